This design comes from an exercise in tuning for small area, a short achievable clock period and few clock cycles per item on the open sky130 flow, not from production work.
Where RTL was checked, it was by simulation tests only, not by an equivalence proof against the original.
Runs are listed by start time; runs that overlapped did not see each other's results, and the first one shown may already differ from the original design.
Some runs may be left out. An edit can pass the tests and still lose a function that they never use.
The RTL of runs 5 to 13 and 16 to 19 was laid out without a check of its function.
Power and IR drop assume default switching activity.

**design/flow/run.sh**
```bash
#!/bin/bash
# synth_recipe.tcl (not shown) runs the flow's synth.tcl, then flattens the netlist and writes it again
# the make line also repeats each setting of config.mk as NAME=value (left out here)
make -C /OpenROAD-flow-scripts/flow DESIGN_CONFIG=/design/flow/config.mk WORK_HOME=/design/flow/orfs CLKGATE_MAP_FILE= SYNTH_SCRIPT=/design/flow/synth_recipe.tcl finish
```
**design/flow/config.mk**
```make
export PLATFORM = sky130hd
export DESIGN_NAME = frame_encoder
export DESIGN_NICKNAME = frame_encoder
export VERILOG_FILES = /design/flow/design.v
export SDC_FILE = /design/flow/constraint.sdc
export NUM_CORES = 4
export LEC_CHECK = 0
export CAP_MARGIN = 20
export CORE_MARGIN = 2
export CORE_UTILIZATION = 40
export PLACE_DENSITY = 0.6
export SLEW_MARGIN = 20
```
**design/flow/constraint.sdc**
```tcl
create_clock -name core_clock -period 6.0 [get_ports {clk}]
set_input_delay 1.2000 -clock core_clock [delete_from_list [all_inputs] [get_ports {clk}]]
set_output_delay 1.2000 -clock core_clock [all_outputs]
set_load 0.01 [all_outputs]
```
**design/flow/design.v**
```verilog
module frame_encoder #(
    parameter MAX_LEN = 64
) (
    input  wire       clk,
    input  wire       rst,
    input  wire       in_valid,
    output wire       in_ready,
    input  wire [7:0] in_data,
    input  wire       in_last,
    input  wire       in_corrupt,
    output reg        out_valid,
    input  wire       out_ready,
    output reg  [7:0] out_data,
    output reg        out_last
);
    localparam BUF_LEN = MAX_LEN + 2;   
    localparam PW      = $clog2(BUF_LEN + 1);
    localparam S_LOAD    = 3'd0;
    localparam S_TRAILER = 3'd1;
    localparam S_OPEN    = 3'd2;
    localparam S_SCAN    = 3'd3;
    localparam S_CODE    = 3'd4;
    localparam S_DATA    = 3'd5;
    localparam S_NEXT    = 3'd6;
    localparam S_CLOSE   = 3'd7;
    function [15:0] crc_step(input [15:0] c, input [7:0] b);
        reg [7:0] x;
        begin
            x = c[15:8] ^ b;
            x = x ^ (x >> 4);
            crc_step = (c << 8) ^ ({8'd0, x} << 12) ^ ({8'd0, x} << 5) ^ {8'd0, x};
        end
    endfunction
    reg [7:0]    buffer [0:BUF_LEN-1];
    reg [2:0]    state;
    reg [PW-1:0] len;         
    reg [15:0]   crc;
    reg          corrupt;
    reg [PW-1:0] grp_start;   
    reg [PW-1:0] scan_ptr;    
    reg [PW-1:0] rd_ptr;      
    wire out_free = !out_valid || out_ready;
    wire in_fire  = in_valid && in_ready;
    assign in_ready = (state == S_LOAD);
    wire [7:0] scan_byte = buffer[scan_ptr];
    wire [7:0] rd_byte   = buffer[rd_ptr];
    wire [7:0] crc_lo    = corrupt ? crc[15:8] : crc[7:0];
    wire [7:0] crc_hi    = corrupt ? crc[7:0]  : crc[15:8];
    always @(posedge clk) begin
        if (state == S_LOAD && in_fire) begin
            buffer[len] <= in_data;
        end
        if (state == S_TRAILER) begin
            buffer[len]      <= crc_lo;
            buffer[len + 1]  <= crc_hi;
        end
    end
    always @(posedge clk) begin
        if (rst) begin
            state     <= S_LOAD;
            len       <= 0;
            crc       <= 16'hFFFF;
            corrupt   <= 1'b0;
            grp_start <= 0;
            scan_ptr  <= 0;
            rd_ptr    <= 0;
            out_valid <= 1'b0;
            out_data  <= 8'h00;
            out_last  <= 1'b0;
        end else begin
            if (out_valid && out_ready) out_valid <= 1'b0;
            case (state)
                S_LOAD: begin
                    if (in_fire) begin
                        len <= len + 1'b1;
                        crc <= crc_step(crc, in_data);
                        if (in_last) begin
                            corrupt <= in_corrupt;
                            state   <= S_TRAILER;
                        end
                    end
                end
                S_TRAILER: begin
                    len   <= len + 2'd2;
                    state <= S_OPEN;
                end
                S_OPEN: begin
                    if (out_free) begin
                        out_valid <= 1'b1;
                        out_data  <= 8'h00;
                        out_last  <= 1'b0;
                        grp_start <= 0;
                        scan_ptr  <= 0;
                        state     <= S_SCAN;
                    end
                end
                S_SCAN: begin
                    if (scan_ptr == len || scan_byte == 8'h00)
                        state <= S_CODE;
                    else
                        scan_ptr <= scan_ptr + 1'b1;
                end
                S_CODE: begin
                    if (out_free) begin
                        out_valid <= 1'b1;
                        out_data  <= scan_ptr - grp_start + 1'b1;
                        out_last  <= 1'b0;
                        rd_ptr    <= grp_start;
                        state     <= (scan_ptr == grp_start) ? S_NEXT : S_DATA;
                    end
                end
                S_DATA: begin
                    if (out_free) begin
                        out_valid <= 1'b1;
                        out_data  <= rd_byte;
                        out_last  <= 1'b0;
                        rd_ptr    <= rd_ptr + 1'b1;
                        if (rd_ptr + 1'b1 == scan_ptr) state <= S_NEXT;
                    end
                end
                S_NEXT: begin
                    if (scan_ptr == len) begin
                        state <= S_CLOSE;
                    end else begin
                        grp_start <= scan_ptr + 1'b1;
                        scan_ptr  <= scan_ptr + 1'b1;
                        state     <= S_SCAN;
                    end
                end
                S_CLOSE: begin
                    if (out_free) begin
                        out_valid <= 1'b1;
                        out_data  <= 8'h00;
                        out_last  <= 1'b1;
                        len       <= 0;
                        crc       <= 16'hFFFF;
                        state     <= S_LOAD;
                    end
                end
                default: state <= S_LOAD;
            endcase
        end
    end
endmodule
```
==> results.py, run 1 <==
metrics = {
    "status": {
        "status": "timing/DRC/antenna clean",
    },
    "synthesis": {
        "yosysSeqAreaShare": 0.530,
        "ys_ff_latch": 600,
        "syn-instance-count": 2979,
        "synth_flop_cell": "edfxtp_1",
        "synth-async-reset-ratio": 0,
        "synth_area_um2": 32600,
        "synth_edf_count": 528,
        "yosys_warnings": 1,
        "syn-num-nets": 3014,
        "synth.avg_cell_area_um2": 10.9,
        "synthDistinctLibCells": 64,
    },
    "setup_path": {
        "cp_max_fo": 21,
        "crit_path_end_kind": "flip-flop",
        "rr_startpoint": "state[0]",
        "critPathKind": "reg2reg",
        "critPathRequiredTime_ns": 6.24,
        "cp-start-kind": "flip-flop",
        "crit_start": "state[0]",
        "arrival_ns": 4.52,
    },
    "timing": {
        "rsz0062_at_grt": "false",
        "fin_setup_tns_ns": 0,
        "report.final.setup_viol": 0,
        "fin_crit_ns": 4.28,
        "slew_viol_final": 0,
        "finClkSkew_ns": 0.0302,
        "fin_crit_sh": 0.713,
        "tightest_slew_ns": 1.14,
        "finalHoldViolCount": 0,
        "relSlewSlack": 0.239,
        "whs_ns": 0.488,
        "max_clock_freq_mhz": 234,
    },
    "clocking": {
        "clk_latency_ns": 0.64,
        "cts_buffers": 69,
        "cts_tree": "built",
        "cts_resized": 0,
        "ctsHoldBuffers": 0,
        "htree_levels": 3,
        "post-cts-setup-buffers": 0,
        "clockRootBuffer": "clkbuf_16",
        "path_clk_slew_ns": 0.06,
        "clkSinkCount": 600,
        "clk_path_buf_depth": 3,
    },
    "drt": {
        "drc": 0,
        "wl_um": 118000,
        "viasPerCell": 6.51,
        "drt_iter0_markers": 3807,
        "num_vias": 25760,
        "ant_nets": 0,
        "avgRoutedWirePerCell_um": 29.8,
        "firstDrtPassIters": 9,
    },
    "grt": {
        "grt_pass1_vias": 24338,
        "antenna_found_initial": 1,
        "overflow": 0,
        "grt_first_pass_wirelength_um": 169000,
        "grt_usage": 0.279,
        "grt_max_degree": 66,
    },
    "cells_and_area": {
        "fill_cells": 7373,
        "final_cell_count_no_fill": 3958,
        "antenna_cells": 0,
        "drive_above_1_share": 0.120,
        "synthToLayoutAreaGrowth_pct": 9.64,
        "layout_commonest_cell": "nand2_1",
        "finish.utilization": 0.443,
        "layout_common_cells": "nand2_1 (541), edfxtp_1 (528), o21ai_0 (492), mux4_2 (172), nor2_1 (162)",
        "nNetsFinal": 2882,
    },
    "floorplanning": {
        "core_um2": 80700,
        "die_h_um": 290,
        "pin_count": 25,
        "start_util": 0.404,
        "die_w_um": 290,
        "die_area_um2": 83800,
        "num_rows": 104,
    },
    "power": {
        "power.leakage_nw": 10.6,
        "pwr_density_cell_nw_per_um2": 425,
        "peakVddDrop_uv": 310,
    },
    "worst_hold_path": {
        "hold_class": "reg2reg",
        "hp-start": "out_last",
    },
    "job": {
        "maxCapViolCount": 0,
    },
    "placed_design": {
        "dpl.hpwl_um": 76700,
        "dp.cells": 3835,
        "gp_congestion": 0.979,
        "numPortBuffers": 24,
    },
}
-- worst paths after layout --
| path | end | slack [ns] | cells past startpoint |
|---|---|---|---|
| min reg2reg | out_last | 0.49 | 2 |
| min | out_last | 0.49 | 2 |
| max | buffer[13][7] | 1.72 | 6 |
| max reg2reg | buffer[13][7] | 1.72 | 6 |
-- kinds of logic after synthesis --
family / synth area share
muxes: 0.149
AOI/OAI and AO/OA: 0.130
and+or+nand+nor: 0.129
DFF: 0.530
xor gates and xnor gates: 0.0156
buffers and inverters: 0.0372
adders and majority gates: 0.00829
-- per-layer routing --
layer,GRT usage,up-vias,wire length (um)
met3,0.0567,394,14100
met1,0.365,12490,43600
met4,0.141,2,6970
met2,0.443,1914,53400
li1,-,10960,-
met5,0,-,11
-- per-stage QoR --
stage / instance area (um2) / setup slack (ns) / total power [mW]
floorplan: 32600 / 3.10 / 8.67
global placement: 33600 / 1.29 / 10.8
detailed placement: 33600 / 1.22 / 11.0
CTS: 35700 / 1.83 / 15.0
global route: 35800 / 1.56 / 15.6
finish: 35800 / 1.72 / 15.2
-- registers in the layout (all words and copies together) (netlist names), named ones only --
register / cells
out_data: 8
out_last: 1
rd_ptr: 7
len: 7
crc: 16
out_valid: 1
scan_ptr: 7
buffer: 528
grp_start: 7
state: 3
corrupt: 1
-- critical path: stages, from the launching register on --
cell and delay [ns]:
dfxtp_1 0.55, or3_1 0.53, inv_1 0.10, nand2_1 0.29, nand2_1 0.56, nand3_1 0.75, o21ai_0 1.11
-- synth_stat cells, types with 20 or more instances --
master / count / area, um2
mux4_2: 172 / 3870
buf_2: 21 / 105
inv_1: 25 / 93.8
clkbuf_1: 236 / 886
o22ai_1: 69 / 432
nand3_1: 44 / 220
nand2_1: 541 / 2030
xor2_1: 23 / 201
a21oi_1: 65 / 325
nand2b_1: 25 / 156
dfxtp_1: 72 / 1440
ha_1: 20 / 250
nor2_1: 163 / 612
mux2i_1: 91 / 911
nor3_1: 47 / 235
edfxtp_1: 528 / 15900
xnor2_1: 35 / 307
o21ai_0: 496 / 2480
nor4_1: 86 / 538
a211oi_1: 23 / 173
-- area by class of cell --
type / count / area (um2) / area share
Clock buffer: 90 / 1900 / 0.0531
Clock inverter: 32 / 246 / 0.00689
Inverter: 27 / 101 / 0.00283
Multi-Input combinational cell: 2073 / 14200 / 0.397
Sequential cell: 600 / 17300 / 0.484
Tap cell: 1060 / 1330 / 0.0371
Timing Repair Buffer: 76 / 661 / 0.0185
-- power breakdown --
| group | switching, mW | internal, mW | total [mW] |
|---|---|---|---|
| sequential | 0.250 | 5.49 | 5.74 |
| combinational | 3.94 | 1.43 | 5.37 |
| clock | 1.79 | 2.29 | 4.08 |
Testbench counts, summed over its fixed seeds: cycles 141,941, frames 1,200.
==> run 2, diff against run 1 <==
==> design/flow/design.v (replaced) <==
module frame_encoder #(
    parameter MAX_LEN = 64
) (
    input  wire       clk,
    input  wire       rst,
    input  wire       in_valid,
    output reg        in_ready,
    input  wire [7:0] in_data,
    input  wire       in_last,
    input  wire       in_corrupt,
    output reg        out_valid,
    input  wire       out_ready,
    output reg  [7:0] out_data,
    output reg        out_last
);
    localparam DEPTH = 64;
    localparam AW    = 6;
    localparam I_LOAD = 2'd0;
    localparam I_FIN1 = 2'd1;
    localparam I_FIN2 = 2'd2;
    localparam I_FIN3 = 2'd3;
    localparam O_OPEN  = 2'd0;
    localparam O_CODE0 = 2'd1;
    localparam O_DATA  = 2'd2;
    function [15:0] crc_step(input [15:0] c, input [7:0] b);
        reg [7:0] x;
        begin
            x = c[15:8] ^ b;
            x = x ^ (x >> 4);
            crc_step = (c << 8) ^ ({8'd0, x} << 12) ^ ({8'd0, x} << 5) ^ {8'd0, x};
        end
    endfunction
    reg [7:0]    buffer [0:DEPTH-1];
    reg          h_valid;
    reg  [7:0]   h_data;
    reg          h_zero;
    reg          h_last;
    reg          h_corrupt;
    reg  [1:0]   i_state;
    reg          i_first;     
    reg          in_idx;      
    reg  [AW:0]  wr_ptr;
    reg  [AW:0]  cm_ptr;      
    reg  [AW-1:0] pend_ptr;   
    reg          pend_head;   
    reg  [6:0]   grp;         
    reg  [15:0]  crc;
    reg          corrupt;
    reg  [6:0]   d_code0 [0:1];
    reg  [1:0]   d_c0v;
    reg  [1:0]   d_done;
    reg  [1:0]   d_busy;
    reg  [AW:0]  d_end [0:1];
    reg  [1:0]   o_state;
    reg          out_idx;
    reg  [AW:0]  rd_ptr;
    wire out_free = !out_valid || out_ready;
    wire in_fire  = in_valid && in_ready;
    wire [AW:0] count   = wr_ptr - rd_ptr;
    wire        space   = !count[AW];
    wire        proc_ok = (i_state == I_LOAD) && space && (!i_first || !d_busy[in_idx]);
    wire        proc    = h_valid && proc_ok;
    wire [7:0] lo = corrupt ? crc[15:8] : crc[7:0];
    wire [7:0] hi = corrupt ? crc[7:0]  : crc[15:8];
    wire       lo_nz = |lo;
    wire       hi_nz = |hi;
    wire [7:0] t1 = lo_nz ? lo : (hi_nz ? 8'd2 : 8'd1);
    wire [7:0] t2 = hi_nz ? hi : 8'd1;
    wire [6:0] fin_code = grp + 7'd1 + (lo_nz ? (hi_nz ? 7'd2 : 7'd1) : 7'd0);
    reg          w_en;
    reg  [AW-1:0] w_addr;
    reg  [7:0]   w_data;
    always @* begin
        w_en   = 1'b0;
        w_addr = wr_ptr[AW-1:0];
        w_data = h_data;
        if (proc) begin
            if (!h_zero) begin
                w_en = 1'b1;
            end else if (!pend_head) begin
                w_en   = 1'b1;
                w_addr = pend_ptr;
                w_data = {1'b0, grp + 7'd1};
            end
        end else if (i_state == I_FIN1) begin
            w_en   = !pend_head;
            w_addr = pend_ptr;
            w_data = {1'b0, fin_code};
        end else if (i_state == I_FIN2) begin
            w_en   = space;
            w_data = t1;
        end else if (i_state == I_FIN3) begin
            w_en   = space;
            w_data = t2;
        end
    end
    always @(posedge clk) begin
        if (w_en) buffer[w_addr] <= w_data;
    end
    wire [7:0] rd_byte  = buffer[rd_ptr[AW-1:0]];
    wire       o_done   = d_done[out_idx];
    wire       at_end   = o_done && (rd_ptr == d_end[out_idx]);
    wire       can_read = o_done ? (rd_ptr != d_end[out_idx]) : (rd_ptr != cm_ptr);
    wire       o_close  = (o_state == O_DATA) && out_free && at_end;
    wire       o_read   = (o_state == O_DATA) && out_free && can_read;
    reg  [1:0]  i_state_n;
    reg         i_first_n;
    reg         in_idx_n;
    reg  [AW:0] wr_ptr_n;
    reg  [1:0]  d_busy_n;
    reg         h_valid_n;
    always @* begin
        i_state_n = i_state;
        i_first_n = i_first;
        in_idx_n  = in_idx;
        wr_ptr_n  = wr_ptr;
        d_busy_n  = d_busy;
        if (o_close) d_busy_n[out_idx] = 1'b0;
        if (proc) begin
            wr_ptr_n = wr_ptr + 1'b1;
            i_first_n = 1'b0;
            if (i_first) d_busy_n[in_idx] = 1'b1;
            if (h_last) i_state_n = I_FIN1;
        end
        case (i_state)
            I_FIN1: i_state_n = I_FIN2;
            I_FIN2: if (space) begin
                wr_ptr_n  = wr_ptr + 1'b1;
                i_state_n = I_FIN3;
            end
            I_FIN3: if (space) begin
                wr_ptr_n  = wr_ptr + 1'b1;
                i_state_n = I_LOAD;
                i_first_n = 1'b1;
                in_idx_n  = !in_idx;
            end
            default: ;
        endcase
        h_valid_n = in_fire || (h_valid && !proc);
    end
    wire [AW:0] count_n = wr_ptr_n - rd_ptr;   
    always @(posedge clk) begin
        if (rst) begin
            h_valid   <= 1'b0;
            in_ready  <= 1'b1;
            i_state   <= I_LOAD;
            i_first   <= 1'b1;
            in_idx    <= 1'b0;
            wr_ptr    <= 0;
            cm_ptr    <= 0;
            pend_head <= 1'b1;
            grp       <= 7'd0;
            crc       <= 16'hFFFF;
            corrupt   <= 1'b0;
            d_c0v     <= 2'b00;
            d_done    <= 2'b00;
            d_busy    <= 2'b00;
            o_state   <= O_OPEN;
            out_idx   <= 1'b0;
            rd_ptr    <= 0;
            out_valid <= 1'b0;
            out_data  <= 8'h00;
            out_last  <= 1'b0;
        end else begin
            if (in_fire) begin
                h_data    <= in_data;
                h_zero    <= (in_data == 8'h00);
                h_last    <= in_last;
                h_corrupt <= in_corrupt;
            end
            h_valid  <= h_valid_n;
            in_ready <= !h_valid_n ||
                        ((i_state_n == I_LOAD) && !count_n[AW] &&
                         (!i_first_n || !d_busy_n[in_idx_n]));
            i_state <= i_state_n;
            i_first <= i_first_n;
            in_idx  <= in_idx_n;
            wr_ptr  <= wr_ptr_n;
            d_busy  <= d_busy_n;
            if (proc) begin
                crc <= crc_step(crc, h_data);
                if (h_zero) begin
                    if (pend_head) begin
                        d_code0[in_idx] <= grp + 7'd1;
                        d_c0v[in_idx]   <= 1'b1;
                    end
                    pend_ptr  <= wr_ptr[AW-1:0];
                    pend_head <= 1'b0;
                    cm_ptr    <= wr_ptr;
                    grp       <= 7'd0;
                end else begin
                    grp <= grp + 7'd1;
                end
                if (h_last) corrupt <= h_corrupt;
            end
            case (i_state)
                I_FIN1: begin
                    if (pend_head) begin
                        d_code0[in_idx] <= fin_code;
                        d_c0v[in_idx]   <= 1'b1;
                    end
                    cm_ptr <= wr_ptr;
                end
                I_FIN2: if (space) cm_ptr <= wr_ptr + 1'b1;
                I_FIN3: if (space) begin
                    cm_ptr          <= wr_ptr + 1'b1;
                    d_end[in_idx]   <= wr_ptr + 1'b1;
                    d_done[in_idx]  <= 1'b1;
                    pend_head       <= 1'b1;
                    grp             <= 7'd0;
                    crc             <= 16'hFFFF;
                end
                default: ;
            endcase
            if (out_valid && out_ready) out_valid <= 1'b0;
            case (o_state)
                O_OPEN: if (d_busy[out_idx] && out_free) begin
                    out_valid <= 1'b1;
                    out_data  <= 8'h00;
                    out_last  <= 1'b0;
                    o_state   <= O_CODE0;
                end
                O_CODE0: if (d_c0v[out_idx] && out_free) begin
                    out_valid <= 1'b1;
                    out_data  <= {1'b0, d_code0[out_idx]};
                    out_last  <= 1'b0;
                    o_state   <= O_DATA;
                end
                default: begin
                    if (o_close) begin
                        out_valid       <= 1'b1;
                        out_data        <= 8'h00;
                        out_last        <= 1'b1;
                        d_c0v[out_idx]  <= 1'b0;
                        d_done[out_idx] <= 1'b0;
                        out_idx         <= !out_idx;
                        o_state         <= O_OPEN;
                    end else if (o_read) begin
                        out_valid <= 1'b1;
                        out_data  <= rd_byte;
                        out_last  <= 1'b0;
                        rd_ptr    <= rd_ptr + 1'b1;
                    end
                end
            endcase
        end
    end
endmodule
==> results.py, run 2 <==
metrics = {
    "status": {
        "status": "timing/DRC/antenna clean",
    },
    "timing": {
        "max_clock_freq_mhz": 236,
        "finalHoldViolCount": 0,
        "rsz0062_at_grt": "false",
        "fin_crit_ns": 4.23,
        "tightest_slew_ns": 1.06,
        "slew_viol_final": 0,
        "report.final.setup_viol": 0,
        "finClkSkew_ns": 0.0150,
        "fin_setup_tns_ns": 0,
        "relSlewSlack": 0.290,
        "fin_crit_sh": 0.706,
    },
    "setup_path": {
        "arrival_ns": 4.45,
        "crit_path_end_kind": "flip-flop",
        "critPathKind": "reg2reg",
        "critPathRequiredTime_ns": 6.22,
        "r2r_slack_ns": 1.77,
        "cp_max_fo": 20,
        "cp-start-kind": "flip-flop",
    },
    "floorplanning": {
        "start_util": 0.404,
        "die_h_um": 261,
        "pin_count": 25,
        "num_rows": 94,
        "core_um2": 65600,
        "die_w_um": 261,
        "die_area_um2": 68300,
    },
    "clocking": {
        "cts_buffers": 66,
        "htree_levels": 3,
        "clk_latency_ns": 0.59,
        "post-cts-setup-buffers": 0,
        "clkSinkCount": 635,
        "clk_path_buf_depth": 3,
        "cts_tree": "built",
        "path_clk_slew_ns": 0.06,
        "cts_resized": 0,
        "ctsHoldBuffers": 0,
        "clockRootBuffer": "clkbuf_16",
    },
    "drt": {
        "num_vias": 14263,
        "firstDrtPassIters": 6,
        "ant_nets": 0,
        "viasPerCell": 5.60,
        "drt_iter0_markers": 1214,
        "wl_um": 61400,
        "avgRoutedWirePerCell_um": 24.1,
        "drc": 0,
    },
    "grt": {
        "overflow": 0,
        "grt_pass1_vias": 14680,
        "grt_first_pass_wirelength_um": 93600,
        "grt_max_degree": 65,
        "antenna_found_initial": 0,
        "grt.busiest_layer": "met2",
        "use_met2": 0.296,
        "grt_usage": 0.184,
        "grt_use_met3": 0.0270,
        "use_met1": 0.262,
    },
    "placed_design": {
        "dpl.hpwl_um": 39500,
        "dp.cells": 2433,
        "numPortBuffers": 24,
        "gp_congestion": 0.862,
    },
    "cells_and_area": {
        "synthToLayoutAreaGrowth_pct": 12.3,
        "fill_cells": 5656,
        "drive_above_1_share": 0.177,
        "nNetsFinal": 1667,
        "finish.utilization": 0.454,
        "antenna_cells": 0,
        "top_regs": "buffer (512), crc (16)",
        "layout_commonest_cell": "edfxtp_1",
        "final_cell_count_no_fill": 2549,
        "layout_common_cells": "edfxtp_1 (557), mux4_2 (130), nor2_1 (128), nand2_1 (88), dfxtp_1 (76)",
        "largest_reg_flops": 512,
        "area.sequential_um2": 18300,
        "multi_input_area_um2": 7800,
        "regMostFlops": "buffer",
    },
    "synthesis": {
        "syn-num-nets": 1645,
        "yosysTopAreaCell": "edfxtp_1",
        "yosys_warnings": 1,
        "synthDistinctLibCells": 69,
        "yosysMostFrequentCell": "edfxtp_1",
        "synth_common_cells": "edfxtp_1 (557), mux4_2 (130), nor2_1 (130), nand2_1 (88), dfxtp_1 (78)",
        "yosysSeqAreaShare": 0.690,
        "yosys-top-cells-area": "edfxtp_1 (63%), mux4_2 (11%), dfxtp_1 (5.9%)",
        "synth.avg_cell_area_um2": 16.4,
        "synth-async-reset-ratio": 0,
        "synth_top_area_share": 0.631,
        "synth_area_um2": 26500,
        "syn-instance-count": 1615,
        "synth_flop_cell": "edfxtp_1",
        "ys_ff_latch": 635,
        "synth_edf_count": 557,
    },
    "power": {
        "power.leakage_nw": 9.21,
        "power_mw": 10.5,
        "peakVddDrop_uv": 237,
        "pwr_density_cell_nw_per_um2": 354,
    },
    "worst_hold_path": {
        "hold_class": "reg2reg",
    },
    "job": {
        "maxCapViolCount": 0,
    },
}
## run 2: changes by cell type after synthesis, sizes merged, moves of 63 or more
cell / delta
nor4: -83
o21ai: -478
a22oi: +63
o22ai: -68
clkbuf: -187
nand2: -446
## run 2: layer usage
layer  up-vias  part of all wire
met1      7411              0.44
li1       6359                 -
met2       407              0.49
met3        86             0.052
met4         0             0.020
met5         -                 0
## run 2: kinds of logic after synthesis
logic type	count (synthesis)	share of synthesized area
xor+xnor	78	0.0263
mux	191	0.136
simple gates	366	0.0648
flops	635	0.690
compound gates	212	0.0553
buf+inv	117	0.0194
fa+ha+maj	16	0.00784
## run 2: final timing paths
path                                endpoint  startpoint  cells past startpoint
worst max register to register  buffer[3][0]  i_state[0]                      6
worst min-delay path                out_last    out_last                      2
worst min register to register      out_last    out_last                      2
worst max-delay path            buffer[3][0]  i_state[0]                      6
## run 2: final cells by class
cell class,instances,share of cell area
Clock buffer,83,0.0612
Clock inverter,33,0.00828
Inverter,24,0.00303
Multi-Input combinational cell,863,0.262
Sequential cell,635,0.615
Tap cell,864,0.0363
Timing Repair Buffer,47,0.0143
## run 2: metrics by stage
step	instance area, um2	setup WS (ns)	hold WS, ns
finish	29800	1.77	0.469
CTS	29800	1.80	0.465
detailed placement	27700	1.81	0.453
global placement	27700	1.83	0.455
floorplan	26500	0.814	0.431
global route	29800	1.48	0.502
## run 2: worst max-delay path, stage by stage (launching register included)
cell      delay (ns)
dfxtp_1         0.90
nor2b_1         0.80
mux2i_1         0.36
mux2i_1         0.22
or2_2           0.40
nand2b_1        0.42
nor2_1          0.75
## run 2: power breakdown
| part | internal [mW] | switching [mW] |
|---|---|---|
| clock network | 2.28 | 1.66 |
| registers | 5.26 | 0.0989 |
| logic | 0.363 | 0.891 |
Testbench counts for the RTL of run 2, summed over its fixed seeds: cycles 47,372, frames 1,200.
==> run 3, diff against run 2 <==
--- a/design/flow/config.mk
+++ b/design/flow/config.mk
@@ -5,8 +5,10 @@
 export SDC_FILE = /design/flow/constraint.sdc
 export NUM_CORES = 4
 export LEC_CHECK = 0
+export ABC_CLOCK_PERIOD_IN_PS = 3000
 export CAP_MARGIN = 20
 export CORE_MARGIN = 2
 export CORE_UTILIZATION = 40
 export PLACE_DENSITY = 0.6
+export SETUP_SLACK_MARGIN = 3
 export SLEW_MARGIN = 20
==> results.py, run 3 <==
metrics = {
    "status": {
        "status": "timing/DRC/antenna clean",
    },
    "synthesis": {
        "syn-num-nets": 1645,
        "synth-async-reset-ratio": 0,
        "yosysSeqAreaShare": 0.690,
        "synthDistinctLibCells": 69,
        "ys_ff_latch": 635,
        "synth_edf_count": 557,
        "synth_common_cells": "edfxtp_1 (557), mux4_2 (130), nor2_1 (130), nand2_1 (88), dfxtp_1 (78)",
        "yosysMostFrequentCell": "edfxtp_1",
        "yosys_warnings": 1,
        "synth_area_um2": 26500,
        "yosysTopAreaCell": "edfxtp_1",
        "synth_flop_cell": "edfxtp_1",
        "synth_top_area_share": 0.631,
        "synth.avg_cell_area_um2": 16.4,
        "syn-instance-count": 1615,
        "yosys-top-cells-area": "edfxtp_1 (63%), mux4_2 (11%), dfxtp_1 (5.9%)",
    },
    "timing": {
        "tightest_slew_ns": 1.02,
        "whs_ns": 0.472,
        "setup_slack_ns": 2.46,
        "report.final.setup_viol": 0,
        "finalHoldViolCount": 0,
        "slew_viol_final": 0,
        "relSlewSlack": 0.317,
        "finClkSkew_ns": 0.0246,
        "max_clock_freq_mhz": 283,
        "rsz0062_at_grt": "true",
        "fin_crit_sh": 0.590,
        "fin_crit_ns": 3.54,
        "fin_setup_tns_ns": 0,
    },
    "clocking": {
        "htree_levels": 3,
        "clk_path_buf_depth": 3,
        "cts_buffers": 66,
        "clkSinkCount": 635,
        "clk_latency_ns": 0.61,
        "path_clk_slew_ns": 0.06,
        "ctsHoldBuffers": 0,
        "clockRootBuffer": "clkbuf_16",
        "cts_tree": "built",
    },
    "cells_and_area": {
        "final_cell_count_no_fill": 2734,
        "fill_cells": 5164,
        "layout_common_cells": "edfxtp_1 (557), mux4_2 (130), nand2_1 (78), clkbuf_16 (78), buf_12 (76)",
        "top_regs": "buffer (512), crc (16)",
        "finish.utilization": 0.520,
        "fin_area_um2": 34100,
        "synthToLayoutAreaGrowth_pct": 28.7,
        "drive_above_1_share": 0.344,
        "layout_commonest_cell": "edfxtp_1",
        "largest_reg_flops": 512,
        "regMostFlops": "buffer",
        "nNetsFinal": 1851,
    },
    "placed_design": {
        "dpl_cell_area_um2": 28100,
        "gp_congestion": 0.822,
        "dpl.hpwl_um": 37800,
        "place_ws_ns": 1.80,
        "dp.cells": 2429,
        "numPortBuffers": 24,
    },
    "setup_path": {
        "slowest_delay_ns": 0.55,
        "arrival_ns": 3.81,
        "crit_path_end_kind": "flip-flop",
        "critPathRequiredTime_ns": 6.27,
        "crit_family": "simple AND/OR/NAND/NOR gates",
        "cp.buffers_inverters": 1,
        "cp_max_fo": 64,
        "critPathKind": "reg2reg",
        "critPathSlowestCell": "or4_4",
        "crit_path_frequent_cell": "nand2_2",
        "cp-start-kind": "flip-flop",
        "path_cells": "or4_4 > nor2_4 > nand2_2 > mux2i_2 > ha_2 > fa_2 > nand2_2 > or2_1 > nor3_2 > xnor2_1 > mux2_4 > o211ai_1 > o21ai_4 > buf_12",
    },
    "drt": {
        "avgRoutedWirePerCell_um": 25.7,
        "wl_um": 70300,
        "firstDrtPassIters": 5,
        "drt_iter0_markers": 1532,
        "drc": 0,
        "viasPerCell": 5.68,
        "ant_nets": 0,
        "num_vias": 15533,
    },
    "grt": {
        "antenna_found_initial": 4,
        "overflow": 0,
        "grt_usage": 0.201,
        "grt_first_pass_wirelength_um": 100000,
        "grt_max_degree": 65,
        "grt_pass1_vias": 15527,
    },
    "power": {
        "power_mw": 11.7,
        "switching_share": 0.264,
        "combPwrFrac": 0.203,
        "p_seq_frac": 0.457,
        "peakVddDrop_uv": 200,
        "p_int_mw": 8.62,
        "pwr-share-clk": 0.340,
        "power.leakage_nw": 10.9,
        "p_sw_mw": 3.10,
        "pwr_density_cell_nw_per_um2": 344,
    },
    "floorplanning": {
        "num_rows": 94,
        "die_w_um": 261,
        "core_um2": 65600,
        "die_h_um": 261,
        "pin_count": 25,
        "die_area_um2": 68300,
        "start_util": 0.404,
    },
    "job": {
        "maxCapViolCount": 0,
    },
    "worst_hold_path": {
        "hold_class": "reg2reg",
    },
}
run 3: cell count changes in the layout (fill, tap and decap cells not counted), sizes merged, moves of 3 or more:
cell,delta
buf,+169
inv,+3
bufbuf,+3
clkinv,-7
clkbuf,+14
nor2,+3
run 3: area by class of cell:
cell class	count	area [um2]	share of cell area
Clock buffer	88	1880	0.0551
Sequential cell	635	18300	0.538
Clock inverter	28	216	0.00635
Antenna cell	1	2.50	0.0000734
Tap cell	864	1080	0.0317
Timing Repair Buffer	227	3470	0.102
Multi-Input combinational cell	867	9010	0.264
Inverter	24	100	0.00293
run 3: repair_timing:
action | CTS | global route
setup buffers | 120 | 34
gates cloned | 22 | 12
hold endpoints to repair | 0 | 0
pin swaps | 83 | 64
gates resized for setup | 212 | 68
setup endpoints to repair | 1105 | 1091
run 3: kinds of logic (layout without fill, tap and decap cells):
group	Yosys count	in the layout	synth area share
adders and majority gates	16	16	0.00784
muxes	191	192	0.136
other	0	1	0
and+or+nand+nor	366	369	0.0648
buffers and inverters	117	367	0.0194
DFF	635	635	0.690
xor gates and xnor gates	78	78	0.0263
AOI/OAI and AO/OA	212	212	0.0553
run 3: power groups by stage:
stage / registers, mW / clock network (mW) / logic (mW)
global placement: 5.45 / 0 / 1.26
floorplan: 5.41 / 0 / 0.828
finish: 5.35 / 3.98 / 2.38
CTS: 5.35 / 4.05 / 2.07
detailed placement: 5.46 / 0 / 1.29
global route: 5.36 / 4.21 / 2.49
run 3: worst paths after layout:
check	slack [ns]	to	from	cells after the start
setup / recovery	2.46	buffer[43][6]	crc[12]	14
hold / removal	0.47	out_last	out_last	2
setup reg to reg	2.46	buffer[43][6]	crc[12]	14
hold reg to reg	0.47	out_last	out_last	2
run 3: tightest hold or removal path, delay by kind of cell (launching register included):
kind,cells,cell delay (ns)
compound gates,1,0.06
flops,1,0.31
simple gates,1,0.05
run 3: metal layers:
layer	up-vias	part of all wire	wire length [um]	global-route usage
met5	-	0	0	0
li1	6783	-	-	-
met3	102	0.067	4730	0.0358
met4	0	0.029	2030	0.0773
met2	545	0.48	34000	0.324
met1	8103	0.42	29500	0.272
==> run 4, diff against run 3 <==
==> design/flow/config.mk (replaced) <==
export PLATFORM = sky130hd
export DESIGN_NAME = frame_encoder
export DESIGN_NICKNAME = frame_encoder
export VERILOG_FILES = /design/flow/design.v
export SDC_FILE = /design/flow/constraint.sdc
export NUM_CORES = 4
export LEC_CHECK = 0
export ABC_CLOCK_PERIOD_IN_PS = 2000
export CAP_MARGIN = 20
export CORE_MARGIN = 2
export CORE_UTILIZATION = 40
export PLACE_DENSITY = 0.6
export SETUP_SLACK_MARGIN = 4
export SLEW_MARGIN = 20
==> results.py, run 4 <==
metrics = {
    "clocking": {
        "clk_path_buf_depth": 3,
        "path_clk_slew_ns": 0.06,
        "cts_tree": "built",
        "htree_levels": 3,
        "clk_latency_ns": 0.63,
        "cts_buffers": 69,
        "ctsHoldBuffers": 0,
        "clockRootBuffer": "clkbuf_16",
        "clkSinkCount": 635,
    },
    "synthesis": {
        "yosys-top-cells-area": "edfxtp_1 (63%), mux4_2 (11%), dfxtp_1 (5.9%)",
        "syn-instance-count": 1615,
        "synth.avg_cell_area_um2": 16.4,
        "synth_common_cells": "edfxtp_1 (557), mux4_2 (130), nor2_1 (130), nand2_1 (88), dfxtp_1 (78)",
        "yosysMostFrequentCell": "edfxtp_1",
        "yosysTopAreaCell": "edfxtp_1",
        "yosysSeqAreaShare": 0.690,
        "ys_ff_latch": 635,
        "synth_flop_cell": "edfxtp_1",
        "synth_edf_count": 557,
        "synth-async-reset-ratio": 0,
        "synth_area_um2": 26500,
        "yosys_warnings": 1,
        "synthDistinctLibCells": 69,
        "syn-num-nets": 1645,
        "synth_top_area_share": 0.631,
    },
    "placed_design": {
        "numPortBuffers": 24,
        "gp_congestion": 0.807,
        "place_ws_ns": 1.63,
        "dpl.hpwl_um": 38400,
    },
    "grt": {
        "grt_max_degree": 65,
        "grt_usage": 0.236,
        "overflow": 0,
        "antenna_found_initial": 2,
        "grt_pass1_vias": 16925,
        "grt_first_pass_wirelength_um": 116000,
    },
    "floorplanning": {
        "pin_count": 25,
        "num_rows": 94,
        "core_um2": 65600,
        "die_h_um": 261,
        "die_w_um": 261,
        "die_area_um2": 68300,
        "start_util": 0.404,
    },
    "setup_path": {
        "crit_family": "simple AND/OR/NAND/NOR gates",
        "cp.buffers_inverters": 5,
        "regToRegEndpoint": "buffer[11][2]",
        "reg2reg_depth": 16,
        "slowest_delay_ns": 0.54,
        "path_cells": "or4_4 > nor2_4 > inv_2 > nand2_2 > mux2i_1 > ha_2 > fa_2 > buf_4 > buf_6 > or2_4 > a311oi_2 > a21oi_1 > nand2_1 > o21ai_4 > buf_6 > clkbuf_16",
        "r2r_slack_ns": 2.38,
        "rr_startpoint": "crc[12]",
        "arrival_ns": 3.98,
        "crit_path_frequent_cell": "buf_6",
        "critPathKind": "reg2reg",
        "critPathSlowestCell": "or4_4",
        "critPathRequiredTime_ns": 6.36,
        "cp-start-kind": "flip-flop",
        "crit_path_end_kind": "flip-flop",
        "cp_max_fo": 8,
    },
    "timing": {
        "fin_crit_sh": 0.603,
        "max_clock_freq_mhz": 276,
        "slew_viol_final": 0,
        "relSlewSlack": 0.332,
        "fin_crit_ns": 3.62,
        "report.final.setup_viol": 0,
        "finalHoldViolCount": 0,
        "tightest_slew_ns": 0.999,
        "fin_setup_tns_ns": 0,
        "finClkSkew_ns": 0.0317,
        "setup_slack_ns": 2.38,
        "rsz0062_at_grt": "true",
    },
    "drt": {
        "drc": 0,
        "avgRoutedWirePerCell_um": 28.1,
        "viasPerCell": 5.86,
        "wl_um": 82500,
        "ant_nets": 0,
        "drt_iter0_markers": 1802,
        "firstDrtPassIters": 6,
        "num_vias": 17167,
    },
    "power": {
        "power_mw": 12.8,
        "p_seq_frac": 0.419,
        "switching_share": 0.279,
        "peakVddDrop_uv": 249,
        "p_sw_mw": 3.56,
        "pwr_density_cell_nw_per_um2": 338,
        "p_int_mw": 9.21,
        "power.leakage_nw": 12.5,
        "combPwrFrac": 0.255,
        "pwr-share-clk": 0.325,
    },
    "job": {
        "maxCapViolCount": 0,
    },
    "cells_and_area": {
        "nNetsFinal": 2041,
        "layout_commonest_cell": "edfxtp_1",
        "fill_cells": 4652,
        "top_regs": "buffer (512), crc (16)",
        "synthToLayoutAreaGrowth_pct": 42.8,
        "drive_above_1_share": 0.489,
        "regMostFlops": "buffer",
        "layout_common_cells": "edfxtp_1 (557), mux4_2 (130), buf_4 (124), buf_6 (107), buf_12 (106)",
        "largest_reg_flops": 512,
        "antenna_cells": 0,
    },
    "worst_hold_path": {
        "whs_path_depth": 2,
        "holdPathEnd": "out_data[7]",
        "hold_class": "reg2reg",
        "hp-start": "out_data[7]",
    },
    "status": {
        "status": "timing/DRC/antenna clean",
    },
}
==> run 4: how the worst max path moves through the flow <==
stage / start / to / slack (ns) / cells past startpoint
finish: crc[12] / buffer[11][2] / 2.38 / 16
global route: crc[12] / buffer[11][2] / 2.31 / 16
CTS: crc[11] / buffer[22][4] / 2.51 / 14
detailed placement: wr_ptr[3] / buffer[8][4] / 1.63 / 8
global placement: wr_ptr[3] / buffer[9][4] / 1.70 / 8
floorplan: crc[11] / buffer[0][6] / 2.72 / 14
==> run 4: cell type report <==
type	count	area, um2	share of cell area
Timing Repair Buffer	417	6120	0.162
Inverter	24	105	0.00278
Sequential cell	635	18400	0.485
Tap cell	864	1080	0.0286
Multi-Input combinational cell	864	10000	0.264
Clock buffer	89	1830	0.0484
Clock inverter	37	350	0.00925
==> run 4: cell families (layout without fill, tap and decap cells) <==
logic type | Yosys count | after routing | share of synthesized area
adder cells (fa/ha/maj) | 16 | 16 | 0.00784
XOR/XNOR | 78 | 78 | 0.0263
multiplexers | 191 | 192 | 0.136
flip-flops | 635 | 635 | 0.690
AND/OR/NAND/NOR | 366 | 366 | 0.0648
buffers and inverters | 117 | 567 | 0.0194
AO/OA/AOI/OAI | 212 | 212 | 0.0553
==> run 4: power groups by stage <==
| stage | clock network [mW] | registers, mW | logic, mW |
|---|---|---|---|
| floorplan | 0 | 5.41 | 0.882 |
| global placement | 0 | 5.45 | 1.31 |
| detailed placement | 0 | 5.45 | 1.34 |
| CTS | 4.19 | 5.35 | 2.91 |
| global route | 4.39 | 5.37 | 3.35 |
| finish | 4.16 | 5.36 | 3.26 |
==> run 4: what timing repair did <==
item / 4_1_cts / 5_1_grt
pin swaps: 132 / 99
gates resized for setup: 483 / 112
setup buffers: 232 / 84
setup endpoints to repair: 1160 / 1162
cloned: 51 / 5
==> run 4: metrics by stage <==
step / utilization / area, um2 / hold WS (ns) / std cells
global route: 0.577 / 37900 / 0.479 / 2930
finish: 0.577 / 37900 / 0.471 / 2930
detailed placement: 0.434 / 28500 / 0.449 / 2432
CTS: 0.555 / 36400 / 0.467 / 2841
global placement: 0.434 / 28500 / 0.446 / 2432
floorplan: - / 27500 / 0.435 / 1615
==> run 4: layer usage <==
metal	global-route usage	share of wire	wire [um]	up-vias
met1	0.311	0.39	31800	8869
met3	0.0472	0.085	7000	206
met4	0.0941	0.049	4060	0
met2	0.385	0.48	39600	925
met5	0	0	0	-
li1	-	-	-	7167
==> run 4: worst reg2reg max path, stage by stage (launching register included) <==
cell and delay, ns:
dfxtp_4 0.35, or4_4 0.54, nor2_4 0.14, inv_2 0.06, nand2_2 0.07, mux2i_1 0.08
ha_2 0.23, fa_2 0.39, buf_4 0.15, buf_6 0.10, or2_4 0.24, a311oi_2 0.29
a21oi_1 0.07, nand2_1 0.12, o21ai_4 0.16, buf_6 0.21, clkbuf_16 0.17
==> run 5, diff against run 4 <==
==> design/flow/design.v (replaced) <==
module frame_encoder #(
    parameter MAX_LEN = 64
) (
    input  wire       clk,
    input  wire       rst,
    input  wire       in_valid,
    output reg        in_ready,
    input  wire [7:0] in_data,
    input  wire       in_last,
    input  wire       in_corrupt,
    output reg        out_valid,
    input  wire       out_ready,
    output reg  [7:0] out_data,
    output reg        out_last
);
    localparam DEPTH = 64;
    localparam AW    = 6;
    function [15:0] crc_step(input [15:0] c, input [7:0] b);
        reg [7:0] x;
        begin
            x = c[15:8] ^ b;
            x = x ^ (x >> 4);
            crc_step = (c << 8) ^ ({8'd0, x} << 12) ^ ({8'd0, x} << 5) ^ {8'd0, x};
        end
    endfunction
    reg [7:0]    buffer [0:DEPTH-1];
    reg          h_valid;
    reg  [7:0]   h_data;
    reg          h_zero;
    reg          h_last;
    reg          h_corrupt;
    reg          proc_ok;     
    reg          space;       
    reg          fin1, fin2, fin3;   
    reg          i_first;     
    reg          in_idx;      
    reg  [AW:0]  wr_ptr;
    reg  [AW:0]  cm_ptr;      
    reg  [AW-1:0] pend_ptr;   
    reg          pend_head;   
    reg  [6:0]   code;        
    reg  [15:0]  crc;         
    reg          lo_z, hi_z;  
    reg  [6:0]   d_code0 [0:1];
    reg  [1:0]   d_c0v;
    reg  [1:0]   d_done;
    reg  [1:0]   d_busy;
    reg  [AW:0]  d_end [0:1];
    reg          o_open, o_code0, o_data;
    reg          out_idx;
    reg  [AW:0]  rd_ptr;
    wire out_free = !out_valid || out_ready;
    wire in_fire  = in_valid && in_ready;
    wire proc     = h_valid && proc_ok;
    wire [15:0] crc_nx  = crc_step(crc, h_data);
    wire [15:0] crc_upd = (h_last && h_corrupt) ? {crc_nx[7:0], crc_nx[15:8]} : crc_nx;
    wire       fin_b  = (fin1 || fin2) && space;
    wire       b_val  = proc || fin_b;
    wire       b_zero = proc ? h_zero : (fin1 ? lo_z : hi_z);
    wire [7:0] b_data = proc ? h_data : (fin1 ? crc[7:0] : crc[15:8]);
    wire we_wr = b_val && !b_zero;
    wire we_pd = ((b_val && b_zero) || fin3) && !pend_head;
    wire [7:0] w_data = we_wr ? b_data : {1'b0, code};
    integer i;
    always @(posedge clk) begin
        for (i = 0; i < DEPTH; i = i + 1)
            if ((we_wr && wr_ptr[AW-1:0] == i) || (we_pd && pend_ptr == i))
                buffer[i] <= w_data;
    end
    wire [7:0] rd_byte  = buffer[rd_ptr[AW-1:0]];
    wire       o_done   = d_done[out_idx];
    wire       at_end   = rd_ptr == d_end[out_idx];
    wire       can_read = o_done ? !at_end : (rd_ptr != cm_ptr);
    wire       o_close  = o_data && out_free && o_done && at_end;
    wire       o_read   = o_data && out_free && can_read;
    wire        last_b    = proc && h_last;
    wire        fin1_n    = last_b || (fin1 && !space);
    wire        fin2_n    = (fin1 && space) || (fin2 && !space);
    wire        fin3_n    = fin2 && space;
    wire        load_n    = !fin1_n && !fin2_n && !fin3_n;
    wire        i_first_n = fin3 || (i_first && !proc);
    wire        in_idx_n  = in_idx ^ fin3;
    reg  [1:0]  d_busy_n;
    always @* begin
        d_busy_n = d_busy;
        if (o_close) d_busy_n[out_idx] = 1'b0;
        if (proc && i_first) d_busy_n[in_idx] = 1'b1;
    end
    wire [AW:0] wr_ptr_n  = wr_ptr + b_val;
    wire        h_valid_n = in_fire || (h_valid && !proc);
    wire [AW:0] count_n   = wr_ptr_n - rd_ptr;    
    wire        space_n   = !count_n[AW];
    wire        proc_ok_n = load_n && space_n && !(i_first_n && d_busy_n[in_idx_n]);
    always @(posedge clk) begin
        if (rst) begin
            h_valid   <= 1'b0;
            in_ready  <= 1'b1;
            proc_ok   <= 1'b1;
            space     <= 1'b1;
            fin1      <= 1'b0;
            fin2      <= 1'b0;
            fin3      <= 1'b0;
            i_first   <= 1'b1;
            in_idx    <= 1'b0;
            wr_ptr    <= 0;
            cm_ptr    <= 0;
            pend_head <= 1'b1;
            code      <= 7'd1;
            crc       <= 16'hFFFF;
            d_c0v     <= 2'b00;
            d_done    <= 2'b00;
            d_busy    <= 2'b00;
            o_open    <= 1'b1;
            o_code0   <= 1'b0;
            o_data    <= 1'b0;
            out_idx   <= 1'b0;
            rd_ptr    <= 0;
            out_valid <= 1'b0;
            out_data  <= 8'h00;
            out_last  <= 1'b0;
        end else begin
            if (in_fire) begin
                h_data    <= in_data;
                h_zero    <= (in_data == 8'h00);
                h_last    <= in_last;
                h_corrupt <= in_corrupt;
            end
            h_valid  <= h_valid_n;
            in_ready <= !h_valid_n || proc_ok_n;
            proc_ok  <= proc_ok_n;
            space    <= space_n;
            fin1     <= fin1_n;
            fin2     <= fin2_n;
            fin3     <= fin3_n;
            i_first  <= i_first_n;
            in_idx   <= in_idx_n;
            wr_ptr   <= wr_ptr_n;
            d_busy   <= d_busy_n;
            if (proc) begin
                crc  <= crc_upd;
                lo_z <= (crc_upd[7:0] == 8'h00);
                hi_z <= (crc_upd[15:8] == 8'h00);
            end
            if (b_val) begin
                if (b_zero) begin
                    if (pend_head) begin
                        d_code0[in_idx] <= code;
                        d_c0v[in_idx]   <= 1'b1;
                    end
                    pend_ptr  <= wr_ptr[AW-1:0];
                    pend_head <= 1'b0;
                    cm_ptr    <= wr_ptr;
                    code      <= 7'd1;
                end else begin
                    code <= code + 7'd1;
                end
            end
            if (fin3) begin
                if (pend_head) begin
                    d_code0[in_idx] <= code;
                    d_c0v[in_idx]   <= 1'b1;
                end
                cm_ptr         <= wr_ptr;
                d_end[in_idx]  <= wr_ptr;
                d_done[in_idx] <= 1'b1;
                pend_head      <= 1'b1;
                code           <= 7'd1;
                crc            <= 16'hFFFF;
            end
            if (out_valid && out_ready) out_valid <= 1'b0;
            if (o_open && d_busy[out_idx] && out_free) begin
                out_valid <= 1'b1;
                out_data  <= 8'h00;
                out_last  <= 1'b0;
                o_open    <= 1'b0;
                o_code0   <= 1'b1;
            end
            if (o_code0 && d_c0v[out_idx] && out_free) begin
                out_valid <= 1'b1;
                out_data  <= {1'b0, d_code0[out_idx]};
                out_last  <= 1'b0;
                o_code0   <= 1'b0;
                o_data    <= 1'b1;
            end
            if (o_close) begin
                out_valid       <= 1'b1;
                out_data        <= 8'h00;
                out_last        <= 1'b1;
                d_c0v[out_idx]  <= 1'b0;
                d_done[out_idx] <= 1'b0;
                out_idx         <= !out_idx;
                o_data          <= 1'b0;
                o_open          <= 1'b1;
            end else if (o_read) begin
                out_valid <= 1'b1;
                out_data  <= rd_byte;
                out_last  <= 1'b0;
                rd_ptr    <= rd_ptr + 1'b1;
            end
        end
    end
endmodule
==> design/flow/config.mk (replaced) <==
export PLATFORM = sky130hd
export DESIGN_NAME = frame_encoder
export DESIGN_NICKNAME = frame_encoder
export VERILOG_FILES = /design/flow/design.v
export SDC_FILE = /design/flow/constraint.sdc
export NUM_CORES = 4
export LEC_CHECK = 0
export CAP_MARGIN = 20
export CORE_MARGIN = 2
export CORE_UTILIZATION = 40
export PLACE_DENSITY = 0.6
export SLEW_MARGIN = 20
==> results.py, run 5 <==
metrics = {
    "floorplanning": {
        "core_um2": 63300,
        "pin_count": 25,
        "start_util": 0.406,
        "die_area_um2": 66200,
        "die_w_um": 257,
        "die_h_um": 257,
        "num_rows": 92,
    },
    "status": {
        "status": "timing/DRC/antenna clean",
    },
    "cells_and_area": {
        "synthToLayoutAreaGrowth_pct": 17.0,
        "fin_area_um2": 30100,
        "fill_cells": 5613,
        "layout_commonest_cell": "edfxtp_1",
        "top_regs": "buffer (512), crc (16)",
        "multi_input_area_um2": 7320,
        "area.sequential_um2": 18300,
        "drive_above_1_share": 0.148,
        "largest_reg_flops": 512,
        "layout_common_cells": "edfxtp_1 (559), a22oi_1 (118), nor2_1 (117), nand2_1 (105), buf_4 (86)",
        "regMostFlops": "buffer",
        "nNetsFinal": 1942,
    },
    "worst_hold_path": {
        "hold_class": "reg2reg",
        "whs_path_depth": 2,
    },
    "drt": {
        "num_vias": 18570,
        "wl_met2_um": 46300,
        "drt_iter0_markers": 2962,
        "wl_met1_um": 43600,
        "viasPerCell": 6.60,
        "dr_wl_met3_um": 13500,
        "top_layer": "met5",
        "avgRoutedWirePerCell_um": 38.6,
        "ant_nets": 0,
        "wl_um": 109000,
        "firstDrtPassIters": 6,
        "drc": 0,
    },
    "clocking": {
        "path_clk_slew_ns": 0.06,
        "post-cts-setup-buffers": 0,
        "htree_levels": 3,
        "clk_path_buf_depth": 3,
        "clkSinkCount": 634,
        "clk_latency_ns": 0.63,
        "cts_resized": 0,
        "cts_tree": "built",
        "cts_buffers": 71,
        "ctsHoldBuffers": 0,
        "clockRootBuffer": "clkbuf_16",
    },
    "grt": {
        "grt_usage": 0.326,
        "antenna_found_initial": 7,
        "overflow": 0,
        "grt_max_degree": 65,
        "grt_pass1_vias": 17415,
        "grt_first_pass_wirelength_um": 147000,
    },
    "synthesis": {
        "synth.avg_cell_area_um2": 14.1,
        "synth_area_um2": 25700,
        "synth_common_cells": "edfxtp_1 (559), nor2_1 (121), a22oi_1 (118), nand2_1 (105), dfxtp_1 (75)",
        "yosys-top-cells-area": "edfxtp_1 (65%), dfxtp_1 (5.8%), a22oi_1 (3.4%)",
        "synth-async-reset-ratio": 0,
        "synth_edf_count": 559,
        "yosysMostFrequentCell": "edfxtp_1",
        "yosysSeqAreaShare": 0.712,
        "yosys_warnings": 2,
        "syn-num-nets": 1842,
        "synth_flop_cell": "edfxtp_1",
        "synth_top_area_share": 0.654,
        "yosysTopAreaCell": "edfxtp_1",
        "synthDistinctLibCells": 61,
        "ys_ff_latch": 634,
        "syn-instance-count": 1816,
    },
    "timing": {
        "report.final.setup_viol": 0,
        "finalHoldViolCount": 0,
        "finClkSkew_ns": 0.0334,
        "tightest_slew_ns": 1.26,
        "relSlewSlack": 0.157,
        "whs_ns": 0.457,
        "fin_crit_sh": 0.737,
        "rsz0062_at_grt": "false",
        "fin_crit_ns": 4.42,
        "slew_viol_final": 0,
        "max_clock_freq_mhz": 226,
        "fin_setup_tns_ns": 0,
    },
    "placed_design": {
        "gp_congestion": 1.05,
        "numPortBuffers": 24,
        "dpl_cell_area_um2": 27800,
        "dpl.hpwl_um": 76300,
    },
    "setup_path": {
        "crit_path_end": "buffer[24][5]",
        "crit_path_end_kind": "flip-flop",
        "critPathRequiredTime_ns": 6.31,
        "arrival_ns": 4.74,
        "crit_start": "fin1",
        "cp_max_fo": 13,
        "rr_startpoint": "fin1",
        "cp-start-kind": "flip-flop",
        "r2r_slack_ns": 1.58,
        "critPathKind": "reg2reg",
        "reg2reg_depth": 8,
        "regToRegEndpoint": "buffer[24][5]",
    },
    "power": {
        "power.leakage_nw": 9.85,
        "pwr_density_cell_nw_per_um2": 328,
        "power_mw": 9.86,
        "peakVddDrop_uv": 274,
    },
    "job": {
        "maxCapViolCount": 0,
    },
}
## run 5: cell types whose count changed in the layout (fill, tap and decap cells not counted), sizes merged, moves of 13 or more
cell / change
buf: -295
mux4: -130
o22ai: +67
a22oi: +53
and3: +49
a32oi: +48
nand4: +44
nand3: +34
inv: -18
a2111oi: +17
a221oi: +16
nor4: +14
a22o: +13
mux2i: -13
## run 5: worst min-delay path by stage
stage	slack, ns	end	startpoint
2_1_floorplan	0.43	o_open	o_open
3_3_place_gp	0.44	o_open	o_open
3_5_place_dp	0.45	fin3	fin2
4_1_cts	0.46	fin3	fin2
5_1_grt	0.48	fin3	fin2
6_report	0.46	fin3	fin2
## run 5: power by group
part           internal [mW]  leakage (nW)  switching (mW)
Sequential              4.95          5.71          0.0441
Clock                   2.50          1.09            1.81
Combinational          0.136          3.04           0.420
Total                   7.58          9.85            2.28
## run 5: cell families after synthesis
group | synth area share
multiplexers | 0.0176
AO/OA/AOI/OAI | 0.118
buffers and inverters | 0.0187
XOR/XNOR | 0.0194
AND/OR/NAND/NOR | 0.109
flip-flops | 0.712
adder cells (fa/ha/maj) | 0.00585
## run 5: critical path, stage by stage (launching register included)
cell     delay (ns)
dfxtp_1        0.75
mux2i_1        0.15
o21ai_0        0.51
a21oi_1        0.14
buf_4          0.23
nor4_1         0.71
nand2_1        0.26
o22ai_1        1.02
buf_4          0.33
## run 5: stage by stage
stage	utilization	std cells	setup WS, ns
6_report	0.475	2815	1.58
4_1_cts	0.474	2813	1.69
3_5_place_dp	0.438	2688	1.60
3_3_place_gp	0.431	2668	1.26
2_1_floorplan	-	1816	1.24
5_1_grt	0.475	2814	1.37
## run 5: layout make-up
type,count,share of cell area
Antenna cell,1,0.0000833
Clock buffer,93,0.0646
Clock inverter,32,0.00999
Inverter,9,0.00112
Multi-Input combinational cell,1071,0.243
Sequential cell,634,0.609
Tap cell,846,0.0352
Timing Repair Buffer,129,0.0368
## run 5: metal layers
metal,vias to the layer above,global-route usage
li1,7458,-
met1,9420,0.455
met2,1415,0.471
met3,267,0.0947
met4,10,0.144
met5,-,0
==> run 6, diff against run 5 <==
--- a/design/flow/config.mk
+++ b/design/flow/config.mk
@@ -9,4 +9,5 @@
 export CORE_MARGIN = 2
 export CORE_UTILIZATION = 40
 export PLACE_DENSITY = 0.6
+export SETUP_SLACK_MARGIN = 3
 export SLEW_MARGIN = 20
==> results.py, run 6 <==
metrics = {
    "timing": {
        "setup_slack_ns": 2.98,
        "report.final.setup_viol": 0,
        "tightest_slew_ns": 1.02,
        "relSlewSlack": 0.321,
        "finClkSkew_ns": 0.0259,
        "slew_viol_final": 0,
        "finalHoldViolCount": 0,
        "fin_crit_ns": 3.02,
        "max_clock_freq_mhz": 331,
        "fin_setup_tns_ns": 0,
        "fin_crit_sh": 0.504,
        "rsz0062_at_grt": "true",
        "whs_ns": 0.458,
    },
    "floorplanning": {
        "start_util": 0.406,
        "pin_count": 25,
        "die_area_um2": 66200,
        "die_h_um": 257,
        "core_um2": 63300,
        "num_rows": 92,
        "die_w_um": 257,
    },
    "drt": {
        "avgRoutedWirePerCell_um": 39.6,
        "drc": 0,
        "drt_iter0_markers": 3483,
        "viasPerCell": 6.70,
        "wl_um": 114000,
        "num_vias": 19348,
        "ant_nets": 0,
        "firstDrtPassIters": 6,
    },
    "job": {
        "maxCapViolCount": 0,
    },
    "setup_path": {
        "crit_path_end_kind": "flip-flop",
        "rr_startpoint": "rd_ptr[1]",
        "critPathKind": "reg2reg",
        "crit_start": "rd_ptr[1]",
        "crit_family": "simple AND/OR/NAND/NOR gates",
        "critPathRequiredTime_ns": 6.51,
        "arrival_ns": 3.53,
        "cp-start-kind": "flip-flop",
        "cp.buffers_inverters": 3,
        "slowest_delay_ns": 0.45,
        "critPathSlowestCell": "a2111oi_4",
        "path_cells": "ha_4 > buf_8 > nor3b_2 > buf_6 > buf_12 > and3_1 > a2111oi_1 > and3_2 > nand4_1 > a2111oi_4 > nor3_1",
        "cp_max_fo": 13,
    },
    "synthesis": {
        "synth_edf_count": 559,
        "syn-num-nets": 1842,
        "synth_flop_cell": "edfxtp_1",
        "yosysMostFrequentCell": "edfxtp_1",
        "yosysSeqAreaShare": 0.712,
        "syn-instance-count": 1816,
        "synth.avg_cell_area_um2": 14.1,
        "synth_area_um2": 25700,
        "synth_common_cells": "edfxtp_1 (559), nor2_1 (121), a22oi_1 (118), nand2_1 (105), dfxtp_1 (75)",
        "yosys-top-cells-area": "edfxtp_1 (65%), dfxtp_1 (5.8%), a22oi_1 (3.4%)",
        "synthDistinctLibCells": 61,
        "yosys_warnings": 2,
        "synth_top_area_share": 0.654,
        "yosysTopAreaCell": "edfxtp_1",
        "ys_ff_latch": 634,
        "synth-async-reset-ratio": 0,
    },
    "grt": {
        "overflow": 0,
        "antenna_found_initial": 4,
        "grt_usage": 0.342,
        "grt_pass1_vias": 18126,
        "grt_max_degree": 65,
        "grt_first_pass_wirelength_um": 155000,
    },
    "status": {
        "status": "timing/DRC/antenna clean",
    },
    "cells_and_area": {
        "layout_common_cells": "edfxtp_1 (559), buf_4 (118), a22oi_1 (105), nor2_1 (100), nand2_1 (99)",
        "top_regs": "buffer (512), crc (16)",
        "fill_cells": 5357,
        "regMostFlops": "buffer",
        "area.sequential_um2": 18300,
        "nNetsFinal": 2013,
        "synthToLayoutAreaGrowth_pct": 25.0,
        "drive_above_1_share": 0.240,
        "multi_input_area_um2": 8430,
        "layout_commonest_cell": "edfxtp_1",
        "largest_reg_flops": 512,
    },
    "placed_design": {
        "dpl.hpwl_um": 76700,
        "numPortBuffers": 24,
        "place_ws_ns": 1.27,
        "gp_congestion": 1.03,
    },
    "clocking": {
        "path_clk_slew_ns": 0.06,
        "htree_levels": 3,
        "clkSinkCount": 634,
        "clk_path_buf_depth": 3,
        "cts_buffers": 70,
        "clk_latency_ns": 0.64,
        "cts_tree": "built",
        "clockRootBuffer": "clkbuf_16",
        "ctsHoldBuffers": 0,
    },
    "worst_hold_path": {
        "hold_class": "reg2reg",
        "hp-start": "out_last",
    },
    "power": {
        "power.leakage_nw": 10.4,
        "pwr_density_cell_nw_per_um2": 309,
        "peakVddDrop_uv": 217,
        "power_mw": 9.93,
    },
}
## run 6: cell counts after synthesis
Identical to the previous run, type by type.
## run 6: worst reg2reg max path, cell delays in order, from the launching register on
cell,delay (ns)
dfxtp_4,0.37
ha_4,0.19
buf_8,0.16
nor3b_2,0.16
buf_6,0.17
buf_12,0.17
and3_1,0.16
a2111oi_1,0.32
and3_2,0.30
nand4_1,0.38
a2111oi_4,0.46
nor3_1,0.08
## run 6: final timing paths
path / end / slack (ns) / depth (start not counted)
setup / recovery: out_data[0] / 2.98 / 11
hold / removal: out_last / 0.46 / 2
setup reg to reg: out_data[0] / 2.98 / 11
hold reg to reg: out_last / 0.46 / 2
## run 6: cell families (layout without fill, tap and decap cells)
family | after synthesis | count (layout) | synth area share
xor+xnor | 57 | 57 | 0.0194
flops | 634 | 634 | 0.712
fa+ha+maj | 12 | 12 | 0.00585
buf+inv | 111 | 330 | 0.0187
other cells | 0 | 1 | 0
compound gates | 421 | 424 | 0.118
mux | 44 | 44 | 0.0176
simple gates | 537 | 538 | 0.109
## run 6: per-stage QoR
stage,instance area (um2),cells,utilization
floorplan,25700,1816,-
global placement,27300,2665,0.431
detailed placement,27600,2678,0.436
CTS,31700,2873,0.500
global route,32100,2885,0.507
finish,32100,2886,0.507
## run 6: cell type report
| type | count | area share |
|---|---|---|
| clock buffer | 90 | 0.0595 |
| sequential | 634 | 0.571 |
| inverter | 9 | 0.00121 |
| antenna | 1 | 0.0000780 |
| timing repair buffer | 197 | 0.0618 |
| clock inverter | 34 | 0.0108 |
| multi-input combinational | 1075 | 0.263 |
| tap | 846 | 0.0330 |
## run 6: timing repair
action	in CTS	in global routing
setup buffers	64	11
endpoints found under the setup margin	1044	680
gates resized for setup	233	59
cloned	7	1
pin swaps	36	13
## run 6: routing by layer
metal	global-route usage	vias to the layer above	part of all wire
met4	0.195	6	0.076
met2	0.490	1608	0.42
li1	-	7632	-
met1	0.452	9738	0.37
met3	0.119	364	0.14
met5	0	-	0.00031
## run 6: power breakdown
part	leakage, nW	total [mW]	internal [mW]	switching [mW]
clock network	1.11	4.31	2.51	1.79
registers	5.72	5.00	4.95	0.0524
logic	3.61	0.624	0.164	0.460
total	10.4	9.93	7.62	2.31
==> run 7, diff against run 6 <==
--- a/design/flow/design.v
+++ b/design/flow/design.v
@@ -29,7 +29,7 @@
     reg          h_zero;
     reg          h_last;
     reg          h_corrupt;
-    reg          proc_ok;     
+    reg          proc;        
     reg          space;       
     reg          fin1, fin2, fin3;   
     reg          i_first;     
@@ -49,9 +49,10 @@
     reg          o_open, o_code0, o_data;
     reg          out_idx;
     reg  [AW:0]  rd_ptr;
+    reg  [DEPTH-1:0] rd_oh;   
+    reg  [AW:0]  avail;       
     wire out_free = !out_valid || out_ready;
     wire in_fire  = in_valid && in_ready;
-    wire proc     = h_valid && proc_ok;
     wire [15:0] crc_nx  = crc_step(crc, h_data);
     wire [15:0] crc_upd = (h_last && h_corrupt) ? {crc_nx[7:0], crc_nx[15:8]} : crc_nx;
     wire       fin_b  = (fin1 || fin2) && space;
@@ -67,12 +68,16 @@
             if ((we_wr && wr_ptr[AW-1:0] == i) || (we_pd && pend_ptr == i))
                 buffer[i] <= w_data;
     end
-    wire [7:0] rd_byte  = buffer[rd_ptr[AW-1:0]];
+    reg  [7:0] rd_byte;
+    always @* begin
+        rd_byte = 8'h00;
+        for (i = 0; i < DEPTH; i = i + 1)
+            rd_byte = rd_byte | (buffer[i] & {8{rd_oh[i]}});
+    end
     wire       o_done   = d_done[out_idx];
-    wire       at_end   = rd_ptr == d_end[out_idx];
-    wire       can_read = o_done ? !at_end : (rd_ptr != cm_ptr);
-    wire       o_close  = o_data && out_free && o_done && at_end;
-    wire       o_read   = o_data && out_free && can_read;
+    wire       o_empty  = (avail == 0);
+    wire       o_close  = o_data && out_free && o_done && o_empty;
+    wire       o_read   = o_data && out_free && !o_empty;
     wire        last_b    = proc && h_last;
     wire        fin1_n    = last_b || (fin1 && !space);
     wire        fin2_n    = (fin1 && space) || (fin2 && !space);
@@ -88,14 +93,23 @@
     end
     wire [AW:0] wr_ptr_n  = wr_ptr + b_val;
     wire        h_valid_n = in_fire || (h_valid && !proc);
-    wire [AW:0] count_n   = wr_ptr_n - rd_ptr;    
-    wire        space_n   = !count_n[AW];
+    wire [AW:0] count     = wr_ptr - rd_ptr;      
+    wire        space_n   = b_val ? (!count[AW] && count[AW-1:0] != {AW{1'b1}})
+                                  : !count[AW];
     wire        proc_ok_n = load_n && space_n && !(i_first_n && d_busy_n[in_idx_n]);
+    wire        cm_mv     = (b_val && b_zero) || fin3;
+    wire [AW:0] cm_ptr_n  = cm_mv ? wr_ptr : cm_ptr;
+    wire        out_idx_n = out_idx ^ o_close;
+    wire        fin_here  = fin3 && (in_idx == out_idx_n);
+    wire [AW:0] lim_n     = fin_here ? wr_ptr :
+                            d_done[out_idx_n] ? d_end[out_idx_n] : cm_ptr_n;
+    wire [AW:0] avail_b   = lim_n - rd_ptr;
+    wire [AW:0] avail_n   = o_read ? avail_b - 1'b1 : avail_b;
     always @(posedge clk) begin
         if (rst) begin
             h_valid   <= 1'b0;
             in_ready  <= 1'b1;
-            proc_ok   <= 1'b1;
+            proc      <= 1'b0;
             space     <= 1'b1;
             fin1      <= 1'b0;
             fin2      <= 1'b0;
@@ -115,6 +129,8 @@
             o_data    <= 1'b0;
             out_idx   <= 1'b0;
             rd_ptr    <= 0;
+            rd_oh     <= {{(DEPTH-1){1'b0}}, 1'b1};
+            avail     <= 0;
             out_valid <= 1'b0;
             out_data  <= 8'h00;
             out_last  <= 1'b0;
@@ -127,7 +143,8 @@
             end
             h_valid  <= h_valid_n;
             in_ready <= !h_valid_n || proc_ok_n;
-            proc_ok  <= proc_ok_n;
+            proc     <= h_valid_n && proc_ok_n;
+            avail    <= avail_n;
             space    <= space_n;
             fin1     <= fin1_n;
             fin2     <= fin2_n;
@@ -196,6 +213,7 @@
                 out_data  <= rd_byte;
                 out_last  <= 1'b0;
                 rd_ptr    <= rd_ptr + 1'b1;
+                rd_oh     <= {rd_oh[DEPTH-2:0], rd_oh[DEPTH-1]};
             end
         end
     end
--- a/design/flow/config.mk
+++ b/design/flow/config.mk
@@ -9,5 +9,5 @@
 export CORE_MARGIN = 2
 export CORE_UTILIZATION = 40
 export PLACE_DENSITY = 0.6
-export SETUP_SLACK_MARGIN = 3
+export SETUP_SLACK_MARGIN = 3.5
 export SLEW_MARGIN = 20
==> results.py, run 7 <==
metrics = {
    "synthesis": {
        "syn-instance-count": 1943,
        "synth_common_cells": "edfxtp_1 (559), nand2_1 (253), dfxtp_1 (146), a22o_1 (119), clkbuf_1 (118)",
        "yosysSeqAreaShare": 0.722,
        "yosys-top-cells-area": "edfxtp_1 (62%), dfxtp_1 (11%), a22o_1 (3.8%)",
        "yosys_warnings": 2,
        "synth_area_um2": 27300,
        "syn-num-nets": 1976,
        "yosysMostFrequentCell": "edfxtp_1",
        "synth_top_area_share": 0.615,
        "synth.avg_cell_area_um2": 14.0,
        "synth_edf_count": 559,
        "synthDistinctLibCells": 60,
        "ys_ff_latch": 705,
        "synth-async-reset-ratio": 0,
        "synth_flop_cell": "edfxtp_1",
        "yosysTopAreaCell": "edfxtp_1",
    },
    "placed_design": {
        "numPortBuffers": 24,
        "dpl.hpwl_um": 60500,
        "gp_congestion": 0.932,
    },
    "cells_and_area": {
        "multi_input_area_um2": 9520,
        "fill_cells": 5272,
        "area.sequential_um2": 19800,
        "synthToLayoutAreaGrowth_pct": 31.2,
        "layout_commonest_cell": "edfxtp_1",
        "regMostFlops": "buffer",
        "layout_common_cells": "edfxtp_1 (559), nand2_1 (221), a22o_1 (117), a21oi_1 (100), dfxtp_1 (94)",
        "finish.utilization": 0.531,
        "nNetsFinal": 2151,
        "drive_above_1_share": 0.282,
        "largest_reg_flops": 512,
        "top_regs": "buffer (512), rd_oh (64), crc (16)",
    },
    "floorplanning": {
        "die_h_um": 265,
        "num_rows": 95,
        "die_w_um": 265,
        "pin_count": 25,
        "start_util": 0.405,
        "die_area_um2": 70300,
        "core_um2": 67400,
    },
    "timing": {
        "rsz0062_at_grt": "true",
        "max_clock_freq_mhz": 269,
        "fin_crit_ns": 3.72,
        "fin_setup_tns_ns": 0,
        "report.final.setup_viol": 0,
        "fin_crit_sh": 0.620,
        "finalHoldViolCount": 0,
        "finClkSkew_ns": 0.0575,
        "relSlewSlack": 0.260,
        "tightest_slew_ns": 1.11,
        "slew_viol_final": 0,
    },
    "clocking": {
        "cts_buffers": 73,
        "clk_latency_ns": 0.66,
        "path_clk_slew_ns": 0.06,
        "htree_levels": 3,
        "clk_path_buf_depth": 3,
        "clkSinkCount": 705,
        "cts_tree": "built",
        "clockRootBuffer": "clkbuf_16",
    },
    "grt": {
        "grt_usage": 0.277,
        "grt_max_degree": 65,
        "antenna_found_initial": 4,
        "overflow": 0,
        "grt_first_pass_wirelength_um": 137000,
        "grt_pass1_vias": 18100,
    },
    "drt": {
        "drt_iter0_markers": 2743,
        "wl_um": 101000,
        "firstDrtPassIters": 7,
        "ant_nets": 0,
        "num_vias": 19316,
        "avgRoutedWirePerCell_um": 33.1,
        "drc": 0,
        "viasPerCell": 6.33,
    },
    "setup_path": {
        "crit_path_end_kind": "flip-flop",
        "cp_max_fo": 5,
        "cp-start-kind": "input port",
        "critPathRequiredTime_ns": 6.56,
        "critPathKind": "in2reg",
        "arrival_ns": 4.28,
    },
    "power": {
        "power.leakage_nw": 11.5,
        "peakVddDrop_uv": 212,
        "pwr_density_cell_nw_per_um2": 325,
    },
    "job": {
        "maxCapViolCount": 0,
    },
    "worst_hold_path": {
        "hold_class": "reg2reg",
    },
    "status": {
        "status": "timing/DRC/antenna clean",
    },
}
[run 7: changes by cell type after synthesis, moves of 61 or more]
cell	previous run	this run
a22oi_1	118	32
nor2_1	121	55
a22o_1	13	119
a21oi_1	45	106
dfxtp_1	75	146
nand2_1	105	253
a221oi_1	17	117
[run 7: routing by layer]
layer | part of all wire | track usage | up-vias
met5 | 0.00013 | 0 | -
met4 | 0.073 | 0.139 | 2
met3 | 0.12 | 0.0550 | 345
met2 | 0.46 | 0.438 | 1287
met1 | 0.36 | 0.364 | 9686
li1 | - | - | 7996
[run 7: per-stage QoR]
step / hold slack [ns] / power [mW] / std cells / setup slack [ns] / area, um2
after floorplan: 0.424 / 6.44 / 1943 / 1.97 / 27800
after global placement: 0.440 / 6.85 / 2751 / 0.865 / 29000
after detailed placement: 0.445 / 6.88 / 2752 / 0.721 / 29000
final: 0.463 / 11.6 / 3052 / 2.28 / 35800
after global routing: 0.479 / 11.9 / 3050 / 2.16 / 35800
after CTS: 0.459 / 11.4 / 2988 / 2.33 / 34000
[run 7: path summary, 6_finish.rpt]
| path | start | to | slack [ns] | depth (start not counted) |
|---|---|---|---|---|
| worst max register to register | avail[4] | avail[6] | 2.36 | 17 |
| worst min register to register | o_open | o_open | 0.46 | 1 |
| worst max-delay path | out_ready | avail[6] | 2.28 | 18 |
| worst min-delay path | o_open | o_open | 0.46 | 1 |
[run 7: cells by family after synthesis]
family | share of synthesized area
compound gates | 0.137
xor+xnor | 0.0166
fa+ha+maj | 0.00926
buf+inv | 0.0206
flops | 0.722
mux | 0.0141
simple gates | 0.0802
[run 7: layout make-up]
| cell class | instances | share of cell area |
|---|---|---|
| sequential | 705 | 0.553 |
| inverter | 19 | 0.00241 |
| tap | 873 | 0.0305 |
| antenna | 2 | 0.000140 |
| multi-input combinational | 1089 | 0.266 |
| clock inverter | 28 | 0.00839 |
| clock buffer | 106 | 0.0570 |
| timing repair buffer | 230 | 0.0825 |
[run 7: power breakdown]
| part | internal (mW) | switching [mW] | total (mW) |
|---|---|---|---|
| Clock | 2.52 | 1.93 | 4.46 |
| Sequential | 5.64 | 0.0847 | 5.72 |
| Combinational | 0.494 | 0.955 | 1.45 |
| Total | 8.65 | 2.97 | 11.6 |
[run 7: worst max-delay path: stages]
cell and delay [ns]:
buf_12 0.10, nand2b_4 0.15, nand2_8 0.07, nor4_4 0.28, buf_4 0.17, nor2_4 0.05, buf_12 0.14, mux2i_1 0.15
o21ai_1 0.09, a22o_1 0.24, ha_4 0.26, nor2b_1 0.17, a221oi_2 0.23, o311a_1 0.26, o2111ai_2 0.12, xor2_1 0.17
or3_1 0.32, a21oi_1 0.12
[run 7: what timing repair did]
action | 4_1_cts | 5_1_grt
setup buffers | 101 | 58
pin swaps | 80 | 83
resized for setup | 283 | 229
hold buffers | 0 | 0
setup endpoints to repair | 1156 | 977
cloned | 1 | 1
==> run 8, diff against run 7 <==
--- a/design/flow/config.mk
+++ b/design/flow/config.mk
@@ -9,5 +9,5 @@
 export CORE_MARGIN = 2
 export CORE_UTILIZATION = 40
 export PLACE_DENSITY = 0.6
-export SETUP_SLACK_MARGIN = 3.5
+export SETUP_SLACK_MARGIN = 3.0
 export SLEW_MARGIN = 20
==> results.py, run 8 <==
metrics = {
    "drt": {
        "firstDrtPassIters": 7,
        "num_vias": 18765,
        "ant_nets": 0,
        "drc": 0,
        "viasPerCell": 6.27,
        "avgRoutedWirePerCell_um": 32.3,
        "wl_um": 96600,
        "drt_iter0_markers": 2321,
    },
    "synthesis": {
        "synth_fa_ha_area_frac": 0.00926,
        "yosysTopAreaCell": "edfxtp_1",
        "synth_compound_area_frac": 0.137,
        "synthXorXnorAreaFrac": 0.0166,
        "syn-num-nets": 1976,
        "synth_flop_cell": "edfxtp_1",
        "synth.mux.area_fraction": 0.0141,
        "yosys_warnings": 2,
        "synth_top_area_share": 0.615,
        "yosys-top-cells-area": "edfxtp_1 (62%), dfxtp_1 (11%), a22o_1 (3.8%)",
        "ys_ff_latch": 705,
        "syn-instance-count": 1943,
        "synth_common_cells": "edfxtp_1 (559), nand2_1 (253), dfxtp_1 (146), a22o_1 (119), clkbuf_1 (118)",
        "yosysMostFrequentCell": "edfxtp_1",
        "synth-async-reset-ratio": 0,
        "synth_area_um2": 27300,
        "synth_comb_area_leader": "compound AO/OA/AOI/OAI gates",
        "synth_edf_count": 559,
        "yosysSeqAreaShare": 0.722,
        "synthDistinctLibCells": 60,
        "synth.avg_cell_area_um2": 14.0,
        "synthSimpleGateAreaFrac": 0.0802,
    },
    "worst_hold_path": {
        "hp-start": "h_valid",
        "hold_class": "reg2reg",
    },
    "grt": {
        "overflow": 0,
        "grt_pass1_vias": 17600,
        "grt_max_degree": 65,
        "antenna_found_initial": 8,
        "grt_usage": 0.271,
        "grt_first_pass_wirelength_um": 134000,
    },
    "placed_design": {
        "dp.cells": 2768,
        "numPortBuffers": 24,
        "dpl_cell_area_um2": 29100,
        "dpl.hpwl_um": 61100,
        "gp_congestion": 0.951,
    },
    "floorplanning": {
        "start_util": 0.405,
        "die_h_um": 265,
        "pin_count": 25,
        "die_area_um2": 70300,
        "num_rows": 95,
        "die_w_um": 265,
        "core_um2": 67400,
    },
    "power": {
        "power.leakage_nw": 10.7,
        "peakVddDrop_uv": 218,
        "pwr_density_cell_nw_per_um2": 348,
        "power_mw": 11.6,
    },
    "timing": {
        "finClkSkew_ns": 0.0459,
        "slew_viol_final": 0,
        "fin_crit_ns": 3.74,
        "fin_setup_tns_ns": 0,
        "finalHoldViolCount": 0,
        "fin_crit_sh": 0.623,
        "report.final.setup_viol": 0,
        "max_clock_freq_mhz": 267,
        "tightest_slew_ns": 1.22,
        "rsz0062_at_grt": "true",
        "relSlewSlack": 0.187,
    },
    "setup_path": {
        "rr_startpoint": "fin1",
        "crit_path_end_kind": "flip-flop",
        "crit_family": "simple AND/OR/NAND/NOR gates",
        "cp-start-kind": "flip-flop",
        "critPathRequiredTime_ns": 6.55,
        "arrival_ns": 4.29,
        "slowest_delay_ns": 0.57,
        "path_cells": "or2_2 > a21oi_2 > inv_1 > buf_4 > a21oi_4 > and3_4 > nand2_1 > o21ai_1 > a22oi_2 > ha_2 > fa_2 > ha_4 > and3_4 > o2111ai_2 > xor2_1 > or3_1 > a21oi_2",
        "critPathKind": "reg2reg",
        "cp.buffers_inverters": 2,
        "crit_start": "fin1",
        "critPathSlowestCell": "fa_2",
        "cp_max_fo": 13,
    },
    "cells_and_area": {
        "layout_commonest_cell": "edfxtp_1",
        "finish.utilization": 0.494,
        "drive_above_1_share": 0.186,
        "layout_common_cells": "edfxtp_1 (559), nand2_1 (240), dfxtp_1 (142), a22o_1 (119), a221oi_1 (108)",
        "area.sequential_um2": 19700,
        "multi_input_area_um2": 8120,
        "fill_cells": 5648,
        "regMostFlops": "buffer",
        "largest_reg_flops": 512,
        "synthToLayoutAreaGrowth_pct": 22.0,
        "fin_area_um2": 33300,
        "nNetsFinal": 2088,
        "final_cell_count_no_fill": 2993,
        "top_regs": "buffer (512), rd_oh (64), crc (16)",
    },
    "clocking": {
        "path_clk_slew_ns": 0.06,
        "cts_tree": "built",
        "ctsHoldBuffers": 0,
        "clkSinkCount": 705,
        "cts_buffers": 74,
        "clockRootBuffer": "clkbuf_16",
        "clk_latency_ns": 0.64,
        "htree_levels": 3,
        "clk_path_buf_depth": 3,
    },
    "status": {
        "status": "timing/DRC/antenna clean",
    },
    "job": {
        "maxCapViolCount": 0,
    },
}
run 8: cell counts after synthesis:
No cell type changed its count.
run 8: what timing repair did:
| action | 4_1_cts | 5_1_grt |
|---|---|---|
| setup buffers | 70 | 12 |
| setup endpoints to repair | 1029 | 494 |
| cloned | 0 | 1 |
| gates resized for setup | 94 | 33 |
| pin swaps | 53 | 14 |
run 8: per-layer routing:
| metal | vias up | wire length, um | GRT usage |
|---|---|---|---|
| li1 | 7867 | - | - |
| met1 | 9417 | 36100 | 0.354 |
| met2 | 1205 | 43600 | 0.416 |
| met3 | 270 | 10800 | 0.0634 |
| met4 | 6 | 6040 | 0.154 |
| met5 | - | 41 | 0 |
run 8: metrics by stage:
step                      setup WS (ns)  hold slack (ns)
final                              2.26            0.465
after global routing               2.07            0.483
after CTS                          2.32            0.453
after detailed placement          0.805            0.444
after global placement            0.891            0.433
after floorplan                    1.97            0.424
run 8: final timing paths:
kind / end / slack [ns] / depth (start not counted)
max: avail[6] / 2.26 / 17
min: h_valid / 0.46 / 2
max reg2reg: avail[6] / 2.26 / 17
min reg2reg: h_valid / 0.46 / 2
run 8: logic make-up (layout without fill, tap and decap cells):
kind of cell,Yosys count,in the layout
AOI/OAI and AO/OA,511,512
xor gates and xnor gates,49,49
adders and majority gates,19,19
buffers and inverters,150,322
DFF,705,705
muxes,36,36
other,0,4
and+or+nand+nor,473,473
run 8: area by class of cell:
type	count	share of cell area
Clock buffer	107	0.0624
Clock inverter	30	0.0115
Sequential cell	705	0.592
Multi-Input combinational cell	1089	0.244
Antenna cell	4	0.000301
Inverter	19	0.00252
Timing Repair Buffer	166	0.0543
Tap cell	873	0.0328
run 8: power by group:
part	total, mW	internal (mW)	switching [mW]
clock network	4.66	2.70	1.96
registers	5.72	5.64	0.0797
logic	1.20	0.334	0.864
run 8: worst reg2reg max path: cells and delay by family (launching register included):
kind / cells / cell delay, ns
AND/OR/NAND/NOR: 5 / 1.13
XOR/XNOR: 1 / 0.17
AO/OA/AOI/OAI: 6 / 0.86
buffers and inverters: 2 / 0.25
adder cells (fa/ha/maj): 3 / 0.92
flip-flops: 1 / 0.34
==> run 9, diff against run 8 <==
--- a/design/flow/design.v
+++ b/design/flow/design.v
@@ -39,26 +39,28 @@
     reg  [AW-1:0] pend_ptr;   
     reg          pend_head;   
     reg  [6:0]   code;        
-    reg  [15:0]  crc;         
+    reg  [15:0]  crc;
+    reg          corrupt;     
     reg          lo_z, hi_z;  
     reg  [6:0]   d_code0 [0:1];
     reg  [1:0]   d_c0v;
     reg  [1:0]   d_done;
     reg  [1:0]   d_busy;
-    reg  [AW:0]  d_end [0:1];
     reg          o_open, o_code0, o_data;
     reg          out_idx;
     reg  [AW:0]  rd_ptr;
-    reg  [DEPTH-1:0] rd_oh;   
+    reg  [7:0]   rd_lo;       
+    reg  [7:0]   rd_hi;       
     reg  [AW:0]  avail;       
+    reg  [AW:0]  o_end;       
     wire out_free = !out_valid || out_ready;
     wire in_fire  = in_valid && in_ready;
     wire [15:0] crc_nx  = crc_step(crc, h_data);
-    wire [15:0] crc_upd = (h_last && h_corrupt) ? {crc_nx[7:0], crc_nx[15:8]} : crc_nx;
+    wire        t_hi    = fin1 ^ !corrupt;
     wire       fin_b  = (fin1 || fin2) && space;
     wire       b_val  = proc || fin_b;
-    wire       b_zero = proc ? h_zero : (fin1 ? lo_z : hi_z);
-    wire [7:0] b_data = proc ? h_data : (fin1 ? crc[7:0] : crc[15:8]);
+    wire       b_zero = proc ? h_zero : (t_hi ? hi_z : lo_z);
+    wire [7:0] b_data = proc ? h_data : (t_hi ? crc[15:8] : crc[7:0]);
     wire we_wr = b_val && !b_zero;
     wire we_pd = ((b_val && b_zero) || fin3) && !pend_head;
     wire [7:0] w_data = we_wr ? b_data : {1'b0, code};
@@ -69,10 +71,16 @@
                 buffer[i] <= w_data;
     end
     reg  [7:0] rd_byte;
+    reg  [7:0] rd_row;
+    integer j;
     always @* begin
         rd_byte = 8'h00;
-        for (i = 0; i < DEPTH; i = i + 1)
-            rd_byte = rd_byte | (buffer[i] & {8{rd_oh[i]}});
+        for (j = 0; j < 8; j = j + 1) begin
+            rd_row = 8'h00;
+            for (i = 0; i < 8; i = i + 1)
+                rd_row = rd_row | (buffer[8*j+i] & {8{rd_lo[i]}});
+            rd_byte = rd_byte | (rd_row & {8{rd_hi[j]}});
+        end
     end
     wire       o_done   = d_done[out_idx];
     wire       o_empty  = (avail == 0);
@@ -97,14 +105,12 @@
     wire        space_n   = b_val ? (!count[AW] && count[AW-1:0] != {AW{1'b1}})
                                   : !count[AW];
     wire        proc_ok_n = load_n && space_n && !(i_first_n && d_busy_n[in_idx_n]);
-    wire        cm_mv     = (b_val && b_zero) || fin3;
-    wire [AW:0] cm_ptr_n  = cm_mv ? wr_ptr : cm_ptr;
-    wire        out_idx_n = out_idx ^ o_close;
-    wire        fin_here  = fin3 && (in_idx == out_idx_n);
-    wire [AW:0] lim_n     = fin_here ? wr_ptr :
-                            d_done[out_idx_n] ? d_end[out_idx_n] : cm_ptr_n;
-    wire [AW:0] avail_b   = lim_n - rd_ptr;
-    wire [AW:0] avail_n   = o_read ? avail_b - 1'b1 : avail_b;
+    wire        fin_here  = fin3 && (in_idx == out_idx);
+    wire [AW:0] lim       = fin_here ? wr_ptr :
+                            d_done[out_idx] ? o_end : cm_ptr;
+    wire [AW:0] avail_b   = lim - rd_ptr;
+    wire [AW:0] avail_b1  = lim + ~rd_ptr;
+    wire [AW:0] avail_n   = o_read ? avail_b1 : avail_b;
     always @(posedge clk) begin
         if (rst) begin
             h_valid   <= 1'b0;
@@ -129,7 +135,8 @@
             o_data    <= 1'b0;
             out_idx   <= 1'b0;
             rd_ptr    <= 0;
-            rd_oh     <= {{(DEPTH-1){1'b0}}, 1'b1};
+            rd_lo     <= 8'd1;
+            rd_hi     <= 8'd1;
             avail     <= 0;
             out_valid <= 1'b0;
             out_data  <= 8'h00;
@@ -154,9 +161,10 @@
             wr_ptr   <= wr_ptr_n;
             d_busy   <= d_busy_n;
             if (proc) begin
-                crc  <= crc_upd;
-                lo_z <= (crc_upd[7:0] == 8'h00);
-                hi_z <= (crc_upd[15:8] == 8'h00);
+                crc  <= crc_nx;
+                lo_z <= (crc_nx[7:0] == 8'h00);
+                hi_z <= (crc_nx[15:8] == 8'h00);
+                if (h_last) corrupt <= h_corrupt;
             end
             if (b_val) begin
                 if (b_zero) begin
@@ -178,7 +186,6 @@
                     d_c0v[in_idx]   <= 1'b1;
                 end
                 cm_ptr         <= wr_ptr;
-                d_end[in_idx]  <= wr_ptr;
                 d_done[in_idx] <= 1'b1;
                 pend_head      <= 1'b1;
                 code           <= 7'd1;
@@ -213,8 +220,13 @@
                 out_data  <= rd_byte;
                 out_last  <= 1'b0;
                 rd_ptr    <= rd_ptr + 1'b1;
-                rd_oh     <= {rd_oh[DEPTH-2:0], rd_oh[DEPTH-1]};
-            end
+                rd_lo     <= {rd_lo[6:0], rd_lo[7]};
+                if (rd_lo[7]) rd_hi <= {rd_hi[6:0], rd_hi[7]};
+            end
+            if (fin_here)
+                o_end <= wr_ptr;
+            else if (o_close)
+                o_end <= (fin3 && in_idx != out_idx) ? wr_ptr : cm_ptr;
         end
     end
 endmodule
--- a/design/flow/config.mk
+++ b/design/flow/config.mk
@@ -5,9 +5,10 @@
 export SDC_FILE = /design/flow/constraint.sdc
 export NUM_CORES = 4
 export LEC_CHECK = 0
+export ABC_AREA = 1
 export CAP_MARGIN = 20
 export CORE_MARGIN = 2
 export CORE_UTILIZATION = 40
 export PLACE_DENSITY = 0.6
-export SETUP_SLACK_MARGIN = 3.0
+export SETUP_SLACK_MARGIN = 3.5
 export SLEW_MARGIN = 20
==> results.py, run 9 <==
metrics = {
    "cells_and_area": {
        "synthToLayoutAreaGrowth_pct": 16.1,
        "layout_common_cells": "nand2_1 (1,142), edfxtp_1 (553), nor2_1 (249), inv_1 (102), nand3_1 (93)",
        "antenna_cells": 0,
        "nNetsFinal": 2799,
        "drive_above_1_share": 0.111,
        "largest_reg_flops": 512,
        "fill_cells": 6238,
        "finish.utilization": 0.467,
        "top_regs": "buffer (512), crc (16), d_code0 (14)",
        "layout_commonest_cell": "nand2_1",
        "regMostFlops": "buffer",
    },
    "job": {
        "maxCapViolCount": 0,
    },
    "synthesis": {
        "synthSimpleGateAreaFrac": 0.228,
        "yosysMostFrequentCell": "nand2_1",
        "syn-instance-count": 2706,
        "yosys_warnings": 2,
        "synth.mux.area_fraction": 0.00287,
        "synth_area_um2": 27500,
        "synth_compound_area_frac": 0.0401,
        "yosysTopAreaCell": "edfxtp_1",
        "synth-async-reset-ratio": 0,
        "synth_comb_area_leader": "simple AND/OR/NAND/NOR gates",
        "synth.avg_cell_area_um2": 10.2,
        "synth_flop_cell": "edfxtp_1",
        "yosysSeqAreaShare": 0.675,
        "synth_edf_count": 553,
        "synth_top_area_share": 0.604,
        "synth_common_cells": "nand2_1 (1,156), edfxtp_1 (553), nor2_1 (256), inv_1 (106), dfxtp_1 (98)",
        "ys_ff_latch": 651,
        "syn-num-nets": 2739,
        "yosys-top-cells-area": "edfxtp_1 (60%), nand2_1 (16%), dfxtp_1 (7.1%)",
        "synth_fa_ha_area_frac": 0.00919,
        "synthDistinctLibCells": 42,
        "synthXorXnorAreaFrac": 0.0102,
    },
    "drt": {
        "firstDrtPassIters": 6,
        "num_vias": 19126,
        "viasPerCell": 5.17,
        "wl_um": 74000,
        "drt_iter0_markers": 1639,
        "avgRoutedWirePerCell_um": 20.0,
        "ant_nets": 0,
        "drc": 0,
    },
    "timing": {
        "fin_setup_tns_ns": 0,
        "fin_crit_sh": 0.431,
        "rsz0062_at_grt": "true",
        "report.final.setup_viol": 0,
        "finalHoldViolCount": 0,
        "fin_crit_ns": 2.59,
        "max_clock_freq_mhz": 386,
        "finClkSkew_ns": 0.0283,
        "slew_viol_final": 0,
        "relSlewSlack": 0.333,
        "tightest_slew_ns": 0.999,
    },
    "setup_path": {
        "critPathRequiredTime_ns": 6.54,
        "critPathKind": "in2reg",
        "cp-start-kind": "input port",
        "crit_start": "out_ready",
        "arrival_ns": 3.13,
        "cp.buffers_inverters": 6,
        "crit_family": "compound AO/OA/AOI/OAI gates",
        "rr_startpoint": "avail[1]",
        "critPathSlowestCell": "ha_4",
        "slowest_delay_ns": 0.24,
        "cp_max_fo": 5,
        "path_cells": "buf_6 > inv_12 > nand2_8 > nand2_8 > inv_4 > o21ai_4 > buf_4 > buf_6 > nand2_2 > xor2_1 > inv_1 > ha_4 > a21oi_4 > nand2_2 > nand2_1 > nand2_1 > a21oi_2 > o21ai_1 > a21oi_1",
        "crit_path_end_kind": "flip-flop",
    },
    "clocking": {
        "clkSinkCount": 651,
        "ctsHoldBuffers": 0,
        "htree_levels": 3,
        "cts_tree": "built",
        "path_clk_slew_ns": 0.06,
        "clk_latency_ns": 0.60,
        "clk_path_buf_depth": 3,
        "cts_buffers": 69,
        "clockRootBuffer": "clkbuf_16",
    },
    "power": {
        "pwr_density_cell_nw_per_um2": 321,
        "peakVddDrop_uv": 230,
        "power.leakage_nw": 12.3,
    },
    "floorplanning": {
        "start_util": 0.402,
        "die_h_um": 266,
        "die_w_um": 266,
        "pin_count": 25,
        "core_um2": 68300,
        "num_rows": 96,
        "die_area_um2": 70800,
    },
    "worst_hold_path": {
        "hp-start": "h_corrupt",
        "hold_class": "reg2reg",
    },
    "status": {
        "status": "timing/DRC/antenna clean",
    },
    "grt": {
        "grt_usage": 0.209,
        "overflow": 0,
        "grt_max_degree": 67,
        "antenna_found_initial": 0,
        "grt_pass1_vias": 18773,
        "grt_first_pass_wirelength_um": 112000,
    },
    "placed_design": {
        "dpl.hpwl_um": 44500,
        "numPortBuffers": 24,
        "gp_congestion": 0.943,
    },
}
## run 9: kinds of logic after synthesis
logic type,after synthesis
xor gates and xnor gates,32
muxes,7
DFF,651
adders and majority gates,19
buffers and inverters,221
and+or+nand+nor,1570
AOI/OAI and AO/OA,206
## run 9: worst paths after layout
path	endpoint	slack, ns	cells past startpoint
worst max register to register	avail[6]	3.45	15
worst min register to register	corrupt	0.42	0
worst max-delay path	avail[5]	3.41	19
worst min-delay path	corrupt	0.42	0
## run 9: through the flow
step                area [um2]  setup slack, ns  power [mW]  hold WS [ns]  cells
finish                   31900             3.41        10.2         0.419   3698
CTS                      31500             3.51        10.3         0.421   3686
floorplan                27700             2.79        5.82         0.400   2706
detailed placement       28900             1.98        6.16         0.408   3547
global placement         28900             1.98        6.14         0.409   3547
global route             31900             3.29        10.6         0.426   3698
## run 9: what timing repair did
action / CTS / global route
gates resized for setup: 111 / 66
setup buffers: 16 / 10
cloned: 2 / 2
pin swaps: 15 / 11
endpoints found under the setup margin: 1079 / 842
## run 9: layout make-up
| type | instances | area (um2) | area share |
|---|---|---|---|
| Multi-Input combinational cell | 1836 | 8610 | 0.270 |
| Clock inverter | 25 | 234 | 0.00733 |
| Inverter | 113 | 469 | 0.0147 |
| Timing Repair Buffer | 94 | 972 | 0.0305 |
| Timing Repair inverter | 1 | 8.76 | 0.000275 |
| Clock buffer | 96 | 1900 | 0.0596 |
| Tap cell | 882 | 1100 | 0.0346 |
| Sequential cell | 651 | 18600 | 0.583 |
## run 9: per-layer routing
layer | routed length (um) | GRT usage | vias up
met5 | 0 | 0 | -
li1 | - | - | 9093
met3 | 5170 | 0.0393 | 143
met2 | 35200 | 0.344 | 696
met1 | 31600 | 0.277 | 9194
met4 | 2050 | 0.0714 | 0
## run 9: report_power, final
group / total, mW / internal, mW / switching, mW
registers: 5.23 / 5.17 / 0.0626
clock network: 4.11 / 2.42 / 1.70
logic: 0.907 / 0.225 / 0.682
==> run 10, diff against run 9 <==
--- a/design/flow/config.mk
+++ b/design/flow/config.mk
@@ -9,6 +9,7 @@
 export CAP_MARGIN = 20
 export CORE_MARGIN = 2
 export CORE_UTILIZATION = 40
+export CTS_BUF_LIST = sky130_fd_sc_hd__clkbuf_4 sky130_fd_sc_hd__clkbuf_8
 export PLACE_DENSITY = 0.6
 export SETUP_SLACK_MARGIN = 3.5
 export SLEW_MARGIN = 20
==> results.py, run 10 <==
metrics = {
    "status": {
        "status": "timing/DRC/antenna clean",
    },
    "clocking": {
        "htree_levels": 3,
        "cts_buffers": 105,
        "clk_latency_ns": 0.71,
        "clk_path_buf_depth": 3,
        "clkSinkCount": 651,
        "cts_tree": "built",
        "clockRootBuffer": "clkbuf_8",
        "ctsHoldBuffers": 0,
        "path_clk_slew_ns": 0.06,
    },
    "cells_and_area": {
        "layout_commonest_cell": "nand2_1",
        "top_regs": "buffer (512), crc (16), d_code0 (14)",
        "final_cell_count_no_fill": 3766,
        "layout_common_cells": "nand2_1 (1,143), edfxtp_1 (553), nor2_1 (246), clkbuf_8 (118), inv_1 (104)",
        "synthToLayoutAreaGrowth_pct": 15.5,
        "nNetsFinal": 2828,
        "regMostFlops": "buffer",
        "drive_above_1_share": 0.143,
        "largest_reg_flops": 512,
    },
    "setup_path": {
        "crit_path_end": "buffer[27][7]",
        "critPathSlowestCell": "edfxtp_1",
        "cp.buffers_inverters": 4,
        "path_cells": "inv_1 > nand2_2 > nand2_4 > nand2_2 > nand3_4 > nand3_4 > buf_4 > inv_6 > nand2_1 > o21ai_0 > buf_4",
        "rr_startpoint": "corrupt",
        "cp-start-kind": "flip-flop",
        "crit_path_end_kind": "flip-flop",
        "cp_max_fo": 15,
        "arrival_ns": 2.86,
        "critPathRequiredTime_ns": 6.40,
        "slowest_delay_ns": 0.41,
        "critPathKind": "reg2reg",
        "cp_num_cells": 11,
        "r2r_slack_ns": 3.53,
        "regToRegEndpoint": "buffer[27][7]",
        "crit_family": "simple AND/OR/NAND/NOR gates",
        "reg2reg_depth": 11,
        "crit_start": "corrupt",
    },
    "placed_design": {
        "numPortBuffers": 24,
        "dp.cells": 3547,
        "gp_congestion": 0.943,
        "dpl.hpwl_um": 44500,
    },
    "grt": {
        "overflow": 0,
        "grt_max_degree": 67,
        "grt_first_pass_wirelength_um": 112000,
        "antenna_found_initial": 1,
        "grt_pass1_vias": 19217,
        "grt_usage": 0.209,
    },
    "floorplanning": {
        "pin_count": 25,
        "die_area_um2": 70800,
        "start_util": 0.402,
        "die_h_um": 266,
        "core_um2": 68300,
        "num_rows": 96,
        "die_w_um": 266,
    },
    "worst_hold_path": {
        "hold_class": "reg2reg",
        "hp-start": "h_corrupt",
    },
    "synthesis": {
        "yosysMostFrequentCell": "nand2_1",
        "synth.avg_cell_area_um2": 10.2,
        "yosys_warnings": 2,
        "synth_edf_count": 553,
        "yosys-top-cells-area": "edfxtp_1 (60%), nand2_1 (16%), dfxtp_1 (7.1%)",
        "yosysSeqAreaShare": 0.675,
        "ys_ff_latch": 651,
        "syn-instance-count": 2706,
        "synthDistinctLibCells": 42,
        "synth_common_cells": "nand2_1 (1,156), edfxtp_1 (553), nor2_1 (256), inv_1 (106), dfxtp_1 (98)",
        "synth_flop_cell": "edfxtp_1",
        "yosysTopAreaCell": "edfxtp_1",
        "synth_top_area_share": 0.604,
        "syn-num-nets": 2739,
        "synth-async-reset-ratio": 0,
        "synth_area_um2": 27500,
    },
    "drt": {
        "avgRoutedWirePerCell_um": 19.5,
        "firstDrtPassIters": 5,
        "ant_nets": 0,
        "wl_um": 73500,
        "viasPerCell": 5.11,
        "num_vias": 19238,
        "drc": 0,
        "drt_iter0_markers": 1633,
    },
    "timing": {
        "report.final.setup_viol": 0,
        "relSlewSlack": 0.320,
        "finalHoldViolCount": 0,
        "fin_crit_ns": 2.47,
        "finClkSkew_ns": 0.0371,
        "max_clock_freq_mhz": 406,
        "rsz0062_at_grt": "true",
        "fin_crit_sh": 0.411,
        "fin_setup_tns_ns": 0,
        "whs_ns": 0.423,
        "slew_viol_final": 0,
        "tightest_slew_ns": 1.02,
    },
    "power": {
        "combPwrFrac": 0.088,
        "p_seq_frac": 0.519,
        "switching_share": 0.249,
        "p_sw_mw": 2.51,
        "p_int_mw": 7.58,
        "power.leakage_nw": 12.4,
        "pwr-share-clk": 0.393,
        "pwr_density_cell_nw_per_um2": 318,
        "peakVddDrop_uv": 215,
    },
    "job": {
        "maxCapViolCount": 0,
    },
}
==> run 10: cell counts after synthesis <==
No cell type changed its count.
==> run 10: layout make-up <==
cell class / instances / area, um2
fill: 6321 / 36600
tap: 882 / 1100
clock inverter: 34 / 255
timing repair buffer: 88 / 835
timing repair inverter: 1 / 8.76
multi-input combinational: 1835 / 8530
sequential: 651 / 18600
antenna: 2 / 5.00
clock buffer: 160 / 1940
inverter: 113 / 469
==> run 10: power by group through the flow <==
stage	clock, mW	combinational [mW]	sequential [mW]
detailed placement	0	0.833	5.33
CTS	4.04	0.872	5.23
finish	3.97	0.887	5.23
global route	4.23	0.965	5.24
global placement	0	0.818	5.33
floorplan	0	0.499	5.32
==> run 10: timing repair <==
action                     4_1_cts  5_1_grt
pin swaps                        4       10
gates resized for setup        138       52
setup endpoints to repair     1078      540
setup buffers                   12        9
gates cloned                     2        0
==> run 10: cells by family after synthesis <==
family | after synthesis | synth area share
AOI/OAI and AO/OA | 206 | 0.0401
xor gates and xnor gates | 32 | 0.0102
adders and majority gates | 19 | 0.00919
buffers and inverters | 221 | 0.0344
DFF | 651 | 0.675
muxes | 7 | 0.00287
and+or+nand+nor | 1570 | 0.228
==> run 10: metrics by stage <==
stage | setup WS [ns] | power [mW] | area [um2] | utilization
2_1_floorplan | 2.79 | 5.82 | 27700 | -
3_3_place_gp | 1.98 | 6.14 | 28900 | 0.423
3_5_place_dp | 1.98 | 6.16 | 28900 | 0.423
4_1_cts | 3.51 | 10.1 | 31500 | 0.461
5_1_grt | 3.43 | 10.4 | 31700 | 0.464
6_report | 3.53 | 10.1 | 31700 | 0.464
==> run 10: worst min path at each step <==
stage	to	depth (start not counted)
6_report	corrupt	0
5_1_grt	corrupt	0
3_5_place_dp	corrupt	0
4_1_cts	corrupt	0
3_3_place_gp	corrupt	0
2_1_floorplan	corrupt	0
==> run 10: layer usage <==
metal / vias up / routed length, um / track usage
met5: - / 0 / 0
met4: 0 / 1910 / 0.0762
met3: 127 / 5220 / 0.0404
met2: 682 / 34900 / 0.345
met1: 9255 / 31500 / 0.276
li1: 9174 / - / -
==> run 10: worst reg2reg max path, cell delays in order (launching register included) <==
cell      delay (ns)
edfxtp_1        0.41
inv_1           0.10
nand2_2         0.06
nand2_4         0.16
nand2_2         0.09
nand3_4         0.10
nand3_4         0.13
buf_4           0.19
inv_6           0.17
nand2_1         0.20
o21ai_0         0.27
buf_4           0.26
==> run 11, diff against run 10 <==
--- a/design/flow/design.v
+++ b/design/flow/design.v
@@ -52,6 +52,7 @@
     reg  [7:0]   rd_lo;       
     reg  [7:0]   rd_hi;       
     reg  [AW:0]  avail;       
+    reg          rd_last;     
     reg  [AW:0]  o_end;       
     wire out_free = !out_valid || out_ready;
     wire in_fire  = in_valid && in_ready;
@@ -83,7 +84,7 @@
         end
     end
     wire       o_done   = d_done[out_idx];
-    wire       o_empty  = (avail == 0);
+    wire       o_empty  = (avail == {{AW{1'b0}}, rd_last});
     wire       o_close  = o_data && out_free && o_done && o_empty;
     wire       o_read   = o_data && out_free && !o_empty;
     wire        last_b    = proc && h_last;
@@ -104,13 +105,11 @@
     wire [AW:0] count     = wr_ptr - rd_ptr;      
     wire        space_n   = b_val ? (!count[AW] && count[AW-1:0] != {AW{1'b1}})
                                   : !count[AW];
-    wire        proc_ok_n = load_n && space_n && !(i_first_n && d_busy_n[in_idx_n]);
+    wire        proc_ok_n = load_n && space_n && !(i_first_n && d_busy[in_idx_n]);
     wire        fin_here  = fin3 && (in_idx == out_idx);
     wire [AW:0] lim       = fin_here ? wr_ptr :
                             d_done[out_idx] ? o_end : cm_ptr;
-    wire [AW:0] avail_b   = lim - rd_ptr;
-    wire [AW:0] avail_b1  = lim + ~rd_ptr;
-    wire [AW:0] avail_n   = o_read ? avail_b1 : avail_b;
+    wire [AW:0] avail_n   = lim - rd_ptr;
     always @(posedge clk) begin
         if (rst) begin
             h_valid   <= 1'b0;
@@ -138,6 +137,7 @@
             rd_lo     <= 8'd1;
             rd_hi     <= 8'd1;
             avail     <= 0;
+            rd_last   <= 1'b0;
             out_valid <= 1'b0;
             out_data  <= 8'h00;
             out_last  <= 1'b0;
@@ -152,6 +152,7 @@
             in_ready <= !h_valid_n || proc_ok_n;
             proc     <= h_valid_n && proc_ok_n;
             avail    <= avail_n;
+            rd_last  <= o_read;
             space    <= space_n;
             fin1     <= fin1_n;
             fin2     <= fin2_n;
--- a/design/flow/config.mk
+++ b/design/flow/config.mk
@@ -9,7 +9,6 @@
 export CAP_MARGIN = 20
 export CORE_MARGIN = 2
 export CORE_UTILIZATION = 40
-export CTS_BUF_LIST = sky130_fd_sc_hd__clkbuf_4 sky130_fd_sc_hd__clkbuf_8
 export PLACE_DENSITY = 0.6
 export SETUP_SLACK_MARGIN = 3.5
 export SLEW_MARGIN = 20
==> results.py, run 11 <==
metrics = {
    "setup_path": {
        "slowest_delay_ns": 0.47,
        "crit_path_frequent_cell": "nand2_1",
        "regToRegEndpoint": "avail[4]",
        "crit_start": "out_ready",
        "cp.buffers_inverters": 3,
        "r2r_slack_ns": 3.57,
        "crit_path_end_kind": "flip-flop",
        "crit_family": "buffers and inverters",
        "path_cells": "clkdlybuf4s50_1 > inv_1 > nand2_1 > nand2_1 > nor3_1 > inv_2 > a21oi_4",
        "reg2reg_depth": 15,
        "critPathRequiredTime_ns": 6.27,
        "cp_num_cells": 7,
        "cp_max_fo": 7,
        "arrival_ns": 2.80,
        "rr_startpoint": "out_idx",
        "critPathKind": "in2reg",
        "cp-start-kind": "input port",
        "crit_path_end": "o_end[4]",
        "critPathSlowestCell": "clkdlybuf4s50_1",
    },
    "grt": {
        "antenna_found_initial": 0,
        "grt_max_degree": 67,
        "grt_usage": 0.209,
        "grt_pass1_vias": 18404,
        "grt_first_pass_wirelength_um": 111000,
        "overflow": 0,
    },
    "drt": {
        "num_vias": 18879,
        "drc": 0,
        "firstDrtPassIters": 5,
        "avgRoutedWirePerCell_um": 20.1,
        "dr_wl_met3_um": 4890,
        "drt_iter0_markers": 1579,
        "viasPerCell": 5.15,
        "wl_met2_um": 34300,
        "wl_met1_um": 32300,
        "top_layer": "met4",
        "ant_nets": 0,
        "wl_um": 73800,
    },
    "timing": {
        "max_clock_freq_mhz": 397,
        "finClkSkew_ns": 0.0302,
        "fin_crit_ns": 2.52,
        "fin_setup_tns_ns": 0,
        "finalHoldViolCount": 0,
        "report.final.setup_viol": 0,
        "tightest_slew_ns": 1.01,
        "fin_crit_sh": 0.420,
        "rsz0062_at_grt": "true",
        "relSlewSlack": 0.324,
        "whs_ns": 0.417,
        "slew_viol_final": 0,
    },
    "synthesis": {
        "yosys-top-cells-area": "edfxtp_1 (61%), nand2_1 (16%), dfxtp_1 (7.3%)",
        "synth-async-reset-ratio": 0,
        "yosysSeqAreaShare": 0.682,
        "synth_top_area_share": 0.610,
        "synthDistinctLibCells": 38,
        "syn-num-nets": 2699,
        "synth_flop_cell": "edfxtp_1",
        "syn-instance-count": 2667,
        "synth.avg_cell_area_um2": 10.2,
        "yosys_warnings": 2,
        "synth_area_um2": 27200,
        "synth_common_cells": "nand2_1 (1,125), edfxtp_1 (553), nor2_1 (269), nand3_1 (106), o21ai_0 (104)",
        "ys_ff_latch": 652,
        "synth_edf_count": 553,
        "yosysMostFrequentCell": "nand2_1",
        "yosysTopAreaCell": "edfxtp_1",
    },
    "floorplanning": {
        "die_w_um": 265,
        "start_util": 0.405,
        "core_um2": 67300,
        "die_area_um2": 70200,
        "num_rows": 95,
        "die_h_um": 265,
        "pin_count": 25,
    },
    "power": {
        "pwr_density_cell_nw_per_um2": 315,
        "power.leakage_nw": 12.3,
        "pwr-share-clk": 0.405,
        "peakVddDrop_uv": 223,
        "p_sw_mw": 2.38,
        "combPwrFrac": 0.079,
        "p_int_mw": 7.67,
        "switching_share": 0.237,
        "p_seq_frac": 0.516,
    },
    "cells_and_area": {
        "layout_commonest_cell": "nand2_1",
        "drive_above_1_share": 0.109,
        "layout_common_cells": "nand2_1 (1,112), edfxtp_1 (553), nor2_1 (263), nand3_1 (104), inv_1 (93)",
        "regMostFlops": "buffer",
        "antenna_cells": 0,
        "top_regs": "buffer (512), crc (16), d_code0 (14)",
        "largest_reg_flops": 512,
        "synthToLayoutAreaGrowth_pct": 17.2,
        "fill_cells": 6034,
        "nNetsFinal": 2771,
    },
    "clocking": {
        "cts_buffers": 69,
        "clk_latency_ns": 0.62,
        "ctsHoldBuffers": 0,
        "clk_path_buf_depth": 3,
        "clockRootBuffer": "clkbuf_16",
        "htree_levels": 3,
        "clkSinkCount": 652,
        "cts_tree": "built",
        "path_clk_slew_ns": 0.06,
    },
    "status": {
        "status": "timing/DRC/antenna clean",
    },
    "placed_design": {
        "gp_congestion": 0.917,
        "dpl.hpwl_um": 44500,
        "numPortBuffers": 24,
    },
    "worst_hold_path": {
        "hold_class": "reg2reg",
    },
    "job": {
        "maxCapViolCount": 0,
    },
}
-- run 11: what timing repair did --
| action | 4_1_cts | 5_1_grt |
|---|---|---|
| endpoints found under the hold margin | 0 | 0 |
| gates cloned | 2 | 2 |
| setup endpoints to repair | 1113 | 732 |
| pin swaps | 26 | 3 |
| resized for setup | 160 | 36 |
| setup buffers | 36 | 7 |
-- run 11: per-layer routing --
metal / up-vias / global-route usage
met5: - / 0
met4: 0 / 0.0698
met3: 158 / 0.0385
met2: 609 / 0.337
met1: 9115 / 0.287
li1: 8997 / -
-- run 11: logic make-up (layout without fill, tap and decap cells) --
family	after synthesis	after routing	share of synthesized area
AO/OA/AOI/OAI	219	219	0.0421
flip-flops	652	652	0.682
AND/OR/NAND/NOR	1531	1531	0.221
adder cells (fa/ha/maj)	18	18	0.00882
XOR/XNOR	30	30	0.00965
buffers and inverters	210	334	0.0336
multiplexers	7	7	0.00289
-- run 11: cell type report --
class	instances	area (um2)	area share
Tap cell	873	1090	0.0342
Inverter	106	462	0.0145
Multi-Input combinational cell	1805	8410	0.263
Clock buffer	102	1940	0.0608
Timing Repair Buffer	103	1200	0.0377
Sequential cell	652	18600	0.583
Timing Repair inverter	2	16.3	0.000509
Clock inverter	21	181	0.00568
-- run 11: power groups by stage --
stage | sequential [mW] | clock, mW | combinational, mW
floorplan | 5.27 | 0 | 0.431
global placement | 5.28 | 0 | 0.703
detailed placement | 5.29 | 0 | 0.719
CTS | 5.19 | 4.15 | 0.773
global route | 5.19 | 4.34 | 0.869
finish | 5.19 | 4.07 | 0.795
-- run 11: how the worst min path moves through the flow --
| stage | start | to | slack [ns] | cells after the start |
|---|---|---|---|---|
| finish | h_corrupt | corrupt | 0.42 | 0 |
| global route | h_corrupt | corrupt | 0.42 | 0 |
| CTS | h_corrupt | corrupt | 0.42 | 0 |
| detailed placement | h_corrupt | corrupt | 0.40 | 0 |
| global placement | h_corrupt | corrupt | 0.41 | 0 |
| floorplan | h_corrupt | corrupt | 0.40 | 0 |
-- run 11: stage by stage --
stage | instances | setup slack [ns] | area, um2 | power, mW | util
after global routing | 3664 | 3.30 | 31900 | 10.4 | 0.475
after detailed placement | 3494 | 2.38 | 28400 | 6.01 | 0.423
final | 3664 | 3.48 | 31900 | 10.1 | 0.475
after CTS | 3655 | 3.49 | 31700 | 10.1 | 0.472
after floorplan | 2667 | 2.78 | 27300 | 5.70 | -
after global placement | 3494 | 2.55 | 28400 | 5.99 | 0.423
==> run 12, diff against run 11 <==
==> design/flow/design.v (replaced) <==
module frame_encoder #(
    parameter MAX_LEN = 64
) (
    input  wire       clk,
    input  wire       rst,
    input  wire       in_valid,
    output reg        in_ready,
    input  wire [7:0] in_data,
    input  wire       in_last,
    input  wire       in_corrupt,
    output reg        out_valid,
    input  wire       out_ready,
    output reg  [7:0] out_data,
    output reg        out_last
);
    localparam N  = 69;
    localparam PW = 7;
    localparam W_OPEN  = 3'd0;
    localparam W_CODE0 = 3'd1;
    localparam W_DATA  = 3'd2;
    localparam W_T1    = 3'd3;
    localparam W_T2    = 3'd4;
    localparam W_CLOSE = 3'd5;
    localparam R_OPEN  = 2'd0;
    localparam R_CODE0 = 2'd1;
    localparam R_BODY  = 2'd2;
    function [15:0] crc_step(input [15:0] c, input [7:0] b);
        reg [7:0] x;
        begin
            x = c[15:8] ^ b;
            x = x ^ (x >> 4);
            crc_step = (c << 8) ^ ({8'd0, x} << 12) ^ ({8'd0, x} << 5) ^ {8'd0, x};
        end
    endfunction
    function [PW-1:0] inc(input [PW-1:0] a);
        inc = (a == N - 1) ? {PW{1'b0}} : a + 1'b1;
    endfunction
    reg  [7:0]   r_data [0:N-1];
    reg  [N-1:0] r_flag;
    reg  [PW-1:0] ph;
    reg          init;        
    reg  [PW-1:0] ws;         
    reg  [PW-1:0] rs;         
    reg  [PW-1:0] cnt;        
    reg          cons;        
    reg          h_valid;
    reg  [7:0]   h_data;
    reg          h_zero;
    reg          h_last;
    reg          h_corrupt;
    reg  [2:0]   w_state;
    reg  [15:0]  crc;
    reg          corrupt;     
    reg          lo_z, hi_z;  
    reg  [1:0]   r_state;
    wire out_free = !out_valid || out_ready;
    wire in_fire  = in_valid && in_ready;
    wire [PW-1:0] ph1 = inc(ph);
    wire       t_hi   = (w_state == W_T1) ^ !corrupt;
    wire [7:0] t_byte = t_hi ? crc[15:8] : crc[7:0];
    wire       t_zero = t_hi ? hi_z : lo_z;
    wire w_turn = (ws == ph) && (cnt != N);
    wire w_src  = (w_state == W_OPEN || w_state == W_DATA) ? h_valid : 1'b1;
    wire write  = w_turn && w_src;
    wire proc   = write && (w_state == W_DATA);    
    reg        w_flag;
    reg  [7:0] w_byte;
    always @* begin
        w_flag = 1'b0;
        w_byte = h_data;
        case (w_state)
            W_DATA:  w_flag = h_zero;
            W_T1, W_T2: begin
                w_flag = t_zero;
                w_byte = t_byte;
            end
            W_CLOSE: begin
                w_flag = 1'b1;
                w_byte = 8'd1;
            end
            default: ;
        endcase
    end
    reg  [2:0] w_state_n;
    always @* begin
        w_state_n = w_state;
        if (write) begin
            case (w_state)
                W_OPEN:  w_state_n = W_CODE0;
                W_CODE0: w_state_n = W_DATA;
                W_DATA:  if (h_last) w_state_n = W_T1;
                W_T1:    w_state_n = W_T2;
                W_T2:    w_state_n = W_CLOSE;
                default: w_state_n = W_OPEN;
            endcase
        end
    end
    wire       s_flag = r_flag[N-2];
    wire [7:0] s_byte = r_data[N-2];
    reg  [6:0] gap;
    integer p;
    always @* begin
        gap = 7'd0;
        for (p = 0; p <= N - 3; p = p + 1)
            if (r_flag[p]) gap = N - 2 - p;
    end
    wire found = |r_flag[N-3:0];
    wire r_turn    = (rs == ph1) && (cnt != 0);
    wire is_close  = s_flag && s_byte[0];
    wire need_code = (r_state == R_CODE0) || ((r_state == R_BODY) && s_flag && !s_byte[0]);
    wire consume   = r_turn && out_free && (!need_code || found);
    wire [PW-1:0] cnt_n = cnt + write - consume;
    wire [PW-1:0] ws_a  = write ? inc(ws) : ws;
    wire [PW-1:0] rs_a  = consume ? inc(rs) : rs;
    wire          empty = (cnt == 0) && !write;      
    wire [PW-1:0] ws_n  = empty ? ph1 : ws_a;
    wire [PW-1:0] rs_n  = empty ? ph1 : rs_a;
    wire [PW-1:0] ph_n  = ph1;
    wire          h_valid_n = in_fire || (h_valid && !proc);
    wire          proc_n    = (w_state_n == W_DATA) && (ws_n == ph_n) && (cnt_n != N);
    integer i;
    always @(posedge clk) begin
        for (i = 1; i < N; i = i + 1)
            r_data[i] <= r_data[i-1];
        r_data[0] <= write ? w_byte : r_data[N-1];
    end
    always @(posedge clk) begin
        if (rst) begin
            r_flag    <= {N{1'b0}};
        end else begin
            r_flag    <= {r_flag[N-2:0],
                          write ? w_flag : (r_flag[N-1] && !cons && !init)};
        end
    end
    always @(posedge clk) begin
        if (rst) begin
            ph        <= 0;
            init      <= 1'b1;
            ws        <= 0;
            rs        <= 0;
            cnt       <= 0;
            cons      <= 1'b0;
            h_valid   <= 1'b0;
            in_ready  <= 1'b1;
            w_state   <= W_OPEN;
            crc       <= 16'hFFFF;
            r_state   <= R_OPEN;
            out_valid <= 1'b0;
            out_data  <= 8'h00;
            out_last  <= 1'b0;
        end else begin
            ph      <= ph_n;
            if (ph == N - 1) init <= 1'b0;
            ws      <= ws_n;
            rs      <= rs_n;
            cnt     <= cnt_n;
            cons    <= consume;
            w_state <= w_state_n;
            if (in_fire) begin
                h_data    <= in_data;
                h_zero    <= (in_data == 8'h00);
                h_last    <= in_last;
                h_corrupt <= in_corrupt;
            end
            h_valid  <= h_valid_n;
            in_ready <= !h_valid_n || proc_n;
            if (proc) begin
                crc  <= crc_step(crc, h_data);
                lo_z <= (crc_step(crc, h_data) & 16'h00FF) == 16'h0000;
                hi_z <= (crc_step(crc, h_data) & 16'hFF00) == 16'h0000;
                if (h_last) corrupt <= h_corrupt;
            end
            if (write && w_state == W_CLOSE) crc <= 16'hFFFF;
            if (out_valid && out_ready) out_valid <= 1'b0;
            if (consume) begin
                out_valid <= 1'b1;
                out_last  <= 1'b0;
                case (r_state)
                    R_OPEN: begin
                        out_data <= 8'h00;
                        r_state  <= R_CODE0;
                    end
                    R_CODE0: begin
                        out_data <= {1'b0, gap};
                        r_state  <= R_BODY;
                    end
                    default: begin
                        if (!s_flag) begin
                            out_data <= s_byte;
                        end else if (is_close) begin
                            out_data <= 8'h00;
                            out_last <= 1'b1;
                            r_state  <= R_OPEN;
                        end else begin
                            out_data <= {1'b0, gap};
                        end
                    end
                endcase
            end
        end
    end
endmodule
--- a/design/flow/config.mk
+++ b/design/flow/config.mk
@@ -9,6 +9,8 @@
 export CAP_MARGIN = 20
 export CORE_MARGIN = 2
 export CORE_UTILIZATION = 40
+export CTS_CLUSTER_DIAMETER = 100
+export CTS_CLUSTER_SIZE = 24
 export PLACE_DENSITY = 0.6
 export SETUP_SLACK_MARGIN = 3.5
 export SLEW_MARGIN = 20
==> results.py, run 12 <==
metrics = {
    "floorplanning": {
        "core_um2": 45100,
        "num_rows": 78,
        "pin_count": 25,
        "die_area_um2": 47100,
        "start_util": 0.403,
        "die_h_um": 217,
        "die_w_um": 217,
    },
    "grt": {
        "overflow": 0,
        "antenna_found_initial": 0,
        "grt_max_degree": 56,
        "grt_first_pass_wirelength_um": 45400,
        "grt_usage": 0.119,
        "grt_pass1_vias": 9135,
    },
    "synthesis": {
        "synth_edf_count": 14,
        "yosysTopAreaCell": "dfxtp_1",
        "yosys-top-cells-area": "dfxtp_1 (75%), nand2_1 (4.1%), nor2_1 (4.1%)",
        "synth-async-reset-ratio": 0,
        "yosys_warnings": 2,
        "yosysMostFrequentCell": "dfxtp_1",
        "syn-instance-count": 1528,
        "synth_top_area_share": 0.754,
        "syn-num-nets": 1558,
        "synth_area_um2": 18100,
        "synth.avg_cell_area_um2": 11.9,
        "synthDistinctLibCells": 39,
        "ys_ff_latch": 698,
        "synth_flop_cell": "dfxtp_1",
        "yosysSeqAreaShare": 0.778,
        "synth_common_cells": "dfxtp_1 (684), nand2_1 (200), nor2_1 (196), inv_1 (128), a21oi_1 (57)",
    },
    "power": {
        "p_seq_frac": 0.616,
        "p_int_mw": 7.36,
        "switching_share": 0.246,
        "p_sw_mw": 2.40,
        "pwr-share-clk": 0.251,
        "combPwrFrac": 0.134,
        "peakVddDrop_uv": 196,
        "power.leakage_nw": 8.58,
        "pwr_density_cell_nw_per_um2": 470,
    },
    "setup_path": {
        "arrival_ns": 4.50,
        "cp-start-kind": "flip-flop",
        "crit_family": "simple AND/OR/NAND/NOR gates",
        "cp_max_fo": 7,
        "crit_path_frequent_cell": "ha_4",
        "cp.buffers_inverters": 3,
        "critPathSlowestCell": "dfxtp_4",
        "critPathRequiredTime_ns": 6.52,
        "slowest_delay_ns": 0.37,
        "critPathKind": "reg2reg",
        "crit_path_end_kind": "flip-flop",
        "path_cells": "inv_4 > ha_4 > nand3_4 > nor4_4 > inv_2 > nand3_4 > o22ai_1 > a2111oi_4 > nand3_2 > nor2_4 > ha_4 > inv_2 > ha_4 > fa_2 > a21oi_2 > o21bai_1 > a21oi_1 > nor2_1 > nor2_1 > xor2_1 > o221ai_1 > a21oi_1 > nand4_1 > nand2_1",
    },
    "drt": {
        "avgRoutedWirePerCell_um": 12.6,
        "num_vias": 9419,
        "wl_um": 27800,
        "ant_nets": 0,
        "viasPerCell": 4.27,
        "drc": 0,
        "drt_iter0_markers": 543,
        "firstDrtPassIters": 4,
    },
    "clocking": {
        "cts_tree": "built",
        "cts_buffers": 35,
        "htree_levels": 2,
        "ctsHoldBuffers": 0,
        "clkSinkCount": 698,
        "clk_latency_ns": 0.57,
        "clockRootBuffer": "clkbuf_16",
        "clk_path_buf_depth": 3,
        "path_clk_slew_ns": 0.10,
    },
    "timing": {
        "tightest_slew_ns": 0.669,
        "rsz0062_at_grt": "true",
        "finalHoldViolCount": 0,
        "whs_ns": 0.322,
        "max_clock_freq_mhz": 252,
        "relSlewSlack": 0.554,
        "report.final.setup_viol": 0,
        "fin_crit_sh": 0.663,
        "finClkSkew_ns": 0.0330,
        "slew_viol_final": 0,
        "fin_crit_ns": 3.98,
        "fin_setup_tns_ns": 0,
        "setup_slack_ns": 2.02,
    },
    "worst_hold_path": {
        "hold_class": "reg2reg",
    },
    "cells_and_area": {
        "drive_above_1_share": 0.111,
        "layout_commonest_cell": "dfxtp_1",
        "largest_reg_flops": 552,
        "antenna_cells": 0,
        "final_cell_count_no_fill": 2205,
        "synthToLayoutAreaGrowth_pct": 14.4,
        "top_regs": "r_data (552), r_flag (69), crc (16)",
        "regMostFlops": "r_data",
        "nNetsFinal": 1630,
        "fill_cells": 4118,
        "layout_common_cells": "dfxtp_1 (680), nand2_1 (192), nor2_1 (186), inv_1 (113), a21oi_1 (48)",
    },
    "placed_design": {
        "dpl.hpwl_um": 16900,
        "numPortBuffers": 24,
        "dp.cells": 2130,
        "gp_congestion": 0.807,
        "place_ws_ns": 1.40,
    },
    "status": {
        "status": "timing/DRC/antenna clean",
    },
    "job": {
        "maxCapViolCount": 0,
    },
}
run 12: cell type report:
cell class                 count  area (um2)  area share
inverter                     150         802      0.0386
timing repair buffer          56         541      0.0260
sequential                   698       14100       0.680
clock buffer                  38         897      0.0432
timing repair inverter         2        15.0    0.000723
clock inverter                 4        46.3     0.00223
tap                          600         751      0.0362
multi-input combinational    657        3590       0.173
run 12: worst paths after layout:
kind                 start             to  slack (ns)  cells past startpoint
min          r_data[32][5]  r_data[33][5]        0.32                      0
min reg2reg  r_data[32][5]  r_data[33][5]        0.32                      0
max                  ph[0]       in_ready        2.02                     24
max reg2reg          ph[0]       in_ready        2.02                     24
run 12: power by group through the flow:
stage,clock (mW),sequential (mW),combinational (mW)
floorplan,0,6.01,0.693
global placement,0,6.10,0.930
detailed placement,0,6.11,0.931
CTS,2.55,6.03,1.03
global route,2.71,6.13,1.44
finish,2.44,6.00,1.31
run 12: metal layers:
layer | part of all wire | vias to the layer above | track usage
met5 | 0 | - | 0
li1 | - | 4884 | -
met4 | 0.021 | 0 | 0.0379
met2 | 0.41 | 113 | 0.172
met3 | 0.037 | 46 | 0.0295
met1 | 0.53 | 4376 | 0.173
run 12: worst register-to-register path, delay by kind of cell, from the launching register on:
family / cells / cell delay (ns)
AO/OA/AOI/OAI: 7 / 1.15
buffers and inverters: 3 / 0.22
flip-flops: 1 / 0.37
adder cells (fa/ha/maj): 4 / 0.80
XOR/XNOR: 1 / 0.21
AND/OR/NAND/NOR: 9 / 1.17
run 12: cell families after synthesis:
group | share of synthesized area
DFF | 0.778
and+or+nand+nor | 0.104
buffers and inverters | 0.0476
AOI/OAI and AO/OA | 0.0414
xor gates and xnor gates | 0.0179
adders and majority gates | 0.0114
run 12: repair_timing:
action | in CTS | in global routing
endpoints found under the setup margin | 74 | 51
resized for setup | 58 | 62
gates cloned | 2 | 4
setup buffers | 12 | 15
pin swaps | 19 | 29
run 12: stage by stage:
step                      power (mW)   util  cell area [um2]
after floorplan                 6.70      -            18200
after global placement          7.03  0.424            19100
after detailed placement        7.04  0.424            19100
after CTS                       9.61  0.451            20300
after global routing            10.3  0.461            20800
final                           9.75  0.461            20800
==> run 13, diff against run 12 <==
--- a/design/flow/design.v
+++ b/design/flow/design.v
@@ -32,16 +32,18 @@
             crc_step = (c << 8) ^ ({8'd0, x} << 12) ^ ({8'd0, x} << 5) ^ {8'd0, x};
         end
     endfunction
-    function [PW-1:0] inc(input [PW-1:0] a);
-        inc = (a == N - 1) ? {PW{1'b0}} : a + 1'b1;
-    endfunction
     reg  [7:0]   r_data [0:N-1];
     reg  [N-1:0] r_flag;
-    reg  [PW-1:0] ph;
+    reg  [PW-1:0] ic;         
     reg          init;        
-    reg  [PW-1:0] ws;         
-    reg  [PW-1:0] rs;         
+    reg  [PW-1:0] w_wait;     
+    reg  [PW-1:0] r_wait;     
+    reg          w_turn;      
+    reg          r_turn;      
     reg  [PW-1:0] cnt;        
+    reg          c_zero;      
+    reg          c_full;      
+    reg          c_high;      
     reg          cons;        
     reg          h_valid;
     reg  [7:0]   h_data;
@@ -55,13 +57,11 @@
     reg  [1:0]   r_state;
     wire out_free = !out_valid || out_ready;
     wire in_fire  = in_valid && in_ready;
-    wire [PW-1:0] ph1 = inc(ph);
     wire       t_hi   = (w_state == W_T1) ^ !corrupt;
     wire [7:0] t_byte = t_hi ? crc[15:8] : crc[7:0];
     wire       t_zero = t_hi ? hi_z : lo_z;
-    wire w_turn = (ws == ph) && (cnt != N);
     wire w_src  = (w_state == W_OPEN || w_state == W_DATA) ? h_valid : 1'b1;
-    wire write  = w_turn && w_src;
+    wire write  = w_turn && !c_full && w_src;
     wire proc   = write && (w_state == W_DATA);    
     reg        w_flag;
     reg  [7:0] w_byte;
@@ -105,19 +105,21 @@
             if (r_flag[p]) gap = N - 2 - p;
     end
     wire found = |r_flag[N-3:0];
-    wire r_turn    = (rs == ph1) && (cnt != 0);
     wire is_close  = s_flag && s_byte[0];
     wire need_code = (r_state == R_CODE0) || ((r_state == R_BODY) && s_flag && !s_byte[0]);
-    wire consume   = r_turn && out_free && (!need_code || found);
+    wire consume   = r_turn && !c_zero && out_free && (!need_code || found);
     wire [PW-1:0] cnt_n = cnt + write - consume;
-    wire [PW-1:0] ws_a  = write ? inc(ws) : ws;
-    wire [PW-1:0] rs_a  = consume ? inc(rs) : rs;
-    wire          empty = (cnt == 0) && !write;      
-    wire [PW-1:0] ws_n  = empty ? ph1 : ws_a;
-    wire [PW-1:0] rs_n  = empty ? ph1 : rs_a;
-    wire [PW-1:0] ph_n  = ph1;
+    wire          empty    = c_zero && !write;
+    wire [PW-1:0] w_wait_n = (empty || write) ? {PW{1'b0}} :
+                             w_turn ? N - 1 : w_wait - 1'b1;
+    wire [PW-1:0] r_wait_n = empty ? N - 1 :
+                             consume ? {PW{1'b0}} :
+                             r_turn ? N - 1 : r_wait - 1'b1;
+    wire          w_turn_n = empty || write || (!w_turn && w_wait == 1);
+    wire          r_turn_n = !empty && (consume || (!r_turn && r_wait == 1));
+    wire          full_n   = c_full ? !consume : (c_high && write && !consume);
     wire          h_valid_n = in_fire || (h_valid && !proc);
-    wire          proc_n    = (w_state_n == W_DATA) && (ws_n == ph_n) && (cnt_n != N);
+    wire          proc_n    = (w_state_n == W_DATA) && w_turn_n && !full_n;
     integer i;
     always @(posedge clk) begin
         for (i = 1; i < N; i = i + 1)
@@ -125,20 +127,22 @@
         r_data[0] <= write ? w_byte : r_data[N-1];
     end
     always @(posedge clk) begin
-        if (rst) begin
-            r_flag    <= {N{1'b0}};
-        end else begin
-            r_flag    <= {r_flag[N-2:0],
-                          write ? w_flag : (r_flag[N-1] && !cons && !init)};
-        end
+        r_flag <= {r_flag[N-2:0],
+                   rst ? 1'b0 :
+                   write ? w_flag : (r_flag[N-1] && !cons && !init)};
     end
     always @(posedge clk) begin
         if (rst) begin
-            ph        <= 0;
+            ic        <= 0;
             init      <= 1'b1;
-            ws        <= 0;
-            rs        <= 0;
+            w_wait    <= 0;
+            r_wait    <= N - 1;
+            w_turn    <= 1'b1;
+            r_turn    <= 1'b0;
             cnt       <= 0;
+            c_zero    <= 1'b1;
+            c_full    <= 1'b0;
+            c_high    <= 1'b0;
             cons      <= 1'b0;
             h_valid   <= 1'b0;
             in_ready  <= 1'b1;
@@ -149,11 +153,16 @@
             out_data  <= 8'h00;
             out_last  <= 1'b0;
         end else begin
-            ph      <= ph_n;
-            if (ph == N - 1) init <= 1'b0;
-            ws      <= ws_n;
-            rs      <= rs_n;
+            if (init) ic <= ic + 1'b1;
+            if (ic == N - 1) init <= 1'b0;
+            w_wait  <= w_wait_n;
+            r_wait  <= r_wait_n;
+            w_turn  <= w_turn_n;
+            r_turn  <= r_turn_n;
             cnt     <= cnt_n;
+            c_zero  <= (cnt_n == 0);
+            c_full  <= full_n;
+            c_high  <= (cnt_n == N - 1);
             cons    <= consume;
             w_state <= w_state_n;
             if (in_fire) begin
==> results.py, run 13 <==
metrics = {
    "cells_and_area": {
        "nNetsFinal": 1451,
        "fin_area_um2": 19500,
        "layout_commonest_cell": "dfxtp_1",
        "largest_reg_flops": 552,
        "regMostFlops": "r_data",
        "drive_above_1_share": 0.0771,
        "layout_common_cells": "dfxtp_1 (684), nand2_1 (174), inv_1 (110), nor2_1 (109), a21oi_1 (58)",
        "top_regs": "r_data (552), r_flag (69), crc (16)",
        "synthToLayoutAreaGrowth_pct": 12.5,
        "final_cell_count_no_fill": 2013,
        "fill_cells": 3827,
    },
    "clocking": {
        "clkSinkCount": 703,
        "htree_levels": 2,
        "clk_latency_ns": 0.55,
        "clk_path_buf_depth": 3,
        "cts_tree": "built",
        "cts_buffers": 35,
        "clockRootBuffer": "clkbuf_16",
        "path_clk_slew_ns": 0.09,
    },
    "floorplanning": {
        "die_area_um2": 45000,
        "die_h_um": 212,
        "core_um2": 42900,
        "start_util": 0.404,
        "num_rows": 76,
        "pin_count": 25,
        "die_w_um": 212,
    },
    "synthesis": {
        "yosysMostFrequentCell": "dfxtp_1",
        "synth-async-reset-ratio": 0,
        "synth.avg_cell_area_um2": 12.8,
        "syn-instance-count": 1355,
        "yosysSeqAreaShare": 0.821,
        "yosys-top-cells-area": "dfxtp_1 (80%), nand2_1 (3.9%), inv_1 (2.6%)",
        "synth_edf_count": 14,
        "ys_ff_latch": 703,
        "synth_flop_cell": "dfxtp_1",
        "synth_area_um2": 17300,
        "synth_common_cells": "dfxtp_1 (689), nand2_1 (179), inv_1 (118), nor2_1 (114), a21oi_1 (59)",
        "synth_top_area_share": 0.797,
        "synthDistinctLibCells": 34,
        "syn-num-nets": 1383,
        "yosys_warnings": 2,
        "yosysTopAreaCell": "dfxtp_1",
    },
    "drt": {
        "drc": 0,
        "avgRoutedWirePerCell_um": 11.4,
        "wl_um": 22900,
        "ant_nets": 0,
        "num_vias": 8343,
        "firstDrtPassIters": 4,
        "drt_iter0_markers": 508,
        "viasPerCell": 4.14,
    },
    "setup_path": {
        "critPathRequiredTime_ns": 6.49,
        "cp-start-kind": "flip-flop",
        "cp_max_fo": 3,
        "slowest_delay_ns": 0.36,
        "crit_path_end_kind": "flip-flop",
        "critPathKind": "reg2reg",
        "critPathSlowestCell": "dfxtp_2",
        "arrival_ns": 4.18,
        "crit_path_frequent_cell": "nand2_1",
    },
    "placed_design": {
        "dpl.hpwl_um": 14100,
        "numPortBuffers": 24,
        "gp_congestion": 0.788,
        "dp.cells": 1953,
        "dpl_cell_area_um2": 18300,
    },
    "grt": {
        "antenna_found_initial": 0,
        "overflow": 0,
        "grt_first_pass_wirelength_um": 39000,
        "grt_max_degree": 30,
        "grt_usage": 0.106,
        "grt_pass1_vias": 8114,
    },
    "timing": {
        "finClkSkew_ns": 0.0307,
        "max_clock_freq_mhz": 271,
        "fin_setup_tns_ns": 0,
        "finalHoldViolCount": 0,
        "tightest_slew_ns": 0.807,
        "slew_viol_final": 0,
        "rsz0062_at_grt": "true",
        "relSlewSlack": 0.460,
        "report.final.setup_viol": 0,
        "fin_crit_ns": 3.70,
        "fin_crit_sh": 0.616,
    },
    "status": {
        "status": "timing/DRC/antenna clean",
    },
    "power": {
        "peakVddDrop_uv": 229,
        "power.leakage_nw": 7.95,
        "pwr_density_cell_nw_per_um2": 438,
    },
    "job": {
        "maxCapViolCount": 0,
    },
    "worst_hold_path": {
        "hold_class": "reg2reg",
    },
}
## run 13: final cells by class
class,count,area [um2],area share
multi-input cells,515,2680,0.137
repair inverters,1,5.00,0.000257
clock inverters,3,45.0,0.00231
diodes,1,2.50,0.000128
repair buffers,43,373,0.0191
clock buffers,38,908,0.0466
flip-flops and latches,703,14200,0.730
inverters,124,520,0.0267
well taps,585,732,0.0376
## run 13: path summary, 6_finish.rpt
| path | end | slack [ns] | cells after the start | start |
|---|---|---|---|---|
| min reg2reg | r_data[18][4] | 0.32 | 0 | r_data[17][4] |
| max | out_data[0] | 2.30 | 68 | r_flag[2] |
| max reg2reg | out_data[0] | 2.30 | 68 | r_flag[2] |
| min | r_data[18][4] | 0.32 | 0 | r_data[17][4] |
## run 13: logic make-up (layout without fill, tap and decap cells)
group                      Yosys count  count (layout)  synth area share
other                                0               1                 0
AOI/OAI and AO/OA                  118             118            0.0377
xor gates and xnor gates            32              32            0.0162
buffers and inverters              137             209            0.0321
and+or+nand+nor                    350             350            0.0817
adders and majority gates           14              14            0.0106
DFF                                703             703             0.821
muxes                                1               1          0.000578
## run 13: what timing repair did
action	4_1_cts	5_1_grt
endpoints found under the hold margin	0	0
hold buffers	0	0
gates resized for setup	31	11
pin swaps	12	7
endpoints found under the setup margin	57	14
setup buffers	13	4
cloned	1	0
## run 13: critical path, delay by kind of cell (launching register included)
family                 cells  cell delay [ns]
AND/OR/NAND/NOR           66             3.14
buffers and inverters      1             0.04
AO/OA/AOI/OAI              1             0.10
flip-flops                 1             0.36
## run 13: per-layer routing
layer | up-vias | part of all wire | global-route usage
li1 | 4334 | - | -
met1 | 3844 | 0.54 | 0.159
met2 | 127 | 0.39 | 0.152
met3 | 38 | 0.046 | 0.0229
met5 | - | 0 | 0
met4 | 0 | 0.024 | 0.0364
## run 13: where the power goes
part | switching (mW) | internal [mW] | total, mW
combinational | 0.318 | 0.239 | 0.557
sequential | 0.181 | 5.36 | 5.54
clock | 1.34 | 1.10 | 2.44
## run 13: metrics by stage
stage | power, mW | hold WS (ns) | setup WS, ns | util
2_1_floorplan | 5.96 | 0.310 | 2.61 | -
3_3_place_gp | 6.12 | 0.310 | 1.62 | 0.427
3_5_place_dp | 6.13 | 0.312 | 1.48 | 0.427
4_1_cts | 8.62 | 0.323 | 2.22 | 0.453
5_1_grt | 8.97 | 0.323 | 1.54 | 0.454
6_report | 8.54 | 0.320 | 2.30 | 0.454
==> run 14, diff against run 13 <==
--- a/design/flow/design.v
+++ b/design/flow/design.v
@@ -97,14 +97,29 @@
     end
     wire       s_flag = r_flag[N-2];
     wire [7:0] s_byte = r_data[N-2];
-    reg  [6:0] gap;
-    integer p;
+    reg  [127:0] g;           
+    reg          fv [0:7][0:127];
+    reg  [6:0]   fi [0:7][0:127];
+    integer l, k;
     always @* begin
-        gap = 7'd0;
-        for (p = 0; p <= N - 3; p = p + 1)
-            if (r_flag[p]) gap = N - 2 - p;
-    end
-    wire found = |r_flag[N-3:0];
+        g = 128'd0;
+        for (k = 1; k <= N - 3; k = k + 1)
+            g[k] = r_flag[N-3-k];
+        for (k = 0; k < 128; k = k + 1) begin
+            fv[0][k] = g[k];
+            fi[0][k] = 7'd0;
+        end
+        for (l = 1; l <= 7; l = l + 1)
+            for (k = 0; k < (128 >> l); k = k + 1) begin
+                fv[l][k] = fv[l-1][2*k] | fv[l-1][2*k+1];
+                fi[l][k] = fv[l-1][2*k] ? fi[l-1][2*k]
+                                        : (fi[l-1][2*k+1] | (7'd1 << (l-1)));
+            end
+    end
+    reg        gap_found;     
+    reg  [6:0] gap_near;      
+    wire       found = gap_found || r_flag[0];
+    wire [6:0] gap   = gap_found ? gap_near : N - 2;
     wire is_close  = s_flag && s_byte[0];
     wire need_code = (r_state == R_CODE0) || ((r_state == R_BODY) && s_flag && !s_byte[0]);
     wire consume   = r_turn && !c_zero && out_free && (!need_code || found);
@@ -164,6 +179,8 @@
             c_full  <= full_n;
             c_high  <= (cnt_n == N - 1);
             cons    <= consume;
+            gap_found <= fv[7][0];
+            gap_near  <= fi[7][0];
             w_state <= w_state_n;
             if (in_fire) begin
                 h_data    <= in_data;
--- a/design/flow/config.mk
+++ b/design/flow/config.mk
@@ -12,5 +12,5 @@
 export CTS_CLUSTER_DIAMETER = 100
 export CTS_CLUSTER_SIZE = 24
 export PLACE_DENSITY = 0.6
-export SETUP_SLACK_MARGIN = 3.5
+export SETUP_SLACK_MARGIN = 3.7
 export SLEW_MARGIN = 20
==> results.py, run 14 <==
metrics = {
    "drt": {
        "avgRoutedWirePerCell_um": 11.8,
        "drc": 0,
        "drt_iter0_markers": 540,
        "num_vias": 8665,
        "firstDrtPassIters": 5,
        "viasPerCell": 4.27,
        "ant_nets": 0,
        "wl_um": 23900,
    },
    "cells_and_area": {
        "layout_common_cells": "dfxtp_1 (677), nand2_1 (155), inv_1 (97), nor2_1 (76), a21oi_1 (53)",
        "drive_above_1_share": 0.0962,
        "regMostFlops": "r_data",
        "fill_cells": 3991,
        "largest_reg_flops": 552,
        "multi_input_area_um2": 2900,
        "antenna_cells": 0,
        "final_cell_count_no_fill": 2027,
        "finish.utilization": 0.452,
        "synthToLayoutAreaGrowth_pct": 12.1,
        "top_regs": "r_data (552), r_flag (69), crc (16)",
        "layout_commonest_cell": "dfxtp_1",
        "nNetsFinal": 1453,
        "area.sequential_um2": 14500,
    },
    "setup_path": {
        "crit_start": "out_ready",
        "rr_startpoint": "r_state[1]",
        "reg2reg_depth": 17,
        "crit_path_end_kind": "flip-flop",
        "regToRegEndpoint": "c_high",
        "arrival_ns": 3.06,
        "cp_max_fo": 3,
        "critPathKind": "in2reg",
        "cp-start-kind": "input port",
        "r2r_slack_ns": 3.52,
        "critPathRequiredTime_ns": 6.50,
    },
    "status": {
        "status": "timing/DRC/antenna clean",
    },
    "synthesis": {
        "yosysSeqAreaShare": 0.814,
        "yosysMostFrequentCell": "dfxtp_1",
        "syn-num-nets": 1390,
        "synth_common_cells": "dfxtp_1 (689), nand2_1 (158), inv_1 (103), nor2_1 (78), a21oi_1 (53)",
        "synth.avg_cell_area_um2": 13.0,
        "syn-instance-count": 1362,
        "synth-async-reset-ratio": 0,
        "synth_flop_cell": "dfxtp_1",
        "ys_ff_latch": 711,
        "yosysTopAreaCell": "dfxtp_1",
        "synth_top_area_share": 0.777,
        "synth_area_um2": 17800,
        "yosys-top-cells-area": "dfxtp_1 (78%), edfxtp_1 (3.7%), nand2_1 (3.3%)",
        "yosys_warnings": 4,
        "synth_edf_count": 22,
        "synthDistinctLibCells": 46,
    },
    "placed_design": {
        "numPortBuffers": 24,
        "place_ws_ns": 2.31,
        "dpl.hpwl_um": 14700,
        "gp_congestion": 0.815,
        "dp.cells": 1968,
    },
    "grt": {
        "grt_usage": 0.107,
        "grt_first_pass_wirelength_um": 40300,
        "overflow": 0,
        "grt_use_met3": 0.0299,
        "use_met2": 0.151,
        "antenna_found_initial": 0,
        "use_met1": 0.157,
        "grt.busiest_layer": "met1",
        "grt_max_degree": 28,
        "grt_pass1_vias": 8232,
    },
    "floorplanning": {
        "core_um2": 44000,
        "die_h_um": 215,
        "start_util": 0.403,
        "die_area_um2": 46100,
        "num_rows": 77,
        "pin_count": 25,
        "die_w_um": 215,
    },
    "timing": {
        "setup_slack_ns": 3.44,
        "fin_crit_ns": 2.56,
        "slew_viol_final": 0,
        "report.final.setup_viol": 0,
        "finalHoldViolCount": 0,
        "relSlewSlack": 0.348,
        "max_clock_freq_mhz": 391,
        "fin_crit_sh": 0.426,
        "rsz0062_at_grt": "true",
        "fin_setup_tns_ns": 0,
        "tightest_slew_ns": 0.975,
        "finClkSkew_ns": 0.0183,
    },
    "clocking": {
        "clockRootBuffer": "clkbuf_16",
        "htree_levels": 2,
        "cts_tree": "built",
        "cts_buffers": 35,
        "path_clk_slew_ns": 0.09,
        "ctsHoldBuffers": 0,
        "clkSinkCount": 711,
        "clk_path_buf_depth": 3,
        "clk_latency_ns": 0.57,
    },
    "worst_hold_path": {
        "holdPathEnd": "r_data[62][3]",
        "hold_class": "reg2reg",
        "hp-start": "r_data[61][3]",
        "whs_path_depth": 0,
    },
    "power": {
        "peakVddDrop_uv": 237,
        "power.leakage_nw": 8.06,
        "pwr_density_cell_nw_per_um2": 461,
    },
    "job": {
        "maxCapViolCount": 0,
    },
}
## run 14: cell types whose count changed in the layout (fill, tap and decap cells not counted), sizes merged, moves of 8 or more
cell	delta
nor2	-23
nand3	+24
inv	-12
nand2	-10
edfxtp	+8
o21ai	+20
dlygate4sd2	-11
## run 14: logic make-up after synthesis
| kind of cell | count (synthesis) | share of synthesized area |
|---|---|---|
| flops | 711 | 0.814 |
| simple gates | 349 | 0.0891 |
| compound gates | 137 | 0.0434 |
| buf+inv | 120 | 0.0279 |
| xor+xnor | 30 | 0.0148 |
| fa+ha+maj | 14 | 0.0103 |
| mux | 1 | 0.000564 |
## run 14: cell type report
class / instances / area share
tap: 592 / 0.0372
timing repair inverter: 1 / 0.000252
inverter: 109 / 0.0214
timing repair buffer: 36 / 0.0167
sequential: 711 / 0.728
multi-input combinational: 531 / 0.146
clock inverter: 4 / 0.00440
clock buffer: 43 / 0.0466
## run 14: critical path, cell delays in order
cell	delay (ns)
buf_6	0.09
nor2_4	0.11
nor3_4	0.05
nand2_4	0.09
inv_8	0.03
ha_4	0.25
inv_2	0.03
ha_4	0.15
fa_2	0.38
nand3_2	0.08
nand2_2	0.05
xor2_1	0.15
nor2_1	0.16
nand4_1	0.11
nor2_1	0.10
## run 14: report_power, final
part	switching (mW)	internal [mW]
sequential	0.223	5.57
clock	1.37	1.16
combinational	0.521	0.325
## run 14: worst max path at each step
stage	endpoint	slack, ns	cells after the start
after CTS	c_high	3.42	15
after global routing	c_high	3.37	15
final	c_high	3.44	15
after floorplan	c_high	2.94	15
after detailed placement	c_high	2.31	15
after global placement	c_high	2.32	15
## run 14: per-layer routing
metal / routed length (um) / part of all wire / vias up
met2: 9430 / 0.39 / 141
met1: 12700 / 0.53 / 4058
li1: - / - / 4428
met5: 0 / 0 / -
met4: 529 / 0.022 / 0
met3: 1260 / 0.053 / 38
## run 14: through the flow
stage                     instance area, um2  power (mW)  hold WS, ns
after global placement                 18700        6.72        0.311
after floorplan                        17800        6.48        0.310
final                                  19900        9.17        0.321
after CTS                              19800        9.29        0.323
after global routing                   19900        9.68        0.331
after detailed placement               18700        6.73        0.312
## run 14: what timing repair did
item / 4_1_cts / 5_1_grt
pin swaps: 9 / 13
cloned: 1 / 0
resized for setup: 70 / 14
setup endpoints to repair: 67 / 38
setup buffers: 8 / 3
Testbench counts for the RTL of run 14, summed over its fixed seeds: cycles 47,298, frames 1,200.
==> run 15, diff against run 14 <==
--- a/design/flow/config.mk
+++ b/design/flow/config.mk
@@ -12,5 +12,5 @@
 export CTS_CLUSTER_DIAMETER = 100
 export CTS_CLUSTER_SIZE = 24
 export PLACE_DENSITY = 0.6
-export SETUP_SLACK_MARGIN = 3.7
+export SETUP_SLACK_MARGIN = 3.5
 export SLEW_MARGIN = 20
==> results.py, run 15 <==
metrics = {
    "setup_path": {
        "rr_startpoint": "gap_found",
        "critPathKind": "in2reg",
        "crit_family": "adder cells",
        "slowest_delay_ns": 0.39,
        "critPathRequiredTime_ns": 6.51,
        "cp_max_fo": 3,
        "crit_path_end_kind": "flip-flop",
        "path_cells": "buf_6 > nor2_4 > nor3_4 > nand2_4 > inv_8 > ha_4 > inv_2 > ha_4 > fa_2 > nand3_2 > nand2_2 > xor2_2 > nor2_2 > nand4_1 > nor2_1",
        "crit_path_frequent_cell": "ha_4",
        "critPathSlowestCell": "fa_2",
        "crit_start": "out_ready",
        "cp-start-kind": "input port",
        "cp.buffers_inverters": 3,
        "arrival_ns": 3.03,
    },
    "synthesis": {
        "yosys-top-cells-area": "dfxtp_1 (78%), edfxtp_1 (3.7%), nand2_1 (3.3%)",
        "syn-instance-count": 1362,
        "synth_area_um2": 17800,
        "yosys_warnings": 4,
        "yosysSeqAreaShare": 0.814,
        "synth_flop_cell": "dfxtp_1",
        "synth_edf_count": 22,
        "synthDistinctLibCells": 46,
        "yosysMostFrequentCell": "dfxtp_1",
        "syn-num-nets": 1390,
        "synth-async-reset-ratio": 0,
        "synth.avg_cell_area_um2": 13.0,
        "ys_ff_latch": 711,
        "yosysTopAreaCell": "dfxtp_1",
        "synth_common_cells": "dfxtp_1 (689), nand2_1 (158), inv_1 (103), nor2_1 (78), a21oi_1 (53)",
        "synth_top_area_share": 0.777,
    },
    "worst_hold_path": {
        "hp-start": "r_data[5][1]",
        "hold_class": "reg2reg",
    },
    "drt": {
        "drc": 0,
        "firstDrtPassIters": 4,
        "drt_iter0_markers": 479,
        "wl_um": 23900,
        "num_vias": 8565,
        "avgRoutedWirePerCell_um": 11.8,
        "ant_nets": 0,
        "viasPerCell": 4.23,
    },
    "cells_and_area": {
        "nNetsFinal": 1451,
        "area.sequential_um2": 14500,
        "final_cell_count_no_fill": 2024,
        "regMostFlops": "r_data",
        "top_regs": "r_data (552), r_flag (69), crc (16)",
        "drive_above_1_share": 0.0817,
        "fill_cells": 3976,
        "antenna_cells": 0,
        "layout_commonest_cell": "dfxtp_1",
        "largest_reg_flops": 552,
        "synthToLayoutAreaGrowth_pct": 11.5,
        "multi_input_area_um2": 2900,
        "layout_common_cells": "dfxtp_1 (682), nand2_1 (157), inv_1 (98), nor2_1 (76), a21oi_1 (53)",
    },
    "placed_design": {
        "dpl.hpwl_um": 14500,
        "gp_congestion": 0.792,
        "dp.cells": 1968,
        "numPortBuffers": 24,
    },
    "grt": {
        "grt_first_pass_wirelength_um": 40600,
        "grt_pass1_vias": 8268,
        "antenna_found_initial": 0,
        "overflow": 0,
        "grt_usage": 0.107,
        "grt_max_degree": 28,
    },
    "clocking": {
        "clk_latency_ns": 0.56,
        "path_clk_slew_ns": 0.10,
        "htree_levels": 2,
        "cts_tree": "built",
        "clockRootBuffer": "clkbuf_16",
        "cts_buffers": 35,
        "clkSinkCount": 711,
        "clk_path_buf_depth": 3,
    },
    "timing": {
        "report.final.setup_viol": 0,
        "rsz0062_at_grt": "true",
        "fin_crit_sh": 0.421,
        "finalHoldViolCount": 0,
        "max_clock_freq_mhz": 396,
        "tightest_slew_ns": 1.01,
        "finClkSkew_ns": 0.0150,
        "relSlewSlack": 0.324,
        "fin_crit_ns": 2.52,
        "fin_setup_tns_ns": 0,
        "slew_viol_final": 0,
        "whs_ns": 0.323,
    },
    "power": {
        "p_int_mw": 7.01,
        "switching_share": 0.231,
        "pwr_density_cell_nw_per_um2": 461,
        "power.leakage_nw": 8.05,
        "combPwrFrac": 0.094,
        "peakVddDrop_uv": 244,
        "pwr-share-clk": 0.270,
        "p_sw_mw": 2.11,
        "p_seq_frac": 0.635,
    },
    "job": {
        "maxCapViolCount": 0,
    },
    "floorplanning": {
        "core_um2": 44000,
        "die_w_um": 215,
        "num_rows": 77,
        "pin_count": 25,
        "start_util": 0.403,
        "die_h_um": 215,
        "die_area_um2": 46100,
    },
    "status": {
        "status": "timing/DRC/antenna clean",
    },
}
==> run 15: repair_timing <==
action,4_1_cts,5_1_grt
hold buffers,0,0
resized for setup,24,7
setup buffers,6,3
pin swaps,10,10
cloned,1,0
endpoints found under the setup margin,35,24
==> run 15: cells by family (layout without fill, tap and decap cells) <==
group,count (synthesis),count (layout),share of synthesized area
AO/OA/AOI/OAI,137,137,0.0434
XOR/XNOR,30,30,0.0148
adder cells (fa/ha/maj),14,14,0.0103
buffers and inverters,120,190,0.0279
flip-flops,711,711,0.814
multiplexers,1,1,0.000564
AND/OR/NAND/NOR,349,349,0.0891
==> run 15: cell type report <==
type                    instances  area share
flip-flops and latches        711       0.730
multi-input cells             531       0.147
clock buffers                  43      0.0468
well taps                     592      0.0374
inverters                     109      0.0215
repair buffers                 34      0.0153
clock inverters                 3     0.00183
repair inverters                1    0.000253
==> run 15: path summary, 6_finish.rpt <==
| path | end | slack [ns] | cells after the start |
|---|---|---|---|
| min | r_data[6][1] | 0.32 | 0 |
| max | c_high | 3.48 | 15 |
| max reg2reg | c_high | 3.57 | 16 |
| min reg2reg | r_data[6][1] | 0.32 | 0 |
==> run 15: through the flow <==
stage | util | setup WS (ns) | power [mW] | area (um2)
final | 0.450 | 3.48 | 9.12 | 19800
after global routing | 0.450 | 3.40 | 9.62 | 19800
after CTS | 0.449 | 3.45 | 9.24 | 19800
after detailed placement | 0.426 | 2.33 | 6.72 | 18700
after global placement | 0.426 | 2.35 | 6.71 | 18700
after floorplan | - | 2.94 | 6.48 | 17800
==> run 15: power by group through the flow <==
stage | logic, mW | registers [mW] | clock network (mW)
floorplan | 0.659 | 5.82 | 0
global placement | 0.813 | 5.90 | 0
detailed placement | 0.814 | 5.91 | 0
CTS | 0.846 | 5.81 | 2.58
global route | 0.989 | 5.89 | 2.74
finish | 0.862 | 5.80 | 2.47
==> run 15: per-layer routing <==
metal | up-vias | GRT usage | wire length, um
li1 | 4414 | - | -
met1 | 3986 | 0.159 | 12900
met2 | 113 | 0.148 | 9190
met3 | 52 | 0.0231 | 1000
met4 | 0 | 0.0507 | 724
met5 | - | 0 | 0
==> run 15: worst reg2reg max path, cell delays in order, from the launching register on <==
cell,delay [ns]
edfxtp_1,0.48
nor2_1,0.14
nand2_1,0.05
inv_1,0.06
nand2_2,0.07
nand2_4,0.10
inv_8,0.04
ha_4,0.24
inv_2,0.03
ha_4,0.15
fa_2,0.39
nand3_2,0.08
nand2_2,0.06
xor2_2,0.16
nor2_2,0.12
nand4_1,0.11
nor2_1,0.10
==> run 16, diff against run 15 <==
--- a/design/flow/design.v
+++ b/design/flow/design.v
@@ -123,7 +123,13 @@
     wire is_close  = s_flag && s_byte[0];
     wire need_code = (r_state == R_CODE0) || ((r_state == R_BODY) && s_flag && !s_byte[0]);
     wire consume   = r_turn && !c_zero && out_free && (!need_code || found);
-    wire [PW-1:0] cnt_n = cnt + write - consume;
+    wire          c_up   = write && !consume;
+    wire          c_down = !write && consume;
+    wire [PW-1:0] cnt_p  = cnt + 1'b1;
+    wire [PW-1:0] cnt_m  = cnt - 1'b1;
+    wire [PW-1:0] cnt_n  = c_up ? cnt_p : c_down ? cnt_m : cnt;
+    wire          zero_n = c_up ? 1'b0 : c_down ? (cnt_m == 0) : c_zero;
+    wire          high_n = c_up ? (cnt_p == N - 1) : c_down ? (cnt_m == N - 1) : c_high;
     wire          empty    = c_zero && !write;
     wire [PW-1:0] w_wait_n = (empty || write) ? {PW{1'b0}} :
                              w_turn ? N - 1 : w_wait - 1'b1;
@@ -132,7 +138,7 @@
                              r_turn ? N - 1 : r_wait - 1'b1;
     wire          w_turn_n = empty || write || (!w_turn && w_wait == 1);
     wire          r_turn_n = !empty && (consume || (!r_turn && r_wait == 1));
-    wire          full_n   = c_full ? !consume : (c_high && write && !consume);
+    wire          full_n   = c_up ? c_high : c_down ? 1'b0 : c_full;
     wire          h_valid_n = in_fire || (h_valid && !proc);
     wire          proc_n    = (w_state_n == W_DATA) && w_turn_n && !full_n;
     integer i;
@@ -175,14 +181,14 @@
             w_turn  <= w_turn_n;
             r_turn  <= r_turn_n;
             cnt     <= cnt_n;
-            c_zero  <= (cnt_n == 0);
+            c_zero  <= zero_n;
             c_full  <= full_n;
-            c_high  <= (cnt_n == N - 1);
+            c_high  <= high_n;
             cons    <= consume;
             gap_found <= fv[7][0];
             gap_near  <= fi[7][0];
             w_state <= w_state_n;
-            if (in_fire) begin
+            if (in_ready) begin
                 h_data    <= in_data;
                 h_zero    <= (in_data == 8'h00);
                 h_last    <= in_last;
==> results.py, run 16 <==
metrics = {
    "status": {
        "status": "timing/DRC/antenna clean",
    },
    "timing": {
        "slew_viol_final": 0,
        "fin_crit_ns": 2.41,
        "relSlewSlack": 0.582,
        "max_clock_freq_mhz": 414,
        "tightest_slew_ns": 0.626,
        "finClkSkew_ns": 0.0114,
        "fin_setup_tns_ns": 0,
        "rsz0062_at_grt": "false",
        "fin_crit_sh": 0.402,
        "finalHoldViolCount": 0,
        "report.final.setup_viol": 0,
    },
    "power": {
        "p_sw_mw": 2.39,
        "combPwrFrac": 0.108,
        "peakVddDrop_uv": 214,
        "pwr-share-clk": 0.244,
        "pwr_density_cell_nw_per_um2": 497,
        "p_seq_frac": 0.649,
        "power.leakage_nw": 8.12,
        "switching_share": 0.242,
        "p_int_mw": 7.47,
    },
    "synthesis": {
        "synth_area_um2": 17900,
        "yosys-top-cells-area": "dfxtp_1 (77%), nand2_1 (3.8%), edfxtp_1 (3.7%)",
        "synth_common_cells": "dfxtp_1 (689), nand2_1 (180), inv_1 (121), nor2_1 (91), nand3_1 (55)",
        "yosysTopAreaCell": "dfxtp_1",
        "yosysSeqAreaShare": 0.807,
        "synth_flop_cell": "dfxtp_1",
        "synth.avg_cell_area_um2": 12.6,
        "synth_edf_count": 22,
        "synthDistinctLibCells": 43,
        "ys_ff_latch": 711,
        "yosys_warnings": 4,
        "syn-instance-count": 1419,
        "synth-async-reset-ratio": 0,
        "yosysMostFrequentCell": "dfxtp_1",
        "synth_top_area_share": 0.771,
        "syn-num-nets": 1444,
    },
    "setup_path": {
        "crit_path_end_kind": "output pin",
        "critPathKind": "reg2out",
        "crit_family": "flip-flops",
        "critPathSlowestCell": "dfxtp_2",
        "critPathRequiredTime_ns": 4.80,
        "cp_max_fo": 2,
        "cp-start-kind": "flip-flop",
        "arrival_ns": 1.21,
        "crit_start": "in_ready",
        "rr_startpoint": "w_state[2]",
        "cp.buffers_inverters": 1,
        "slowest_delay_ns": 0.40,
        "path_cells": "dlygate4sd2_1",
    },
    "clocking": {
        "htree_levels": 2,
        "ctsHoldBuffers": 0,
        "clk_path_buf_depth": 3,
        "cts_tree": "built",
        "path_clk_slew_ns": 0.09,
        "clockRootBuffer": "clkbuf_16",
        "clkSinkCount": 711,
        "cts_buffers": 35,
        "clk_latency_ns": 0.53,
    },
    "grt": {
        "grt_pass1_vias": 8214,
        "grt_usage": 0.105,
        "grt_max_degree": 28,
        "antenna_found_initial": 2,
        "overflow": 0,
        "grt_first_pass_wirelength_um": 40300,
    },
    "job": {
        "maxCapViolCount": 0,
    },
    "floorplanning": {
        "core_um2": 44200,
        "die_h_um": 216,
        "pin_count": 25,
        "num_rows": 77,
        "die_w_um": 216,
        "die_area_um2": 46500,
        "start_util": 0.405,
    },
    "drt": {
        "firstDrtPassIters": 5,
        "viasPerCell": 4.24,
        "wl_um": 24100,
        "drc": 0,
        "ant_nets": 0,
        "num_vias": 8776,
        "drt_iter0_markers": 478,
        "avgRoutedWirePerCell_um": 11.7,
    },
    "cells_and_area": {
        "largest_reg_flops": 552,
        "fill_cells": 3973,
        "layout_commonest_cell": "dfxtp_1",
        "finish.utilization": 0.448,
        "layout_common_cells": "dfxtp_1 (686), nand2_1 (180), inv_1 (118), nor2_1 (89), nand3_1 (55)",
        "drive_above_1_share": 0.0630,
        "antenna_cells": 0,
        "regMostFlops": "r_data",
        "top_regs": "r_data (552), r_flag (69), crc (16)",
        "synthToLayoutAreaGrowth_pct": 10.7,
        "nNetsFinal": 1496,
    },
    "worst_hold_path": {
        "hp-start": "r_data[60][7]",
        "hold_class": "reg2reg",
    },
    "placed_design": {
        "dpl.hpwl_um": 15200,
        "numPortBuffers": 24,
        "gp_congestion": 0.800,
    },
}
## run 16: cell count changes after synthesis, sizes merged, moves of 3 or more
cell and change:
inv +20, clkbuf +3, or2 -5, xor2 -6
nor2 +11, o21ai +14, nor3 -3, o221ai +7
o211ai -5, nand3 +8, nand2 +20
## run 16: through the flow
step | area, um2 | instances | power (mW) | hold slack (ns) | setup slack, ns
2_1_floorplan | 17900 | 1419 | 7.16 | 0.310 | 3.52
3_3_place_gp | 18800 | 2022 | 7.50 | 0.311 | 2.33
3_5_place_dp | 18800 | 2022 | 7.51 | 0.312 | 2.26
4_1_cts | 19800 | 2066 | 9.98 | 0.327 | 3.51
5_1_grt | 19800 | 2068 | 10.4 | 0.332 | 3.52
6_report | 19800 | 2068 | 9.85 | 0.321 | 3.59
## run 16: logic make-up (layout without fill, tap and decap cells)
kind of cell,count (synthesis),after routing,synth area share
xor+xnor,26,26,0.0127
flops,711,711,0.807
buf+inv,144,201,0.0313
fa+ha+maj,11,11,0.00769
simple gates,378,378,0.0948
compound gates,149,149,0.0461
## run 16: metal layers
layer  GRT usage  up-vias  share of wire
li1            -     4582              -
met1       0.162     4016           0.55
met2       0.146      134           0.38
met3      0.0245       40          0.048
met4      0.0303        4          0.020
met5           0        -         0.0011
## run 16: layout make-up
class / count / area [um2] / share of cell area
clock buffers: 40 / 895 / 0.0452
clock inverters: 2 / 20.0 / 0.00101
inverters: 130 / 507 / 0.0256
multi-input cells: 564 / 2920 / 0.148
flip-flops and latches: 711 / 14500 / 0.730
well taps: 592 / 741 / 0.0374
repair buffers: 28 / 259 / 0.0131
repair inverters: 1 / 7.51 / 0.000379
## run 16: worst paths after layout
path | depth (start not counted) | slack [ns] | to
setup / recovery | 1 | 3.59 | in_ready
hold / removal | 0 | 0.32 | r_data[61][7]
hold reg to reg | 0 | 0.32 | r_data[61][7]
setup reg to reg | 7 | 4.08 | r_data[0][1]
## run 16: power groups by stage
stage / registers, mW / logic (mW) / clock network [mW]
final: 6.39 / 1.06 / 2.40
after global routing: 6.53 / 1.21 / 2.67
after CTS: 6.42 / 1.04 / 2.51
after detailed placement: 6.49 / 1.02 / 0
after global placement: 6.49 / 1.02 / 0
after floorplan: 6.33 / 0.829 / 0
## run 16: repair_timing
| action | CTS | global route |
|---|---|---|
| hold endpoints to repair | 0 | 0 |
| setup buffers | 1 | 2 |
| cloned | 1 | 0 |
| setup endpoints to repair | 42 | 8 |
| resized for setup | 19 | 13 |
| pin swaps | 0 | 7 |
==> run 17, diff against run 16 <==
--- a/design/flow/config.mk
+++ b/design/flow/config.mk
@@ -6,6 +6,7 @@
 export NUM_CORES = 4
 export LEC_CHECK = 0
 export ABC_AREA = 1
+export ABC_CLOCK_PERIOD_IN_PS = 2400
 export CAP_MARGIN = 20
 export CORE_MARGIN = 2
 export CORE_UTILIZATION = 40
==> results.py, run 17 <==
metrics = {
    "setup_path": {
        "critPathSlowestCell": "dfxtp_2",
        "arrival_ns": 1.21,
        "path_cells": "dlygate4sd2_1",
        "cp_max_fo": 2,
        "rr_startpoint": "w_state[2]",
        "r2r_slack_ns": 4.08,
        "crit_family": "flip-flops",
        "critPathKind": "reg2out",
        "cp_num_cells": 1,
        "critPathRequiredTime_ns": 4.80,
        "crit_path_end_kind": "output pin",
        "regToRegEndpoint": "r_data[0][1]",
        "cp.buffers_inverters": 1,
        "slowest_delay_ns": 0.40,
        "reg2reg_depth": 7,
        "cp-start-kind": "flip-flop",
        "crit_start": "in_ready",
    },
    "timing": {
        "report.final.setup_viol": 0,
        "tightest_slew_ns": 0.626,
        "setup_slack_ns": 3.59,
        "finClkSkew_ns": 0.0114,
        "whs_ns": 0.321,
        "fin_crit_ns": 2.41,
        "finalHoldViolCount": 0,
        "relSlewSlack": 0.582,
        "fin_crit_sh": 0.402,
        "max_clock_freq_mhz": 414,
        "slew_viol_final": 0,
        "fin_setup_tns_ns": 0,
        "rsz0062_at_grt": "false",
    },
    "grt": {
        "grt_pass1_vias": 8214,
        "grt_max_degree": 28,
        "grt_usage": 0.105,
        "grt_first_pass_wirelength_um": 40300,
        "antenna_found_initial": 2,
        "overflow": 0,
    },
    "floorplanning": {
        "die_w_um": 216,
        "num_rows": 77,
        "start_util": 0.405,
        "pin_count": 25,
        "core_um2": 44200,
        "die_area_um2": 46500,
        "die_h_um": 216,
    },
    "drt": {
        "drt_iter0_markers": 478,
        "drc": 0,
        "viasPerCell": 4.24,
        "ant_nets": 0,
        "firstDrtPassIters": 5,
        "num_vias": 8776,
        "wl_um": 24100,
        "avgRoutedWirePerCell_um": 11.7,
    },
    "synthesis": {
        "yosysTopAreaCell": "dfxtp_1",
        "synth_edf_count": 22,
        "synth_flop_cell": "dfxtp_1",
        "synthDistinctLibCells": 43,
        "synth_area_um2": 17900,
        "ys_ff_latch": 711,
        "synth.avg_cell_area_um2": 12.6,
        "synth-async-reset-ratio": 0,
        "yosysMostFrequentCell": "dfxtp_1",
        "yosys-top-cells-area": "dfxtp_1 (77%), nand2_1 (3.8%), edfxtp_1 (3.7%)",
        "syn-num-nets": 1444,
        "synth_common_cells": "dfxtp_1 (689), nand2_1 (180), inv_1 (121), nor2_1 (91), nand3_1 (55)",
        "yosysSeqAreaShare": 0.807,
        "synth_top_area_share": 0.771,
        "yosys_warnings": 4,
        "syn-instance-count": 1419,
    },
    "cells_and_area": {
        "top_regs": "r_data (552), r_flag (69), crc (16)",
        "synthToLayoutAreaGrowth_pct": 10.7,
        "antenna_cells": 0,
        "regMostFlops": "r_data",
        "layout_common_cells": "dfxtp_1 (686), nand2_1 (180), inv_1 (118), nor2_1 (89), nand3_1 (55)",
        "drive_above_1_share": 0.0630,
        "largest_reg_flops": 552,
        "layout_commonest_cell": "dfxtp_1",
        "nNetsFinal": 1496,
    },
    "status": {
        "status": "timing/DRC/antenna clean",
    },
    "clocking": {
        "ctsHoldBuffers": 0,
        "clk_latency_ns": 0.53,
        "clk_path_buf_depth": 3,
        "htree_levels": 2,
        "cts_buffers": 35,
        "cts_tree": "built",
        "clkSinkCount": 711,
        "path_clk_slew_ns": 0.09,
        "clockRootBuffer": "clkbuf_16",
    },
    "job": {
        "maxCapViolCount": 0,
    },
    "placed_design": {
        "gp_congestion": 0.800,
        "dpl.hpwl_um": 15200,
        "numPortBuffers": 24,
        "place_ws_ns": 2.26,
    },
    "power": {
        "pwr_density_cell_nw_per_um2": 497,
        "peakVddDrop_uv": 214,
        "power.leakage_nw": 8.12,
    },
    "worst_hold_path": {
        "hold_class": "reg2reg",
        "hp-start": "r_data[60][7]",
        "whs_path_depth": 0,
        "holdPathEnd": "r_data[61][7]",
    },
}
## run 17: cell counts after synthesis
No cell type changed its count.
## run 17: kinds of logic (layout without fill, tap and decap cells)
group	Yosys count	count (layout)	synth area share
buffers and inverters	144	201	0.0313
adders and majority gates	11	11	0.00769
and+or+nand+nor	378	378	0.0948
xor gates and xnor gates	26	26	0.0127
AOI/OAI and AO/OA	149	149	0.0461
DFF	711	711	0.807
## run 17: cell type report
type,count,area (um2)
Clock buffer,40,895
Clock inverter,2,20.0
Fill cell,3973,24400
Inverter,130,507
Multi-Input combinational cell,564,2920
Sequential cell,711,14500
Tap cell,592,741
Timing Repair Buffer,28,259
Timing Repair inverter,1,7.51
## run 17: per-stage QoR
stage | std cells | power [mW] | instance area, um2 | utilization
final | 2068 | 9.85 | 19800 | 0.448
after floorplan | 1419 | 7.16 | 17900 | -
after global placement | 2022 | 7.50 | 18800 | 0.426
after CTS | 2066 | 9.98 | 19800 | 0.447
after global routing | 2068 | 10.4 | 19800 | 0.448
after detailed placement | 2022 | 7.51 | 18800 | 0.426
## run 17: per-layer routing
metal | GRT usage | wire, um | vias up | part of all wire
met3 | 0.0245 | 1160 | 40 | 0.048
met1 | 0.162 | 13200 | 4016 | 0.55
li1 | - | - | 4582 | -
met5 | 0 | 27 | - | 0.0011
met4 | 0.0303 | 477 | 4 | 0.020
met2 | 0.146 | 9190 | 134 | 0.38
## run 17: how the worst max path moves through the flow
stage               endpoint  slack (ns)
floorplan           in_ready        3.52
global placement      crc[6]        2.33
detailed placement    crc[6]        2.26
CTS                 in_ready        3.51
global route        in_ready        3.52
finish              in_ready        3.59
## run 17: power breakdown
part | total [mW] | switching [mW] | internal (mW)
Clock | 2.40 | 1.33 | 1.07
Sequential | 6.39 | 0.379 | 6.01
Combinational | 1.06 | 0.677 | 0.384
Total | 9.85 | 2.39 | 7.47
## run 17: what timing repair did
action,in CTS,in global routing
gates resized for setup,19,13
setup buffers,1,2
pin swaps,0,7
gates cloned,1,0
endpoints found under the setup margin,42,8
==> run 18, diff against run 17 <==
--- a/design/flow/design.v
+++ b/design/flow/design.v
@@ -44,12 +44,8 @@
     reg          c_zero;      
     reg          c_full;      
     reg          c_high;      
+    reg          c_ge3;       
     reg          cons;        
-    reg          h_valid;
-    reg  [7:0]   h_data;
-    reg          h_zero;
-    reg          h_last;
-    reg          h_corrupt;
     reg  [2:0]   w_state;
     reg  [15:0]  crc;
     reg          corrupt;     
@@ -60,16 +56,16 @@
     wire       t_hi   = (w_state == W_T1) ^ !corrupt;
     wire [7:0] t_byte = t_hi ? crc[15:8] : crc[7:0];
     wire       t_zero = t_hi ? hi_z : lo_z;
-    wire w_src  = (w_state == W_OPEN || w_state == W_DATA) ? h_valid : 1'b1;
-    wire write  = w_turn && !c_full && w_src;
-    wire proc   = write && (w_state == W_DATA);    
+    wire w_data = (w_state == W_DATA);
+    wire proc   = in_fire;                         
+    wire write  = w_data ? in_fire : (w_turn && !c_full);
     reg        w_flag;
     reg  [7:0] w_byte;
     always @* begin
         w_flag = 1'b0;
-        w_byte = h_data;
+        w_byte = in_data;
         case (w_state)
-            W_DATA:  w_flag = h_zero;
+            W_DATA:  w_flag = (in_data == 8'h00);
             W_T1, W_T2: begin
                 w_flag = t_zero;
                 w_byte = t_byte;
@@ -88,7 +84,7 @@
             case (w_state)
                 W_OPEN:  w_state_n = W_CODE0;
                 W_CODE0: w_state_n = W_DATA;
-                W_DATA:  if (h_last) w_state_n = W_T1;
+                W_DATA:  if (in_last) w_state_n = W_T1;
                 W_T1:    w_state_n = W_T2;
                 W_T2:    w_state_n = W_CLOSE;
                 default: w_state_n = W_OPEN;
@@ -122,7 +118,8 @@
     wire [6:0] gap   = gap_found ? gap_near : N - 2;
     wire is_close  = s_flag && s_byte[0];
     wire need_code = (r_state == R_CODE0) || ((r_state == R_BODY) && s_flag && !s_byte[0]);
-    wire consume   = r_turn && !c_zero && out_free && (!need_code || found);
+    wire r_ready   = (r_state == R_OPEN) ? c_ge3 : !c_zero;
+    wire consume   = r_turn && r_ready && out_free && (!need_code || found);
     wire          c_up   = write && !consume;
     wire          c_down = !write && consume;
     wire [PW-1:0] cnt_p  = cnt + 1'b1;
@@ -130,6 +127,7 @@
     wire [PW-1:0] cnt_n  = c_up ? cnt_p : c_down ? cnt_m : cnt;
     wire          zero_n = c_up ? 1'b0 : c_down ? (cnt_m == 0) : c_zero;
     wire          high_n = c_up ? (cnt_p == N - 1) : c_down ? (cnt_m == N - 1) : c_high;
+    wire          ge3_n  = c_up ? (cnt_p >= 3) : c_down ? (cnt_m >= 3) : c_ge3;
     wire          empty    = c_zero && !write;
     wire [PW-1:0] w_wait_n = (empty || write) ? {PW{1'b0}} :
                              w_turn ? N - 1 : w_wait - 1'b1;
@@ -139,7 +137,6 @@
     wire          w_turn_n = empty || write || (!w_turn && w_wait == 1);
     wire          r_turn_n = !empty && (consume || (!r_turn && r_wait == 1));
     wire          full_n   = c_up ? c_high : c_down ? 1'b0 : c_full;
-    wire          h_valid_n = in_fire || (h_valid && !proc);
     wire          proc_n    = (w_state_n == W_DATA) && w_turn_n && !full_n;
     integer i;
     always @(posedge clk) begin
@@ -164,9 +161,9 @@
             c_zero    <= 1'b1;
             c_full    <= 1'b0;
             c_high    <= 1'b0;
+            c_ge3     <= 1'b0;
             cons      <= 1'b0;
-            h_valid   <= 1'b0;
-            in_ready  <= 1'b1;
+            in_ready  <= 1'b0;
             w_state   <= W_OPEN;
             crc       <= 16'hFFFF;
             r_state   <= R_OPEN;
@@ -184,23 +181,17 @@
             c_zero  <= zero_n;
             c_full  <= full_n;
             c_high  <= high_n;
+            c_ge3   <= ge3_n;
             cons    <= consume;
             gap_found <= fv[7][0];
             gap_near  <= fi[7][0];
             w_state <= w_state_n;
-            if (in_ready) begin
-                h_data    <= in_data;
-                h_zero    <= (in_data == 8'h00);
-                h_last    <= in_last;
-                h_corrupt <= in_corrupt;
-            end
-            h_valid  <= h_valid_n;
-            in_ready <= !h_valid_n || proc_n;
+            in_ready <= proc_n;
             if (proc) begin
-                crc  <= crc_step(crc, h_data);
-                lo_z <= (crc_step(crc, h_data) & 16'h00FF) == 16'h0000;
-                hi_z <= (crc_step(crc, h_data) & 16'hFF00) == 16'h0000;
-                if (h_last) corrupt <= h_corrupt;
+                crc  <= crc_step(crc, in_data);
+                lo_z <= (crc_step(crc, in_data) & 16'h00FF) == 16'h0000;
+                hi_z <= (crc_step(crc, in_data) & 16'hFF00) == 16'h0000;
+                if (in_last) corrupt <= in_corrupt;
             end
             if (write && w_state == W_CLOSE) crc <= 16'hFFFF;
             if (out_valid && out_ready) out_valid <= 1'b0;
--- a/design/flow/config.mk
+++ b/design/flow/config.mk
@@ -6,7 +6,6 @@
 export NUM_CORES = 4
 export LEC_CHECK = 0
 export ABC_AREA = 1
-export ABC_CLOCK_PERIOD_IN_PS = 2400
 export CAP_MARGIN = 20
 export CORE_MARGIN = 2
 export CORE_UTILIZATION = 40
==> results.py, run 18 <==
metrics = {
    "timing": {
        "setup_slack_ns": 3.57,
        "slew_viol_final": 0,
        "fin_setup_tns_ns": 0,
        "fin_crit_ns": 2.43,
        "relSlewSlack": 0.391,
        "rsz0062_at_grt": "false",
        "finClkSkew_ns": 0.0214,
        "tightest_slew_ns": 0.907,
        "fin_crit_sh": 0.406,
        "max_clock_freq_mhz": 411,
        "whs_ns": 0.324,
        "finalHoldViolCount": 0,
        "report.final.setup_viol": 0,
    },
    "synthesis": {
        "synth_top_area_share": 0.776,
        "synth_flop_cell": "dfxtp_1",
        "synth-async-reset-ratio": 0,
        "yosysTopAreaCell": "dfxtp_1",
        "synthDistinctLibCells": 41,
        "syn-num-nets": 1475,
        "ys_ff_latch": 700,
        "syn-instance-count": 1447,
        "synth.avg_cell_area_um2": 12.3,
        "yosys-top-cells-area": "dfxtp_1 (78%), nand2_1 (4.2%), inv_1 (2.5%)",
        "yosys_warnings": 4,
        "synth_area_um2": 17800,
        "yosysMostFrequentCell": "dfxtp_1",
        "synth_common_cells": "dfxtp_1 (689), nand2_1 (199), inv_1 (120), nor2_1 (116), a21oi_1 (59)",
        "yosysSeqAreaShare": 0.795,
        "synth_edf_count": 11,
    },
    "placed_design": {
        "gp_congestion": 0.804,
        "place_ws_ns": 2.43,
        "dpl_cell_area_um2": 18700,
        "numPortBuffers": 24,
        "dp.cells": 2047,
        "dpl.hpwl_um": 15900,
    },
    "setup_path": {
        "crit_path_end": "out_last",
        "rr_startpoint": "r_state[1]",
        "slowest_delay_ns": 0.38,
        "cp_num_cells": 1,
        "regToRegEndpoint": "c_high",
        "critPathRequiredTime_ns": 4.80,
        "crit_start": "out_last",
        "reg2reg_depth": 14,
        "cp_max_fo": 2,
        "path_cells": "dlygate4sd2_1",
        "critPathSlowestCell": "dfxtp_1",
        "cp-start-kind": "flip-flop",
        "critPathKind": "reg2out",
        "crit_path_end_kind": "output pin",
        "arrival_ns": 1.23,
        "r2r_slack_ns": 3.77,
        "cp.buffers_inverters": 1,
        "crit_family": "flip-flops",
    },
    "cells_and_area": {
        "layout_commonest_cell": "dfxtp_1",
        "regMostFlops": "r_data",
        "final_cell_count_no_fill": 2098,
        "fill_cells": 3967,
        "drive_above_1_share": 0.0704,
        "nNetsFinal": 1528,
        "area.sequential_um2": 14100,
        "top_regs": "r_data (552), r_flag (69), crc (16)",
        "fin_area_um2": 19800,
        "multi_input_area_um2": 3150,
        "layout_common_cells": "dfxtp_1 (686), nand2_1 (198), inv_1 (117), nor2_1 (115), a21oi_1 (59)",
        "finish.utilization": 0.450,
        "synthToLayoutAreaGrowth_pct": 11.4,
        "largest_reg_flops": 552,
    },
    "clocking": {
        "cts_tree": "built",
        "htree_levels": 2,
        "clockRootBuffer": "clkbuf_16",
        "clk_path_buf_depth": 3,
        "path_clk_slew_ns": 0.09,
        "clk_latency_ns": 0.57,
        "cts_buffers": 35,
        "ctsHoldBuffers": 0,
        "clkSinkCount": 700,
    },
    "floorplanning": {
        "num_rows": 77,
        "die_h_um": 215,
        "pin_count": 25,
        "core_um2": 44000,
        "die_w_um": 215,
        "die_area_um2": 46100,
        "start_util": 0.404,
    },
    "drt": {
        "avgRoutedWirePerCell_um": 12.2,
        "wl_um": 25600,
        "viasPerCell": 4.25,
        "firstDrtPassIters": 5,
        "num_vias": 8918,
        "ant_nets": 0,
        "drt_iter0_markers": 522,
        "drc": 0,
    },
    "power": {
        "peakVddDrop_uv": 185,
        "power_mw": 10.2,
        "pwr_density_cell_nw_per_um2": 517,
        "power.leakage_nw": 8.33,
    },
    "job": {
        "maxCapViolCount": 0,
    },
    "grt": {
        "grt_usage": 0.113,
        "grt_pass1_vias": 8545,
        "overflow": 0,
        "antenna_found_initial": 4,
        "grt_first_pass_wirelength_um": 42800,
        "grt_max_degree": 26,
    },
    "status": {
        "status": "timing/DRC/antenna clean",
    },
    "worst_hold_path": {
        "whs_path_depth": 0,
        "hold_class": "reg2reg",
    },
}
==> run 18: changes by cell type after synthesis, moves of 9 or more <==
| cell | change |
|---|---|
| nand2_1 | +19 |
| o21ai_1 | -10 |
| o211ai_1 | +9 |
| nor2_1 | +25 |
| edfxtp_1 | -11 |
==> run 18: cell families after synthesis <==
group,share of synthesized area
xor gates and xnor gates,0.0123
DFF,0.795
adders and majority gates,0.00985
buffers and inverters,0.0327
and+or+nand+nor,0.102
AOI/OAI and AO/OA,0.0488
==> run 18: layout make-up <==
cell class | count | area share
flip-flops and latches | 700 | 0.713
clock inverters | 2 | 0.00114
well taps | 592 | 0.0374
clock buffers | 40 | 0.0473
inverters | 126 | 0.0247
diodes | 1 | 0.000126
repair buffers | 34 | 0.0172
multi-input cells | 603 | 0.159
==> run 18: metal layers <==
metal | wire (um) | up-vias | part of all wire | track usage
met5 | 34 | - | 0.0013 | 0
met4 | 686 | 6 | 0.027 | 0.0447
met3 | 1520 | 56 | 0.059 | 0.0350
met2 | 10300 | 117 | 0.40 | 0.163
met1 | 13000 | 4093 | 0.51 | 0.158
li1 | - | 4646 | - | -
==> run 18: repair_timing <==
action                     4_1_cts  5_1_grt
setup buffers                    7        0
gates resized for setup         28        5
pin swaps                        4        0
setup endpoints to repair       64        3
gates cloned                     1        0
==> run 18: worst min-delay path by stage <==
stage,start,slack [ns],endpoint
floorplan,r_data[9][0],0.31,r_data[10][0]
global placement,r_data[42][6],0.31,r_data[43][6]
detailed placement,r_data[24][7],0.31,r_data[25][7]
CTS,r_data[4][0],0.32,r_data[5][0]
global route,r_data[36][7],0.33,r_data[37][7]
finish,r_data[36][7],0.32,r_data[37][7]
==> run 18: where the power goes <==
group / switching, mW / internal [mW]
clock network: 1.35 / 1.12
registers: 0.411 / 6.11
logic: 0.797 / 0.449
total: 2.56 / 7.68
==> run 19, diff against run 18 <==
--- a/design/flow/design.v
+++ b/design/flow/design.v
@@ -49,13 +49,12 @@
     reg  [2:0]   w_state;
     reg  [15:0]  crc;
     reg          corrupt;     
-    reg          lo_z, hi_z;  
     reg  [1:0]   r_state;
     wire out_free = !out_valid || out_ready;
     wire in_fire  = in_valid && in_ready;
     wire       t_hi   = (w_state == W_T1) ^ !corrupt;
     wire [7:0] t_byte = t_hi ? crc[15:8] : crc[7:0];
-    wire       t_zero = t_hi ? hi_z : lo_z;
+    wire       t_zero = (t_byte == 8'h00);
     wire w_data = (w_state == W_DATA);
     wire proc   = in_fire;                         
     wire write  = w_data ? in_fire : (w_turn && !c_full);
@@ -189,8 +188,6 @@
             in_ready <= proc_n;
             if (proc) begin
                 crc  <= crc_step(crc, in_data);
-                lo_z <= (crc_step(crc, in_data) & 16'h00FF) == 16'h0000;
-                hi_z <= (crc_step(crc, in_data) & 16'hFF00) == 16'h0000;
                 if (in_last) corrupt <= in_corrupt;
             end
             if (write && w_state == W_CLOSE) crc <= 16'hFFFF;
==> results.py, run 19 <==
metrics = {
    "placed_design": {
        "dpl.hpwl_um": 14900,
        "dp.cells": 1931,
        "numPortBuffers": 24,
        "gp_congestion": 0.807,
    },
    "drt": {
        "viasPerCell": 4.25,
        "firstDrtPassIters": 5,
        "ant_nets": 0,
        "num_vias": 8428,
        "avgRoutedWirePerCell_um": 12.0,
        "drt_iter0_markers": 492,
        "wl_um": 23700,
        "drc": 0,
    },
    "setup_path": {
        "crit_family": "flip-flops",
        "regToRegEndpoint": "c_high",
        "reg2reg_depth": 12,
        "critPathKind": "reg2out",
        "slowest_delay_ns": 0.40,
        "rr_startpoint": "r_state[0]",
        "cp-start-kind": "flip-flop",
        "r2r_slack_ns": 3.78,
        "critPathSlowestCell": "dfxtp_2",
        "crit_path_end_kind": "output pin",
        "arrival_ns": 1.24,
        "crit_start": "in_ready",
        "cp.buffers_inverters": 1,
        "cp_max_fo": 2,
        "critPathRequiredTime_ns": 4.80,
        "path_cells": "dlygate4sd2_1",
    },
    "floorplanning": {
        "num_rows": 76,
        "core_um2": 42900,
        "die_h_um": 212,
        "die_w_um": 212,
        "pin_count": 25,
        "start_util": 0.404,
        "die_area_um2": 45000,
    },
    "cells_and_area": {
        "regMostFlops": "r_data",
        "area.sequential_um2": 14100,
        "antenna_cells": 0,
        "nNetsFinal": 1421,
        "synthToLayoutAreaGrowth_pct": 11.4,
        "drive_above_1_share": 0.0708,
        "multi_input_area_um2": 2900,
        "fill_cells": 3905,
        "final_cell_count_no_fill": 1984,
        "finish.utilization": 0.451,
        "largest_reg_flops": 552,
        "layout_common_cells": "dfxtp_1 (687), nand2_1 (139), inv_1 (85), nor2_1 (85), o21ai_0 (56)",
        "layout_commonest_cell": "dfxtp_1",
        "top_regs": "r_data (552), r_flag (69), crc (16)",
    },
    "timing": {
        "max_clock_freq_mhz": 409,
        "fin_crit_ns": 2.44,
        "slew_viol_final": 0,
        "finalHoldViolCount": 0,
        "fin_crit_sh": 0.407,
        "report.final.setup_viol": 0,
        "fin_setup_tns_ns": 0,
        "finClkSkew_ns": 0.0141,
        "rsz0062_at_grt": "false",
        "relSlewSlack": 0.443,
        "tightest_slew_ns": 0.836,
        "whs_ns": 0.325,
    },
    "power": {
        "power.leakage_nw": 7.93,
        "peakVddDrop_uv": 193,
        "pwr_density_cell_nw_per_um2": 497,
    },
    "clocking": {
        "path_clk_slew_ns": 0.09,
        "cts_buffers": 35,
        "clkSinkCount": 698,
        "clockRootBuffer": "clkbuf_16",
        "htree_levels": 2,
        "ctsHoldBuffers": 0,
        "clk_path_buf_depth": 3,
        "cts_tree": "built",
        "clk_latency_ns": 0.56,
    },
    "synthesis": {
        "syn-num-nets": 1363,
        "yosysSeqAreaShare": 0.811,
        "yosys-top-cells-area": "dfxtp_1 (80%), nand2_1 (3.0%), inv_1 (1.9%)",
        "synth_flop_cell": "dfxtp_1",
        "yosysMostFrequentCell": "dfxtp_1",
        "syn-instance-count": 1335,
        "synth_top_area_share": 0.795,
        "yosysTopAreaCell": "dfxtp_1",
        "synthDistinctLibCells": 47,
        "synth_area_um2": 17300,
        "synth_common_cells": "dfxtp_1 (689), nand2_1 (140), inv_1 (87), nor2_1 (86), o21ai_0 (58)",
        "synth-async-reset-ratio": 0,
        "synth_edf_count": 9,
        "synth.avg_cell_area_um2": 13.0,
        "ys_ff_latch": 698,
        "yosys_warnings": 4,
    },
    "worst_hold_path": {
        "hold_class": "reg2reg",
        "holdPathEnd": "r_data[22][2]",
        "hp-start": "r_data[21][2]",
        "whs_path_depth": 0,
    },
    "grt": {
        "grt_first_pass_wirelength_um": 39900,
        "antenna_found_initial": 0,
        "overflow": 0,
        "grt_pass1_vias": 8195,
        "grt_max_degree": 26,
        "grt_usage": 0.109,
    },
    "status": {
        "status": "timing/DRC/antenna clean",
    },
    "job": {
        "maxCapViolCount": 0,
    },
}
run 19: cell count changes after synthesis, sizes merged, moves of 5 or more:
| cell | before | now |
|---|---|---|
| nand2 | 202 | 148 |
| inv | 125 | 94 |
| nor2 | 123 | 95 |
| a21oi | 59 | 42 |
| nand3 | 60 | 50 |
| buf | 11 | 5 |
| o211ai | 19 | 14 |
| o22ai | 0 | 5 |
| xor2 | 13 | 18 |
run 19: final cells by class:
class,count,area share
clock buffer,38,0.0459
clock inverter,5,0.00421
timing repair inverter,1,0.000389
tap,585,0.0379
multi-input combinational,529,0.150
timing repair buffer,33,0.0147
inverter,95,0.0188
sequential,698,0.728
run 19: where the power goes:
| group | total [mW] | switching, mW | internal (mW) |
|---|---|---|---|
| clock | 2.44 | 1.35 | 1.09 |
| combinational | 0.832 | 0.515 | 0.316 |
| sequential | 6.33 | 0.348 | 5.98 |
| total | 9.60 | 2.21 | 7.39 |
run 19: worst max-delay path by stage:
stage               endpoint  slack, ns  cells after the start
floorplan              c_ge3       3.23                     11
global placement      crc[9]       2.26                      5
detailed placement   crc[10]       2.20                      5
CTS                    c_ge3       3.51                      9
global route        in_ready       3.50                      1
finish              in_ready       3.56                      1
run 19: cells by family after synthesis:
| family | count (synthesis) | share of synthesized area |
|---|---|---|
| fa+ha+maj | 14 | 0.0101 |
| simple gates | 327 | 0.0845 |
| flops | 698 | 0.811 |
| xor+xnor | 31 | 0.0157 |
| buf+inv | 108 | 0.0247 |
| compound gates | 157 | 0.0541 |
run 19: repair_timing:
| item | in CTS | in global routing |
|---|---|---|
| resized for setup | 24 | 8 |
| endpoints found under the setup margin | 75 | 7 |
| gates cloned | 1 | 0 |
| pin swaps | 5 | 4 |
| setup buffers | 9 | 0 |
run 19: metrics by stage:
stage	worst slack (ns)	cell area, um2	power (mW)
final	3.56	19300	9.60
after global routing	3.50	19300	10.1
after CTS	3.51	19300	9.73
after detailed placement	2.20	18300	7.24
after global placement	2.26	18300	7.21
after floorplan	3.23	17400	6.94
run 19: routing by layer:
layer,share of wire,up-vias,global-route usage
li1,-,4370,-
met1,0.52,3924,0.154
met2,0.43,100,0.166
met3,0.035,34,0.0236
met4,0.022,0,0.0371
met5,0,-,0
==> run 20, diff against run 19 <==
--- a/design/flow/design.v
+++ b/design/flow/design.v
@@ -13,7 +13,7 @@
     output reg  [7:0] out_data,
     output reg        out_last
 );
-    localparam N  = 69;
+    localparam N  = 68;
     localparam PW = 7;
     localparam W_OPEN  = 3'd0;
     localparam W_CODE0 = 3'd1;
@@ -113,8 +113,8 @@
     end
     reg        gap_found;     
     reg  [6:0] gap_near;      
-    wire       found = gap_found || r_flag[0];
-    wire [6:0] gap   = gap_found ? gap_near : N - 2;
+    wire       found = gap_found || r_flag[0] || (c_full && r_flag[N-1]);
+    wire [6:0] gap   = gap_found ? gap_near : r_flag[0] ? N - 2 : N - 1;
     wire is_close  = s_flag && s_byte[0];
     wire need_code = (r_state == R_CODE0) || ((r_state == R_BODY) && s_flag && !s_byte[0]);
     wire r_ready   = (r_state == R_OPEN) ? c_ge3 : !c_zero;
==> results.py, run 20 <==
metrics = {
    "setup_path": {
        "critPathKind": "reg2out",
        "cp_max_fo": 2,
        "rr_startpoint": "r_state[1]",
        "crit_family": "flip-flops",
        "cp_num_cells": 1,
        "critPathSlowestCell": "dfxtp_4",
        "cp.buffers_inverters": 1,
        "crit_start": "in_ready",
        "slowest_delay_ns": 0.41,
        "reg2reg_depth": 15,
        "crit_path_end_kind": "output pin",
        "arrival_ns": 1.24,
        "path_cells": "dlygate4sd2_1",
        "cp-start-kind": "flip-flop",
        "critPathRequiredTime_ns": 4.80,
    },
    "timing": {
        "report.final.setup_viol": 0,
        "fin_crit_ns": 2.44,
        "relSlewSlack": 0.572,
        "fin_setup_tns_ns": 0,
        "setup_slack_ns": 3.56,
        "fin_crit_sh": 0.406,
        "finalHoldViolCount": 0,
        "finClkSkew_ns": 0.00973,
        "slew_viol_final": 0,
        "rsz0062_at_grt": "false",
        "max_clock_freq_mhz": 411,
        "tightest_slew_ns": 0.641,
    },
    "clocking": {
        "clk_latency_ns": 0.54,
        "ctsHoldBuffers": 0,
        "path_clk_slew_ns": 0.09,
        "clk_path_buf_depth": 3,
        "htree_levels": 2,
        "clockRootBuffer": "clkbuf_16",
        "clkSinkCount": 689,
        "cts_buffers": 34,
        "cts_tree": "built",
    },
    "drt": {
        "viasPerCell": 4.38,
        "drt_iter0_markers": 432,
        "drc": 0,
        "ant_nets": 0,
        "num_vias": 8526,
        "wl_um": 23500,
        "firstDrtPassIters": 5,
        "avgRoutedWirePerCell_um": 12.1,
    },
    "synthesis": {
        "synth_edf_count": 9,
        "synthDistinctLibCells": 45,
        "synth_area_um2": 17200,
        "yosys-top-cells-area": "dfxtp_1 (79%), nand2_1 (3.4%), nor2_1 (2.2%)",
        "synth_fa_ha_area_frac": 0.00947,
        "yosys_warnings": 4,
        "synth-async-reset-ratio": 0,
        "synth_top_area_share": 0.793,
        "synth.avg_cell_area_um2": 12.7,
        "syn-num-nets": 1379,
        "synthXorXnorAreaFrac": 0.0133,
        "yosysMostFrequentCell": "dfxtp_1",
        "synth_flop_cell": "dfxtp_1",
        "yosysSeqAreaShare": 0.808,
        "ys_ff_latch": 689,
        "synth_common_cells": "dfxtp_1 (680), nand2_1 (154), nor2_1 (99), inv_1 (91), o21ai_0 (61)",
        "syn-instance-count": 1352,
        "synth.mux.area_fraction": 0.000583,
        "synth_comb_area_leader": "simple AND/OR/NAND/NOR gates",
        "yosysTopAreaCell": "dfxtp_1",
        "synth_compound_area_frac": 0.0537,
        "synthSimpleGateAreaFrac": 0.0887,
    },
    "power": {
        "pwr-share-clk": 0.249,
        "peakVddDrop_uv": 340,
        "p_sw_mw": 2.24,
        "p_seq_frac": 0.656,
        "pwr_density_cell_nw_per_um2": 506,
        "switching_share": 0.232,
        "combPwrFrac": 0.095,
        "power.leakage_nw": 7.94,
        "p_int_mw": 7.43,
    },
    "cells_and_area": {
        "layout_common_cells": "dfxtp_1 (679), nand2_1 (153), nor2_1 (98), inv_1 (90), o21ai_0 (61)",
        "regMostFlops": "r_data",
        "antenna_cells": 0,
        "layout_commonest_cell": "dfxtp_1",
        "fin_area_um2": 19100,
        "synthToLayoutAreaGrowth_pct": 11.3,
        "finish.utilization": 0.454,
        "largest_reg_flops": 544,
        "fill_cells": 3758,
        "top_regs": "r_data (544), r_flag (68), crc (16)",
        "nNetsFinal": 1430,
        "final_cell_count_no_fill": 1947,
        "drive_above_1_share": 0.0675,
    },
    "grt": {
        "antenna_found_initial": 1,
        "grt_usage": 0.108,
        "grt_pass1_vias": 8244,
        "grt_first_pass_wirelength_um": 39900,
        "overflow": 0,
        "grt_max_degree": 26,
    },
    "floorplanning": {
        "start_util": 0.408,
        "die_area_um2": 44600,
        "core_um2": 42100,
        "num_rows": 75,
        "pin_count": 25,
        "die_w_um": 211,
        "die_h_um": 211,
    },
    "placed_design": {
        "dp.cells": 1900,
        "dpl.hpwl_um": 14700,
        "place_ws_ns": 2.38,
        "dpl_cell_area_um2": 18100,
        "numPortBuffers": 24,
        "gp_congestion": 0.838,
    },
    "job": {
        "maxCapViolCount": 0,
    },
    "worst_hold_path": {
        "whs_path_depth": 0,
        "hp-start": "r_data[65][4]",
        "hold_class": "reg2reg",
    },
    "status": {
        "status": "timing/DRC/antenna clean",
    },
}
run 20: changes by cell type after synthesis, sizes merged, moves of 3 or more:
cell and change:
nand2 +13, nor2 +10, dfxtp -9, xor2 -5
a32oi -4, or2 +4, inv +3
run 20: cell families (layout without fill, tap and decap cells):
group / count (synthesis) / in the layout
flops: 689 / 689
simple gates: 352 / 352
compound gates: 156 / 157
buf+inv: 115 / 170
xor+xnor: 26 / 26
fa+ha+maj: 13 / 13
mux: 1 / 1
run 20: what timing repair did:
item                                    4_1_cts  5_1_grt
cloned                                        1        0
endpoints found under the setup margin       82       15
setup buffers                                 4        1
gates resized for setup                      20       11
pin swaps                                     2        6
run 20: layout make-up:
cell class | count | area [um2] | area share
clock buffer | 37 | 883 | 0.0462
clock inverter | 4 | 63.8 | 0.00334
inverter | 99 | 382 | 0.0200
multi-input combinational | 549 | 2940 | 0.154
sequential | 689 | 13900 | 0.727
tap | 539 | 674 | 0.0353
timing repair buffer | 30 | 283 | 0.0148
run 20: worst paths after layout:
check | endpoint | slack (ns)
setup / recovery | in_ready | 3.56
hold reg to reg | r_data[66][4] | 0.32
hold / removal | r_data[66][4] | 0.32
setup reg to reg | c_high | 3.71
run 20: per-layer routing:
metal / track usage / vias to the layer above / part of all wire
met3: 0.0259 / 52 / 0.050
met4: 0.0418 / 2 / 0.029
met2: 0.154 / 117 / 0.39
li1: - / 4407 / -
met1: 0.159 / 3948 / 0.53
met5: 0 / - / 0.00047
run 20: power by group through the flow:
stage / registers [mW] / clock network (mW) / logic, mW
6_report: 6.35 / 2.41 / 0.921
3_3_place_gp: 6.45 / 0 / 0.869
4_1_cts: 6.38 / 2.51 / 0.886
5_1_grt: 6.51 / 2.68 / 1.05
3_5_place_dp: 6.45 / 0 / 0.865
2_1_floorplan: 6.29 / 0 / 0.702
run 20: metrics by stage:
stage	power, mW	hold slack (ns)
detailed placement	7.31	0.312
CTS	9.78	0.323
floorplan	7.00	0.310
global route	10.2	0.322
finish	9.67	0.324
global placement	7.32	0.311
Testbench counts for the RTL of run 20, summed over its fixed seeds: cycles 47,282, frames 1,200.
==> run 21, diff against run 20 <==
--- a/design/flow/config.mk
+++ b/design/flow/config.mk
@@ -8,9 +8,9 @@
 export ABC_AREA = 1
 export CAP_MARGIN = 20
 export CORE_MARGIN = 2
-export CORE_UTILIZATION = 40
+export CORE_UTILIZATION = 55
 export CTS_CLUSTER_DIAMETER = 100
 export CTS_CLUSTER_SIZE = 24
-export PLACE_DENSITY = 0.6
+export PLACE_DENSITY = 0.7
 export SETUP_SLACK_MARGIN = 3.5
 export SLEW_MARGIN = 20
==> results.py, run 21 <==
metrics = {
    "setup_path": {
        "critPathRequiredTime_ns": 4.80,
        "rr_startpoint": "r_state[1]",
        "cp.buffers_inverters": 1,
        "cp-start-kind": "flip-flop",
        "crit_path_end_kind": "output pin",
        "path_cells": "clkdlybuf4s15_2",
        "critPathSlowestCell": "dfxtp_2",
        "crit_start": "in_ready",
        "arrival_ns": 1.23,
        "critPathKind": "reg2out",
        "cp_max_fo": 2,
        "slowest_delay_ns": 0.40,
        "crit_family": "flip-flops",
    },
    "power": {
        "pwr_density_cell_nw_per_um2": 510,
        "peakVddDrop_uv": 362,
        "power.leakage_nw": 7.92,
    },
    "worst_hold_path": {
        "hold_class": "reg2reg",
        "hp-start": "r_data[65][1]",
    },
    "cells_and_area": {
        "regMostFlops": "r_data",
        "synthToLayoutAreaGrowth_pct": 10.1,
        "largest_reg_flops": 544,
        "nNetsFinal": 1434,
        "layout_commonest_cell": "dfxtp_1",
        "antenna_cells": 0,
        "drive_above_1_share": 0.0708,
        "top_regs": "r_data (544), r_flag (68), crc (16)",
        "layout_common_cells": "dfxtp_1 (679), nand2_1 (153), nor2_1 (98), inv_1 (89), o21ai_0 (61)",
    },
    "timing": {
        "finalHoldViolCount": 0,
        "fin_setup_tns_ns": 0,
        "finClkSkew_ns": 0.0229,
        "fin_crit_sh": 0.404,
        "fin_crit_ns": 2.43,
        "tightest_slew_ns": 0.582,
        "report.final.setup_viol": 0,
        "slew_viol_final": 0,
        "relSlewSlack": 0.612,
        "rsz0062_at_grt": "false",
        "setup_slack_ns": 3.57,
        "max_clock_freq_mhz": 412,
    },
    "clocking": {
        "clk_latency_ns": 0.55,
        "clkSinkCount": 689,
        "path_clk_slew_ns": 0.10,
        "cts_tree": "built",
        "cts_buffers": 34,
        "htree_levels": 2,
        "clockRootBuffer": "clkbuf_16",
        "clk_path_buf_depth": 3,
    },
    "drt": {
        "firstDrtPassIters": 6,
        "wl_um": 23800,
        "drt_iter0_markers": 474,
        "ant_nets": 0,
        "drc": 0,
        "num_vias": 8555,
        "viasPerCell": 4.73,
        "avgRoutedWirePerCell_um": 13.1,
    },
    "grt": {
        "grt_usage": 0.148,
        "overflow": 0,
        "grt_max_degree": 26,
        "grt_pass1_vias": 8185,
        "antenna_found_initial": 0,
        "grt_first_pass_wirelength_um": 40200,
    },
    "floorplanning": {
        "die_h_um": 181,
        "die_area_um2": 32700,
        "num_rows": 64,
        "core_um2": 30700,
        "pin_count": 25,
        "die_w_um": 181,
        "start_util": 0.560,
    },
    "synthesis": {
        "synthDistinctLibCells": 45,
        "ys_ff_latch": 689,
        "yosysMostFrequentCell": "dfxtp_1",
        "yosysTopAreaCell": "dfxtp_1",
        "syn-num-nets": 1379,
        "synth_edf_count": 9,
        "synth_top_area_share": 0.793,
        "syn-instance-count": 1352,
        "yosys-top-cells-area": "dfxtp_1 (79%), nand2_1 (3.4%), nor2_1 (2.2%)",
        "yosysSeqAreaShare": 0.808,
        "synth_flop_cell": "dfxtp_1",
        "synth_area_um2": 17200,
        "synth.avg_cell_area_um2": 12.7,
        "synth_common_cells": "dfxtp_1 (680), nand2_1 (154), nor2_1 (99), inv_1 (91), o21ai_0 (61)",
        "synth-async-reset-ratio": 0,
        "yosys_warnings": 4,
    },
    "placed_design": {
        "place_ws_ns": 2.36,
        "gp_congestion": 0.840,
        "dpl.hpwl_um": 14600,
        "numPortBuffers": 24,
    },
    "job": {
        "maxCapViolCount": 0,
    },
    "status": {
        "status": "timing/DRC/antenna clean",
    },
}
[run 21: cell counts after synthesis]
Identical to the previous run, type by type.
[run 21: repair_timing]
| item | 4_1_cts | 5_1_grt |
|---|---|---|
| gates resized for setup | 24 | 9 |
| gates cloned | 1 | 0 |
| pin swaps | 7 | 1 |
| endpoints found under the setup margin | 83 | 16 |
| hold buffers | 0 | 0 |
| setup buffers | 8 | 1 |
[run 21: worst paths after layout]
kind	to	slack [ns]	depth (start not counted)
hold reg to reg	r_data[66][1]	0.32	0
setup / recovery	in_ready	3.57	1
setup reg to reg	c_high	3.76	15
hold / removal	r_data[66][1]	0.32	0
[run 21: cell families after synthesis]
logic type / after synthesis / share of synthesized area
adders and majority gates: 13 / 0.00947
muxes: 1 / 0.000583
and+or+nand+nor: 352 / 0.0887
buffers and inverters: 115 / 0.0261
xor gates and xnor gates: 26 / 0.0133
AOI/OAI and AO/OA: 156 / 0.0537
DFF: 689 / 0.808
[run 21: per-layer routing]
| layer | routed length (um) | part of all wire | global-route usage | vias up |
|---|---|---|---|---|
| met4 | 534 | 0.022 | 0.0497 | 0 |
| met2 | 9730 | 0.41 | 0.212 | 152 |
| met1 | 12500 | 0.53 | 0.226 | 3964 |
| met5 | 0 | 0 | 0 | - |
| li1 | - | - | - | 4400 |
| met3 | 1020 | 0.043 | 0.0278 | 39 |
[run 21: area by class of cell]
class	count	area (um2)
Timing Repair Buffer	34	293
Multi-Input combinational cell	549	2950
Clock inverter	4	42.5
Tap cell	396	495
Clock buffer	38	866
Inverter	99	380
Fill cell	2338	11800
Sequential cell	689	13900
[run 21: report_power, final]
group          total [mW]  internal [mW]  switching [mW]  leakage (nW)
Clock                2.35           1.04            1.31         0.444
Sequential           6.36           5.98           0.383          5.72
Combinational       0.940          0.365           0.574          1.76
[run 21: per-stage QoR]
step | utilization | instance area (um2) | cells | hold WS (ns) | power [mW]
4_1_cts | 0.616 | 18900 | 1808 | 0.319 | 9.73
6_report | 0.617 | 18900 | 1809 | 0.318 | 9.65
5_1_grt | 0.617 | 18900 | 1809 | 0.327 | 10.2
3_3_place_gp | 0.583 | 17900 | 1757 | 0.310 | 7.28
3_5_place_dp | 0.583 | 17900 | 1757 | 0.312 | 7.30
2_1_floorplan | - | 17200 | 1352 | 0.310 | 7.00
==> run 22, diff against run 21 <==
--- a/design/flow/config.mk
+++ b/design/flow/config.mk
@@ -8,9 +8,9 @@
 export ABC_AREA = 1
 export CAP_MARGIN = 20
 export CORE_MARGIN = 2
-export CORE_UTILIZATION = 55
-export CTS_CLUSTER_DIAMETER = 100
-export CTS_CLUSTER_SIZE = 24
-export PLACE_DENSITY = 0.7
+export CORE_UTILIZATION = 40
+export CTS_CLUSTER_DIAMETER = 70
+export CTS_CLUSTER_SIZE = 30
+export PLACE_DENSITY = 0.6
 export SETUP_SLACK_MARGIN = 3.5
 export SLEW_MARGIN = 20
==> results.py, run 22 <==
metrics = {
    "drt": {
        "viasPerCell": 4.35,
        "drt_iter0_markers": 496,
        "ant_nets": 0,
        "num_vias": 8508,
        "firstDrtPassIters": 5,
        "drc": 0,
        "avgRoutedWirePerCell_um": 12.0,
        "wl_um": 23400,
    },
    "clocking": {
        "htree_levels": 1,
        "path_clk_slew_ns": 0.10,
        "cts_tree": "built",
        "clk_latency_ns": 0.61,
        "clkSinkCount": 689,
        "cts_buffers": 31,
        "clk_path_buf_depth": 3,
        "clockRootBuffer": "clkbuf_16",
        "ctsHoldBuffers": 0,
    },
    "floorplanning": {
        "core_um2": 42100,
        "num_rows": 75,
        "pin_count": 25,
        "die_h_um": 211,
        "die_w_um": 211,
        "die_area_um2": 44600,
        "start_util": 0.408,
    },
    "cells_and_area": {
        "fill_cells": 3747,
        "finish.utilization": 0.455,
        "drive_above_1_share": 0.0721,
        "antenna_cells": 0,
        "nNetsFinal": 1431,
        "synthToLayoutAreaGrowth_pct": 11.6,
        "regMostFlops": "r_data",
        "fin_area_um2": 19200,
        "layout_common_cells": "dfxtp_1 (679), nand2_1 (153), nor2_1 (98), inv_1 (89), o21ai_0 (61)",
        "largest_reg_flops": 544,
        "top_regs": "r_data (544), r_flag (68), crc (16)",
        "layout_commonest_cell": "dfxtp_1",
        "final_cell_count_no_fill": 1954,
    },
    "worst_hold_path": {
        "whs_path_depth": 0,
        "hp-start": "r_data[55][6]",
        "holdPathEnd": "r_data[56][6]",
        "hold_class": "reg2reg",
    },
    "power": {
        "p_sw_mw": 2.35,
        "p_int_mw": 7.34,
        "pwr_density_cell_nw_per_um2": 506,
        "switching_share": 0.243,
        "peakVddDrop_uv": 294,
        "pwr-share-clk": 0.250,
        "power_mw": 9.70,
        "p_seq_frac": 0.654,
        "combPwrFrac": 0.096,
        "power.leakage_nw": 7.95,
    },
    "synthesis": {
        "synth_top_area_share": 0.793,
        "yosysTopAreaCell": "dfxtp_1",
        "synth_area_um2": 17200,
        "yosysMostFrequentCell": "dfxtp_1",
        "synth_common_cells": "dfxtp_1 (680), nand2_1 (154), nor2_1 (99), inv_1 (91), o21ai_0 (61)",
        "synth_flop_cell": "dfxtp_1",
        "synth_edf_count": 9,
        "synth-async-reset-ratio": 0,
        "syn-instance-count": 1352,
        "yosys_warnings": 4,
        "ys_ff_latch": 689,
        "synthDistinctLibCells": 45,
        "synth.avg_cell_area_um2": 12.7,
        "yosys-top-cells-area": "dfxtp_1 (79%), nand2_1 (3.4%), nor2_1 (2.2%)",
        "yosysSeqAreaShare": 0.808,
        "syn-num-nets": 1379,
    },
    "grt": {
        "overflow": 0,
        "grt_max_degree": 31,
        "grt_first_pass_wirelength_um": 39500,
        "antenna_found_initial": 1,
        "grt_usage": 0.107,
        "grt_pass1_vias": 8100,
    },
    "setup_path": {
        "crit_start": "in_valid",
        "arrival_ns": 3.01,
        "critPathKind": "in2reg",
        "rr_startpoint": "r_state[1]",
        "reg2reg_depth": 15,
        "cp-start-kind": "input port",
        "r2r_slack_ns": 3.69,
        "critPathRequiredTime_ns": 6.54,
        "crit_path_end_kind": "flip-flop",
        "cp_max_fo": 14,
        "regToRegEndpoint": "c_high",
    },
    "timing": {
        "whs_ns": 0.326,
        "finClkSkew_ns": 0.0204,
        "slew_viol_final": 0,
        "rsz0062_at_grt": "true",
        "setup_slack_ns": 3.53,
        "max_clock_freq_mhz": 405,
        "finalHoldViolCount": 0,
        "fin_setup_tns_ns": 0,
        "fin_crit_ns": 2.47,
        "tightest_slew_ns": 0.628,
        "report.final.setup_viol": 0,
        "relSlewSlack": 0.581,
        "fin_crit_sh": 0.412,
    },
    "placed_design": {
        "numPortBuffers": 24,
        "gp_congestion": 0.838,
        "dp.cells": 1900,
        "dpl_cell_area_um2": 18100,
        "place_ws_ns": 2.38,
        "dpl.hpwl_um": 14700,
    },
    "status": {
        "status": "timing/DRC/antenna clean",
    },
    "job": {
        "maxCapViolCount": 0,
    },
}
==> run 22: cell counts after synthesis <==
No cell type changed its count.
==> run 22: layout make-up <==
cell class | instances | area (um2) | area share
Timing Repair Buffer | 34 | 319 | 0.0166
Tap cell | 539 | 674 | 0.0352
Clock buffer | 32 | 779 | 0.0407
Clock inverter | 12 | 195 | 0.0102
Inverter | 99 | 393 | 0.0205
Multi-Input combinational cell | 549 | 2920 | 0.152
Sequential cell | 689 | 13900 | 0.724
==> run 22: how the worst max path moves through the flow <==
stage                           end  slack (ns)  cells past startpoint
after detailed placement  r_wait[6]        2.38                      7
after CTS                    c_high        3.34                     12
after floorplan              c_high        3.39                     14
after global placement       c_high        2.37                     12
after global routing         c_high        3.42                     12
final                        c_high        3.53                     12
==> run 22: routing by layer <==
layer	share of wire	GRT usage	up-vias
met5	0.00068	0	-
met4	0.025	0.0342	2
met3	0.052	0.0245	48
met2	0.39	0.153	118
met1	0.53	0.160	3924
li1	-	-	4416
==> run 22: kinds of logic (layout without fill, tap and decap cells) <==
group	after synthesis	count (layout)	synth area share
fa+ha+maj	13	13	0.00947
buf+inv	115	177	0.0261
mux	1	1	0.000583
xor+xnor	26	26	0.0133
compound gates	156	157	0.0537
flops	689	689	0.808
simple gates	352	352	0.0887
==> run 22: power by group through the flow <==
stage | Combinational, mW | Sequential (mW) | Clock [mW]
2_1_floorplan | 0.702 | 6.29 | 0
5_1_grt | 1.06 | 6.51 | 2.68
4_1_cts | 0.899 | 6.38 | 2.51
3_3_place_gp | 0.869 | 6.45 | 0
6_report | 0.932 | 6.34 | 2.42
3_5_place_dp | 0.865 | 6.45 | 0
==> run 22: worst max-delay path, stage by stage <==
cell             delay [ns]
clkdlybuf4s15_1        0.35
nand2_8                0.14
o21ai_4                0.29
ha_4                   0.25
inv_4                  0.06
a21oi_2                0.15
nand2_1                0.06
nor2_1                 0.10
nand2_1                0.07
nor2_1                 0.11
nand3_1                0.09
a21oi_2                0.14
==> run 22: what timing repair did <==
action | in CTS | in global routing
cloned | 1 | 0
resized for setup | 20 | 15
pin swaps | 1 | 5
endpoints found under the setup margin | 74 | 29
setup buffers | 4 | 5
==> run 23, diff against run 22 <==
==> design/flow/config.mk (replaced) <==
export PLATFORM = sky130hd
export DESIGN_NAME = frame_encoder
export DESIGN_NICKNAME = frame_encoder
export VERILOG_FILES = /design/flow/design.v
export SDC_FILE = /design/flow/constraint.sdc
export NUM_CORES = 4
export LEC_CHECK = 0
export ABC_AREA = 1
export CAP_MARGIN = 20
export CORE_MARGIN = 2
export CORE_UTILIZATION = 55
export CTS_CLUSTER_DIAMETER = 100
export CTS_CLUSTER_SIZE = 24
export PLACE_DENSITY = 0.7
export SETUP_SLACK_MARGIN = 3.65
export SLEW_MARGIN = 20
==> results.py, run 23 <==
metrics = {
    "status": {
        "status": "timing/DRC/antenna clean",
    },
    "worst_hold_path": {
        "hold_class": "reg2reg",
    },
    "grt": {
        "grt_usage": 0.144,
        "grt_pass1_vias": 8053,
        "antenna_found_initial": 0,
        "grt_max_degree": 31,
        "overflow": 0,
        "grt_first_pass_wirelength_um": 39000,
    },
    "setup_path": {
        "cp.buffers_inverters": 1,
        "crit_path_end_kind": "output pin",
        "cp-start-kind": "flip-flop",
        "critPathRequiredTime_ns": 4.80,
        "critPathKind": "reg2out",
        "critPathSlowestCell": "dfxtp_2",
        "slowest_delay_ns": 0.34,
        "crit_family": "flip-flops",
        "arrival_ns": 1.10,
        "path_cells": "clkdlybuf4s15_2",
        "cp_max_fo": 2,
    },
    "synthesis": {
        "synth_common_cells": "dfxtp_1 (680), nand2_1 (154), nor2_1 (99), inv_1 (91), o21ai_0 (61)",
        "synth_edf_count": 9,
        "synth.avg_cell_area_um2": 12.7,
        "synth_top_area_share": 0.793,
        "ys_ff_latch": 689,
        "yosysSeqAreaShare": 0.808,
        "synth_area_um2": 17200,
        "synthDistinctLibCells": 45,
        "synth-async-reset-ratio": 0,
        "syn-num-nets": 1379,
        "yosysTopAreaCell": "dfxtp_1",
        "yosys_warnings": 4,
        "yosys-top-cells-area": "dfxtp_1 (79%), nand2_1 (3.4%), nor2_1 (2.2%)",
        "yosysMostFrequentCell": "dfxtp_1",
        "synth_flop_cell": "dfxtp_1",
        "syn-instance-count": 1352,
    },
    "clocking": {
        "path_clk_slew_ns": 0.10,
        "htree_levels": 2,
        "clockRootBuffer": "clkbuf_16",
        "cts_buffers": 34,
        "ctsHoldBuffers": 0,
        "clkSinkCount": 689,
        "clk_path_buf_depth": 3,
        "cts_tree": "built",
        "clk_latency_ns": 0.55,
    },
    "timing": {
        "fin_setup_tns_ns": 0,
        "relSlewSlack": 0.592,
        "slew_viol_final": 0,
        "report.final.setup_viol": 0,
        "fin_crit_sh": 0.384,
        "finalHoldViolCount": 0,
        "tightest_slew_ns": 0.611,
        "max_clock_freq_mhz": 434,
        "fin_crit_ns": 2.30,
        "finClkSkew_ns": 0.0247,
        "rsz0062_at_grt": "true",
    },
    "floorplanning": {
        "die_h_um": 181,
        "core_um2": 30700,
        "die_area_um2": 32700,
        "die_w_um": 181,
        "start_util": 0.560,
        "num_rows": 64,
        "pin_count": 25,
    },
    "power": {
        "power.leakage_nw": 7.87,
        "peakVddDrop_uv": 321,
        "pwr_density_cell_nw_per_um2": 508,
    },
    "cells_and_area": {
        "drive_above_1_share": 0.0844,
        "top_regs": "r_data (544), r_flag (68), crc (16)",
        "fin_area_um2": 18900,
        "finish.utilization": 0.618,
        "nNetsFinal": 1431,
        "synthToLayoutAreaGrowth_pct": 10.3,
        "fill_cells": 2331,
        "antenna_cells": 0,
        "largest_reg_flops": 544,
        "layout_common_cells": "dfxtp_1 (670), nand2_1 (153), nor2_1 (98), inv_1 (88), o21ai_0 (58)",
        "regMostFlops": "r_data",
        "layout_commonest_cell": "dfxtp_1",
        "final_cell_count_no_fill": 1806,
    },
    "drt": {
        "wl_met2_um": 9530,
        "wl_um": 23200,
        "viasPerCell": 4.71,
        "firstDrtPassIters": 5,
        "num_vias": 8501,
        "drt_iter0_markers": 409,
        "wl_met1_um": 12200,
        "dr_wl_met3_um": 944,
        "drc": 0,
        "top_layer": "met4",
        "ant_nets": 0,
        "avgRoutedWirePerCell_um": 12.8,
    },
    "placed_design": {
        "dp.cells": 1757,
        "gp_congestion": 0.877,
        "dpl_cell_area_um2": 17900,
        "dpl.hpwl_um": 14400,
        "numPortBuffers": 24,
    },
    "job": {
        "maxCapViolCount": 0,
    },
}
## run 23: cell types whose count changed in the layout (fill, tap and decap cells not counted), moves of 3 or more
cell | before | now
clkbuf_16 | 31 | 34
dlygate4sd2_1 | 9 | 1
o21ai_0 | 61 | 58
dfxtp_2 | 0 | 9
clkdlybuf4s15_2 | 1 | 7
inv_16 | 4 | 0
clkbuf_1 | 1 | 4
inv_12 | 3 | 0
o21ai_2 | 1 | 4
dfxtp_1 | 679 | 670
## run 23: what timing repair did
action | CTS | global route
pin swaps | 9 | 2
setup buffers | 5 | 1
endpoints found under the setup margin | 79 | 25
endpoints found under the hold margin | 0 | 0
resized for setup | 52 | 18
gates cloned | 1 | 0
## run 23: where the power goes
group / switching (mW) / internal [mW] / total, mW
Combinational: 0.561 / 0.353 / 0.914
Clock: 1.30 / 1.04 / 2.35
Sequential: 0.393 / 5.98 / 6.37
Total: 2.26 / 7.37 / 9.63
## run 23: cells by family after synthesis
| logic type | count (synthesis) | share of synthesized area |
|---|---|---|
| AOI/OAI and AO/OA | 156 | 0.0537 |
| xor gates and xnor gates | 26 | 0.0133 |
| adders and majority gates | 13 | 0.00947 |
| buffers and inverters | 115 | 0.0261 |
| DFF | 689 | 0.808 |
| muxes | 1 | 0.000583 |
| and+or+nand+nor | 352 | 0.0887 |
## run 23: path summary, 6_finish.rpt
kind,startpoint,endpoint,slack [ns],depth (start not counted)
worst max-delay path,out_data[3],out_data[3],3.70,1
worst min-delay path,r_data[2][2],r_data[3][2],0.31,0
worst max register to register,r_state[1],c_high,3.85,15
worst min register to register,r_data[2][2],r_data[3][2],0.31,0
## run 23: layer usage
metal,GRT usage,up-vias
met5,0,-
met4,0.0461,0
met3,0.0270,41
met2,0.208,125
met1,0.220,3931
li1,-,4404
## run 23: stage by stage
stage               hold slack [ns]  setup slack (ns)  power [mW]
global placement              0.311              2.47        7.30
floorplan                     0.310              3.39        7.02
finish                        0.311              3.70        9.63
detailed placement            0.312              2.46        7.32
global route                  0.331              3.60        10.2
CTS                           0.321              3.65        9.73
## run 23: area by class of cell
| cell class | count | area (um2) | share of cell area |
|---|---|---|---|
| Timing Repair Buffer | 31 | 269 | 0.0142 |
| Clock buffer | 38 | 866 | 0.0457 |
| Clock inverter | 4 | 42.5 | 0.00225 |
| Inverter | 99 | 397 | 0.0209 |
| Tap cell | 396 | 495 | 0.0262 |
| Sequential cell | 689 | 13900 | 0.734 |
| Multi-Input combinational cell | 549 | 2980 | 0.157 |
==> run 24, diff against run 23 <==
--- a/design/flow/config.mk
+++ b/design/flow/config.mk
@@ -12,5 +12,5 @@
 export CTS_CLUSTER_DIAMETER = 100
 export CTS_CLUSTER_SIZE = 24
 export PLACE_DENSITY = 0.7
-export SETUP_SLACK_MARGIN = 3.65
+export SETUP_SLACK_MARGIN = 4.0
 export SLEW_MARGIN = 20
==> results.py, run 24 <==
metrics = {
    "status": {
        "status": "timing/DRC/antenna clean",
    },
    "placed_design": {
        "gp_congestion": 0.877,
        "numPortBuffers": 24,
        "dpl_cell_area_um2": 18000,
        "place_ws_ns": 2.33,
        "dpl.hpwl_um": 14400,
    },
    "synthesis": {
        "synth_area_um2": 17200,
        "yosysMostFrequentCell": "dfxtp_1",
        "yosysSeqAreaShare": 0.808,
        "syn-instance-count": 1352,
        "synth_common_cells": "dfxtp_1 (680), nand2_1 (154), nor2_1 (99), inv_1 (91), o21ai_0 (61)",
        "syn-num-nets": 1379,
        "yosysTopAreaCell": "dfxtp_1",
        "synth-async-reset-ratio": 0,
        "synthDistinctLibCells": 45,
        "yosys_warnings": 4,
        "yosys-top-cells-area": "dfxtp_1 (79%), nand2_1 (3.4%), nor2_1 (2.2%)",
        "synth_top_area_share": 0.793,
        "synth.avg_cell_area_um2": 12.7,
        "synth_flop_cell": "dfxtp_1",
        "ys_ff_latch": 689,
        "synth_edf_count": 9,
    },
    "clocking": {
        "clk_path_buf_depth": 3,
        "path_clk_slew_ns": 0.10,
        "cts_tree": "built",
        "cts_buffers": 34,
        "clk_latency_ns": 0.54,
        "ctsHoldBuffers": 0,
        "clkSinkCount": 689,
        "htree_levels": 2,
        "clockRootBuffer": "clkbuf_16",
    },
    "setup_path": {
        "critPathKind": "reg2out",
        "reg2reg_depth": 15,
        "critPathSlowestCell": "dfxtp_4",
        "r2r_slack_ns": 3.97,
        "arrival_ns": 1.03,
        "crit_path_end": "in_ready",
        "cp_num_cells": 1,
        "critPathRequiredTime_ns": 4.80,
        "rr_startpoint": "r_state[1]",
        "slowest_delay_ns": 0.38,
        "crit_start": "in_ready",
        "path_cells": "buf_6",
        "regToRegEndpoint": "c_high",
        "crit_path_end_kind": "output pin",
        "cp-start-kind": "flip-flop",
        "cp_max_fo": 2,
        "cp.buffers_inverters": 1,
        "crit_family": "flip-flops",
    },
    "timing": {
        "max_clock_freq_mhz": 448,
        "finClkSkew_ns": 0.0158,
        "fin_setup_tns_ns": 0,
        "setup_slack_ns": 3.77,
        "fin_crit_ns": 2.23,
        "fin_crit_sh": 0.372,
        "rsz0062_at_grt": "true",
        "tightest_slew_ns": 0.500,
        "relSlewSlack": 0.667,
        "finalHoldViolCount": 0,
        "slew_viol_final": 0,
        "whs_ns": 0.324,
        "report.final.setup_viol": 0,
    },
    "grt": {
        "grt_use_met3": 0.0367,
        "use_met2": 0.206,
        "use_met1": 0.218,
        "grt_usage": 0.145,
        "grt_pass1_vias": 8142,
        "grt.busiest_layer": "met1",
        "antenna_found_initial": 8,
        "overflow": 0,
        "grt_max_degree": 35,
        "grt_first_pass_wirelength_um": 39500,
    },
    "floorplanning": {
        "die_w_um": 181,
        "start_util": 0.560,
        "core_um2": 30700,
        "die_h_um": 181,
        "num_rows": 64,
        "die_area_um2": 32700,
        "pin_count": 25,
    },
    "drt": {
        "drc": 0,
        "viasPerCell": 4.71,
        "wl_um": 23500,
        "num_vias": 8629,
        "firstDrtPassIters": 4,
        "avgRoutedWirePerCell_um": 12.8,
        "drt_iter0_markers": 498,
        "ant_nets": 0,
    },
    "cells_and_area": {
        "fin_area_um2": 19300,
        "top_regs": "r_data (544), r_flag (68), crc (16)",
        "drive_above_1_share": 0.121,
        "layout_commonest_cell": "dfxtp_1",
        "nNetsFinal": 1453,
        "largest_reg_flops": 544,
        "synthToLayoutAreaGrowth_pct": 12.6,
        "regMostFlops": "r_data",
        "layout_common_cells": "dfxtp_1 (666), nand2_1 (147), nor2_1 (96), inv_1 (86), o21ai_0 (56)",
    },
    "power": {
        "pwr_density_cell_nw_per_um2": 504,
        "power.leakage_nw": 8.06,
        "peakVddDrop_uv": 378,
    },
    "job": {
        "maxCapViolCount": 0,
    },
    "worst_hold_path": {
        "whs_path_depth": 0,
        "hold_class": "reg2reg",
    },
}
run 24: cell count changes in the layout (fill, tap and decap cells not counted), sizes merged, moves of 5 or more:
cell,delta
clkdlybuf4s50,-8
dlygate4sd2,+6
inv,-5
clkdlybuf4s15,-7
buf,+32
run 24: logic make-up after synthesis:
| group | share of synthesized area |
|---|---|
| buffers and inverters | 0.0261 |
| xor gates and xnor gates | 0.0133 |
| adders and majority gates | 0.00947 |
| and+or+nand+nor | 0.0887 |
| muxes | 0.000583 |
| DFF | 0.808 |
| AOI/OAI and AO/OA | 0.0537 |
run 24: worst min-delay path by stage:
| stage | startpoint | end | slack [ns] |
|---|---|---|---|
| CTS | r_data[15][0] | r_data[16][0] | 0.33 |
| finish | r_data[18][4] | r_data[19][4] | 0.32 |
| detailed placement | r_data[38][4] | r_data[39][4] | 0.31 |
| global placement | r_data[33][3] | r_data[34][3] | 0.31 |
| global route | r_data[18][4] | r_data[19][4] | 0.33 |
| floorplan | r_data[9][0] | r_data[10][0] | 0.31 |
run 24: power breakdown:
part / switching [mW] / total (mW) / internal [mW]
registers: 0.379 / 6.36 / 5.98
clock network: 1.29 / 2.36 / 1.07
logic: 0.611 / 1.03 / 0.416
total: 2.28 / 9.74 / 7.46
run 24: area by class of cell:
| cell class | count | area [um2] |
|---|---|---|
| repair inverters | 2 | 12.5 |
| diodes | 3 | 7.51 |
| repair buffers | 51 | 448 |
| flip-flops and latches | 689 | 13900 |
| clock buffers | 39 | 891 |
| clock inverters | 3 | 41.3 |
| multi-input cells | 549 | 3120 |
| fillers | 2289 | 11300 |
| inverters | 99 | 423 |
| well taps | 396 | 495 |
run 24: layer usage:
layer  up-vias  routed length [um]
met4         8                 644
met2       143                9380
met5         -                  50
li1       4457                   -
met1      3963               12200
met3        58                1240
run 24: metrics by stage:
step | total power [mW] | util | cells
final | 9.74 | 0.631 | 1831
after floorplan | 7.03 | - | 1352
after global routing | 10.3 | 0.631 | 1828
after detailed placement | 7.32 | 0.586 | 1756
after global placement | 7.32 | 0.586 | 1756
after CTS | 9.81 | 0.625 | 1816
run 24: what timing repair did:
item / in CTS / in global routing
gates cloned: 2 / 1
setup endpoints to repair: 96 / 29
setup buffers: 16 / 11
resized for setup: 119 / 19
pin swaps: 17 / 10
==> run 25, diff against run 24 <==
--- a/design/flow/config.mk
+++ b/design/flow/config.mk
@@ -12,5 +12,5 @@
 export CTS_CLUSTER_DIAMETER = 100
 export CTS_CLUSTER_SIZE = 24
 export PLACE_DENSITY = 0.7
-export SETUP_SLACK_MARGIN = 4.0
+export SETUP_SLACK_MARGIN = 3.8
 export SLEW_MARGIN = 20
==> results.py, run 25 <==
metrics = {
    "grt": {
        "grt_first_pass_wirelength_um": 39900,
        "antenna_found_initial": 3,
        "grt_max_degree": 35,
        "grt_pass1_vias": 8202,
        "overflow": 0,
        "grt_usage": 0.147,
    },
    "status": {
        "status": "timing/DRC/antenna clean",
    },
    "synthesis": {
        "synth_area_um2": 17200,
        "synthDistinctLibCells": 45,
        "yosysSeqAreaShare": 0.808,
        "synth_edf_count": 9,
        "synth_flop_cell": "dfxtp_1",
        "synth_common_cells": "dfxtp_1 (680), nand2_1 (154), nor2_1 (99), inv_1 (91), o21ai_0 (61)",
        "yosys_warnings": 4,
        "synth.avg_cell_area_um2": 12.7,
        "yosys-top-cells-area": "dfxtp_1 (79%), nand2_1 (3.4%), nor2_1 (2.2%)",
        "synth_top_area_share": 0.793,
        "yosysMostFrequentCell": "dfxtp_1",
        "synth-async-reset-ratio": 0,
        "syn-num-nets": 1379,
        "yosysTopAreaCell": "dfxtp_1",
        "syn-instance-count": 1352,
        "ys_ff_latch": 689,
    },
    "setup_path": {
        "cp.buffers_inverters": 1,
        "crit_family": "flip-flops",
        "slowest_delay_ns": 0.38,
        "crit_path_end_kind": "output pin",
        "critPathRequiredTime_ns": 4.80,
        "r2r_slack_ns": 3.84,
        "critPathKind": "reg2out",
        "critPathSlowestCell": "dfxtp_4",
        "cp_max_fo": 2,
        "path_cells": "buf_6",
        "arrival_ns": 1.03,
        "cp-start-kind": "flip-flop",
    },
    "cells_and_area": {
        "synthToLayoutAreaGrowth_pct": 11.8,
        "layout_commonest_cell": "dfxtp_1",
        "regMostFlops": "r_data",
        "nNetsFinal": 1444,
        "top_regs": "r_data (544), r_flag (68), crc (16)",
        "finish.utilization": 0.626,
        "antenna_cells": 0,
        "drive_above_1_share": 0.105,
        "layout_common_cells": "dfxtp_1 (666), nand2_1 (149), nor2_1 (98), inv_1 (89), o21ai_0 (58)",
        "largest_reg_flops": 544,
    },
    "clocking": {
        "htree_levels": 2,
        "ctsHoldBuffers": 0,
        "clk_path_buf_depth": 3,
        "path_clk_slew_ns": 0.10,
        "cts_tree": "built",
        "clk_latency_ns": 0.54,
        "clkSinkCount": 689,
        "clockRootBuffer": "clkbuf_16",
        "cts_buffers": 34,
    },
    "placed_design": {
        "dpl.hpwl_um": 15000,
        "numPortBuffers": 24,
        "place_ws_ns": 2.27,
        "gp_congestion": 0.887,
    },
    "timing": {
        "finalHoldViolCount": 0,
        "report.final.setup_viol": 0,
        "relSlewSlack": 0.603,
        "finClkSkew_ns": 0.0235,
        "slew_viol_final": 0,
        "fin_crit_sh": 0.371,
        "rsz0062_at_grt": "true",
        "setup_slack_ns": 3.77,
        "fin_setup_tns_ns": 0,
        "max_clock_freq_mhz": 449,
        "fin_crit_ns": 2.23,
        "tightest_slew_ns": 0.595,
    },
    "drt": {
        "drt_iter0_markers": 534,
        "wl_um": 24100,
        "viasPerCell": 4.71,
        "avgRoutedWirePerCell_um": 13.3,
        "drc": 0,
        "num_vias": 8560,
        "firstDrtPassIters": 5,
        "ant_nets": 0,
    },
    "floorplanning": {
        "die_area_um2": 32700,
        "die_w_um": 181,
        "start_util": 0.560,
        "die_h_um": 181,
        "num_rows": 64,
        "pin_count": 25,
        "core_um2": 30700,
    },
    "power": {
        "power.leakage_nw": 8.02,
        "peakVddDrop_uv": 338,
        "pwr_density_cell_nw_per_um2": 506,
    },
    "worst_hold_path": {
        "hold_class": "reg2reg",
    },
    "job": {
        "maxCapViolCount": 0,
    },
}
run 25: routing by layer:
| metal | wire [um] | GRT usage | vias to the layer above |
|---|---|---|---|
| li1 | - | - | 4422 |
| met1 | 12600 | 0.227 | 3948 |
| met2 | 9770 | 0.209 | 142 |
| met3 | 1090 | 0.0284 | 48 |
| met4 | 633 | 0.0468 | 0 |
| met5 | 0 | 0 | - |
run 25: final cells by class:
class / instances / area (um2)
Multi-Input combinational cell: 549 / 3090
Fill cell: 2319 / 11500
Timing Repair Buffer: 44 / 407
Tap cell: 396 / 495
Sequential cell: 689 / 13900
Clock buffer: 37 / 862
Inverter: 99 / 405
Clock inverter: 4 / 42.5
run 25: final timing paths:
| kind | cells past startpoint | start | end |
|---|---|---|---|
| max | 1 | in_ready | in_ready |
| min | 0 | r_data[2][3] | r_data[3][3] |
| max reg2reg | 10 | gap_found | c_high |
| min reg2reg | 0 | r_data[2][3] | r_data[3][3] |
run 25: cells by family (layout without fill, tap and decap cells):
family,Yosys count,after routing,synth area share
and+or+nand+nor,352,352,0.0887
adders and majority gates,13,13,0.00947
muxes,1,1,0.000583
buffers and inverters,115,184,0.0261
DFF,689,689,0.808
AOI/OAI and AO/OA,156,157,0.0537
xor gates and xnor gates,26,26,0.0133
run 25: what timing repair did:
item | in CTS | in global routing
gates resized for setup | 99 | 25
cloned | 1 | 0
setup buffers | 12 | 8
pin swaps | 13 | 11
setup endpoints to repair | 96 | 29
run 25: per-stage QoR:
step / total power, mW / hold slack, ns / area, um2 / std cells
after CTS: 9.76 / 0.324 / 19000 / 1810
final: 9.71 / 0.324 / 19200 / 1818
after global placement: 7.32 / 0.311 / 17900 / 1756
after floorplan: 7.03 / 0.310 / 17300 / 1352
after global routing: 10.2 / 0.332 / 19200 / 1818
after detailed placement: 7.33 / 0.312 / 17900 / 1756
run 25: where the power goes:
group	switching (mW)	total [mW]	internal, mW
Sequential	0.385	6.36	5.98
Clock	1.29	2.33	1.04
Combinational	0.610	1.01	0.403
Total	2.29	9.71	7.42
==> run 26, diff against run 25 <==
--- a/design/flow/config.mk
+++ b/design/flow/config.mk
@@ -8,9 +8,9 @@
 export ABC_AREA = 1
 export CAP_MARGIN = 20
 export CORE_MARGIN = 2
-export CORE_UTILIZATION = 55
+export CORE_UTILIZATION = 65
 export CTS_CLUSTER_DIAMETER = 100
 export CTS_CLUSTER_SIZE = 24
-export PLACE_DENSITY = 0.7
+export PLACE_DENSITY = 0.8
 export SETUP_SLACK_MARGIN = 3.8
 export SLEW_MARGIN = 20
==> results.py, run 26 <==
metrics = {
    "status": {
        "status": "timing/DRC/antenna clean",
    },
    "timing": {
        "finalHoldViolCount": 0,
        "report.final.setup_viol": 0,
        "finClkSkew_ns": 0.0171,
        "tightest_slew_ns": 0.631,
        "max_clock_freq_mhz": 449,
        "relSlewSlack": 0.579,
        "fin_crit_sh": 0.372,
        "slew_viol_final": 0,
        "fin_crit_ns": 2.23,
        "fin_setup_tns_ns": 0,
        "rsz0062_at_grt": "true",
    },
    "synthesis": {
        "synth.avg_cell_area_um2": 12.7,
        "synth-async-reset-ratio": 0,
        "synth_area_um2": 17200,
        "synth_flop_cell": "dfxtp_1",
        "synth_top_area_share": 0.793,
        "yosysTopAreaCell": "dfxtp_1",
        "ys_ff_latch": 689,
        "yosysSeqAreaShare": 0.808,
        "yosys-top-cells-area": "dfxtp_1 (79%), nand2_1 (3.4%), nor2_1 (2.2%)",
        "synth_edf_count": 9,
        "yosys_warnings": 4,
        "syn-num-nets": 1379,
        "synth_common_cells": "dfxtp_1 (680), nand2_1 (154), nor2_1 (99), inv_1 (91), o21ai_0 (61)",
        "syn-instance-count": 1352,
        "yosysMostFrequentCell": "dfxtp_1",
        "synthDistinctLibCells": 45,
    },
    "setup_path": {
        "path_cells": "buf_6",
        "critPathSlowestCell": "dfxtp_4",
        "reg2reg_depth": 13,
        "cp.buffers_inverters": 1,
        "cp-start-kind": "flip-flop",
        "arrival_ns": 1.03,
        "r2r_slack_ns": 3.87,
        "rr_startpoint": "r_state[1]",
        "regToRegEndpoint": "c_high",
        "cp_max_fo": 2,
        "crit_path_end_kind": "output pin",
        "critPathKind": "reg2out",
        "critPathRequiredTime_ns": 4.80,
        "slowest_delay_ns": 0.38,
        "crit_family": "flip-flops",
    },
    "clocking": {
        "clk_path_buf_depth": 3,
        "cts_tree": "built",
        "ctsHoldBuffers": 0,
        "clockRootBuffer": "clkbuf_16",
        "clkSinkCount": 689,
        "cts_buffers": 34,
        "clk_latency_ns": 0.53,
        "htree_levels": 2,
        "path_clk_slew_ns": 0.10,
    },
    "power": {
        "peakVddDrop_uv": 490,
        "power_mw": 9.80,
        "power.leakage_nw": 8.11,
        "pwr_density_cell_nw_per_um2": 509,
    },
    "worst_hold_path": {
        "holdPathEnd": "r_data[65][3]",
        "hp-start": "r_data[64][3]",
        "whs_path_depth": 0,
        "hold_class": "reg2reg",
    },
    "cells_and_area": {
        "fill_cells": 1626,
        "drive_above_1_share": 0.113,
        "multi_input_area_um2": 3110,
        "regMostFlops": "r_data",
        "layout_commonest_cell": "dfxtp_1",
        "nNetsFinal": 1451,
        "area.sequential_um2": 13900,
        "layout_common_cells": "dfxtp_1 (667), nand2_1 (150), nor2_1 (97), inv_1 (87), o21ai_0 (58)",
        "synthToLayoutAreaGrowth_pct": 12.2,
        "largest_reg_flops": 544,
        "top_regs": "r_data (544), r_flag (68), crc (16)",
    },
    "floorplanning": {
        "core_um2": 26000,
        "pin_count": 25,
        "start_util": 0.661,
        "die_area_um2": 27700,
        "die_h_um": 167,
        "num_rows": 59,
        "die_w_um": 167,
    },
    "grt": {
        "grt_max_degree": 26,
        "grt_usage": 0.190,
        "antenna_found_initial": 3,
        "overflow": 0,
        "grt_pass1_vias": 8821,
        "grt_first_pass_wirelength_um": 43000,
    },
    "drt": {
        "num_vias": 8756,
        "drc": 0,
        "ant_nets": 0,
        "viasPerCell": 4.96,
        "avgRoutedWirePerCell_um": 14.9,
        "drt_iter0_markers": 477,
        "firstDrtPassIters": 5,
        "wl_um": 26300,
    },
    "placed_design": {
        "dpl.hpwl_um": 15400,
        "numPortBuffers": 24,
        "gp_congestion": 0.903,
    },
    "job": {
        "maxCapViolCount": 0,
    },
}
-- run 26: per-stage QoR --
stage	setup slack, ns	cells	util	area (um2)	hold slack (ns)
after floorplan	3.39	1352	-	17300	0.310
after global placement	2.45	1695	0.687	17800	0.310
after detailed placement	2.30	1695	0.687	17800	0.312
after CTS	3.76	1751	0.730	19000	0.320
after global routing	3.71	1763	0.741	19300	0.331
final	3.77	1765	0.742	19300	0.322
-- run 26: where the power goes --
group	switching [mW]	leakage [nW]	internal, mW
sequential	0.431	5.72	5.98
clock	1.31	0.452	1.06
combinational	0.615	1.93	0.394
total	2.36	8.11	7.44
-- run 26: logic make-up (layout without fill, tap and decap cells) --
logic type / Yosys count / in the layout / synth area share
xor gates and xnor gates: 26 / 26 / 0.0133
muxes: 1 / 1 / 0.000583
adders and majority gates: 13 / 13 / 0.00947
DFF: 689 / 689 / 0.808
other: 0 / 2 / 0
and+or+nand+nor: 352 / 352 / 0.0887
AOI/OAI and AO/OA: 156 / 157 / 0.0537
buffers and inverters: 115 / 190 / 0.0261
-- run 26: metal layers --
layer,wire (um),global-route usage
met3,1170,0.0383
met2,11900,0.306
met5,13,0
met1,12600,0.262
met4,706,0.0607
-- run 26: worst max-delay path by stage --
stage | from | to | slack, ns | cells after the start
after floorplan | in_valid | c_high | 3.39 | 14
after global placement | rst | crc[7] | 2.45 | 5
after detailed placement | rst | crc[7] | 2.30 | 5
after CTS | in_ready | in_ready | 3.76 | 1
after global routing | r_state[1] | in_ready | 3.71 | 13
final | in_ready | in_ready | 3.77 | 1
-- run 26: final cells by class --
| type | instances | share of cell area |
|---|---|---|
| timing repair inverter | 1 | 0.000260 |
| clock inverter | 3 | 0.00214 |
| timing repair buffer | 50 | 0.0255 |
| antenna | 2 | 0.000260 |
| inverter | 99 | 0.0214 |
| sequential | 689 | 0.722 |
| tap | 335 | 0.0218 |
| multi-input combinational | 549 | 0.161 |
| clock buffer | 37 | 0.0458 |
-- run 26: repair_timing --
item,4_1_cts,5_1_grt
setup buffers,14,12
endpoints found under the hold margin,0,0
cloned,2,0
pin swaps,11,11
gates resized for setup,92,39
setup endpoints to repair,95,37

-- separate check: timing with driven ports --
No port has a modelled driver above. Below, the same layouts with a new extraction and two added sets of constraints.
Step 1: set_driving_cell puts a clkbuf_16 on clk and a buf_2 on each other input, an assumption about the parent block.
Step 2 times the ports against the registers' clock, not the clock port: input delays grow and output delays shrink by t, the midpoint of the rising clock arrivals with the driver on.
a / b / c = ideal / step 1 / step 2; a / b = the first two.
run	shift t [ns]	setup slack, ns	worst setup path after step 2	worst slew at a driven data input, ns
run 1	0.694	1.723 / 1.723 / 1.088	input to register	0.05
run 2	0.645	1.765 / 1.765 / 1.765	register to register	0.04
run 3	0.653	2.463 / 2.463 / 2.463	register to register	0.04
run 4	0.677	2.380 / 2.380 / 2.380	register to register	0.04
run 5	0.685	1.577 / 1.577 / 1.529	input to register	0.04
run 6	0.692	2.976 / 2.928 / 2.514	input to register	0.05
run 7	0.691	2.282 / 2.273 / 1.582	input to register	0.07
run 8	0.682	2.261 / 2.261 / 1.609	input to register	0.09
run 9	0.655	3.412 / 3.437 / 2.782	input to register	0.04
run 10	0.758	3.534 / 3.519 / 2.816	input to register	0.05
run 11	0.668	3.479 / 3.481 / 2.851	input to register	0.03
run 12	0.603	2.024 / 2.024 / 1.537	input to register	0.03
run 13	0.583	2.304 / 2.304 / 1.996	input to register	0.03
run 14	0.615	3.444 / 3.467 / 2.852	input to register	0.04
run 15	0.612	3.476 / 3.495 / 2.883	input to register	0.04
run 16	0.575	3.587 / 3.537 / 3.091	input to register	0.07
run 17	0.575	3.587 / 3.537 / 3.091	input to register	0.07
run 18	0.607	3.566 / 3.512 / 2.975	input to register	0.10
run 19	0.595	3.558 / 3.509 / 3.038	input to register	0.06
run 20	0.581	3.564 / 3.515 / 3.058	input to register	0.07
run 21	0.585	3.574 / 3.524 / 3.079	input to register	0.04
run 22	0.658	3.530 / 3.486 / 2.896	input to register	0.07
run 23	0.588	3.696 / 3.647 / 3.152	input to register	0.03
run 24	0.575	3.767 / 3.719 / 3.356	input to register	0.07
run 25	0.578	3.772 / 3.723 / 3.274	input to register	0.06
run 26	0.571	3.771 / 3.721 / 3.266	input to register	0.08
After both steps setup and hold are still met in every run listed. For run 10, which loses most, drivers alone change the setup slack by -0.015 ns; drivers and shift together by -0.718 ns.
